Context: an optimization exercise on an open-source flow, tuned for small area, a short achievable clock period and few clock cycles. The choices shown serve that exercise and are no tape-out recipe. RTL that was checked went through simulation tests only; none was proved equivalent to the original. The runs stand in the order in which they began. Some may have run side by side, so a run need not build on the results above it, and the first need not be the original design. Not every run is shown, and edits may drop behaviour that the tests do not exercise. The RTL of run 2 was laid out without a check of its function. Power figures rest on the tool's default switching activity, not on a simulated workload.

==> design/flow/design.v <==
module bitio_core (
    input  wire        clk,
    input  wire        rst,
    input  wire        cmd_valid,
    output wire        cmd_ready,
    input  wire [15:0] cmd,
    input  wire [63:0] opnd,
    output wire        rsp_valid,
    input  wire        rsp_ready,
    output reg  [3:0]  rsp_status,
    output reg  [7:0]  rsp_count,
    output reg  [63:0] rsp_result,
    output wire        src_req,
    input  wire        src_ack,
    input  wire        src_exh,
    input  wire [7:0]  src_data,
    output wire        snk_req,
    output wire [7:0]  snk_data,
    input  wire        snk_ack,
    input  wire        snk_fail
);
    localparam [3:0] ST_OK = 4'd0, ST_EOD = 4'd1, ST_CAP = 4'd2, ST_PRECOND = 4'd3,
                     ST_ILLEGAL = 4'd4, ST_POSOVF = 4'd5, ST_FAULTED = 4'd6;
    localparam [7:0] OP_PACK = 8'h01, OP_UNPACK = 8'h02,
                     OP_RBITB = 8'h10, OP_RBYTE = 8'h11, OP_RBOOL = 8'h12, OP_RBITS = 8'h13,
                     OP_RFIELD = 8'h14, OP_RALIGN = 8'h15, OP_RARR = 8'h16, OP_RPOS = 8'h17,
                     OP_RRST = 8'h18,
                     OP_WBITB = 8'h20, OP_WBYTE = 8'h21, OP_WBOOL = 8'h22, OP_WBITS = 8'h23,
                     OP_WFIELD = 8'h24, OP_WALIGN = 8'h25, OP_WGROW = 8'h26, OP_WFLUSH = 8'h27,
                     OP_WLEN = 8'h28, OP_WPOS = 8'h29, OP_WRST = 8'h2A,
                     OP_SSTAT = 8'h30;
    localparam [2:0] S_IDLE = 3'd0, S_EXEC = 3'd1, S_RCHUNK = 3'd2, S_WCHUNK = 3'd3,
                     S_WPUSH = 3'd4, S_RESP = 3'd5;
    reg [2:0]  state;
    reg [63:0] rpos;
    reg [7:0]  rpend;
    reg [2:0]  rpcnt;
    reg [63:0] wpos;
    reg [7:0]  wpend;
    reg [2:0]  wpcnt;
    reg        fault;
    reg [3:0]  fcause;
    reg [15:0] cmd_q;
    reg [63:0] opnd_q;
    reg [6:0]  req_n;      
    reg [6:0]  done_n;     
    reg [2:0]  lane;       
    reg [63:0] acc;        
    reg [3:0]  pad_q;      
    wire [7:0] op = cmd_q[15:8];
    wire [7:0] n  = cmd_q[7:0];
    function [7:0] top_mask;
        input [3:0] k;
        begin
            top_mask = ~(8'hFF >> k);
        end
    endfunction
    reg        has_count;    
    reg        no_count;     
    reg        absent;       
    reg        n_bad;        
    always @(*) begin
        has_count = 1'b0;
        no_count  = 1'b0;
        absent    = 1'b0;
        n_bad     = 1'b0;
        case (op)
            OP_PACK, OP_UNPACK, OP_RFIELD, OP_WFIELD: begin
                has_count = 1'b1;
                n_bad = (n == 8'd0) || (n > 8'd64);
            end
            OP_RBITB, OP_WBITB: begin
                has_count = 1'b1;
                n_bad = (n == 8'd0) || (n > 8'd8);
            end
            OP_RBITS, OP_WBITS: begin
                has_count = 1'b1;
                n_bad = (n > 8'd64);
            end
            OP_RARR: begin
                has_count = 1'b1;
                absent = 1'b1;
            end
            OP_WGROW, OP_WLEN: begin
                no_count = 1'b1;
                absent = 1'b1;
            end
            OP_RBYTE, OP_RBOOL, OP_RALIGN, OP_RPOS, OP_RRST,
            OP_WBYTE, OP_WBOOL, OP_WALIGN, OP_WFLUSH, OP_WPOS, OP_WRST,
            OP_SSTAT: begin
                no_count = 1'b1;
            end
            default: ;
        endcase
    end
    wire row_match  = has_count || (no_count && n == 8'd0);
    wire read_only  = (cmd_q == 16'h1700) || (cmd_q == 16'h2900) || (cmd_q == 16'h3000);
    wire is_rdata = (op == OP_RBITB) || (op == OP_RBYTE) || (op == OP_RBOOL) ||
                    (op == OP_RBITS) || (op == OP_RFIELD);
    wire is_wdata = (op == OP_WBITB) || (op == OP_WBYTE) || (op == OP_WBOOL) ||
                    (op == OP_WBITS) || (op == OP_WFIELD);
    reg [6:0] full_n;
    always @(*) begin
        case (op)
            OP_RBYTE, OP_WBYTE: full_n = 7'd8;
            OP_RBOOL, OP_WBOOL: full_n = 7'd1;
            default:            full_n = n[6:0];
        endcase
    end
    wire [3:0] rpad = (rpcnt == 3'd0) ? 4'd0 : 4'd8 - {1'b0, rpcnt};
    wire [3:0] wpad = (wpcnt == 3'd0) ? 4'd0 : 4'd8 - {1'b0, wpcnt};
    wire [64:0] rpos_sum = {1'b0, rpos} + {58'd0, (op == OP_RALIGN) ? {3'd0, rpad} : full_n};
    wire [64:0] wpos_sum = {1'b0, wpos} + {58'd0, (op == OP_WALIGN || op == OP_WFLUSH) ? {3'd0, wpad} : full_n};
    wire posovf = ((is_rdata || op == OP_RALIGN) && rpos_sum[64]) ||
                  ((is_wdata || op == OP_WALIGN || op == OP_WFLUSH) && wpos_sum[64]);
    wire [6:0]  sh      = 7'd64 - {1'b0, n[6:0]};
    wire [63:0] packed_w  = opnd_q << sh;
    wire [63:0] unpacked_w = opnd_q >> sh;
    wire [7:0]  nbytes  = (n + 8'd7) >> 3;
    wire [6:0] left   = req_n - done_n;
    wire [3:0] m      = (left > 7'd8) ? 4'd8 : left[3:0];
    wire       last   = (left <= 7'd8);
    wire        r_pull = (rpcnt == 3'd0) || ({1'b0, m} > (4'd8 - {1'b0, rpcnt}));
    wire [15:0] r_win  = {rpend, (r_pull ? src_data : 8'h00)} << rpcnt;
    wire [7:0]  r_out  = (rpcnt == 3'd0) ? (src_data & top_mask(m)) : (r_win[15:8] & top_mask(m));
    wire [3:0]  r_cnt_sum = {1'b0, rpcnt} + m;
    wire [7:0]  w_lane = acc[63 - {lane, 3'b000} -: 8];
    wire [7:0]  w_ch   = w_lane & top_mask(m);
    wire [15:0] w_split = {w_ch, 8'h00} >> wpcnt;    
    wire [3:0]  w_cnt_sum = {1'b0, wpcnt} + m;
    wire        w_push = (w_cnt_sum >= 4'd8);
    wire [7:0]  w_byte = wpend | w_split[15:8];
    assign cmd_ready = (state == S_IDLE);
    assign rsp_valid = (state == S_RESP);
    assign src_req   = (state == S_RCHUNK) && r_pull;
    assign snk_req   = ((state == S_WCHUNK) && w_push) || (state == S_WPUSH);
    assign snk_data  = (state == S_WPUSH) ? wpend : w_byte;
    wire [63:0] r_acc_next = acc | ({r_out, 56'd0} >> {lane, 3'b000});
    task respond;
        input [3:0]  st;
        input [7:0]  cnt;
        input [63:0] res;
        begin
            rsp_status <= st;
            rsp_count  <= cnt;
            rsp_result <= res;
            state      <= S_RESP;
        end
    endtask
    task raise_fatal;
        input [3:0] code;
        begin
            fault  <= 1'b1;
            fcause <= code;
            respond(code, 8'd0, 64'd0);
        end
    endtask
    task finish_read;
        input [3:0]  st;
        input [6:0]  cnt;
        input [63:0] word;
        begin
            if (st != ST_OK)
                respond(st, {1'b0, cnt}, word);
            else if (op == OP_RBOOL)
                respond(st, {1'b0, cnt}, {63'd0, word[63]});
            else if (op == OP_RFIELD)
                respond(st, {1'b0, cnt}, word >> sh);
            else
                respond(st, {1'b0, cnt}, word);
        end
    endtask
    always @(posedge clk) begin
        if (rst) begin
            state      <= S_IDLE;
            rpos       <= 64'd0;
            rpend      <= 8'd0;
            rpcnt      <= 3'd0;
            wpos       <= 64'd0;
            wpend      <= 8'd0;
            wpcnt      <= 3'd0;
            fault      <= 1'b0;
            fcause     <= 4'd0;
            rsp_status <= 4'd0;
            rsp_count  <= 8'd0;
            rsp_result <= 64'd0;
            cmd_q      <= 16'd0;
            opnd_q     <= 64'd0;
            req_n      <= 7'd0;
            done_n     <= 7'd0;
            lane       <= 3'd0;
            acc        <= 64'd0;
            pad_q      <= 4'd0;
        end else begin
            case (state)
                S_IDLE: begin
                    if (cmd_valid) begin
                        cmd_q  <= cmd;
                        opnd_q <= opnd;
                        state  <= S_EXEC;
                    end
                end
                S_EXEC: begin
                    done_n <= 7'd0;
                    lane   <= 3'd0;
                    req_n  <= full_n;
                    if (fault && !read_only)
                        respond(ST_FAULTED, 8'd0, 64'd0);
                    else if (!row_match || absent)
                        raise_fatal(ST_ILLEGAL);
                    else if (n_bad)
                        raise_fatal(ST_PRECOND);
                    else if (posovf)
                        raise_fatal(ST_POSOVF);
                    else begin
                        case (op)
                            OP_PACK:   respond(ST_OK, nbytes, packed_w);
                            OP_UNPACK: respond(ST_OK, nbytes, unpacked_w);
                            OP_RPOS:   respond(ST_OK, 8'd0, rpos);
                            OP_WPOS:   respond(ST_OK, 8'd0, wpos);
                            OP_SSTAT:  respond(ST_OK, 8'd0, {59'd0, fault, fcause});
                            OP_RRST: begin
                                rpos  <= opnd_q;
                                rpend <= 8'd0;
                                rpcnt <= opnd_q[2:0];
                                respond(ST_OK, 8'd0, 64'd0);
                            end
                            OP_WRST: begin
                                wpos  <= opnd_q;
                                wpend <= 8'd0;
                                wpcnt <= opnd_q[2:0];
                                respond(ST_OK, 8'd0, 64'd0);
                            end
                            OP_RALIGN: begin
                                rpos  <= rpos_sum[63:0];
                                rpend <= 8'd0;
                                rpcnt <= 3'd0;
                                respond(ST_OK, {4'd0, rpad}, 64'd0);
                            end
                            OP_WALIGN, OP_WFLUSH: begin
                                if (wpad == 4'd0)
                                    respond(ST_OK, 8'd0, 64'd0);
                                else begin
                                    pad_q <= wpad;
                                    state <= S_WPUSH;
                                end
                            end
                            default: begin
                                if (full_n == 7'd0)
                                    respond(ST_OK, 8'd0, 64'd0);
                                else if (is_rdata) begin
                                    acc   <= 64'd0;
                                    state <= S_RCHUNK;
                                end else begin
                                    if (op == OP_WFIELD)
                                        acc <= packed_w;
                                    else if (op == OP_WBOOL)
                                        acc <= {opnd_q[0], 63'd0};
                                    else
                                        acc <= opnd_q;
                                    state <= S_WCHUNK;
                                end
                            end
                        endcase
                    end
                end
                S_RCHUNK: begin
                    if (!r_pull || src_ack) begin
                        if (r_pull && src_exh) begin
                            finish_read(ST_EOD, done_n, acc);
                        end else begin
                            if (rpcnt == 3'd0) begin
                                rpend <= (m == 4'd8) ? 8'd0 : src_data;
                                rpcnt <= m[2:0];
                            end else if (r_pull) begin
                                rpend <= src_data;
                                rpcnt <= r_cnt_sum[2:0];
                            end else begin
                                rpend <= (r_cnt_sum == 4'd8) ? 8'd0 : rpend;
                                rpcnt <= r_cnt_sum[2:0];
                            end
                            rpos   <= rpos + {60'd0, m};
                            acc    <= r_acc_next;
                            done_n <= done_n + {3'd0, m};
                            lane   <= lane + 3'd1;
                            if (last)
                                finish_read(ST_OK, req_n, r_acc_next);
                        end
                    end
                end
                S_WCHUNK: begin
                    if (!w_push || snk_ack) begin
                        if (w_push && snk_fail) begin
                            respond(ST_CAP, {1'b0, done_n}, 64'd0);
                        end else begin
                            if (w_push) begin
                                wpend <= w_split[7:0];
                                wpcnt <= w_cnt_sum[2:0];
                            end else begin
                                wpend <= w_byte;
                                wpcnt <= w_cnt_sum[2:0];
                            end
                            wpos   <= wpos + {60'd0, m};
                            done_n <= done_n + {3'd0, m};
                            lane   <= lane + 3'd1;
                            if (last)
                                respond(ST_OK, {1'b0, req_n}, 64'd0);
                        end
                    end
                end
                S_WPUSH: begin
                    if (snk_ack) begin
                        if (snk_fail)
                            respond(ST_CAP, 8'd0, 64'd0);
                        else begin
                            wpend <= 8'd0;
                            wpcnt <= 3'd0;
                            wpos  <= wpos + {60'd0, pad_q};
                            respond(ST_OK, {4'd0, pad_q}, 64'd0);
                        end
                    end
                end
                S_RESP: begin
                    if (rsp_ready)
                        state <= S_IDLE;
                end
                default: state <= S_IDLE;
            endcase
        end
    end
endmodule
==> design/flow/run.sh <==
#!/bin/bash
# synth_recipe.tcl (not shown) runs the flow's synth.tcl, then flattens the netlist and writes it again
# the make line also repeats each setting of config.mk as NAME=value (left out here)
make -C /OpenROAD-flow-scripts/flow DESIGN_CONFIG=/design/flow/config.mk WORK_HOME=/design/flow/orfs CLKGATE_MAP_FILE= SYNTH_SCRIPT=/design/flow/synth_recipe.tcl finish
==> design/flow/config.mk <==
export PLATFORM = sky130hd
export DESIGN_NAME = bitio_core
export DESIGN_NICKNAME = bitio_core
export VERILOG_FILES = /design/flow/design.v
export SDC_FILE = /design/flow/constraint.sdc
export NUM_CORES = 4
export LEC_CHECK = 0
export CAP_MARGIN = 20
export CORE_MARGIN = 2
export CORE_UTILIZATION = 20
export PLACE_DENSITY = 0.4
export SLEW_MARGIN = 20
==> design/flow/constraint.sdc <==
create_clock -name core_clock -period 10.0 [get_ports {clk}]
set_input_delay 2.0000 -clock core_clock [delete_from_list [all_inputs] [get_ports {clk}]]
set_output_delay 2.0000 -clock core_clock [all_outputs]
set_load 0.01 [all_outputs]
==> summary.txt, run 1 <==
I/O Buffers=between 150 and 200; CP Data Required Time=around 8000 ps; Worst slew margin=5.19%; H-tree depth=2; vias per cell=6.17; min-delay src=opnd_q[3]; final WL=325 mm; status=no timing/DRC/antenna violations; final hold vios=0; share of post-route cells with drive strength above 1=roughly 11%; GRT overflow=0; worst-case clock buffer depth=3; CORE AREA=207,000 um2; largest fanout on the critical path=20; post-synthesis average cell area=6.79 um2; fin crit period=slightly above 9000 ps; sequential element share of the synthesized area=between 10% and 20%; setup TNS=0 ps; Post-CTS Setup Inserts=0; crit start category=register; Power Internal=6.84 mW; Placed Area=46,800 um2; RR Startpoint=rpcnt[1]; post-layout instance area=49,000 um2; Post-Synthesis Cell Area=41,600 um2; PnR Total Power=18.6 mW; Post-Synthesis Cells=6,120; EDFF count, synth=0; Hold WC Path Type=register to register; pwr/cell area=380 nW/um2; Synth Register Bits=398; post-synth top area share=19.2%; root buffer cell=clkbuf_16; antenna violations before repair=23; highest clock rate=around 110 MHz; worst setup skew after layout=88.2 ps; first-pass GRT wire length=437 mm; Final #Nets=6,144; Fill cells=roughly 23,000; crit path from=req_n[0]; floorplan row count=167; Synth Warn #=1; clk sink count=398; Post-CTS Resized=0; max_cap viols=0; Post-Place Cells=8,642; Final period util=between 90% and 100%; Combinational Power Share=74.1%; worst skew pair latency=790 ps; First-pass DRT Iterations=11; cells on worst reg2reg path=20; critical path class=register to output port; Worst Tran Pin Value=1420 ps; Synth top cells by count=nor2_1 (861), nand2_1 (759), a21oi_1 (610); Synth area leader=dfxtp_1; Clock power frac=12.6%; R2R Setup Slk=1530 ps; most frequent cell after synthesis=nor2_1; Place WS=between 1500 and 2000 ps; CP endpoint kind=output port; Initial Utilization=approximately a fifth; final antenna-violating net count=0; wire per inst=37.1 um; number of global-route vias before repair=49,319; ys async rst share=0%; VDD IR max=0.210 mV; Static Leakage=15.7 nW; Clk pin slew, worst setup/hold paths=around 70 ps; Hold Path End=opnd_q[3]; top cells by area, synth=dfxtp_1 (19%), nor2_1 (7.8%), a21oi_1 (7.3%), nand2_1 (6.9%), o21ai_0 (5.6%); total track usage=between 20 and 30%; Hold WS=458 ps; Non-Filler Instances=8,766; Synthesized Nets=6,260; GPL Wtd Cong=1.09; switching power=11.8 mW; Chip Height=between 400 and 500 um; Synth Flop Type=dfxtp_1; hold buffers post-CTS=0; Util after Layout=between 20% and 30%; TritonCTS clock tree=built; HPWL Detailed=243 mm; Area Growth Syn to Fin=17.8%; post-route setup slack=913 ps; RSZ-0062 raised after global routing=no; crit path DAT=just over 7000 ps; vias=~54,000; RR Endpoint=rsp_result[7]; post-synth cell types=~130; switching portion of total power=63.2%; largest net degree at the start of global routing=129; Final Max Slew Viols=0; WHS Path Cells=2; Flop pwr share=13.2%; I/O pin count=184; total CTS buffers=61; die area=about 210,000 um2; final setup fails=0; DRC=0; Die X=roughly 460 um; DRT iter0 DRCs=8,839
## placed cells by master (no fill, tap or decap), drive strengths merged, types with 24 or more instances in the layout
master	synthesis	final
a222oi	71	71
a21o	44	44
mux2	42	42
nor2	865	865
a211oi	192	192
a31oi	63	63
mux2i	167	167
clkbuf	479	90
o31ai	42	42
nand3	186	186
o22ai	83	83
nand4	44	44
and3	40	40
a221oi	60	60
mux4	87	87
o211ai	99	99
xnor2	68	68
a22oi	75	75
or2	24	24
a311oi	36	36
nand2	762	762
ha	41	41
a21oi	615	615
nor3	202	202
o21ai	475	475
o221ai	44	44
or3	55	55
nand2b	58	58
xor2	25	25
a32oi	30	30
and2	29	29
inv	65	69
nor4	49	49
buf	147	264
clkdlybuf4s50	0	182
dfxtp	398	398
a22o	24	24
o21a	24	24
## logic make-up after synthesis
| group | Yosys count | synth area share, % |
|---|---|---|
| compound gates | 2209 | 35.5 |
| simple gates | 2376 | 25.3 |
| fa+ha+maj | 51 | 1.55 |
| xor+xnor | 93 | 2.00 |
| flops | 398 | 19.2 |
| mux | 296 | 9.87 |
| buf+inv | 697 | 6.67 |
## state kept, by name, indices dropped and copies added (netlist names)
signal and cells:
req_n 7, acc 64, state 3, lane 3
wpcnt 3, fault 1, rpcnt 3, rpend 8
rpos 64, wpos 64, cmd_q 16, done_n 7
rsp_result 64, rsp_count 8, rsp_status 4, wpend 8
opnd_q 64, pad_q 4, fcause 3
## how the worst max path moves through the flow
stage	to	slack (ps)	depth (start not counted)
4_1_cts	src_req	750	18
5_1_grt	src_req	580	18
2_1_floorplan	acc[25]	3950	26
6_report	src_req	910	18
3_3_place_gp	rsp_result[43]	1410	21
3_5_place_dp	rsp_result[7]	1580	22
## power groups by stage
stage / combinational, mW / sequential, mW / clock (mW)
4_1_cts: 13.1 / 2.42 / 2.39
5_1_grt: 14.0 / 2.46 / 2.43
2_1_floorplan: 7.43 / 2.10 / 0
3_5_place_dp: 13.1 / 2.46 / 0
6_report: 13.8 / 2.46 / 2.35
3_3_place_gp: 13.2 / 2.46 / 0
## critical path: stages (launching register included)
cell and delay [ps]:
dfxtp_1 360, inv_1 70, ha_1 230, fa_1 450, nand2b_2 230, a211oi_2 210
o21a_1 180, o221a_2 580, and2_1 600, nand2b_1 240, ha_1 260, nand2_1 80
nand2_1 60, o21ai_0 120, a31oi_1 210, nor2_2 790, o21ai_1 560, nor2_1 460
clkdlybuf4s50_1 610
## cell type report
type | instances | area, um2 | share of cell area [%]
sequential | 398 | 7970 | 16.3
inverter | 70 | 265 | 0.542
antenna | 11 | 27.5 | 0.0562
clock inverter | 22 | 310 | 0.633
timing repair buffer | 448 | 3920 | 8.01
multi-input combinational | 5025 | 31300 | 63.9
tap | 2704 | 3380 | 6.91
clock buffer | 88 | 1780 | 3.63
## per-layer routing
layer  track usage (%)  vias up  wire (um)
met5                 0        -        105
met4              20.9       16      27700
met3              6.58      874      33300
met2              43.4     3859     135000
met1              37.5    26624     129000
li1                  -    22700          -
Testbench counts, summed over its fixed seeds: cycles 18,906.
==> run 2, diff against run 1 <==
==> design/flow/design.v (replaced) <==
module bitio_core (
    input  wire        clk,
    input  wire        rst,
    input  wire        cmd_valid,
    output wire        cmd_ready,
    input  wire [15:0] cmd,
    input  wire [63:0] opnd,
    output wire        rsp_valid,
    input  wire        rsp_ready,
    output reg  [3:0]  rsp_status,
    output reg  [7:0]  rsp_count,
    output reg  [63:0] rsp_result,
    output wire        src_req,
    input  wire        src_ack,
    input  wire        src_exh,
    input  wire [7:0]  src_data,
    output wire        snk_req,
    output wire [7:0]  snk_data,
    input  wire        snk_ack,
    input  wire        snk_fail
);
    localparam [3:0] ST_OK = 4'd0, ST_EOD = 4'd1, ST_CAP = 4'd2, ST_PRECOND = 4'd3,
                     ST_ILLEGAL = 4'd4, ST_POSOVF = 4'd5, ST_FAULTED = 4'd6;
    localparam [7:0] OP_PACK = 8'h01, OP_UNPACK = 8'h02,
                     OP_RBITB = 8'h10, OP_RBYTE = 8'h11, OP_RBOOL = 8'h12, OP_RBITS = 8'h13,
                     OP_RFIELD = 8'h14, OP_RALIGN = 8'h15, OP_RARR = 8'h16, OP_RPOS = 8'h17,
                     OP_RRST = 8'h18,
                     OP_WBITB = 8'h20, OP_WBYTE = 8'h21, OP_WBOOL = 8'h22, OP_WBITS = 8'h23,
                     OP_WFIELD = 8'h24, OP_WALIGN = 8'h25, OP_WGROW = 8'h26, OP_WFLUSH = 8'h27,
                     OP_WLEN = 8'h28, OP_WPOS = 8'h29, OP_WRST = 8'h2A,
                     OP_SSTAT = 8'h30;
    reg        idle_q, dec_q, src_req_q, snk_req_q, rsp_valid_q;
    reg        upd_r, upd_w;       
    reg [63:0] rpos, wpos;
    reg [7:0]  rpend;              
    reg [7:0]  wpend;              
    reg        fault;
    reg [3:0]  fcause;
    reg [15:0] cmd_q;
    reg [6:0]  nb_q;               
    reg        fld_q;              
    reg        aln_q;              
    reg [3:0]  pc;                 
    reg [7:0]  snk_data_q;
    assign cmd_ready = idle_q;
    assign rsp_valid = rsp_valid_q;
    assign src_req   = src_req_q;
    assign snk_req   = snk_req_q;
    assign snk_data  = snk_data_q;
    wire [2:0] rc = rpos[2:0];
    wire [2:0] wc = wpos[2:0];
    wire rtop = &rpos[63:7];
    wire wtop = &wpos[63:7];
    function [7:0] top_mask;       
        input [3:0] k;
        begin
            top_mask = ~(8'hFF >> k);
        end
    endfunction
    function [7:0] win8;
        input [7:0] hi;
        input [7:0] lo;
        input [2:0] s;
        reg [15:0] t;
        begin
            t = {hi, lo} << s;
            win8 = (s == 3'd0) ? lo : t[15:8];
        end
    endfunction
    wire [7:0] i_op = cmd[15:8];
    wire [7:0] i_n  = cmd[7:0];
    wire i_n0    = (i_n == 8'd0);
    wire i_le8   = (i_n[7:4] == 4'd0) && (!i_n[3] || i_n[2:0] == 3'd0);
    wire i_le64  = (i_n[7] == 1'b0) && (!i_n[6] || i_n[5:0] == 6'd0);
    wire i_rd = !fault && !rtop && (
                    (i_op == OP_RBITB  && !i_n0 && i_le8) ||
                    (i_op == OP_RBYTE  && i_n0) ||
                    (i_op == OP_RBOOL  && i_n0) ||
                    (i_op == OP_RBITS  && i_le64) ||
                    (i_op == OP_RFIELD && !i_n0 && i_le64));
    wire i_wr = !fault && !wtop && (
                    (i_op == OP_WBITB  && !i_n0 && i_le8) ||
                    (i_op == OP_WBYTE  && i_n0) ||
                    (i_op == OP_WBOOL  && i_n0) ||
                    (i_op == OP_WBITS  && i_le64));
    wire i_byte = (i_op[3:0] == 4'h1);
    wire i_bool = (i_op[3:0] == 4'h2);
    wire [6:0] i_N = i_byte ? 7'd8 : i_bool ? 7'd1 : i_n[6:0];
    wire [7:0] i_rsum = {1'b0, i_N} + {5'd0, rc};
    wire i_rpull = (rc == 3'd0) ? (i_N != 7'd0) : (i_rsum > 8'd8);
    wire [7:0] i_wsum = {1'b0, i_N} + {5'd0, wc};
    wire i_wpush = (i_wsum >= 8'd8);
    wire [7:0] i_lane0 = i_bool ? {opnd[0], 7'd0} : opnd[63:56];
    wire [7:0] i_push0 = wpend | (i_lane0 >> wc);
    wire [3:0] r_avail = (rc == 3'd0) ? 4'd0 : 4'd8 - {1'b0, rc};
    wire [7:0] r_need  = {1'b0, nb_q} - {4'd0, r_avail};          
    wire [3:0] r_k     = r_need[6:3] + {3'd0, (r_need[2:0] != 3'd0)};   
    wire [2:0] r_cn    = rc + nb_q[2:0];                          
    wire [2:0] r_s     = fld_q ? r_cn : rc;
    wire       r_first = (pc == 4'd0);
    wire       r_last  = (pc + 4'd1 == r_k);
    wire [7:0] r_lmask = (r_cn == 3'd0) ? 8'hFF : top_mask({1'b0, r_cn});
    wire [7:0] r_prev  = r_first ? (rpend & (8'hFF >> rc) & {8{rc != 3'd0}}) : rpend;
    wire [7:0] r_b     = r_last ? (src_data & r_lmask) : src_data;
    wire [7:0] r_win   = src_exh ? 8'd0 : win8(r_prev, r_b, r_s);
    wire [7:0] r_left  = (src_exh || r_s == 3'd0) ? 8'd0 : (r_b << r_s);
    wire [7:0] r_pre   = win8(8'd0, r_prev, r_s);
    reg [63:0] r_next;
    integer t;
    always @(*) begin
        if (fld_q) begin
            if (r_first) r_next = {48'd0, r_pre, r_win};
            else         r_next = {rsp_result[55:0], r_win};
        end else begin
            for (t = 0; t < 8; t = t + 1) begin
                if (pc[2:0] == t[2:0] && !pc[3])
                    r_next[63 - 8*t -: 8] = r_win;
                else if (pc + 4'd1 == t[3:0])
                    r_next[63 - 8*t -: 8] = r_left;
                else
                    r_next[63 - 8*t -: 8] = r_first ? 8'd0 : rsp_result[63 - 8*t -: 8];
            end
        end
    end
    wire [7:0] w_sum   = {1'b0, nb_q} + {5'd0, wc};
    wire [3:0] w_k     = w_sum[6:3];                              
    wire [2:0] w_rem   = w_sum[2:0];
    wire       w_last  = aln_q || (pc + 4'd1 == w_k);
    wire [15:0] w_pair = {rsp_result[63:48]} >> wc;
    wire [7:0] w_next  = w_pair[7:0];                             
    wire [7:0] w_left  = aln_q ? 8'd0 : (w_next & top_mask({1'b0, w_rem}));
    wire [7:0] op = cmd_q[15:8];
    wire [7:0] n  = cmd_q[7:0];
    reg has_count, no_count, absent, n_bad;
    always @(*) begin
        has_count = 1'b0;
        no_count  = 1'b0;
        absent    = 1'b0;
        n_bad     = 1'b0;
        case (op)
            OP_PACK, OP_UNPACK, OP_RFIELD, OP_WFIELD: begin
                has_count = 1'b1;
                n_bad = (n == 8'd0) || (n > 8'd64);
            end
            OP_RBITB, OP_WBITB: begin
                has_count = 1'b1;
                n_bad = (n == 8'd0) || (n > 8'd8);
            end
            OP_RBITS, OP_WBITS: begin
                has_count = 1'b1;
                n_bad = (n > 8'd64);
            end
            OP_RARR: begin
                has_count = 1'b1;
                absent = 1'b1;
            end
            OP_WGROW, OP_WLEN: begin
                no_count = 1'b1;
                absent = 1'b1;
            end
            OP_RBYTE, OP_RBOOL, OP_RALIGN, OP_RPOS, OP_RRST,
            OP_WBYTE, OP_WBOOL, OP_WALIGN, OP_WFLUSH, OP_WPOS, OP_WRST,
            OP_SSTAT: begin
                no_count = 1'b1;
            end
            default: ;
        endcase
    end
    wire row_match = has_count || (no_count && n == 8'd0);
    wire read_only = (cmd_q == 16'h1700) || (cmd_q == 16'h2900) || (cmd_q == 16'h3000);
    wire is_rdata  = (op == OP_RBITB) || (op == OP_RBYTE) || (op == OP_RBOOL) ||
                     (op == OP_RBITS) || (op == OP_RFIELD);
    wire is_wdata  = (op == OP_WBITB) || (op == OP_WBYTE) || (op == OP_WBOOL) ||
                     (op == OP_WBITS) || (op == OP_WFIELD);
    wire is_walign = (op == OP_WALIGN) || (op == OP_WFLUSH);
    reg [6:0] full_n;
    always @(*) begin
        case (op)
            OP_RBYTE, OP_WBYTE: full_n = 7'd8;
            OP_RBOOL, OP_WBOOL: full_n = 7'd1;
            default:            full_n = n[6:0];
        endcase
    end
    wire [3:0] rpad = (rc == 3'd0) ? 4'd0 : 4'd8 - {1'b0, rc};
    wire [3:0] wpad = (wc == 3'd0) ? 4'd0 : 4'd8 - {1'b0, wc};
    wire [64:0] rpos_sum = {1'b0, rpos} + {58'd0, (op == OP_RALIGN) ? {3'd0, rpad} : full_n};
    wire [64:0] wpos_sum = {1'b0, wpos} + {58'd0, is_walign ? {3'd0, wpad} : full_n};
    wire posovf = ((is_rdata || op == OP_RALIGN) && rpos_sum[64]) ||
                  ((is_wdata || is_walign) && wpos_sum[64]);
    wire       d_unpack = (op == OP_UNPACK);
    wire       d_wlane  = (op == OP_WBITB) || (op == OP_WBYTE) || (op == OP_WBITS);
    wire [5:0] rot_amt  = d_unpack ? n[5:0] : d_wlane ? 6'd0 : (6'd0 - full_n[5:0]);
    reg [63:0] rot;
    always @(*) begin
        rot = rsp_result;
        if (rot_amt[0]) rot = {rot[62:0], rot[63]};
        if (rot_amt[1]) rot = {rot[61:0], rot[63:62]};
        if (rot_amt[2]) rot = {rot[59:0], rot[63:60]};
        if (rot_amt[3]) rot = {rot[55:0], rot[63:56]};
        if (rot_amt[4]) rot = {rot[47:0], rot[63:48]};
        if (rot_amt[5]) rot = {rot[31:0], rot[63:32]};
    end
    wire [63:0] lo_mask = ~(64'hFFFF_FFFF_FFFF_FFFF << full_n);
    wire [63:0] hi_mask = ~(64'hFFFF_FFFF_FFFF_FFFF >> full_n);
    wire [63:0] codec   = rot & (d_unpack ? lo_mask : hi_mask);
    wire [7:0]  d_push0 = wpend | (codec[63:56] >> wc);
    wire [7:0]  d_wsum  = {1'b0, full_n} + {5'd0, wc};
    wire [7:0] d_prev  = rpend & (8'hFF >> rc) & {8{rc != 3'd0}};
    wire [2:0] d_r     = r_avail[2:0] - full_n[2:0];              
    wire [7:0] d_rfld  = d_prev >> d_r;
    wire [7:0] d_rlane = (rpend << rc) & top_mask(full_n[3:0]);
    wire       d_fld   = (op == OP_RFIELD) || (op == OP_RBOOL);
    wire [7:0] d_rsum  = {1'b0, full_n} + {5'd0, rc};
    wire       d_rpull = (rc == 3'd0) ? (full_n != 7'd0) : (d_rsum > 8'd8);
    task respond;
        input [3:0] st;
        input [7:0] cnt;
        begin
            rsp_valid_q <= 1'b1;
            rsp_status  <= st;
            rsp_count   <= cnt;
        end
    endtask
    task fatal;
        input [3:0] code;
        begin
            fault  <= 1'b1;
            fcause <= code;
            respond(code, 8'd0);
            rsp_result <= 64'd0;
        end
    endtask
    always @(posedge clk) begin
        if (rst) begin
            idle_q      <= 1'b1;
            dec_q       <= 1'b0;
            src_req_q   <= 1'b0;
            snk_req_q   <= 1'b0;
            rsp_valid_q <= 1'b0;
            upd_r       <= 1'b0;
            upd_w       <= 1'b0;
            rpos        <= 64'd0;
            wpos        <= 64'd0;
            rpend       <= 8'd0;
            wpend       <= 8'd0;
            fault       <= 1'b0;
            fcause      <= 4'd0;
            cmd_q       <= 16'd0;
            nb_q        <= 7'd0;
            fld_q       <= 1'b0;
            aln_q       <= 1'b0;
            pc          <= 4'd0;
            snk_data_q  <= 8'd0;
            rsp_status  <= 4'd0;
            rsp_count   <= 8'd0;
            rsp_result  <= 64'd0;
        end else begin
            upd_r <= 1'b0;
            upd_w <= 1'b0;
            if (upd_r) rpos <= rpos + {56'd0, rsp_count};
            if (upd_w) wpos <= wpos + {56'd0, rsp_count};
            if (idle_q) begin
                cmd_q      <= cmd;
                rsp_result <= opnd;
                nb_q       <= i_N;
                fld_q      <= (i_op[3:0] == 4'h4) || i_bool;
                aln_q      <= 1'b0;
                pc         <= 4'd0;
                snk_data_q <= i_push0;
                if (cmd_valid) begin
                    idle_q <= 1'b0;
                    if (i_rd && i_rpull) begin
                        src_req_q <= 1'b1;
                    end else if (i_wr && i_wpush) begin
                        snk_req_q <= 1'b1;
                    end else if (i_wr) begin
                        wpend <= i_push0 & top_mask(i_wsum[3:0]);
                        respond(ST_OK, {1'b0, i_N});
                        upd_w <= 1'b1;
                        rsp_result <= 64'd0;
                    end else begin
                        dec_q <= 1'b1;
                    end
                end
            end
            if (dec_q) begin
                dec_q <= 1'b0;
                nb_q  <= full_n;
                fld_q <= d_fld;
                if (fault && !read_only) begin
                    respond(ST_FAULTED, 8'd0);
                    rsp_result <= 64'd0;
                end else if (!row_match || absent)
                    fatal(ST_ILLEGAL);
                else if (n_bad)
                    fatal(ST_PRECOND);
                else if (posovf)
                    fatal(ST_POSOVF);
                else begin
                    case (op)
                        OP_PACK, OP_UNPACK: begin
                            respond(ST_OK, (n + 8'd7) >> 3);
                            rsp_result <= codec;
                        end
                        OP_RPOS: begin
                            respond(ST_OK, 8'd0);
                            rsp_result <= rpos;
                        end
                        OP_WPOS: begin
                            respond(ST_OK, 8'd0);
                            rsp_result <= wpos;
                        end
                        OP_SSTAT: begin
                            respond(ST_OK, 8'd0);
                            rsp_result <= {59'd0, fault, fcause};
                        end
                        OP_RRST: begin
                            rpos  <= rsp_result;
                            rpend <= 8'd0;
                            respond(ST_OK, 8'd0);
                            rsp_result <= 64'd0;
                        end
                        OP_WRST: begin
                            wpos  <= rsp_result;
                            wpend <= 8'd0;
                            respond(ST_OK, 8'd0);
                            rsp_result <= 64'd0;
                        end
                        OP_RALIGN: begin
                            rpend <= 8'd0;
                            respond(ST_OK, {4'd0, rpad});
                            upd_r <= 1'b1;
                            rsp_result <= 64'd0;
                        end
                        OP_WALIGN, OP_WFLUSH: begin
                            rsp_result <= 64'd0;
                            if (wpad == 4'd0)
                                respond(ST_OK, 8'd0);
                            else begin
                                nb_q       <= {3'd0, wpad};
                                aln_q      <= 1'b1;
                                snk_data_q <= wpend;
                                snk_req_q  <= 1'b1;
                            end
                        end
                        default: begin
                            if (is_rdata) begin
                                if (d_rpull)
                                    src_req_q <= 1'b1;
                                else begin
                                    respond(ST_OK, {1'b0, full_n});
                                    upd_r <= 1'b1;
                                    rsp_result <= d_fld ? {56'd0, d_rfld} : {d_rlane, 56'd0};
                                end
                            end else begin
                                rsp_result <= codec;
                                snk_data_q <= d_push0;
                                if (d_wsum >= 8'd8)
                                    snk_req_q <= 1'b1;
                                else begin
                                    wpend <= d_push0 & top_mask(d_wsum[3:0]);
                                    respond(ST_OK, {1'b0, full_n});
                                    upd_w <= 1'b1;
                                    rsp_result <= 64'd0;
                                end
                            end
                        end
                    endcase
                end
            end
            if (src_req_q && src_ack) begin
                rsp_result <= r_next;
                if (src_exh) begin
                    src_req_q <= 1'b0;
                    respond(ST_EOD, {1'b0, pc[3:0], 3'd0});
                    upd_r <= 1'b1;
                end else begin
                    rpend <= src_data;
                    pc    <= pc + 4'd1;
                    if (r_last) begin
                        src_req_q <= 1'b0;
                        respond(ST_OK, {1'b0, nb_q});
                        upd_r <= 1'b1;
                    end
                end
            end
            if (snk_req_q && snk_ack) begin
                if (snk_fail) begin
                    snk_req_q <= 1'b0;
                    wpend <= snk_data_q & top_mask({1'b0, wc});
                    respond(ST_CAP, {1'b0, pc[3:0], 3'd0});
                    upd_w <= 1'b1;
                    rsp_result <= 64'd0;
                end else if (w_last) begin
                    snk_req_q <= 1'b0;
                    wpend <= w_left;
                    respond(ST_OK, {1'b0, nb_q});
                    upd_w <= 1'b1;
                    rsp_result <= 64'd0;
                end else begin
                    snk_data_q <= w_next;
                    pc <= pc + 4'd1;
                    rsp_result <= {rsp_result[55:0], 8'd0};
                end
            end
            if (rsp_valid_q && rsp_ready) begin
                rsp_valid_q <= 1'b0;
                idle_q      <= 1'b1;
            end
        end
    end
endmodule
==> run 2 against run 1 <==
Against the previous run: final cell count is 28% lower; flip-flop and latch count is 130 lower; utilization grew 0.11 points.
==> summary.txt, run 2 <==
largest net degree at the start of global routing=93 (-28%); commonest non-fill, non-tap cell in the layout=nor2_1; Post-Synthesis Cell Area=30,700 um2 (-26%); largest fanout on the critical path=14 (-30%); final WL=217 mm (-33%); crit start category=register; top cells by area, synth=dfxtp_1 (17%), mux2i_1 (11%), nor2_1 (6.6%), a211oi_1 (5.0%), a21oi_1 (4.7%); I/O pin count=184 (unchanged); Static Leakage=13.2 nW (-16%); Clk pin slew, worst setup/hold paths=60 ps (about the same); WHS Path Cells=1 (-1); CP Data Required Time=10,570 ps (+2570 ps); cells on worst reg2reg path=23 (+15%); Largest regs=rpos: 64 flops, rsp_result: 64 flops, wpos: 64 flops; DRC=0 (unchanged); post-synth cell types=106 (-15%); most frequent cells in the layout=nor2_1 (536), nand2_1 (350), mux2i_1 (346); CORE AREA=152,000 um2 (-26%); PnR Total Power=5.13 mW (-72%); Slowest-stage cell, CP=o21ai_0; most frequent cell after synthesis=nor2_1; vias per cell=5.97 (-3.2%); worst-case clock buffer depth=3 (unchanged); worst skew pair latency=640 ps (-150 ps); Worst slew margin=15.5% (+10 points); RSZ-0062 raised after global routing=no; crit-path cells=inv_1 > ha_1 > ha_1 > nor3_1 > nand2_1 > ha_1 > o21a_1 > o31a_1 > a21oi_1 > ha_1 > ha_1 > xnor2_1 > or4_1 > nand4_1 > or3_1 > a2bb2oi_1 > mux2i_1 > o21ai_0 > nand2_1 > or3_1 > o311a_1 > o221ai_1 > o2111a_1; root buffer cell=clkbuf_16; worst setup skew after layout=38.0 ps (-50.2 ps); CP max stage delay=910 ps (+120 ps); Die X=396 um (-14%); Synth Register Bits=268 (-33%); I/O Buffers=183 (unchanged); pwr/cell area=142 nW/um2 (-63%); total track usage=26.7% (-2.7 points); ys async rst share=0% (unchanged); TritonCTS clock tree=built; Synth Flop Type=dfxtp_1; H-tree depth=2 (unchanged); clk sink count=268 (-33%); sequential element share of the synthesized area=17.5% (-1.7 points); hold buffers post-CTS=0 (unchanged); Final period util=79.8% (-11 points); Fill cells=17,035 (-27%); GRT overflow=0 (unchanged); final hold vios=0 (unchanged); max_cap viols=0 (unchanged); Post-Synthesis Cells=4,256 (-30%); number of global-route vias before repair=35,500 (-28%); fin crit period=7980 ps (-1100 ps); Non-Filler Instances=6,322 (-28%); Post-CTS Setup Inserts=0 (unchanged); worst path buffer plus inverter count=1 (-1); Area Growth Syn to Fin=18.0%; most used cell, CP=ha_1; CP top delay family=simple AND/OR/NAND/NOR gates; First-pass DRT Iterations=6 (-5); first-pass GRT wire length=299 mm (-31%); highest clock rate=125 MHz (+14%); critical path class=register to register; final antenna-violating net count=0 (unchanged); Chip Height=396 um (-14%); share of post-route cells with drive strength above 1=8.77% (-2.3 points); post-synthesis average cell area=7.20 um2 (+6.0%); Initial Utilization=20.2% (+0.061 points); final setup fails=0 (unchanged); Synth Warn #=1 (unchanged); Hold WC Path Type=register to register; HPWL Detailed=165 mm (-32%); GPL Wtd Cong=1.00 (-7.9%); Worst Tran Pin Value=1250 ps (-168 ps); DRT iter0 DRCs=5,731 (-35%); Synth area leader=dfxtp_1; floorplan row count=143 (-14%); EDFF count, synth=0 (unchanged); critical path depth in cells=23 (+5); Post-CTS Resized=0 (unchanged); setup TNS=0 ps (unchanged); wire per inst=34.4 um (-7.4%); crit path DAT=8550 ps (+1460 ps); CP endpoint kind=register; Synthesized Nets=4,432 (-29%); status=no timing/DRC/antenna violations; Post-Place Cells=6,247 (-28%); antenna violations before repair=20 (-13%); vias=37,747 (-30%); Final Max Slew Viols=0 (unchanged); die area=156,000 um2 (-26%); post-synth top area share=17.5% (-1.7 points); total CTS buffers=40 (-34%); Final #Nets=4,436 (-28%); VDD IR max=0.112 mV (-47%); Synth top cells by count=nor2_1 (541), nand2_1 (353), mux2i_1 (348)
run 2: changes by cell type after synthesis, sizes merged, moves of 172 or more:
cell / delta
nor2: -320
clkbuf: -224
nand2: -409
a21oi: -328
o21ai: -172
mux2i: +189
run 2: kinds of logic (layout without fill, tap and decap cells):
group / count (synthesis) / count (layout) / share of synthesized area [%]
DFF: 268 / 268 / 17.5
adders and majority gates: 80 / 80 / 3.48
buffers and inverters: 468 / 500 / 6.48
muxes: 411 / 411 / 14.3
other: 0 / 4 / 0
AOI/OAI and AO/OA: 1470 / 1470 / 33.1
and+or+nand+nor: 1408 / 1408 / 20.8
xor gates and xnor gates: 151 / 151 / 4.31
run 2: final cells by class:
| type | instances | area (um2) | area share (%) |
|---|---|---|---|
| well taps | 2030 | 2540 | 7.02 |
| clock buffers | 56 | 1140 | 3.15 |
| repair buffers | 341 | 3070 | 8.50 |
| multi-input cells | 3520 | 23400 | 64.8 |
| diodes | 4 | 10.0 | 0.0277 |
| flip-flops and latches | 268 | 5380 | 14.9 |
| inverters | 89 | 335 | 0.927 |
| clock inverters | 14 | 258 | 0.712 |
run 2: routing by layer:
| layer | GRT usage [%] | up-vias | share of wire, % |
|---|---|---|---|
| met5 | 0 | - | 0.054 |
| met4 | 12.6 | 20 | 5.6 |
| met3 | 7.04 | 510 | 11 |
| met2 | 40.1 | 2483 | 42 |
| met1 | 35.2 | 18627 | 41 |
| li1 | - | 16107 | - |
run 2: path summary, 6_finish.rpt:
| check | startpoint | endpoint | slack [ps] |
|---|---|---|---|
| worst min register to register | rsp_status[3] | rsp_status[3] | 490 |
| worst max register to register | rpos[1] | rsp_result[36] | 2020 |
| worst min-delay path | rsp_status[3] | rsp_status[3] | 490 |
| worst max-delay path | rpos[1] | rsp_result[36] | 2020 |
run 2: where the power goes:
part	internal, mW	switching (mW)	total, mW
registers	1.10	0.118	1.22
logic	0.697	1.59	2.29
clock network	0.953	0.661	1.61
total	2.75	2.37	5.13
run 2: through the flow:
| step | cell area [um2] | setup WS, ps | utilization (%) | hold WS, ps |
|---|---|---|---|---|
| finish | 36200 | 2020 | 23.8 | 493 |
| global route | 36200 | 1850 | 23.8 | 524 |
| CTS | 36200 | 2280 | 23.8 | 493 |
| detailed placement | 34800 | 2300 | 22.9 | 483 |
| floorplan | 30700 | 4110 | - | 456 |
| global placement | 34700 | 2380 | 22.8 | 472 |
==> run 3, diff against run 2 <==
==> design/flow/design.v (replaced) <==
module bitio_core (
    input  wire        clk,
    input  wire        rst,
    input  wire        cmd_valid,
    output wire        cmd_ready,
    input  wire [15:0] cmd,
    input  wire [63:0] opnd,
    output wire        rsp_valid,
    input  wire        rsp_ready,
    output reg  [3:0]  rsp_status,
    output reg  [7:0]  rsp_count,
    output reg  [63:0] rsp_result,
    output wire        src_req,
    input  wire        src_ack,
    input  wire        src_exh,
    input  wire [7:0]  src_data,
    output wire        snk_req,
    output wire [7:0]  snk_data,
    input  wire        snk_ack,
    input  wire        snk_fail
);
    localparam [3:0] ST_OK = 4'd0, ST_EOD = 4'd1, ST_CAP = 4'd2, ST_PRECOND = 4'd3,
                     ST_ILLEGAL = 4'd4, ST_POSOVF = 4'd5, ST_FAULTED = 4'd6;
    reg        idle_q, dec_q, rot_q, src_req_q, snk_req_q, fix_q, rsp_valid_q;
    reg        upd_r, upd_w;       
    reg        wfin_q;             
    reg [63:0] rpos, wpos;
    reg [7:0]  rpend;              
    reg [7:0]  wpend;              
    reg        fault;
    reg [3:0]  fcause;
    reg        drd_q, dwr_q, dra_q, drot_q;   
    reg [6:0]  nb_q;               
    reg        fld_q;              
    reg        unp_q;              
    reg        wfl_q;              
    reg        aln_q;              
    reg        ill_q, nbad_q, ro_q;    
    reg [3:0]  k_q;                
    reg [3:0]  wk_q;               
    reg [2:0]  s_q;                
    reg [7:0]  lmask_q;            
    reg [3:0]  pc;                 
    reg [3:0]  fixn;               
    reg [7:0]  snk_data_q;
    reg        short_q;            
    reg [7:0]  wl_q;               
    assign cmd_ready = idle_q;
    assign rsp_valid = rsp_valid_q;
    assign src_req   = src_req_q;
    assign snk_req   = snk_req_q;
    assign snk_data  = snk_data_q;
    function [7:0] top_mask;       
        input [3:0] k;
        begin
            top_mask = ~(8'hFF >> k);
        end
    endfunction
    function [7:0] win8;
        input [7:0] hi;
        input [7:0] lo;
        input [2:0] s;
        reg [15:0] t;
        begin
            t = {hi, lo} << s;
            win8 = (s == 3'd0) ? lo : t[15:8];
        end
    endfunction
    wire [2:0] rc     = rpos[2:0];
    wire [2:0] wc     = wpos[2:0];
    wire       rc0    = (rc == 3'd0);
    wire       wc0    = (wc == 3'd0);
    wire [3:0] ravail = rc0 ? 4'd0 : 4'd8 - {1'b0, rc};         
    wire [3:0] wpad   = wc0 ? 4'd0 : 4'd8 - {1'b0, wc};
    wire [7:0] pmask  = rc0 ? 8'h00 : (8'hFF >> rc);             
    wire       rtop   = &rpos[63:7];
    wire       wtop   = &wpos[63:7];
    wire       rtop3  = &rpos[63:3];
    wire       wtop3  = &wpos[63:3];
    wire [2:0] rcm1   = rc - 3'd1;                               
    wire [7:0] op = cmd[15:8];
    wire [7:0] n  = cmd[7:0];
    wire n0   = (n == 8'd0);
    wire le8  = (n[7:4] == 4'd0) && (!n[3] || n[2:0] == 3'd0);
    wire le64 = (n[7] == 1'b0) && (!n[6] || n[5:0] == 6'd0);
    wire o_pack   = (op == 8'h01);
    wire o_unpack = (op == 8'h02);
    wire o_rbitb  = (op == 8'h10);
    wire o_rbyte  = (op == 8'h11);
    wire o_rbool  = (op == 8'h12);
    wire o_rbits  = (op == 8'h13);
    wire o_rfield = (op == 8'h14);
    wire o_ralign = (op == 8'h15);
    wire o_rarr   = (op == 8'h16);
    wire o_rpos   = (op == 8'h17);
    wire o_rrst   = (op == 8'h18);
    wire o_wbitb  = (op == 8'h20);
    wire o_wbyte  = (op == 8'h21);
    wire o_wbool  = (op == 8'h22);
    wire o_wbits  = (op == 8'h23);
    wire o_wfield = (op == 8'h24);
    wire o_walign = (op == 8'h25) || (op == 8'h27);
    wire o_wgrow  = (op == 8'h26) || (op == 8'h28);
    wire o_wpos   = (op == 8'h29);
    wire o_wrst   = (op == 8'h2A);
    wire o_sstat  = (op == 8'h30);
    wire counted  = o_pack | o_unpack | o_rbitb | o_rbits | o_rfield | o_rarr |
                    o_wbitb | o_wbits | o_wfield;
    wire plain    = o_rbyte | o_rbool | o_ralign | o_rpos | o_rrst |
                    o_wbyte | o_wbool | o_walign | o_wgrow | o_wpos | o_wrst | o_sstat;
    wire i_ill    = !(counted || (plain && n0)) || o_rarr || o_wgrow;
    wire i_nbad   = ((o_pack | o_unpack | o_rfield | o_wfield) && (n0 || !le64)) ||
                    ((o_rbitb | o_wbitb) && (n0 || !le8)) ||
                    ((o_rbits | o_wbits) && !le64);
    wire i_ro     = (o_rpos | o_wpos | o_sstat) && n0;
    wire i_byte = o_rbyte | o_wbyte;
    wire i_bool = o_rbool | o_wbool;
    wire [6:0] N = i_byte ? 7'd8 : i_bool ? 7'd1 : n[6:0];
    wire [3:0] rthr   = ravail + 4'd1;
    wire i_rge        = (n[6:4] != 3'd0) || (n[3:0] >= rthr);
    wire i_rdok  = !fault && !rtop && (
                    (o_rbitb  && !n0 && le8) ||
                    (o_rbyte  && n0) ||
                    (o_rbool  && n0) ||
                    (o_rbits  && le64) ||
                    (o_rfield && !n0 && le64));
    wire i_rneed = ((o_rbitb || o_rbits || o_rfield) && i_rge) || o_rbyte || (o_rbool && rc0);
    wire i_rfast = i_rdok && i_rneed;
    wire [3:0] wthr   = 4'd8 - {1'b0, wc};
    wire i_wge        = (n[6:4] != 3'd0) || (n[3:0] >= wthr);
    wire i_wlegal = !fault && !wtop && (
                    (o_wbitb && !n0 && le8) ||
                    (o_wbyte && n0) ||
                    (o_wbool && n0) ||
                    (o_wbits && le64));
    wire i_wpush  = (o_wbitb && i_wge) || o_wbyte || (o_wbool && wc == 3'd7) ||
                    (o_wbits && i_wge);
    wire i_short  = o_wbitb | o_wbyte | o_wbool;                  
    wire i_wafast = !fault && o_walign && n0 && !wc0 && !wtop3;
    wire i_rot    = !fault && (o_pack || o_unpack || (o_wfield && !wtop)) && !n0 && le64;
    wire i_rk0    = i_rdok && !i_rneed;                           
    wire i_wk0    = i_wlegal && i_short && !i_wpush;              
    wire i_ralg   = !fault && o_ralign && n0 && !(rtop3 && !rc0);
    wire i_walg0  = !fault && o_walign && n0 && wc0;
    wire i_rst    = !fault && (o_rrst || o_wrst) && n0;
    wire i_resp   = i_rk0 || i_wk0 || i_ralg || i_walg0 || i_rst || i_ro;
    wire [6:0] i_cnt = (i_rk0 || i_wk0) ? N : i_ralg ? {3'd0, ravail} : 7'd0;
    wire [7:0] i_lane0 = o_wbool ? {opnd[0], 7'd0} : opnd[63:56];
    wire [7:0] i_push0 = wpend | (i_lane0 >> wc);
    wire [7:0] i_rk   = {1'b0, N} + {5'd0, rcm1};                
    wire [2:0] i_rcn  = rc + N[2:0];                              
    wire [7:0] i_wk   = {1'b0, N} + {5'd0, wc};                   
    wire [15:0] i_wlp = {i_lane0, 8'd0} >> wc;
    wire [7:0] i_wl   = i_wlp[7:0] & top_mask({1'b0, i_wk[2:0]});   
    wire [2:0] i_r    = ravail[2:0] - N[2:0];                     
    wire [7:0] i_rfld = (rpend & pmask) >> i_r;                   
    wire [7:0] i_rlane = (rpend << rc) & top_mask(N[3:0]);        
    wire       i_fld  = o_rfield | o_rbool;
    wire acc = idle_q && cmd_valid;
    wire       pull    = src_req_q && src_ack;
    wire       r_first = (pc == 4'd0);
    wire       r_last  = (pc + 4'd1 == k_q);
    wire [7:0] r_prev  = r_first ? (rpend & pmask) : rpend;
    wire [7:0] r_b     = r_last ? (src_data & lmask_q) : src_data;
    wire [7:0] r_win   = src_exh ? 8'd0 : win8(r_prev, r_b, s_q);
    wire [7:0] r_left  = (src_exh || s_q == 3'd0) ? 8'd0 : (r_b << s_q);
    wire [7:0] r_pre   = src_exh ? 8'd0 : win8(8'd0, r_prev, s_q);
    wire [3:0] r_fixn  = k_q - pc - 4'd1;                         
    wire       push    = snk_req_q && snk_ack;
    wire       w_last  = aln_q || (pc + 4'd1 == wk_q);
    wire [15:0] w_pair = rsp_result[63:48] >> wc;
    wire [7:0] w_next  = w_pair[7:0];                             
    wire [3:0] w_cn    = {1'b0, wc} + {1'b0, nb_q[2:0]};
    wire [7:0] w_rmask = top_mask({1'b0, w_cn[2:0]});             
    wire       push_more = push && !snk_fail && !w_last;
    wire [5:0] rot_amt = unp_q ? nb_q[5:0] : (6'd0 - nb_q[5:0]);
    reg [63:0] rot;
    always @(*) begin
        rot = rsp_result;
        if (rot_amt[0]) rot = {rot[62:0], rot[63]};
        if (rot_amt[1]) rot = {rot[61:0], rot[63:62]};
        if (rot_amt[2]) rot = {rot[59:0], rot[63:60]};
        if (rot_amt[3]) rot = {rot[55:0], rot[63:56]};
        if (rot_amt[4]) rot = {rot[47:0], rot[63:48]};
        if (rot_amt[5]) rot = {rot[31:0], rot[63:32]};
    end
    wire [63:0] lo_mask = ~(64'hFFFF_FFFF_FFFF_FFFF << nb_q);
    wire [63:0] hi_mask = ~(64'hFFFF_FFFF_FFFF_FFFF >> nb_q);
    wire [63:0] codec   = rot & (unp_q ? lo_mask : hi_mask);
    wire [7:0]  x_push0 = wpend | (codec[63:56] >> wc);
    wire        x_wpush = (wk_q != 4'd0);
    wire d_rd     = drd_q;
    wire d_wr     = dwr_q;
    wire d_ralign = dra_q;
    wire d_walign = aln_q;
    wire [7:0] d_rlo = {1'b0, rpos[6:0]} + {1'b0, nb_q};
    wire [7:0] d_wlo = {1'b0, wpos[6:0]} + {1'b0, nb_q};
    wire d_posovf = (d_rd && rtop && d_rlo[7]) ||
                    (d_wr && wtop && d_wlo[7]) ||
                    (d_ralign && rtop3 && !rc0) ||
                    (d_walign && wtop3 && !wc0);
    wire d_faulted = fault && !ro_q;
    wire d_bad     = d_faulted || ill_q || nbad_q || d_posovf;
    wire [3:0] d_st = d_faulted ? ST_FAULTED : ill_q ? ST_ILLEGAL :
                      nbad_q ? ST_PRECOND : ST_POSOVF;
    wire d_rpull  = ({1'b0, nb_q} > {4'd0, ravail});
    wire [2:0] d_r    = ravail[2:0] - nb_q[2:0];                  
    wire [7:0] d_rfld = (rpend & pmask) >> d_r;
    wire [7:0] d_rlane = (rpend << rc) & top_mask(nb_q[3:0]);
    wire dv_wr   = !d_bad && ((d_wr && x_wpush) || drot_q);                               
    wire dv_rk0  = !d_bad && d_rd && !d_rpull;
    wire [63:0] dec_val = ({64{dv_wr}} & rsp_result) |
                          {{8{dv_rk0 && !fld_q}} & d_rlane, 48'd0,
                           {8{dv_rk0 && fld_q}} & d_rfld};
    wire ld_opnd = !cmd_valid || o_pack || o_unpack || o_wbits || o_wfield;
    wire ld_rd   = cmd_valid && op[7:4] == 4'h1 && op[3:0] <= 4'h4;
    wire [63:0] ld_val = ({64{ld_opnd}} & opnd) |
                         ({64{cmd_valid && o_rpos}} & rpos) |
                         ({64{cmd_valid && o_wpos}} & wpos) |
                         {59'd0, {5{cmd_valid && o_sstat}} & {fault, fcause}} |
                         {{8{ld_rd && !i_fld}} & i_rlane, 48'd0, {8{ld_rd && i_fld}} & i_rfld};
    wire shift   = pull || push_more || (fix_q && fixn != 4'd0);
    reg [63:0] r_d;
    integer t;
    always @(*) begin
        for (t = 0; t < 8; t = t + 1) begin
            if (idle_q)
                r_d[63 - 8*t -: 8] = ld_val[63 - 8*t -: 8];
            else if (dec_q)
                r_d[63 - 8*t -: 8] = dec_val[63 - 8*t -: 8];
            else if (rot_q)
                r_d[63 - 8*t -: 8] = (wfl_q && !x_wpush) ? 8'd0 : codec[63 - 8*t -: 8];
            else if (shift) begin
                if (pull && (fld_q ? (t == 7) : (k_q == t[3:0] + 4'd1)))
                    r_d[63 - 8*t -: 8] = r_win;
                else if (pull && !fld_q && k_q == t[3:0])
                    r_d[63 - 8*t -: 8] = r_left;
                else if (pull && fld_q && r_first && t == 6)
                    r_d[63 - 8*t -: 8] = r_pre;
                else if (t == 7)
                    r_d[63 - 8*t -: 8] = 8'd0;
                else
                    r_d[63 - 8*t -: 8] = rsp_result[55 - 8*t -: 8];
            end else if (push)
                r_d[63 - 8*t -: 8] = 8'd0;
            else
                r_d[63 - 8*t -: 8] = rsp_result[63 - 8*t -: 8];
        end
    end
    wire [63:0] pos_a   = upd_w ? wpos : rpos;
    wire [7:0]  pos_lo  = {1'b0, pos_a[6:0]} + {1'b0, rsp_count[6:0]};
    reg  [56:0] pos_all;           
    integer b;
    always @(*) begin
        pos_all[0] = 1'b1;
        for (b = 1; b < 57; b = b + 1)
            pos_all[b] = &(pos_a[63:7] | ~({57{1'b1}} >> (57 - b)));
    end
    wire [56:0] pos_hi = pos_a[63:7] ^ ({57{pos_lo[7]}} & pos_all);
    wire [63:0] pos_sum = {pos_hi, pos_lo[6:0]};
    task respond;
        input [3:0] st;
        input [7:0] cnt;
        begin
            rsp_valid_q <= 1'b1;
            rsp_status  <= st;
            rsp_count   <= cnt;
        end
    endtask
    always @(posedge clk) begin
        rsp_result <= r_d;
        if (rst) begin
            idle_q      <= 1'b1;
            dec_q       <= 1'b0;
            rot_q       <= 1'b0;
            src_req_q   <= 1'b0;
            snk_req_q   <= 1'b0;
            fix_q       <= 1'b0;
            rsp_valid_q <= 1'b0;
            upd_r       <= 1'b0;
            upd_w       <= 1'b0;
            wfin_q      <= 1'b0;
            rpos        <= 64'd0;
            wpos        <= 64'd0;
            wpend       <= 8'd0;
            fault       <= 1'b0;
            fcause      <= 4'd0;
        end else begin
            upd_r  <= 1'b0;
            upd_w  <= 1'b0;
            wfin_q <= 1'b0;
            if (upd_r) rpos <= pos_sum;
            if (upd_w) wpos <= pos_sum;
            if (wfin_q) wpend <= snk_data_q & top_mask(w_cn);
            if (acc) begin
                idle_q <= 1'b0;
                if (i_rfast)
                    src_req_q <= 1'b1;
                else if (i_wlegal && i_wpush)
                    snk_req_q <= 1'b1;
                else if (i_resp) begin
                    respond(ST_OK, {1'b0, i_cnt});
                    upd_r  <= i_rk0 || i_ralg;
                    upd_w  <= i_wk0;
                    wfin_q <= i_wk0;
                    if (i_rst && !op[5]) rpos <= opnd;
                    if (i_rst && op[5]) begin
                        wpos  <= opnd;
                        wpend <= 8'd0;
                    end
                end else if (i_wafast)
                    snk_req_q <= 1'b1;
                else if (i_rot)
                    rot_q <= 1'b1;
                else
                    dec_q <= 1'b1;
            end
            if (dec_q) begin
                dec_q <= 1'b0;
                if (d_bad) begin
                    respond(d_st, 8'd0);
                    if (!d_faulted) begin
                        fault  <= 1'b1;
                        fcause <= d_st;
                    end
                end else if (drot_q) begin
                    rot_q <= 1'b1;
                end else if (d_rd) begin
                    if (d_rpull)
                        src_req_q <= 1'b1;
                    else begin
                        respond(ST_OK, {1'b0, nb_q});
                        upd_r <= 1'b1;
                    end
                end else if (d_wr) begin
                    if (x_wpush)
                        snk_req_q <= 1'b1;
                    else begin
                        respond(ST_OK, {1'b0, nb_q});
                        upd_w  <= 1'b1;
                        wfin_q <= 1'b1;
                    end
                end else if (d_walign && !wc0) begin
                    snk_req_q <= 1'b1;
                end else begin
                    respond(ST_OK, d_ralign ? {4'd0, ravail} : 8'd0);
                    upd_r <= d_ralign;
                end
            end
            if (rot_q) begin
                rot_q <= 1'b0;
                if (!wfl_q)
                    respond(ST_OK, {4'd0, nb_q[6:3]} + {7'd0, (nb_q[2:0] != 3'd0)});
                else if (x_wpush)
                    snk_req_q <= 1'b1;
                else begin
                    respond(ST_OK, {1'b0, nb_q});
                    upd_w  <= 1'b1;
                    wfin_q <= 1'b1;
                end
            end
            if (fix_q) begin
                fixn <= fixn - 4'd1;
                if (fixn == 4'd0) begin
                    fix_q <= 1'b0;
                    respond(ST_EOD, {1'b0, pc[3:0], 3'd0});
                    upd_r <= 1'b1;
                end
            end
            if (pull) begin
                if (src_exh) begin
                    src_req_q <= 1'b0;
                    if (fld_q || r_fixn == 4'd0) begin
                        respond(ST_EOD, {1'b0, pc[3:0], 3'd0});
                        upd_r <= 1'b1;
                    end else begin
                        fix_q <= 1'b1;
                        fixn  <= r_fixn;
                    end
                end else if (r_last) begin
                    src_req_q <= 1'b0;
                    respond(ST_OK, {1'b0, nb_q});
                    upd_r <= 1'b1;
                end
            end
            if (push) begin
                if (snk_fail) begin
                    snk_req_q <= 1'b0;
                    wpend <= snk_data_q & top_mask({1'b0, wc});
                    respond(ST_CAP, {1'b0, pc[3:0], 3'd0});
                    upd_w <= 1'b1;
                end else if (w_last) begin
                    snk_req_q <= 1'b0;
                    wpend <= aln_q ? 8'd0 : short_q ? wl_q : (w_next & w_rmask);
                    respond(ST_OK, {1'b0, nb_q});
                    upd_w <= 1'b1;
                end
            end
            if (rsp_valid_q && rsp_ready) begin
                rsp_valid_q <= 1'b0;
                idle_q      <= 1'b1;
            end
        end
    end
    always @(posedge clk) begin
        if (pull && !src_exh)
            rpend <= src_data;
        if (dec_q && !d_bad && d_ralign)
            rpend <= 8'd0;
        if (acc && (i_ralg || (i_rst && !op[5])))
            rpend <= 8'd0;
        if (idle_q) begin
            drd_q   <= o_rbitb | o_rbyte | o_rbool | o_rbits | o_rfield;
            dwr_q   <= o_wbitb | o_wbyte | o_wbool | o_wbits | o_wfield;
            dra_q   <= o_ralign;
            drot_q  <= o_pack || o_unpack || o_wfield;
            nb_q    <= o_walign ? {3'd0, wpad} : N;
            fld_q   <= o_rfield | o_rbool;
            unp_q   <= o_unpack;
            wfl_q   <= o_wfield;
            aln_q   <= o_walign;
            ill_q   <= i_ill;
            nbad_q  <= i_nbad;
            ro_q    <= i_ro;
            k_q     <= i_rk[6:3];
            wk_q    <= i_wk[6:3];
            s_q     <= (o_rfield | o_rbool) ? i_rcn : rc;
            lmask_q <= (i_rcn == 3'd0) ? 8'hFF : top_mask({1'b0, i_rcn});
            snk_data_q <= o_walign ? wpend : i_push0;
            short_q <= i_short;
            wl_q    <= i_wl;
        end
        if (rot_q)
            snk_data_q <= x_push0;
        if (idle_q || dec_q || rot_q)
            pc <= 4'd0;
        if ((pull && !src_exh) || push_more)
            pc <= pc + 4'd1;
        if (push_more)
            snk_data_q <= w_next;
    end
endmodule
==> design/flow/flow/run.sh (new file) <==
#!/bin/bash
set -euo pipefail
bash standard.sh SETUP_SLACK_MARGIN=6.5 finish > run_standard.log 2>&1
==> design/flow/standard.sh (new file) <==
#!/bin/bash
# synth_recipe.tcl (not shown) runs the flow's synth.tcl, then flattens the netlist and writes it again
# the make line also repeats each setting of config.mk as NAME=value (left out here)
make -C /OpenROAD-flow-scripts/flow DESIGN_CONFIG=/design/flow/config.mk WORK_HOME=/design/flow/orfs CLKGATE_MAP_FILE= SYNTH_SCRIPT=/design/flow/synth_recipe.tcl "${@:-finish}"
--- a/design/flow/config.mk
+++ b/design/flow/config.mk
@@ -7,6 +7,6 @@
 export LEC_CHECK = 0
 export CAP_MARGIN = 20
 export CORE_MARGIN = 2
-export CORE_UTILIZATION = 20
-export PLACE_DENSITY = 0.4
+export CORE_UTILIZATION = 35
+export PLACE_DENSITY = 0.5
 export SLEW_MARGIN = 20
removed: design/flow/run.sh
==> run 3 against run 2 <==
Against the previous run: still clean on timing, DRC and antenna; synthesized cell count is 4.3% lower; total power is 20% higher; sequential power is about 20% higher; critical endpoint is now wpos[45]; largest power group unchanged.
==> summary.txt, run 3 <==
First-pass DRT Iterations=8 (+2); post-synth cell types=96 (-9.4%); max_cap viols=0 (unchanged); CP endpoint kind=register; HPWL Detailed=127 mm (-23%); I/O Buffers=183 (unchanged); XOR/XNOR Fraction of Synth Area=3.24% (-1.1 points); CP Data Required Time=10,500 ps (-70 ps); RSZ-0062 raised after global routing=yes; Synth area leader=edfxtp_1; most frequent cell after synthesis=nand2_1; post-layout instance area=47,100 um2 (+30%); DRT iter0 DRCs=6,585 (+15%); Final Max Slew Viols=0 (unchanged); root buffer cell=clkbuf_16; final WL=205 mm (-5.8%); wire per inst=35.6 um (+3.7%); Final #Nets=4,707 (+6.1%); worst setup skew after layout=33.3 ps (-4.68 ps); VDD IR max=0.102 mV (-9.0%); Post-Synthesis Cell Area=31,500 um2 (+2.9%); total track usage=41.6% (+15 points); DRC=0 (unchanged); largest fanout on the critical path=6 (-8); CORE AREA=89,700 um2 (-41%); post-synth top area share=13.0% (-4.5 points); critical path class=primary input to register; final antenna-violating net count=0 (unchanged); commonest non-fill, non-tap cell in the layout=nand2_1; Chip Height=304 um (-23%); worst skew pair latency=600 ps (-40 ps); Die X=304 um (-23%); Final period util=46.7% (-33 points); worst-case clock buffer depth=3 (unchanged); PnR Total Power=6.15 mW (+20%); largest net degree at the start of global routing=92 (-1.1%); Non-Filler Instances=5,747 (-9.1%); Adder-Cell Fraction of Synth Area=3.14% (-0.34 points); routed wl met2=86.2 mm (-6.2%); EDFF count, synth=137 (+137); met3 wire len=26.5 mm (+11%); Placed Area=35,100 um2 (+1.0%); Clk pin slew, worst setup/hold paths=60 ps (about the same); compound-gate portion of the synthesized area=27.7% (-5.4 points); WL met1=77.2 mm (-14%); Synth Register Bits=295 (+10%); Hold WC Path Type=register to register; CP top delay family=simple AND/OR/NAND/NOR gates; top cells by area, synth=edfxtp_1 (13%), dfxtp_1 (10%), mux2i_1 (8.2%), nand2_1 (6.4%), mux4_2 (6.3%); largest family of logic cells by synthesized area=compound AO/OA/AOI/OAI gates; GPL Wtd Cong=1.03 (+2.5%); Worst slew margin=15.3% (-0.16 points); setup TNS=0 ps (unchanged); vias=40,257 (+6.6%); I/O pin count=184 (unchanged); crit start category=primary input; H-tree depth=2 (unchanged); GRT overflow=0 (unchanged); worst path buffer plus inverter count=4 (+3); most frequent cells in the layout=nand2_1 (481), buf_4 (357), nor2_1 (272); highest clock rate=214 MHz (+71%); multiplexer share of the synthesized area=15.8% (+1.5 points); fin crit period=4670 ps (-3310 ps); antenna violations before repair=24 (+20%); crit-path cells=buf_12 > or4_4 > o31a_1 > nor3_2 > o211ai_2 > a2111oi_4 > a2111oi_4 > buf_4 > or2_4 > or3_4 > buf_12 > clkbuf_16 > a211oi_2; die area=92,500 um2 (-41%); sequential element share of the synthesized area=23.1% (+5.6 points); share of post-route cells with drive strength above 1=36.4% (+28 points); Synth top cells by count=nand2_1 (541), nor2_1 (381), a21oi_1 (326); CP max stage delay=530 ps (-380 ps); Worst Tran Pin Value=1270 ps (+10.9 ps); clk sink count=295 (+10%); Largest regs=rpos: 64 flops, rsp_result: 64 flops, wpos: 64 flops; Highest Signal Layer=met5; number of global-route vias before repair=36,164 (+1.9%); Slowest-stage cell, CP=or4_4; crit path DAT=5180 ps (-3370 ps); floorplan row count=110 (-23%); ys async rst share=0% (unchanged); Area Growth Syn to Fin=49.3%; vias per cell=7.00 (+17%); first-pass GRT wire length=280 mm (-6.4%); Synthesized Nets=4,242 (-4.3%); Synth Warn #=1 (unchanged); Fill cells=8,373 (-51%); Synth Flop Type=dfxtp_1; status=no timing/DRC/antenna violations; Initial Utilization=35.2% (+15 points); post-synthesis average cell area=7.75 um2 (+7.6%); Post-Synthesis Cells=4,071 (-4.3%); final hold vios=0 (unchanged); final setup fails=0 (unchanged); simple-gate area share of the yosys netlist=21.4% (+0.63 points); TritonCTS clock tree=built; pwr/cell area=131 nW/um2 (-7.8%); Post-Place Cells=5,165 (-17%); total CTS buffers=39 (-2.5%); Static Leakage=16.7 nW (+26%)
## run 3: changes by cell type after synthesis, moves of 39 or more
cell      previous run  this run
nand2_1            353       541
nor2_1             541       381
edfxtp_1             0       137
dfxtp_1            268       158
a211oi_1           203       104
mux2i_1            348       260
mux4_2              15        88
a22oi_1            119        49
a21oi_1            287       326
## run 3: through the flow
stage | setup WS [ps] | util [%] | hold slack [ps]
after floorplan | 5150 | - | 431
after global placement | 2770 | 39.1 | 457
after detailed placement | 2650 | 39.1 | 455
after CTS | 5350 | 49.2 | 464
after global routing | 5260 | 52.5 | 485
final | 5330 | 52.5 | 469
## run 3: power breakdown
| group | total (mW) | leakage, nW | switching, mW | internal, mW |
|---|---|---|---|---|
| Sequential | 1.46 | 2.72 | 0.107 | 1.35 |
| Clock | 1.49 | 0.631 | 0.633 | 0.862 |
| Combinational | 3.20 | 13.4 | 1.89 | 1.31 |
## run 3: routing by layer
layer / track usage [%] / vias to the layer above
met5: 0 / -
met4: 22.0 / 12
met3: 11.0 / 741
met2: 61.4 / 3347
met1: 55.3 / 19687
li1: - / 16470
## run 3: path summary, 6_finish.rpt
kind,startpoint,depth (start not counted),slack (ps),end
setup / recovery,cmd[1],13,5330,wpos[45]
setup reg to reg,upd_w,16,5580,rpos[40]
hold / removal,fcause[2],2,470,fcause[2]
hold reg to reg,fcause[2],2,470,fcause[2]
## run 3: cells by family (layout without fill, tap and decap cells)
| logic type | Yosys count | after routing |
|---|---|---|
| flip-flops | 295 | 295 |
| other | 1 | 7 |
| AND/OR/NAND/NOR | 1475 | 1494 |
| multiplexers | 383 | 384 |
| buffers and inverters | 442 | 915 |
| AO/OA/AOI/OAI | 1285 | 1286 |
| adder cells (fa/ha/maj) | 75 | 75 |
| XOR/XNOR | 115 | 115 |
## run 3: final cells by class
cell class / instances / area (um2) / share of cell area (%)
Timing Repair inverter: 1 / 8.76 / 0.0186
Timing Repair Buffer: 758 / 8190 / 17.4
Sequential cell: 295 / 7300 / 15.5
Clock buffer: 52 / 1120 / 2.37
Tap cell: 1176 / 1470 / 3.12
Multi-Input combinational cell: 3355 / 28400 / 60.4
Inverter: 86 / 390 / 0.829
Clock inverter: 18 / 173 / 0.367
Antenna cell: 6 / 15.0 / 0.0319
## run 3: repair_timing
item	CTS	global route
hold buffers	0	0
resized for setup	1062	430
setup buffers	344	98
pin swaps	210	209
endpoints found under the setup margin	437	272
cloned	53	11
## run 3: tightest hold or removal path: stages, from the launching register on
cell and delay (ps):
dfxtp_1 310, inv_1 60, a211oi_1 50
Testbench counts for the RTL of run 3, summed over its fixed seeds: cycles 15,601.
==> run 4, diff against run 3 <==
--- a/design/flow/design.v
+++ b/design/flow/design.v
@@ -36,10 +36,6 @@
     reg        wfl_q;              
     reg        aln_q;              
     reg        ill_q, nbad_q, ro_q;    
-    reg [3:0]  k_q;                
-    reg [3:0]  wk_q;               
-    reg [2:0]  s_q;                
-    reg [7:0]  lmask_q;            
     reg [3:0]  pc;                 
     reg [3:0]  fixn;               
     reg [7:0]  snk_data_q;
@@ -143,22 +139,30 @@
     wire i_ralg   = !fault && o_ralign && n0 && !(rtop3 && !rc0);
     wire i_walg0  = !fault && o_walign && n0 && wc0;
     wire i_rst    = !fault && (o_rrst || o_wrst) && n0;
+    wire i_rrst   = !fault && o_rrst && n0;
+    wire i_wrst   = !fault && o_wrst && n0;
     wire i_resp   = i_rk0 || i_wk0 || i_ralg || i_walg0 || i_rst || i_ro;
-    wire [6:0] i_cnt = (i_rk0 || i_wk0) ? N : i_ralg ? {3'd0, ravail} : 7'd0;
+    wire i_wfast  = (i_wlegal && i_wpush) || i_wafast;
+    wire i_dec    = !(i_rfast || i_wfast || i_resp || i_rot);
+    wire [6:0] i_cnt = (o_rbitb | o_rbyte | o_rbool | o_rbits | o_rfield | i_short) ? N :
+                       o_ralign ? {3'd0, ravail} : 7'd0;
     wire [7:0] i_lane0 = o_wbool ? {opnd[0], 7'd0} : opnd[63:56];
     wire [7:0] i_push0 = wpend | (i_lane0 >> wc);
-    wire [7:0] i_rk   = {1'b0, N} + {5'd0, rcm1};                
-    wire [2:0] i_rcn  = rc + N[2:0];                              
-    wire [7:0] i_wk   = {1'b0, N} + {5'd0, wc};                   
     wire [15:0] i_wlp = {i_lane0, 8'd0} >> wc;
-    wire [7:0] i_wl   = i_wlp[7:0] & top_mask({1'b0, i_wk[2:0]});   
-    wire [2:0] i_r    = ravail[2:0] - N[2:0];                     
-    wire [7:0] i_rfld = (rpend & pmask) >> i_r;                   
-    wire [7:0] i_rlane = (rpend << rc) & top_mask(N[3:0]);        
+    wire [7:0] rla    = rpend << rc;
+    wire [7:0] i_rfld = {1'b0, rla[7:1]} >> (~N[2:0]);            
+    wire [7:0] i_rlane = rla & top_mask({1'b0, N[2:0]});          
     wire       i_fld  = o_rfield | o_rbool;
     wire acc = idle_q && cmd_valid;
     wire       pull    = src_req_q && src_ack;
     wire       r_first = (pc == 4'd0);
+    wire [7:0] r_ksum  = {1'b0, nb_q} + {5'd0, rcm1};
+    wire [3:0] k_q     = r_ksum[6:3];                             
+    wire [2:0] r_cn    = rc + nb_q[2:0];                          
+    wire [2:0] s_q     = fld_q ? r_cn : rc;                       
+    wire [7:0] lmask_q = (r_cn == 3'd0) ? 8'hFF : top_mask({1'b0, r_cn});   
+    wire [7:0] w_ksum  = {1'b0, nb_q} + {5'd0, wc};
+    wire [3:0] wk_q    = w_ksum[6:3];                             
     wire       r_last  = (pc + 4'd1 == k_q);
     wire [7:0] r_prev  = r_first ? (rpend & pmask) : rpend;
     wire [7:0] r_b     = r_last ? (src_data & lmask_q) : src_data;
@@ -204,9 +208,8 @@
     wire [3:0] d_st = d_faulted ? ST_FAULTED : ill_q ? ST_ILLEGAL :
                       nbad_q ? ST_PRECOND : ST_POSOVF;
     wire d_rpull  = ({1'b0, nb_q} > {4'd0, ravail});
-    wire [2:0] d_r    = ravail[2:0] - nb_q[2:0];                  
-    wire [7:0] d_rfld = (rpend & pmask) >> d_r;
-    wire [7:0] d_rlane = (rpend << rc) & top_mask(nb_q[3:0]);
+    wire [7:0] d_rfld = {1'b0, rla[7:1]} >> (~nb_q[2:0]);
+    wire [7:0] d_rlane = rla & top_mask({1'b0, nb_q[2:0]});
     wire dv_wr   = !d_bad && ((d_wr && x_wpush) || drot_q);                               
     wire dv_rk0  = !d_bad && d_rd && !d_rpull;
     wire [63:0] dec_val = ({64{dv_wr}} & rsp_result) |
@@ -220,31 +223,25 @@
                          {59'd0, {5{cmd_valid && o_sstat}} & {fault, fcause}} |
                          {{8{ld_rd && !i_fld}} & i_rlane, 48'd0, {8{ld_rd && i_fld}} & i_rfld};
     wire shift   = pull || push_more || (fix_q && fixn != 4'd0);
+    wire s_rot  = rot_q && !(wfl_q && !x_wpush);
+    wire s_hold = !(idle_q || dec_q || rot_q || shift || push);
     reg [63:0] r_d;
+    reg        ins_w, ins_l, ins_p, sh_t;
     integer t;
     always @(*) begin
         for (t = 0; t < 8; t = t + 1) begin
-            if (idle_q)
-                r_d[63 - 8*t -: 8] = ld_val[63 - 8*t -: 8];
-            else if (dec_q)
-                r_d[63 - 8*t -: 8] = dec_val[63 - 8*t -: 8];
-            else if (rot_q)
-                r_d[63 - 8*t -: 8] = (wfl_q && !x_wpush) ? 8'd0 : codec[63 - 8*t -: 8];
-            else if (shift) begin
-                if (pull && (fld_q ? (t == 7) : (k_q == t[3:0] + 4'd1)))
-                    r_d[63 - 8*t -: 8] = r_win;
-                else if (pull && !fld_q && k_q == t[3:0])
-                    r_d[63 - 8*t -: 8] = r_left;
-                else if (pull && fld_q && r_first && t == 6)
-                    r_d[63 - 8*t -: 8] = r_pre;
-                else if (t == 7)
-                    r_d[63 - 8*t -: 8] = 8'd0;
-                else
-                    r_d[63 - 8*t -: 8] = rsp_result[55 - 8*t -: 8];
-            end else if (push)
-                r_d[63 - 8*t -: 8] = 8'd0;
-            else
-                r_d[63 - 8*t -: 8] = rsp_result[63 - 8*t -: 8];
+            ins_w = pull && (fld_q ? (t == 7) : (k_q == t[3:0] + 4'd1));
+            ins_l = pull && !fld_q && k_q == t[3:0];
+            ins_p = pull && fld_q && r_first && t == 6;
+            sh_t  = shift && !ins_w && !ins_l && !ins_p && t != 7;
+            r_d[63 - 8*t -: 8] = ({8{idle_q}} & ld_val[63 - 8*t -: 8]) |
+                                 ({8{dec_q}}  & dec_val[63 - 8*t -: 8]) |
+                                 ({8{s_rot}}  & codec[63 - 8*t -: 8]) |
+                                 ({8{ins_w}}  & r_win) |
+                                 ({8{ins_l}}  & r_left) |
+                                 ({8{ins_p}}  & r_pre) |
+                                 ({8{sh_t}}   & rsp_result[(t == 7 ? 7 : 55 - 8*t) -: 8]) |
+                                 ({8{s_hold}} & rsp_result[63 - 8*t -: 8]);
         end
     end
     wire [63:0] pos_a   = upd_w ? wpos : rpos;
@@ -293,27 +290,23 @@
             if (upd_w) wpos <= pos_sum;
             if (wfin_q) wpend <= snk_data_q & top_mask(w_cn);
             if (acc) begin
-                idle_q <= 1'b0;
-                if (i_rfast)
-                    src_req_q <= 1'b1;
-                else if (i_wlegal && i_wpush)
-                    snk_req_q <= 1'b1;
-                else if (i_resp) begin
-                    respond(ST_OK, {1'b0, i_cnt});
-                    upd_r  <= i_rk0 || i_ralg;
-                    upd_w  <= i_wk0;
-                    wfin_q <= i_wk0;
-                    if (i_rst && !op[5]) rpos <= opnd;
-                    if (i_rst && op[5]) begin
-                        wpos  <= opnd;
-                        wpend <= 8'd0;
-                    end
-                end else if (i_wafast)
-                    snk_req_q <= 1'b1;
-                else if (i_rot)
-                    rot_q <= 1'b1;
-                else
-                    dec_q <= 1'b1;
+                idle_q    <= 1'b0;
+                src_req_q <= i_rfast;
+                snk_req_q <= i_wfast;
+                rot_q     <= i_rot;
+                dec_q     <= i_dec;
+                rsp_valid_q <= i_resp;
+                rsp_status  <= ST_OK;
+                rsp_count   <= {1'b0, i_cnt};
+                upd_r  <= i_rk0 || i_ralg;
+                upd_w  <= i_wk0;
+                wfin_q <= i_wk0;
+            end
+            if (acc && i_rrst)
+                rpos <= opnd;
+            if (acc && i_wrst) begin
+                wpos  <= opnd;
+                wpend <= 8'd0;
             end
             if (dec_q) begin
                 dec_q <= 1'b0;
@@ -391,7 +384,7 @@
                     upd_w <= 1'b1;
                 end else if (w_last) begin
                     snk_req_q <= 1'b0;
-                    wpend <= aln_q ? 8'd0 : short_q ? wl_q : (w_next & w_rmask);
+                    wpend <= aln_q ? 8'd0 : ((short_q ? wl_q : w_next) & w_rmask);
                     respond(ST_OK, {1'b0, nb_q});
                     upd_w <= 1'b1;
                 end
@@ -407,7 +400,7 @@
             rpend <= src_data;
         if (dec_q && !d_bad && d_ralign)
             rpend <= 8'd0;
-        if (acc && (i_ralg || (i_rst && !op[5])))
+        if (acc && (i_ralg || i_rrst))
             rpend <= 8'd0;
         if (idle_q) begin
             drd_q   <= o_rbitb | o_rbyte | o_rbool | o_rbits | o_rfield;
@@ -422,13 +415,9 @@
             ill_q   <= i_ill;
             nbad_q  <= i_nbad;
             ro_q    <= i_ro;
-            k_q     <= i_rk[6:3];
-            wk_q    <= i_wk[6:3];
-            s_q     <= (o_rfield | o_rbool) ? i_rcn : rc;
-            lmask_q <= (i_rcn == 3'd0) ? 8'hFF : top_mask({1'b0, i_rcn});
             snk_data_q <= o_walign ? wpend : i_push0;
             short_q <= i_short;
-            wl_q    <= i_wl;
+            wl_q    <= i_wlp[7:0];
         end
         if (rot_q)
             snk_data_q <= x_push0;
--- a/design/flow/config.mk
+++ b/design/flow/config.mk
@@ -6,7 +6,8 @@
 export NUM_CORES = 4
 export LEC_CHECK = 0
 export CAP_MARGIN = 20
+export CELL_PAD_IN_SITES_DETAIL_PLACEMENT = 1
 export CORE_MARGIN = 2
-export CORE_UTILIZATION = 35
-export PLACE_DENSITY = 0.5
+export CORE_UTILIZATION = 25
+export PLACE_DENSITY = 0.4
 export SLEW_MARGIN = 20
==> run 4 against run 3 <==
Against the previous run: register-to-register slack better by 120 ps; synthesized cell count is 4.5% lower; global-route usage is 11 points lower; final cell count is 2.2% higher; critical path depth is 2 lower.
==> summary.txt, run 4 <==
H-tree depth=2 (unchanged); clk sink count=276 (-6.4%); Chip Height=353 um (+16%); Largest regs=rpos: 64 flops, rsp_result: 64 flops, wpos: 64 flops; PnR Total Power=5.38 mW (-12%); min-delay src=ill_q; WHS Path Cells=1 (-1); final setup fails=0 (unchanged); root buffer cell=clkbuf_16; vias=37,409 (-7.1%); Static Leakage=15.6 nW (-6.6%); HPWL Detailed=136 mm (+7.0%); Synth Warn #=1 (unchanged); post-synth cell types=97 (+1.0%); Worst slew margin=24.0% (+8.7 points); Post-Synthesis Cells=3,888 (-4.5%); Hold WS=481 ps (+12.1 ps); ys async rst share=0% (unchanged); status=no timing/DRC/antenna violations; cells on worst reg2reg path=11 (-5); antenna violations before repair=10 (-58%); largest net degree at the start of global routing=80 (-13%); I/O pin count=184 (unchanged); Hold WC Path Type=register to register; final antenna-violating net count=0 (unchanged); vias per cell=6.37 (-9.1%); setup TNS=0 ps (unchanged); Clk pin slew, worst setup/hold paths=60 ps (about the same); CORE AREA=120,000 um2 (+34%); largest fanout on the critical path=63 (+57); wire per inst=34.4 um (-3.4%); EDFF count, synth=54 (-61%); R2R Setup Slk=5700 ps (+120 ps); highest clock rate=233 MHz (+8.7%); crit path DAT=4700 ps (-480 ps); DRT iter0 DRCs=4,579 (-30%); worst setup skew after layout=30.9 ps (-2.40 ps); Synthesized Nets=4,053 (-4.5%); fin crit period=4300 ps (-376 ps); Initial Utilization=25.3% (-9.9 points); DRC=0 (unchanged); VDD IR max=0.115 mV (+14%); CP Data Required Time=10,400 ps (-100 ps); most frequent cell after synthesis=nand2_1; Final #Nets=4,390 (-6.7%); share of post-route cells with drive strength above 1=32.6% (-3.8 points); final hold vios=0 (unchanged); pwr/cell area=124 nW/um2 (-5.0%); Synth Register Bits=276 (-6.4%); total CTS buffers=39 (unchanged); top cells by area, synth=dfxtp_1 (15%), mux4_2 (8.6%), mux2i_1 (8.5%), edfxtp_1 (5.3%), nand2_1 (5.2%); most frequent cells in the layout=nand2_1 (392), nor2_1 (328), buf_4 (279); critical path class=register to register; CP endpoint kind=register; Die X=353 um (+16%); Final Max Slew Viols=0 (unchanged); First-pass DRT Iterations=8 (unchanged); first-pass GRT wire length=282 mm (+0.71%); worst-case clock buffer depth=3 (unchanged); Final period util=43.0% (-3.8 points); Worst Tran Pin Value=1130 ps (-138 ps); RR Endpoint=rsp_result[3]; TritonCTS clock tree=built; Multi-input gate area=26,600 um2 (-6.4%); Hold Path End=fcause[0]; post-synthesis average cell area=7.82 um2 (+0.89%); commonest non-fill, non-tap cell in the layout=nand2_1; Util after Layout=36.1% (-16 points); Post-Synthesis Cell Area=30,400 um2 (-3.6%); floorplan row count=127 (+15%); GRT overflow=0 (unchanged); worst skew pair latency=600 ps (about the same); I/O Buffers=183 (unchanged); Synth top cells by count=nand2_1 (425), nor2_1 (376), mux2i_1 (259); die area=124,000 um2 (+34%); register area=6290 um2 (-14%); crit start category=register; RR Startpoint=wpos[58]; final WL=202 mm (-1.2%); total track usage=30.8% (-11 points); GPL Wtd Cong=0.970 (-5.6%); Fill cells=13,783 (+65%); RSZ-0062 raised after global routing=yes; Synth Flop Type=dfxtp_1; sequential element share of the synthesized area=20.0% (-3.1 points); Area Growth Syn to Fin=42.8%; max_cap viols=0 (unchanged); post-synth top area share=14.6% (+1.6 points); Synth area leader=dfxtp_1; number of global-route vias before repair=36,211 (+0.13%)
-- run 4: cell count changes in the layout (fill, tap and decap cells not counted), moves of 33 or more --
| cell | before | now |
|---|---|---|
| a21oi_1 | 243 | 183 |
| a222oi_1 | 6 | 64 |
| buf_4 | 357 | 279 |
| dfxtp_4 | 5 | 57 |
| edfxtp_1 | 137 | 54 |
| mux2_2 | 28 | 61 |
| mux2i_1 | 151 | 206 |
| nand2_1 | 481 | 392 |
| nor2_1 | 272 | 328 |
| nor2_4 | 68 | 27 |
| o21ai_0 | 202 | 150 |
-- run 4: final cells by class --
| class | instances | area share [%] |
|---|---|---|
| Timing Repair inverter | 2 | 0.0317 |
| Tap cell | 1612 | 4.65 |
| Inverter | 90 | 0.940 |
| Clock inverter | 18 | 0.574 |
| Timing Repair Buffer | 618 | 15.3 |
| Antenna cell | 5 | 0.0288 |
| Multi-Input combinational cell | 3198 | 61.3 |
| Clock buffer | 54 | 2.66 |
| Sequential cell | 276 | 14.5 |
-- run 4: repair_timing --
item	in CTS	in global routing
setup endpoints to repair	368	244
cloned	37	8
hold endpoints to repair	0	0
setup buffers	253	59
pin swaps	194	149
gates resized for setup	850	224
hold buffers	0	0
-- run 4: power breakdown --
part | leakage, nW | total, mW | switching [mW] | internal, mW
Clock | 0.683 | 1.58 | 0.637 | 0.944
Combinational | 12.5 | 2.51 | 1.51 | 1.00
Sequential | 2.41 | 1.29 | 0.104 | 1.19
-- run 4: how the worst max path moves through the flow --
stage / from / to / slack [ps] / cells after the start
after floorplan: upd_w / rpos[60] / 5730 / 23
after global placement: cmd[13] / rsp_result[6] / 3860 / 9
after detailed placement: cmd[13] / rsp_result[6] / 3820 / 9
after CTS: src_ack / rsp_result[3] / 5760 / 9
after global routing: wpos[58] / rsp_result[3] / 5760 / 11
final: wpos[58] / rsp_result[3] / 5700 / 11
-- run 4: kinds of logic after synthesis --
| logic type | share of synthesized area (%) |
|---|---|
| buf+inv | 5.69 |
| compound gates | 27.6 |
| simple gates | 21.2 |
| xor+xnor | 2.93 |
| flops | 20.0 |
| fa+ha+maj | 2.97 |
| mux | 19.6 |
-- run 4: worst max-delay path, stage by stage (launching register included) --
cell and delay [ps]:
dfxtp_1 680, nand4_1 230, nor3_2 300, nand4_1 490, nor2_4 380, a221oi_2 170
nand3_1 190, buf_4 350, o21ai_4 110, buf_12 220, a222oi_1 630, nand4b_1 290
-- run 4: stage by stage --
stage          cell area (um2)  setup WS, ps  std cells
4_1_cts                  41800          5760       5801
2_1_floorplan            32100          5730       3888
5_1_grt                  43400          5760       5868
3_5_place_dp             34800          3820       5439
6_report                 43400          5700       5873
3_3_place_gp             34700          3860       5438
-- run 4: metal layers --
metal  global-route usage (%)  part of all wire, %
met5                        0                0.028
met4                     13.4                  5.8
met3                     6.06                  9.4
met2                     48.2                   44
met1                     41.1                   41
Testbench counts for the RTL of run 4, summed over its fixed seeds: cycles 15,601.
==> run 5, diff against run 4 <==
--- a/design/flow/design.v
+++ b/design/flow/design.v
@@ -21,7 +21,8 @@
 );
     localparam [3:0] ST_OK = 4'd0, ST_EOD = 4'd1, ST_CAP = 4'd2, ST_PRECOND = 4'd3,
                      ST_ILLEGAL = 4'd4, ST_POSOVF = 4'd5, ST_FAULTED = 4'd6;
-    reg        idle_q, dec_q, rot_q, src_req_q, snk_req_q, fix_q, rsp_valid_q;
+    reg        idle_q, dec_q, rot_q, pos_q, src_req_q, snk_req_q, fix_q, rsp_valid_q;
+    reg        posw_q;             
     reg        upd_r, upd_w;       
     reg        wfin_q;             
     reg [63:0] rpos, wpos;
@@ -141,9 +142,10 @@
     wire i_rst    = !fault && (o_rrst || o_wrst) && n0;
     wire i_rrst   = !fault && o_rrst && n0;
     wire i_wrst   = !fault && o_wrst && n0;
-    wire i_resp   = i_rk0 || i_wk0 || i_ralg || i_walg0 || i_rst || i_ro;
+    wire i_pos    = (o_rpos | o_wpos) && n0;                      
+    wire i_resp   = i_rk0 || i_wk0 || i_ralg || i_walg0 || i_rst || (o_sstat && n0);
     wire i_wfast  = (i_wlegal && i_wpush) || i_wafast;
-    wire i_dec    = !(i_rfast || i_wfast || i_resp || i_rot);
+    wire i_dec    = !(i_rfast || i_wfast || i_resp || i_rot || i_pos);
     wire [6:0] i_cnt = (o_rbitb | o_rbyte | o_rbool | o_rbits | o_rfield | i_short) ? N :
                        o_ralign ? {3'd0, ravail} : 7'd0;
     wire [7:0] i_lane0 = o_wbool ? {opnd[0], 7'd0} : opnd[63:56];
@@ -208,44 +210,42 @@
     wire [3:0] d_st = d_faulted ? ST_FAULTED : ill_q ? ST_ILLEGAL :
                       nbad_q ? ST_PRECOND : ST_POSOVF;
     wire d_rpull  = ({1'b0, nb_q} > {4'd0, ravail});
-    wire [7:0] d_rfld = {1'b0, rla[7:1]} >> (~nb_q[2:0]);
-    wire [7:0] d_rlane = rla & top_mask({1'b0, nb_q[2:0]});
-    wire dv_wr   = !d_bad && ((d_wr && x_wpush) || drot_q);                               
-    wire dv_rk0  = !d_bad && d_rd && !d_rpull;
-    wire [63:0] dec_val = ({64{dv_wr}} & rsp_result) |
-                          {{8{dv_rk0 && !fld_q}} & d_rlane, 48'd0,
-                           {8{dv_rk0 && fld_q}} & d_rfld};
+    wire dec_keep = !d_bad && (d_rd || (d_wr && x_wpush) || drot_q);
     wire ld_opnd = !cmd_valid || o_pack || o_unpack || o_wbits || o_wfield;
     wire ld_rd   = cmd_valid && op[7:4] == 4'h1 && op[3:0] <= 4'h4;
     wire [63:0] ld_val = ({64{ld_opnd}} & opnd) |
-                         ({64{cmd_valid && o_rpos}} & rpos) |
-                         ({64{cmd_valid && o_wpos}} & wpos) |
                          {59'd0, {5{cmd_valid && o_sstat}} & {fault, fcause}} |
                          {{8{ld_rd && !i_fld}} & i_rlane, 48'd0, {8{ld_rd && i_fld}} & i_rfld};
     wire shift   = pull || push_more || (fix_q && fixn != 4'd0);
     wire s_rot  = rot_q && !(wfl_q && !x_wpush);
-    wire s_hold = !(idle_q || dec_q || rot_q || shift || push);
+    wire s_fsh  = fix_q && fixn != 4'd0;
+    wire s_hold = (dec_q && dec_keep) || (fix_q && fixn == 4'd0) ||
+                  !(idle_q || dec_q || rot_q || pos_q || fix_q || src_req_q || snk_req_q);
+    wire w_end  = snk_fail || w_last;
     reg [63:0] r_d;
-    reg        ins_w, ins_l, ins_p, sh_t;
+    reg        pw, pl, pp;
+    reg [7:0]  r_up, rp, wp;
     integer t;
     always @(*) begin
         for (t = 0; t < 8; t = t + 1) begin
-            ins_w = pull && (fld_q ? (t == 7) : (k_q == t[3:0] + 4'd1));
-            ins_l = pull && !fld_q && k_q == t[3:0];
-            ins_p = pull && fld_q && r_first && t == 6;
-            sh_t  = shift && !ins_w && !ins_l && !ins_p && t != 7;
+            pw   = fld_q ? (t == 7) : (k_q == t[3:0] + 4'd1);
+            pl   = !fld_q && k_q == t[3:0];
+            pp   = fld_q && r_first && t == 6;
+            r_up = (t == 7) ? 8'd0 : rsp_result[(t == 7 ? 7 : 55 - 8*t) -: 8];
+            rp   = pw ? r_win : pl ? r_left : pp ? r_pre : r_up;      
+            wp   = w_end ? 8'd0 : r_up;                              
             r_d[63 - 8*t -: 8] = ({8{idle_q}} & ld_val[63 - 8*t -: 8]) |
-                                 ({8{dec_q}}  & dec_val[63 - 8*t -: 8]) |
+                                 ({8{pos_q}}  & pos_sum[63 - 8*t -: 8]) |
                                  ({8{s_rot}}  & codec[63 - 8*t -: 8]) |
-                                 ({8{ins_w}}  & r_win) |
-                                 ({8{ins_l}}  & r_left) |
-                                 ({8{ins_p}}  & r_pre) |
-                                 ({8{sh_t}}   & rsp_result[(t == 7 ? 7 : 55 - 8*t) -: 8]) |
-                                 ({8{s_hold}} & rsp_result[63 - 8*t -: 8]);
+                                 ({8{s_fsh}}  & r_up) |
+                                 ({8{s_hold}} & rsp_result[63 - 8*t -: 8]) |
+                                 ({8{src_req_q}} & (src_ack ? rp : rsp_result[63 - 8*t -: 8])) |
+                                 ({8{snk_req_q}} & (snk_ack ? wp : rsp_result[63 - 8*t -: 8]));
         end
     end
-    wire [63:0] pos_a   = upd_w ? wpos : rpos;
-    wire [7:0]  pos_lo  = {1'b0, pos_a[6:0]} + {1'b0, rsp_count[6:0]};
+    wire [63:0] pos_a   = (pos_q ? posw_q : upd_w) ? wpos : rpos;
+    wire [6:0]  pos_c   = (upd_r || upd_w) ? rsp_count[6:0] : 7'd0;
+    wire [7:0]  pos_lo  = {1'b0, pos_a[6:0]} + {1'b0, pos_c};
     reg  [56:0] pos_all;           
     integer b;
     always @(*) begin
@@ -270,6 +270,7 @@
             idle_q      <= 1'b1;
             dec_q       <= 1'b0;
             rot_q       <= 1'b0;
+            pos_q       <= 1'b0;
             src_req_q   <= 1'b0;
             snk_req_q   <= 1'b0;
             fix_q       <= 1'b0;
@@ -294,6 +295,7 @@
                 src_req_q <= i_rfast;
                 snk_req_q <= i_wfast;
                 rot_q     <= i_rot;
+                pos_q     <= i_pos;
                 dec_q     <= i_dec;
                 rsp_valid_q <= i_resp;
                 rsp_status  <= ST_OK;
@@ -340,6 +342,10 @@
                     upd_r <= d_ralign;
                 end
             end
+            if (pos_q) begin
+                pos_q <= 1'b0;
+                respond(ST_OK, 8'd0);
+            end
             if (rot_q) begin
                 rot_q <= 1'b0;
                 if (!wfl_q)
@@ -415,6 +421,7 @@
             ill_q   <= i_ill;
             nbad_q  <= i_nbad;
             ro_q    <= i_ro;
+            posw_q  <= o_wpos;
             snk_data_q <= o_walign ? wpend : i_push0;
             short_q <= i_short;
             wl_q    <= i_wlp[7:0];
==> design/flow/flow/run.sh (replaced) <==
#!/bin/bash
set -euo pipefail
bash standard.sh SETUP_SLACK_MARGIN=6.8 MATCH_CELL_FOOTPRINT=0 \
  'BUFFER_PORTS_ARGS=-buffer_cell sky130_fd_sc_hd__buf_4' finish > run_standard.log 2>&1
--- a/design/flow/config.mk
+++ b/design/flow/config.mk
@@ -11,3 +11,4 @@
 export CORE_UTILIZATION = 25
 export PLACE_DENSITY = 0.4
 export SLEW_MARGIN = 20
+export TNS_END_PERCENT = 0
==> run 5 against run 4 <==
Against the previous run: via count decreased by 11%; final area decreased by 18%; non-clock buffer count decreased by 268; maximum frequency increased by 3.5%; sequential power increased by 6%; die area decreased by 4.6%; clock power decreased by 6%; wire length decreased by 12%; register-to-register slack improved by 160 ps.
==> summary.txt, run 5 <==
largest fanout on the critical path=20 (-68%); worst skew pair latency=630 ps (+30 ps); critical path class=primary input to register; Worst Tran Pin Value=1030 ps (-96.1 ps); Synth Register Bits=278 (+0.72%); root buffer cell=clkbuf_16; GPL Wtd Cong=0.973 (+0.39%); setup TNS=0 ps (unchanged); DRC=0 (unchanged); XOR/XNOR Fraction of Synth Area=3.61% (+0.68 points); final antenna-violating net count=0 (unchanged); vias per cell=6.10 (-4.2%); ys async rst share=0% (unchanged); Worst slew margin=31.0% (+7.0 points); post-synth cell types=106 (+9.3%); Hold WS=493 ps (+12.7 ps); wire per inst=32.7 um (-4.9%); floorplan row count=124 (-2.4%); final WL=179 mm (-12%); top cells by area, synth=dfxtp_1 (15%), mux2i_1 (13%), nor2_1 (5.8%), edfxtp_1 (5.7%), nand2_1 (4.8%); worst-case clock buffer depth=3 (unchanged); I/O pin count=184 (unchanged); final setup fails=0 (unchanged); I/O Buffers=183 (unchanged); Synth top cells by count=nor2_1 (451), mux2i_1 (373), nand2_1 (373); Die X=344 um (-2.3%); largest family of logic cells by synthesized area=compound AO/OA/AOI/OAI gates; Fill cells=13,651 (-0.96%); register area=6140 um2 (-2.5%); most frequent cell after synthesis=nor2_1; post-layout instance area=35,600 um2 (-18%); antenna violations before repair=4 (-6); crit start category=primary input; Adder-Cell Fraction of Synth Area=3.08% (+0.11 points); Final period util=41.5% (-1.4 points); CP endpoint kind=register; vias=33,282 (-11%); Synth area leader=dfxtp_1; CP Data Required Time=10,450 ps (+50 ps); largest net degree at the start of global routing=76 (-5.0%); Place WS=4200 ps (+385 ps); Multi-input gate area=22,900 um2 (-14%); GRT overflow=0 (unchanged); VDD IR max=0.111 mV (-4.0%); H-tree depth=2 (unchanged); total CTS buffers=40 (+2.6%); clk sink count=278 (+0.72%); Synth Flop Type=dfxtp_1; Final Max Slew Viols=0 (unchanged); die area=119,000 um2 (-4.6%); Non-Filler Instances=5,455 (-7.1%); compound-gate portion of the synthesized area=28.0% (+0.42 points); EDFF count, synth=55 (+1.9%); number of global-route vias before repair=32,134 (-11%); Post-Synthesis Cells=3,832 (-1.4%); Area Growth Syn to Fin=23.0%; CORE AREA=115,000 um2 (-4.7%); commonest non-fill, non-tap cell in the layout=nor2_1; status=no timing/DRC/antenna violations; TritonCTS clock tree=built; DRT iter0 DRCs=3,945 (-14%); Static Leakage=12.7 nW (-18%); post-synthesis average cell area=7.56 um2 (-3.3%); most frequent cells in the layout=nor2_1 (436), nand2_1 (368), mux2i_1 (340); RSZ-0062 raised after global routing=yes; post-route setup slack=5850 ps (+145 ps); share of post-route cells with drive strength above 1=20.6% (-12 points); multiplexer share of the synthesized area=18.6% (-1.1 points); pwr/cell area=138 nW/um2 (+11%); final hold vios=0 (unchanged); Final #Nets=4,082 (-7.0%); Placed Area=31,800 um2 (-8.5%); fin crit period=4150 ps (-145 ps); total track usage=28.9% (-2.0 points); Initial Utilization=25.3% (about the same); Post-Synthesis Cell Area=29,000 um2 (-4.7%); Largest regs=rpos: 64 flops, rsp_result: 64 flops, wpos: 64 flops; First-pass DRT Iterations=8 (unchanged); Chip Height=344 um (-2.3%); sequential element share of the synthesized area=21.1% (+1.2 points); Synthesized Nets=3,997 (-1.4%); crit path DAT=4600 ps (-100 ps); Clk pin slew, worst setup/hold paths=50 ps (about the same); highest clock rate=241 MHz (+3.5%); Hold WC Path Type=register to register; first-pass GRT wire length=248 mm (-12%); worst setup skew after layout=53.2 ps (+22.3 ps); post-synth top area share=15.4% (+0.79 points); max_cap viols=0 (unchanged); simple-gate area share of the yosys netlist=20.2% (-1.1 points); Synth Warn #=1 (unchanged); HPWL Detailed=133 mm (-2.3%); Post-Place Cells=5,297 (-2.6%)
## run 5: cell types whose count changed in the layout (fill, tap and decap cells not counted), moves of 60 or more
| cell | delta |
|---|---|
| mux2i_1 | +134 |
| a211oi_1 | +82 |
| clkdlybuf4s50_1 | -76 |
| a211oi_2 | -60 |
| a21oi_1 | +78 |
| dfxtp_1 | +61 |
| nor2_1 | +108 |
| dlygate4sd2_1 | -86 |
| o21ai_0 | +64 |
| mux4_2 | -103 |
## run 5: timing repair
item                       4_1_cts  5_1_grt
setup buffers                   67       12
pin swaps                       47       21
hold buffers                     0        0
cloned                           8        3
resized for setup              295       55
setup endpoints to repair      359      353
## run 5: final cells by class
class                      instances  share of cell area (%)
inverter                          73                   0.889
clock buffer                      56                    3.17
antenna                            1                 0.00702
tap                             1512                    5.31
multi-input combinational       3173                    64.2
sequential                       278                    17.2
clock inverter                    11                   0.421
timing repair inverter             1                  0.0140
timing repair buffer             350                    8.72
## run 5: cell families after synthesis
group | after synthesis
and+or+nand+nor | 1282
buffers and inverters | 383
AOI/OAI and AO/OA | 1200
xor gates and xnor gates | 115
muxes | 505
DFF | 278
adders and majority gates | 69
## run 5: worst paths after layout
| path | start | end | slack (ps) | depth (start not counted) |
|---|---|---|---|---|
| max | src_ack | upd_r | 5850 | 9 |
| min reg2reg | wpend[0] | wpend[0] | 490 | 2 |
| max reg2reg | nb_q[0] | snk_data_q[6] | 5860 | 14 |
| min | wpend[0] | wpend[0] | 490 | 2 |
## run 5: critical path: stages
cell and delay (ps):
buf_4 320, nand2_1 90, buf_4 260, nor2_2 790
and2_2 450, nor3_4 100, o31ai_1 80, a21oi_1 80
a211oi_2 370
## run 5: stage by stage
| stage | utilization [%] | total power, mW |
|---|---|---|
| after global routing | 31.1 | 5.04 |
| final | 31.1 | 4.91 |
| after global placement | 27.7 | 3.10 |
| after floorplan | - | 2.37 |
| after CTS | 30.7 | 4.80 |
| after detailed placement | 27.7 | 3.10 |
## run 5: power by group
part           switching [mW]  internal (mW)  leakage, nW
logic                    1.28          0.766         9.71
registers               0.167           1.20         2.39
clock network           0.629          0.863        0.625
total                    2.08           2.83         12.7
## run 5: routing by layer
| layer | vias to the layer above | GRT usage [%] | wire (um) |
|---|---|---|---|
| met4 | 8 | 15.0 | 10900 |
| met5 | - | 0 | 47 |
| met1 | 16641 | 38.2 | 75200 |
| met3 | 371 | 4.77 | 14300 |
| met2 | 1684 | 45.0 | 78100 |
| li1 | 14578 | - | - |
Testbench counts for the RTL of run 5, summed over its fixed seeds: cycles 15,678.
==> run 6, diff against run 5 <==
--- a/design/flow/design.v
+++ b/design/flow/design.v
@@ -38,6 +38,10 @@
     reg        aln_q;              
     reg        ill_q, nbad_q, ro_q;    
     reg [3:0]  pc;                 
+    reg [3:0]  k_q;                
+    reg [3:0]  wk_q;               
+    reg [3:0]  kl_q;               
+    reg        drrst_q, dwrst_q;   
     reg [3:0]  fixn;               
     reg [7:0]  snk_data_q;
     reg        short_q;            
@@ -139,11 +143,8 @@
     wire i_wk0    = i_wlegal && i_short && !i_wpush;              
     wire i_ralg   = !fault && o_ralign && n0 && !(rtop3 && !rc0);
     wire i_walg0  = !fault && o_walign && n0 && wc0;
-    wire i_rst    = !fault && (o_rrst || o_wrst) && n0;
-    wire i_rrst   = !fault && o_rrst && n0;
-    wire i_wrst   = !fault && o_wrst && n0;
     wire i_pos    = (o_rpos | o_wpos) && n0;                      
-    wire i_resp   = i_rk0 || i_wk0 || i_ralg || i_walg0 || i_rst || (o_sstat && n0);
+    wire i_resp   = i_rk0 || i_wk0 || i_ralg || i_walg0 || (o_sstat && n0);
     wire i_wfast  = (i_wlegal && i_wpush) || i_wafast;
     wire i_dec    = !(i_rfast || i_wfast || i_resp || i_rot || i_pos);
     wire [6:0] i_cnt = (o_rbitb | o_rbyte | o_rbool | o_rbits | o_rfield | i_short) ? N :
@@ -151,6 +152,10 @@
     wire [7:0] i_lane0 = o_wbool ? {opnd[0], 7'd0} : opnd[63:56];
     wire [7:0] i_push0 = wpend | (i_lane0 >> wc);
     wire [15:0] i_wlp = {i_lane0, 8'd0} >> wc;
+    wire [3:0] i_rc3  = {1'b0, n[2:0]} + {1'b0, rcm1};
+    wire [3:0] i_wc3  = {1'b0, n[2:0]} + {1'b0, wc};
+    wire [3:0] i_k    = o_rbyte ? 4'd1 : o_rbool ? {3'd0, rc0} : n[6:3] + {3'd0, i_rc3[3]};
+    wire [3:0] i_wk   = o_wbyte ? 4'd1 : o_wbool ? {3'd0, wc == 3'd7} : n[6:3] + {3'd0, i_wc3[3]};
     wire [7:0] rla    = rpend << rc;
     wire [7:0] i_rfld = {1'b0, rla[7:1]} >> (~N[2:0]);            
     wire [7:0] i_rlane = rla & top_mask({1'b0, N[2:0]});          
@@ -158,22 +163,18 @@
     wire acc = idle_q && cmd_valid;
     wire       pull    = src_req_q && src_ack;
     wire       r_first = (pc == 4'd0);
-    wire [7:0] r_ksum  = {1'b0, nb_q} + {5'd0, rcm1};
-    wire [3:0] k_q     = r_ksum[6:3];                             
     wire [2:0] r_cn    = rc + nb_q[2:0];                          
     wire [2:0] s_q     = fld_q ? r_cn : rc;                       
     wire [7:0] lmask_q = (r_cn == 3'd0) ? 8'hFF : top_mask({1'b0, r_cn});   
-    wire [7:0] w_ksum  = {1'b0, nb_q} + {5'd0, wc};
-    wire [3:0] wk_q    = w_ksum[6:3];                             
-    wire       r_last  = (pc + 4'd1 == k_q);
+    wire       r_last  = (kl_q == 4'd1);
     wire [7:0] r_prev  = r_first ? (rpend & pmask) : rpend;
     wire [7:0] r_b     = r_last ? (src_data & lmask_q) : src_data;
     wire [7:0] r_win   = src_exh ? 8'd0 : win8(r_prev, r_b, s_q);
     wire [7:0] r_left  = (src_exh || s_q == 3'd0) ? 8'd0 : (r_b << s_q);
     wire [7:0] r_pre   = src_exh ? 8'd0 : win8(8'd0, r_prev, s_q);
-    wire [3:0] r_fixn  = k_q - pc - 4'd1;                         
+    wire [3:0] r_fixn  = kl_q - 4'd1;                             
     wire       push    = snk_req_q && snk_ack;
-    wire       w_last  = aln_q || (pc + 4'd1 == wk_q);
+    wire       w_last  = aln_q || (kl_q == 4'd1);
     wire [15:0] w_pair = rsp_result[63:48] >> wc;
     wire [7:0] w_next  = w_pair[7:0];                             
     wire [3:0] w_cn    = {1'b0, wc} + {1'b0, nb_q[2:0]};
@@ -211,7 +212,7 @@
                       nbad_q ? ST_PRECOND : ST_POSOVF;
     wire d_rpull  = ({1'b0, nb_q} > {4'd0, ravail});
     wire dec_keep = !d_bad && (d_rd || (d_wr && x_wpush) || drot_q);
-    wire ld_opnd = !cmd_valid || o_pack || o_unpack || o_wbits || o_wfield;
+    wire ld_opnd = !cmd_valid || o_pack || o_unpack || o_wbits || o_wfield || o_rrst || o_wrst;
     wire ld_rd   = cmd_valid && op[7:4] == 4'h1 && op[3:0] <= 4'h4;
     wire [63:0] ld_val = ({64{ld_opnd}} & opnd) |
                          {59'd0, {5{cmd_valid && o_sstat}} & {fault, fcause}} |
@@ -304,12 +305,6 @@
                 upd_w  <= i_wk0;
                 wfin_q <= i_wk0;
             end
-            if (acc && i_rrst)
-                rpos <= opnd;
-            if (acc && i_wrst) begin
-                wpos  <= opnd;
-                wpend <= 8'd0;
-            end
             if (dec_q) begin
                 dec_q <= 1'b0;
                 if (d_bad) begin
@@ -340,6 +335,11 @@
                 end else begin
                     respond(ST_OK, d_ralign ? {4'd0, ravail} : 8'd0);
                     upd_r <= d_ralign;
+                    if (drrst_q) rpos <= rsp_result;
+                    if (dwrst_q) begin
+                        wpos  <= rsp_result;
+                        wpend <= 8'd0;
+                    end
                 end
             end
             if (pos_q) begin
@@ -406,7 +406,9 @@
             rpend <= src_data;
         if (dec_q && !d_bad && d_ralign)
             rpend <= 8'd0;
-        if (acc && (i_ralg || i_rrst))
+        if (acc && i_ralg)
+            rpend <= 8'd0;
+        if (dec_q && !d_bad && drrst_q)
             rpend <= 8'd0;
         if (idle_q) begin
             drd_q   <= o_rbitb | o_rbyte | o_rbool | o_rbits | o_rfield;
@@ -422,6 +424,11 @@
             nbad_q  <= i_nbad;
             ro_q    <= i_ro;
             posw_q  <= o_wpos;
+            drrst_q <= o_rrst;
+            dwrst_q <= o_wrst;
+            k_q     <= i_k;
+            wk_q    <= i_wk;
+            kl_q    <= op[4] ? i_k : i_wk;
             snk_data_q <= o_walign ? wpend : i_push0;
             short_q <= i_short;
             wl_q    <= i_wlp[7:0];
@@ -430,8 +437,10 @@
             snk_data_q <= x_push0;
         if (idle_q || dec_q || rot_q)
             pc <= 4'd0;
-        if ((pull && !src_exh) || push_more)
-            pc <= pc + 4'd1;
+        if ((pull && !src_exh) || push_more) begin
+            pc   <= pc + 4'd1;
+            kl_q <= kl_q - 4'd1;
+        end
         if (push_more)
             snk_data_q <= w_next;
     end
==> run 6 against run 5 <==
Against the previous run: still clean; maximum frequency is 1.5% higher; via count is 7.2% higher; critical endpoint is now rsp_result[48]; critical path depth stayed put.
==> summary.txt, run 6 <==
RSZ-0062 raised after global routing=yes; switching power=1.97 mW (-5.3%); highest clock rate=244 MHz (+1.5%); floorplan row count=126 (+1.6%); setup TNS=0 ps (unchanged); largest net degree at the start of global routing=71 (-6.6%); multiplexer share of the synthesized area=16.1% (-2.4 points); root buffer cell=clkbuf_16; I/O pin count=184 (unchanged); Synth Register Bits=292 (+5.0%); DRT iter0 DRCs=4,209 (+6.7%); Final Max Slew Viols=0 (unchanged); Hold WC Path Type=register to register; CP max stage delay=520 ps (-270 ps); Clock power frac=33.8% (+3.4 points); Placed Area=33,000 um2 (+3.9%); Post-Synthesis Cell Area=29,900 um2 (+3.3%); CORE AREA=118,000 um2 (+3.3%); final hold vios=0 (unchanged); Initial Utilization=25.3% (about the same); worst skew pair latency=630 ps (about the same); XOR/XNOR Fraction of Synth Area=2.49% (-1.1 points); Final #Nets=4,237 (+3.8%); worst-case clock buffer depth=3 (unchanged); critical path class=primary input to register; GPL Wtd Cong=1.09 (+12%); post-synthesis average cell area=7.50 um2 (-0.78%); Synthesized Nets=4,156 (+4.0%); min-delay src=rpend[6]; Hold WS=502 ps (+9.03 ps); final WL=194 mm (+8.7%); Slowest-stage cell, CP=or4_1; Synth Flop Type=dfxtp_1; status=no timing/DRC/antenna violations; crit path from=snk_ack; commonest non-fill, non-tap cell in the layout=nand2_1; post-synth top area share=14.9% (-0.49 points); vias per cell=6.26 (+2.6%); post-layout instance area=36,300 um2 (+1.8%); Power Internal=2.81 mW (-0.74%); simple-gate area share of the yosys netlist=20.9% (+0.78 points); PnR Total Power=4.78 mW (-2.7%); First-pass DRT Iterations=9 (+1); Synth Warn #=1 (unchanged); wire per inst=34.1 um (+4.1%); sequential element share of the synthesized area=21.9% (+0.74 points); pwr/cell area=132 nW/um2 (-4.4%); switching portion of total power=41.2% (-1.1 points); routed wl met2=84.7 mm (+8.4%); ys async rst share=0% (unchanged); Clk pin slew, worst setup/hold paths=60 ps (about the same); crit-path cells=buf_4 > nand2_1 > or4_1 > and2_2 > o21ai_0 > a222oi_1 > inv_1 > a221oi_2 > o221ai_1; I/O Buffers=183 (unchanged); Worst slew margin=24.5% (-6.5 points); clk sink count=292 (+5.0%); TritonCTS clock tree=built; largest fanout on the critical path=7 (-65%); DRC=0 (unchanged); Util after Layout=30.6% (-0.45 points); Fill cells=14,154 (+3.7%); Combinational Power Share=37.0% (-4.7 points); Area Growth Syn to Fin=21.2%; post-synth cell types=102 (-3.8%); EDFF count, synth=69 (+25%); total track usage=30.6% (+1.8 points); HPWL Detailed=143 mm (+7.8%); WL met1=80.5 mm (+7.0%); Chip Height=350 um (+1.6%); number of global-route vias before repair=34,254 (+6.6%); die area=122,000 um2 (+3.2%); final setup fails=0 (unchanged); Die X=350 um (+1.6%); hold buffers post-CTS=0 (unchanged); Final period util=40.9% (-0.62 points); Non-Filler Instances=5,698 (+4.5%); crit path DAT=4510 ps (-90 ps); most frequent cells in the layout=nand2_1 (453), nor2_1 (360), buf_4 (346); met3 wire len=17.2 mm (+20%); crit start category=primary input; final antenna-violating net count=0 (unchanged); fin crit period=4090 ps (-61.7 ps); Synth area leader=dfxtp_1; Adder-Cell Fraction of Synth Area=3.09% (+0.0031 points); top cells by area, synth=dfxtp_1 (15%), mux2i_1 (11%), edfxtp_1 (6.9%), nand2_1 (5.8%), a21oi_1 (4.8%); antenna violations before repair=13 (+9); Flop pwr share=29.2% (+1.3 points); CP endpoint kind=register; post-route setup slack=5910 ps (+61.7 ps); CP Data Required Time=10,420 ps (-30 ps); most frequent cell after synthesis=nand2_1; worst setup skew after layout=65.1 ps (+11.9 ps); Highest Signal Layer=met5; Place WS=4470 ps (+265 ps); vias=35,662 (+7.2%); Largest regs=rpos: 64 flops, rsp_result: 64 flops, wpos: 64 flops; RR Startpoint=nb_q[1]; Worst Tran Pin Value=1120 ps (+91.1 ps); Post-Synthesis Cells=3,988 (+4.1%); compound-gate portion of the synthesized area=29.5% (+1.5 points); total CTS buffers=40 (unchanged); Static Leakage=13.4 nW (+5.1%); VDD IR max=0.105 mV (-4.7%); Post-Place Cells=5,542 (+4.6%); share of post-route cells with drive strength above 1=19.6% (-1.0 points); H-tree depth=2 (unchanged); GRT overflow=0 (unchanged); max_cap viols=0 (unchanged); Synth top cells by count=nand2_1 (460), nor2_1 (368), mux2i_1 (325); largest family of logic cells by synthesized area=compound AO/OA/AOI/OAI gates; first-pass GRT wire length=272 mm (+9.4%)
-- run 6: changes by cell type after synthesis, moves of 21 or more --
cell / before / now
a211oi_1: 146 / 113
inv_1: 67 / 91
nor2_1: 451 / 368
o211ai_1: 35 / 94
xnor2_1: 70 / 49
clkbuf_1: 226 / 248
o21ai_0: 229 / 257
nand2_1: 373 / 460
a222oi_1: 11 / 53
mux2i_1: 373 / 325
o2111ai_1: 10 / 33
a22oi_1: 48 / 27
-- run 6: final timing paths --
path	end	slack (ps)	cells after the start
worst max-delay path	rsp_result[48]	5910	9
worst min register to register	rpend[6]	500	2
worst max register to register	rsp_result[61]	5930	12
worst min-delay path	rpend[6]	500	2
-- run 6: metal layers --
layer,GRT usage [%],vias to the layer above
met2,47.4,1867
li1,-,15247
met5,0,-
met3,6.06,450
met4,15.7,18
met1,40.2,18080
-- run 6: power groups by stage --
stage	combinational, mW	clock [mW]	sequential [mW]
after floorplan	0.916	0	1.36
after global placement	1.58	0	1.41
after detailed placement	1.59	0	1.41
after CTS	1.69	1.62	1.39
after global routing	1.83	1.67	1.39
final	1.77	1.61	1.39
-- run 6: worst max-delay path: cells and delay by family --
family,cells,cell delay [ps]
buf+inv,2,250
simple gates,3,1150
compound gates,4,1090
-- run 6: layout make-up --
| type | instances | area [um2] | area share [%] |
|---|---|---|---|
| flip-flops and latches | 292 | 6560 | 18.1 |
| well taps | 1600 | 2000 | 5.52 |
| clock inverters | 16 | 260 | 0.718 |
| diodes | 1 | 2.50 | 0.00690 |
| inverters | 96 | 390 | 1.08 |
| repair buffers | 383 | 3190 | 8.81 |
| clock buffers | 54 | 1120 | 3.10 |
| multi-input cells | 3256 | 22700 | 62.7 |
-- run 6: logic make-up (layout without fill, tap and decap cells) --
group                      Yosys count  in the layout
DFF                                292            292
adders and majority gates           72             72
AOI/OAI and AO/OA                 1292           1292
other                                0              1
muxes                              454            459
and+or+nand+nor                   1347           1348
buffers and inverters              446            549
xor gates and xnor gates            85             85
-- run 6: what timing repair did --
item / 4_1_cts / 5_1_grt
gates resized for setup: 216 / 33
pin swaps: 45 / 11
cloned: 8 / 0
endpoints found under the setup margin: 368 / 368
setup buffers: 65 / 12
Testbench counts for the RTL of run 6, summed over its fixed seeds: cycles 15,742.
==> run 7, diff against run 6 <==
--- a/design/flow/design.v
+++ b/design/flow/design.v
@@ -41,6 +41,7 @@
     reg [3:0]  k_q;                
     reg [3:0]  wk_q;               
     reg [3:0]  kl_q;               
+    reg [5:0]  rot_q_amt;          
     reg        drrst_q, dwrst_q;   
     reg [3:0]  fixn;               
     reg [7:0]  snk_data_q;
@@ -180,7 +181,7 @@
     wire [3:0] w_cn    = {1'b0, wc} + {1'b0, nb_q[2:0]};
     wire [7:0] w_rmask = top_mask({1'b0, w_cn[2:0]});             
     wire       push_more = push && !snk_fail && !w_last;
-    wire [5:0] rot_amt = unp_q ? nb_q[5:0] : (6'd0 - nb_q[5:0]);
+    wire [5:0] rot_amt = rot_q_amt;
     reg [63:0] rot;
     always @(*) begin
         rot = rsp_result;
@@ -236,7 +237,8 @@
             rp   = pw ? r_win : pl ? r_left : pp ? r_pre : r_up;      
             wp   = w_end ? 8'd0 : r_up;                              
             r_d[63 - 8*t -: 8] = ({8{idle_q}} & ld_val[63 - 8*t -: 8]) |
-                                 ({8{pos_q}}  & pos_sum[63 - 8*t -: 8]) |
+                                 ({8{pos_q && !posw_q}} & rpos[63 - 8*t -: 8]) |
+                                 ({8{pos_q && posw_q}}  & wpos[63 - 8*t -: 8]) |
                                  ({8{s_rot}}  & codec[63 - 8*t -: 8]) |
                                  ({8{s_fsh}}  & r_up) |
                                  ({8{s_hold}} & rsp_result[63 - 8*t -: 8]) |
@@ -244,18 +246,12 @@
                                  ({8{snk_req_q}} & (snk_ack ? wp : rsp_result[63 - 8*t -: 8]));
         end
     end
-    wire [63:0] pos_a   = (pos_q ? posw_q : upd_w) ? wpos : rpos;
-    wire [6:0]  pos_c   = (upd_r || upd_w) ? rsp_count[6:0] : 7'd0;
-    wire [7:0]  pos_lo  = {1'b0, pos_a[6:0]} + {1'b0, pos_c};
-    reg  [56:0] pos_all;           
-    integer b;
-    always @(*) begin
-        pos_all[0] = 1'b1;
-        for (b = 1; b < 57; b = b + 1)
-            pos_all[b] = &(pos_a[63:7] | ~({57{1'b1}} >> (57 - b)));
-    end
-    wire [56:0] pos_hi = pos_a[63:7] ^ ({57{pos_lo[7]}} & pos_all);
-    wire [63:0] pos_sum = {pos_hi, pos_lo[6:0]};
+    wire [7:0]  rp_lo  = {1'b0, rpos[6:0]} + {1'b0, rsp_count[6:0]};
+    wire [7:0]  wp_lo  = {1'b0, wpos[6:0]} + {1'b0, rsp_count[6:0]};
+    wire [56:0] rp_hi1 = rpos[63:7] + 57'd1;
+    wire [56:0] wp_hi1 = wpos[63:7] + 57'd1;
+    wire [63:0] rpos_sum = {rp_lo[7] ? rp_hi1 : rpos[63:7], rp_lo[6:0]};
+    wire [63:0] wpos_sum = {wp_lo[7] ? wp_hi1 : wpos[63:7], wp_lo[6:0]};
     task respond;
         input [3:0] st;
         input [7:0] cnt;
@@ -288,8 +284,8 @@
             upd_r  <= 1'b0;
             upd_w  <= 1'b0;
             wfin_q <= 1'b0;
-            if (upd_r) rpos <= pos_sum;
-            if (upd_w) wpos <= pos_sum;
+            if (upd_r) rpos <= rpos_sum;
+            if (upd_w) wpos <= wpos_sum;
             if (wfin_q) wpend <= snk_data_q & top_mask(w_cn);
             if (acc) begin
                 idle_q    <= 1'b0;
@@ -427,6 +423,7 @@
             drrst_q <= o_rrst;
             dwrst_q <= o_wrst;
             k_q     <= i_k;
+            rot_q_amt <= o_unpack ? n[5:0] : (6'd0 - n[5:0]);
             wk_q    <= i_wk;
             kl_q    <= op[4] ? i_k : i_wk;
             snk_data_q <= o_walign ? wpend : i_push0;
==> run 7 against run 6 <==
Against the previous run: non-clock buffer count up 12; die area up 3.7%; still clean; global-route usage down 1.2 points; sequential power up 4%; highest routed layer unchanged; sequential share of layout area up 0.27 points; final cell count down 2.4%; via count down 2.6%; wire length down 0.46%; combinational power up 2%; area after synthesis up 3.7%; critical path depth down 1.
==> summary.txt, run 7 <==
Initial Utilization=25.1% (-0.14 points); VDD IR max=0.129 mV (+23%); hold buffers post-CTS=0 (unchanged); floorplan row count=129 (+2.4%); I/O pin count=184 (unchanged); EDFF count, synth=75 (+8.7%); Synth top cells by count=nand2_1 (439), nor2_1 (364), clkbuf_1 (249); top cells by area, synth=dfxtp_1 (14%), mux4_2 (7.8%), edfxtp_1 (7.3%), mux2i_1 (6.1%), nand2_1 (5.3%); final setup fails=0 (unchanged); worst skew pair latency=630 ps (about the same); switching portion of total power=41.8% (+0.56 points); Synth Register Bits=298 (+2.1%); Fill cells=14,631 (+3.4%); CP Data Required Time=10,450 ps (+30 ps); fin crit period=3870 ps (-220 ps); antenna violations before repair=9 (-4); highest clock rate=258 MHz (+5.7%); status=no timing/DRC/antenna violations; Synth Flop Type=dfxtp_1; total CTS buffers=41 (+2.5%); vias=34,722 (-2.6%); largest fanout on the critical path=9 (+2); setup TNS=0 ps (unchanged); Synth area leader=dfxtp_1; Hold WC Path Type=register to register; Area Growth Syn to Fin=18.7%; Worst Tran Pin Value=1200 ps (+77.3 ps); max_cap viols=0 (unchanged); ys async rst share=0% (unchanged); final hold vios=0 (unchanged); RSZ-0062 raised after global routing=yes; pwr/cell area=129 nW/um2 (-2.1%); Final #Nets=4,064 (-4.1%); Post-Synthesis Cell Area=31,000 um2 (+3.7%); final antenna-violating net count=0 (unchanged); Largest regs=rpos: 64 flops, rsp_result: 64 flops, wpos: 64 flops; Power Internal=2.76 mW (-1.5%); CORE AREA=123,000 um2 (+4.3%); post-synthesis average cell area=8.11 um2 (+8.1%); Clock power frac=31.3% (-2.5 points); total track usage=29.4% (-1.2 points); TritonCTS clock tree=built; GRT overflow=0 (unchanged); Flop pwr share=30.6% (+1.4 points); most frequent cell after synthesis=nand2_1; root buffer cell=clkbuf_16; Static Leakage=13.9 nW (+3.9%); First-pass DRT Iterations=10 (+1); vias per cell=6.24 (-0.22%); first-pass GRT wire length=269 mm (-1.0%); Final period util=38.7% (-2.2 points); CP endpoint kind=register; number of global-route vias before repair=33,604 (-1.9%); GPL Wtd Cong=1.01 (-7.4%); Post-Synthesis Cells=3,825 (-4.1%); Chip Height=356 um (+1.8%); PnR Total Power=4.75 mW (-0.60%); die area=127,000 um2 (+3.7%); commonest non-fill, non-tap cell in the layout=nand2_1; H-tree depth=2 (unchanged); share of post-route cells with drive strength above 1=22.3% (+2.7 points); final WL=193 mm (-0.46%); Synthesized Nets=4,000 (-3.8%); Synth Warn #=1 (unchanged); worst setup skew after layout=40.5 ps (-24.6 ps); HPWL Detailed=139 mm (-2.9%); Die X=356 um (+1.8%); most frequent cells in the layout=nand2_1 (434), nor2_1 (351), buf_4 (346); post-synth top area share=14.4% (-0.54 points); Clk pin slew, worst setup/hold paths=60 ps (about the same); switching power=1.98 mW (+0.74%); DRT iter0 DRCs=4,665 (+11%); Combinational Power Share=38.2% (+1.2 points); clk sink count=298 (+2.1%); crit start category=register; crit path DAT=4320 ps (-190 ps); Worst slew margin=19.1% (-5.4 points); largest net degree at the start of global routing=111 (+56%); I/O Buffers=183 (unchanged); DRC=0 (unchanged); sequential element share of the synthesized area=21.6% (-0.20 points); post-synth cell types=102 (unchanged); wire per inst=34.8 um (+2.0%); worst-case clock buffer depth=3 (unchanged); critical path class=register to register; Final Max Slew Viols=0 (unchanged); Util after Layout=29.8% (-0.80 points)
run 7: critical path, stage by stage, from the launching register on:
cell	delay (ps)
dfxtp_1	950
mux2i_1	460
a221oi_1	600
mux4_2	460
o211ai_2	250
mux2i_1	300
nor2_1	90
a2111o_1	390
a32oi_1	190
run 7: metal layers:
metal,GRT usage (%),up-vias,wire length [um]
li1,-,14681,-
met1,39.2,17594,79700
met2,44.5,1994,83400
met3,5.84,447,17900
met4,15.7,6,12300
met5,0,-,34
run 7: layout make-up:
cell class / instances / area, um2 / area share (%)
tap: 1637 / 2050 / 5.56
inverter: 74 / 335 / 0.911
sequential: 298 / 6760 / 18.4
timing repair buffer: 395 / 3390 / 9.20
clock inverter: 12 / 90.1 / 0.245
antenna: 3 / 7.51 / 0.0204
clock buffer: 62 / 1160 / 3.14
multi-input combinational: 3079 / 23000 / 62.6
run 7: cells by family after synthesis:
group           count (synthesis)  share of synthesized area, %
fa+ha+maj                      79                          3.28
mux                           449                          20.1
xor+xnor                      145                          4.09
compound gates               1107                          24.9
buf+inv                       449                          6.43
simple gates                 1298                          19.6
flops                         298                          21.6
run 7: worst paths after layout:
kind	end	cells past startpoint	slack, ps	startpoint
setup / recovery	snk_data_q[0]	8	6130	rsp_result[60]
hold / removal	rpend[7]	2	480	rpend[7]
setup reg to reg	snk_data_q[0]	8	6130	rsp_result[60]
hold reg to reg	rpend[7]	2	480	rpend[7]
run 7: repair_timing:
item	CTS	global route
pin swaps	56	12
endpoints found under the setup margin	369	349
resized for setup	227	26
gates cloned	9	1
setup buffers	69	5
run 7: per-stage QoR:
step | hold WS (ps) | cell area (um2) | setup WS [ps] | std cells
floorplan | 444 | 31100 | 5830 | 3825
global placement | 457 | 33900 | 4520 | 5399
detailed placement | 467 | 33900 | 4520 | 5399
CTS | 476 | 36600 | 6290 | 5551
global route | 499 | 36800 | 6150 | 5557
finish | 476 | 36800 | 6130 | 5560
run 7: power groups by stage:
stage               registers, mW  logic, mW  clock network (mW)
finish                       1.45       1.81                1.48
global route                 1.45       1.86                1.54
CTS                          1.45       1.74                1.51
detailed placement           1.47       1.65                   0
global placement             1.47       1.65                   0
floorplan                    1.39      0.992                   0
Testbench counts for the RTL of run 7, summed over its fixed seeds: cycles 15,742.
==> run 8, diff against run 7 <==
--- a/design/flow/design.v
+++ b/design/flow/design.v
@@ -400,10 +400,6 @@
     always @(posedge clk) begin
         if (pull && !src_exh)
             rpend <= src_data;
-        if (dec_q && !d_bad && d_ralign)
-            rpend <= 8'd0;
-        if (acc && i_ralg)
-            rpend <= 8'd0;
         if (dec_q && !d_bad && drrst_q)
             rpend <= 8'd0;
         if (idle_q) begin
==> design/flow/flow/run.sh (replaced) <==
#!/bin/bash
set -euo pipefail
bash standard.sh SETUP_SLACK_MARGIN=6.8 MATCH_CELL_FOOTPRINT=0 \
  'BUFFER_PORTS_ARGS=-buffer_cell sky130_fd_sc_hd__buf_2' finish > run_standard.log 2>&1
--- a/design/flow/config.mk
+++ b/design/flow/config.mk
@@ -5,6 +5,7 @@
 export SDC_FILE = /design/flow/constraint.sdc
 export NUM_CORES = 4
 export LEC_CHECK = 0
+export ABC_AREA = 1
 export CAP_MARGIN = 20
 export CELL_PAD_IN_SITES_DETAIL_PLACEMENT = 1
 export CORE_MARGIN = 2
==> run 8 against run 7 <==
Against the previous run: die area down 5.3%; area after synthesis down 5.4%; via count up 12%; utilization up 1.0 points; sequential power down 3%; final area down 2.6%; final cell count up 19%; total power down 4.2%; clock power up 4%; critical path type is now primary input to register; critical path depth up 8.
==> summary.txt, run 8 <==
status=no timing/DRC/antenna violations; Largest regs=rpos: 64 flops, rsp_result: 64 flops, wpos: 64 flops; Power Internal=2.61 mW (-5.6%); Final period util=36.3% (-2.4 points); register area=6740 um2 (-0.28%); critical path class=primary input to register; min-delay src=ill_q; DRC=0 (unchanged); TritonCTS clock tree=built; Combinational Power Share=35.0% (-3.2 points); Multi-input gate area=20,900 um2 (-9.3%); most frequent cell after synthesis=nand2_1; commonest non-fill, non-tap cell in the layout=nand2_1; compound-gate portion of the synthesized area=28.6% (+3.7 points); Fill cells=14,895 (+1.8%); WHS Path Cells=1 (-1); Non-Filler Instances=6,599 (+19%); First-pass DRT Iterations=6 (-4); Synth Warn #=1 (unchanged); Static Leakage=14.1 nW (+1.3%); fin crit period=3630 ps (-244 ps); Hold Path End=fcause[0]; GPL Wtd Cong=1.04 (+3.4%); VDD IR max=0.101 mV (-22%); Clock power frac=33.9% (+2.6 points); switching power=1.94 mW (-2.3%); Area Growth Syn to Fin=22.2%; highest clock rate=276 MHz (+6.7%); H-tree depth=2 (unchanged); Final Max Slew Viols=0 (unchanged); CP endpoint kind=register; cells on worst reg2reg path=14 (+6); Post-Synthesis Cell Area=29,400 um2 (-5.4%); final WL=210 mm (+8.7%); floorplan row count=125 (-3.1%); Chip Height=347 um (-2.7%); Worst slew margin=26.8% (+7.7 points); Hold WC Path Type=register to register; sequential element share of the synthesized area=22.9% (+1.2 points); Synth Flop Type=dfxtp_1; Post-Place Cells=6,371 (+18%); post-synth cell types=66 (-35%); RR Endpoint=rsp_result[8]; Die X=347 um (-2.7%); Post-Synthesis Cells=4,848 (+27%); Clk pin slew, worst setup/hold paths=60 ps (about the same); number of global-route vias before repair=37,091 (+10%); CP Data Required Time=10,480 ps (+30 ps); max_cap viols=0 (unchanged); root buffer cell=clkbuf_16; HPWL Detailed=159 mm (+15%); Flop pwr share=31.1% (+0.5 points); hold buffers post-CTS=0 (unchanged); die area=120,000 um2 (-5.3%); antenna violations before repair=22 (+13); Util after Layout=30.8% (+1.0 points); DRT iter0 DRCs=4,356 (-6.6%); vias per cell=5.87 (-5.9%); Synthesized Nets=5,023 (+26%); RSZ-0062 raised after global routing=yes; RR Startpoint=nb_q[0]; share of post-route cells with drive strength above 1=15.8% (-6.4 points); Initial Utilization=25.2% (+0.11 points); setup TNS=0 ps (unchanged); most frequent cells in the layout=nand2_1 (1,135), o21ai_0 (548), inv_1 (416); GRT overflow=0 (unchanged); XOR/XNOR Fraction of Synth Area=3.28% (-0.81 points); worst skew pair latency=620 ps (about the same); clk sink count=298 (unchanged); first-pass GRT wire length=288 mm (+7.3%); top cells by area, synth=dfxtp_1 (15%), nand2_1 (15%), o21ai_0 (11%), edfxtp_1 (7.7%), a21oi_1 (6.5%); post-synthesis average cell area=6.06 um2 (-25%); total CTS buffers=40 (-2.4%); EDFF count, synth=75 (unchanged); worst setup skew after layout=41.8 ps (+1.39 ps); post-synth top area share=15.2% (+0.81 points); Synth top cells by count=nand2_1 (1,183), o21ai_0 (634), inv_1 (452); total track usage=33.1% (+3.8 points); PnR Total Power=4.55 mW (-4.2%); I/O Buffers=183 (unchanged); post-layout instance area=35,900 um2 (-2.6%); final setup fails=0 (unchanged); Final #Nets=5,212 (+28%); Placed Area=31,800 um2 (-6.1%); I/O pin count=184 (unchanged); crit path DAT=4100 ps (-220 ps); vias=38,767 (+12%); pwr/cell area=127 nW/um2 (-1.7%); simple-gate area share of the yosys netlist=30.7% (+11 points); largest family of logic cells by synthesized area=simple AND/OR/NAND/NOR gates; CORE AREA=116,000 um2 (-5.8%); Synth Register Bits=298 (unchanged); ys async rst share=0% (unchanged); largest fanout on the critical path=12 (+3); final antenna-violating net count=0 (unchanged); Adder-Cell Fraction of Synth Area=3.47% (+0.19 points); crit start category=primary input; switching portion of total power=42.6% (+0.83 points); largest net degree at the start of global routing=88 (-21%); wire per inst=31.8 um (-8.4%); worst-case clock buffer depth=3 (unchanged); Synth area leader=dfxtp_1; final hold vios=0 (unchanged); R2R Setup Slk=6400 ps (+270 ps); multiplexer share of the synthesized area=1.20% (-19 points); Worst Tran Pin Value=1100 ps (-105 ps)
## run 8: timing repair
item | in CTS | in global routing
cloned | 9 | 6
setup buffers | 103 | 29
pin swaps | 49 | 57
resized for setup | 354 | 122
setup endpoints to repair | 352 | 339
endpoints found under the hold margin | 0 | 0
## run 8: worst max path at each step
stage / from / to / slack [ps] / cells after the start
floorplan: cmd[14] / rsp_count[1] / 6310 / 19
global placement: cmd[12] / rsp_result[46] / 4970 / 14
detailed placement: snk_ack / rsp_result[61] / 4830 / 13
CTS: cmd[15] / rsp_count[1] / 6460 / 20
global route: nb_q[0] / rsp_result[39] / 6230 / 15
finish: cmd[14] / rsp_result[4] / 6370 / 16
## run 8: final cells by class
type                            instances  area share (%)
Multi-Input combinational cell       3807            58.2
Timing Repair Buffer                  413            8.65
Clock inverter                         10           0.349
Sequential cell                       298            18.8
Tap cell                             1524            5.32
Inverter                              475            5.30
Timing Repair inverter                  2          0.0419
Antenna cell                            8          0.0558
Clock buffer                           62            3.28
## run 8: power by group through the flow
stage | clock network [mW] | registers, mW | logic (mW)
after floorplan | 0 | 1.40 | 0.746
after global placement | 0 | 1.44 | 1.38
after detailed placement | 0 | 1.44 | 1.38
after CTS | 1.55 | 1.41 | 1.49
after global routing | 1.60 | 1.41 | 1.67
final | 1.54 | 1.41 | 1.59
## run 8: cells by family after synthesis
family / after synthesis
buffers and inverters: 745
multiplexers: 34
AO/OA/AOI/OAI: 1458
XOR/XNOR: 110
flip-flops: 298
adder cells (fa/ha/maj): 79
AND/OR/NAND/NOR: 2124
## run 8: critical path, cell delays in order
cell,delay [ps]
buf_8,100
nor2_4,170
nand3_4,160
nor2_4,220
nor2_4,70
buf_4,140
nand2_4,150
nand2_1,90
o21ai_2,100
nand2_1,80
nand2_1,100
nor3_1,80
o21ai_1,180
nand2_1,130
a21oi_4,190
o2111ai_1,130
## run 8: per-stage QoR
stage	setup slack [ps]	hold WS, ps
final	6370	462
after global routing	6230	477
after CTS	6460	470
after detailed placement	4830	460
after global placement	4970	461
after floorplan	6310	434
## run 8: routing by layer
metal,up-vias,GRT usage [%],wire (um)
met1,18995,42.2,85100
met4,22,19.5,14800
met2,2037,51.1,90300
met3,573,7.51,19800
li1,17140,-,-
met5,-,0,160
Testbench counts for the RTL of run 8, summed over its fixed seeds: cycles 15,742.
==> run 9, diff against run 8 <==
--- a/design/flow/design.v
+++ b/design/flow/design.v
@@ -41,6 +41,7 @@
     reg [3:0]  k_q;                
     reg [3:0]  wk_q;               
     reg [3:0]  kl_q;               
+    reg [2:0]  rcn_q;              
     reg [5:0]  rot_q_amt;          
     reg        drrst_q, dwrst_q;   
     reg [3:0]  fixn;               
@@ -153,6 +154,7 @@
     wire [7:0] i_lane0 = o_wbool ? {opnd[0], 7'd0} : opnd[63:56];
     wire [7:0] i_push0 = wpend | (i_lane0 >> wc);
     wire [15:0] i_wlp = {i_lane0, 8'd0} >> wc;
+    wire [2:0] i_rcn  = rc + (o_rbool ? 3'd1 : n[2:0]);           
     wire [3:0] i_rc3  = {1'b0, n[2:0]} + {1'b0, rcm1};
     wire [3:0] i_wc3  = {1'b0, n[2:0]} + {1'b0, wc};
     wire [3:0] i_k    = o_rbyte ? 4'd1 : o_rbool ? {3'd0, rc0} : n[6:3] + {3'd0, i_rc3[3]};
@@ -164,7 +166,7 @@
     wire acc = idle_q && cmd_valid;
     wire       pull    = src_req_q && src_ack;
     wire       r_first = (pc == 4'd0);
-    wire [2:0] r_cn    = rc + nb_q[2:0];                          
+    wire [2:0] r_cn    = rcn_q;                                   
     wire [2:0] s_q     = fld_q ? r_cn : rc;                       
     wire [7:0] lmask_q = (r_cn == 3'd0) ? 8'hFF : top_mask({1'b0, r_cn});   
     wire       r_last  = (kl_q == 4'd1);
@@ -209,6 +211,7 @@
                     (d_walign && wtop3 && !wc0);
     wire d_faulted = fault && !ro_q;
     wire d_bad     = d_faulted || ill_q || nbad_q || d_posovf;
+    wire rst_ok    = !fault && !ill_q;
     wire [3:0] d_st = d_faulted ? ST_FAULTED : ill_q ? ST_ILLEGAL :
                       nbad_q ? ST_PRECOND : ST_POSOVF;
     wire d_rpull  = ({1'b0, nb_q} > {4'd0, ravail});
@@ -420,6 +423,7 @@
             dwrst_q <= o_wrst;
             k_q     <= i_k;
             rot_q_amt <= o_unpack ? n[5:0] : (6'd0 - n[5:0]);
+            rcn_q   <= i_rcn;
             wk_q    <= i_wk;
             kl_q    <= op[4] ? i_k : i_wk;
             snk_data_q <= o_walign ? wpend : i_push0;
==> run 9 against run 8 <==
Against the previous run: still clean; count of clock-buffer cells in the layout fell by 8; sequential share of layout area rose by 0.20 points; die area rose by 1.5%; global-route usage fell by 0.49 points; register-to-register slack improved by 180 ps; worst setup slack improved by 120 ps; maximum frequency rose by 3.3%; final cell count rose by 0.98%; clock skew rose by 1.7 ps; highest routed layer is now met4.
==> summary.txt, run 9 <==
RSZ-0062 raised after global routing=yes; Static Leakage=14.4 nW (+2.5%); Area Growth Syn to Fin=21.7%; post-synth top area share=15.0% (-0.23 points); root buffer cell=clkbuf_16; Hold WC Path Type=register to register; most frequent cells in the layout=nand2_1 (1,145), nand3_1 (533), o21ai_0 (412); final WL=207 mm (-1.5%); DRC=0 (unchanged); number of global-route vias before repair=37,446 (+0.96%); Final period util=35.1% (-1.2 points); most frequent cell after synthesis=nand2_1; Synth Register Bits=301 (+1.0%); worst setup skew after layout=43.6 ps (+1.75 ps); critical path class=primary input to register; hold buffers post-CTS=0 (unchanged); CP endpoint kind=register; highest clock rate=285 MHz (+3.3%); CORE AREA=118,000 um2 (+1.6%); post-synthesis average cell area=6.05 um2 (-0.16%); Post-Synthesis Cell Area=29,800 um2 (+1.5%); crit path DAT=3970 ps (-130 ps); sequential element share of the synthesized area=22.8% (-0.038 points); DRT iter0 DRCs=4,080 (-6.3%); fin crit period=3510 ps (-117 ps); GPL Wtd Cong=1.00 (-3.9%); Worst Tran Pin Value=1200 ps (+104 ps); Non-Filler Instances=6,664 (+0.98%); wire per inst=31.1 um (-2.5%); final hold vios=0 (unchanged); WHS Path Cells=2 (+1); floorplan row count=126 (+0.80%); Synth area leader=dfxtp_1; Final #Nets=5,267 (+1.1%); pwr/cell area=128 nW/um2 (+0.72%); post-synth cell types=67 (+1.5%); commonest non-fill, non-tap cell in the layout=nand2_1; setup TNS=0 ps (unchanged); Hold Path End=rpos[62]; worst skew pair latency=640 ps (+20 ps); die area=122,000 um2 (+1.5%); total CTS buffers=42 (+5.0%); Final Max Slew Viols=0 (unchanged); total track usage=32.7% (-0.49 points); H-tree depth=2 (unchanged); first-pass GRT wire length=288 mm (-0.17%); Synth Warn #=1 (unchanged); VDD IR max=0.113 mV (+12%); I/O Buffers=183 (unchanged); Initial Utilization=25.2% (-0.026 points); Die X=349 um (+0.74%); status=no timing/DRC/antenna violations; cells on worst reg2reg path=13 (-1); Fill cells=15,104 (+1.4%); I/O pin count=184 (unchanged); RR Startpoint=nb_q[2]; min-delay src=rpos[62]; Synth Flop Type=dfxtp_1; antenna violations before repair=2 (-91%); vias per cell=5.85 (-0.43%); HPWL Detailed=160 mm (+0.71%); First-pass DRT Iterations=5 (-1); Synth top cells by count=nand2_1 (1,187), nand3_1 (553), o21ai_0 (481); crit start category=primary input; Post-Synthesis Cells=4,929 (+1.7%); GRT overflow=0 (unchanged); top cells by area, synth=dfxtp_1 (15%), nand2_1 (15%), nand3_1 (9.3%), o21ai_0 (8.1%), edfxtp_1 (7.9%); ys async rst share=0% (unchanged); final setup fails=0 (unchanged); largest fanout on the critical path=22 (+10); Synthesized Nets=5,104 (+1.6%); share of post-route cells with drive strength above 1=15.5% (-0.39 points); Worst slew margin=19.3% (-7.5 points); EDFF count, synth=78 (+4.0%); RR Endpoint=rsp_result[7]; worst-case clock buffer depth=3 (unchanged); TritonCTS clock tree=built; vias=38,980 (+0.55%); largest net degree at the start of global routing=93 (+5.7%); final antenna-violating net count=0 (unchanged); CP Data Required Time=10,460 ps (-20 ps); max_cap viols=0 (unchanged); R2R Setup Slk=6580 ps (+180 ps); Clk pin slew, worst setup/hold paths=60 ps (about the same); Post-Place Cells=6,458 (+1.4%); Chip Height=349 um (+0.74%); Largest regs=rpos: 64 flops, rsp_result: 64 flops, wpos: 64 flops; clk sink count=301 (+1.0%)
run 9: layout make-up:
| type | count | area (um2) | share of cell area [%] |
|---|---|---|---|
| Tap cell | 1536 | 1920 | 5.30 |
| Timing Repair Buffer | 383 | 2820 | 7.77 |
| Inverter | 456 | 1860 | 5.14 |
| Multi-Input combinational cell | 3908 | 21400 | 58.9 |
| Sequential cell | 301 | 6890 | 19.0 |
| Clock buffer | 54 | 1150 | 3.16 |
| Antenna cell | 3 | 7.51 | 0.0207 |
| Clock inverter | 23 | 274 | 0.755 |
run 9: timing repair:
action,in CTS,in global routing
resized for setup,314,151
cloned,9,2
setup buffers,69,46
setup endpoints to repair,366,341
pin swaps,38,57
run 9: worst max-delay path, stage by stage:
cell and delay, ps:
buf_2 130, nand2_1 240, nor2_4 110, nand2_4 210, nand2_4 140, buf_12 220, a221oi_4 310, o21ai_0 150
a21oi_1 280, o2111ai_1 150
run 9: cells by family after synthesis:
kind of cell    share of synthesized area [%]
compound gates                           25.4
xor+xnor                                 3.47
flops                                    22.8
simple gates                             35.0
fa+ha+maj                                3.42
mux                                     0.269
buf+inv                                  9.58
run 9: power breakdown:
| group | switching [mW] | leakage (nW) | total, mW | internal, mW |
|---|---|---|---|---|
| Combinational | 1.14 | 11.1 | 1.56 | 0.415 |
| Clock | 0.699 | 0.695 | 1.62 | 0.925 |
| Sequential | 0.136 | 2.64 | 1.45 | 1.32 |
run 9: how the worst max path moves through the flow:
stage | startpoint | to | slack (ps) | depth (start not counted)
floorplan | cmd[15] | rsp_count[0] | 6400 | 21
global placement | rpos[0] | rpos[24] | 5210 | 18
detailed placement | rpos[0] | rpos[57] | 5050 | 18
CTS | wpos[36] | rsp_result[56] | 6590 | 16
global route | cmd[14] | rsp_result[13] | 6420 | 16
finish | snk_ack | rsp_result[59] | 6490 | 10
run 9: per-layer routing:
layer	vias up	global-route usage (%)	part of all wire [%]
met1	19260	43.0	42
met5	-	0	0
met2	1825	51.2	44
li1	17484	-	-
met3	411	4.98	7.7
met4	0	17.6	6.3
run 9: per-stage QoR:
stage | setup WS (ps) | instance area (um2) | hold slack, ps | utilization, % | power [mW]
floorplan | 6400 | 30000 | 444 | - | 2.20
detailed placement | 5050 | 32300 | 495 | 27.3 | 2.86
global route | 6420 | 36300 | 539 | 30.7 | 4.78
finish | 6490 | 36300 | 503 | 30.7 | 4.63
global placement | 5210 | 32300 | 486 | 27.3 | 2.86
CTS | 6590 | 35400 | 504 | 29.9 | 4.56
Testbench counts for the RTL of run 9, summed over its fixed seeds: cycles 15,742.
==> run 10, diff against run 9 <==
--- a/design/flow/design.v
+++ b/design/flow/design.v
@@ -216,11 +216,15 @@
                       nbad_q ? ST_PRECOND : ST_POSOVF;
     wire d_rpull  = ({1'b0, nb_q} > {4'd0, ravail});
     wire dec_keep = !d_bad && (d_rd || (d_wr && x_wpush) || drot_q);
-    wire ld_opnd = !cmd_valid || o_pack || o_unpack || o_wbits || o_wfield || o_rrst || o_wrst;
-    wire ld_rd   = cmd_valid && op[7:4] == 4'h1 && op[3:0] <= 4'h4;
+    wire ld_opnd = !cmd_valid || (!op[5] && !op[4]) || (!op[5] && op[4] && op[3]) ||
+                   (op[5] && !op[4] && (op[3] || (!op[2] && op[1] && op[0]) ||
+                                        (op[2] && !op[1] && !op[0])));
+    wire ld_rd   = cmd_valid && !op[5] && op[4] && !op[3] && !(op[2] && op[0]);    
+    wire ld_fld  = op[2] || (op[1] && !op[0]);                     
+    wire ld_st   = cmd_valid && op[5] && op[4];                    
     wire [63:0] ld_val = ({64{ld_opnd}} & opnd) |
-                         {59'd0, {5{cmd_valid && o_sstat}} & {fault, fcause}} |
-                         {{8{ld_rd && !i_fld}} & i_rlane, 48'd0, {8{ld_rd && i_fld}} & i_rfld};
+                         {59'd0, {5{ld_st}} & {fault, fcause}} |
+                         {{8{ld_rd && !ld_fld}} & i_rlane, 48'd0, {8{ld_rd && ld_fld}} & i_rfld};
     wire shift   = pull || push_more || (fix_q && fixn != 4'd0);
     wire s_rot  = rot_q && !(wfl_q && !x_wpush);
     wire s_fsh  = fix_q && fixn != 4'd0;
==> run 10 against run 9 <==
Against the previous run: still clean; first-iteration DRC count is 2.7% higher; worst setup slack worse by 160 ps; total power is 2.7% higher; critical path depth is 1 lower; clock power is 4% lower; sequential share of layout area hardly changed; final cell count is 0.87% higher; final area is 0.29% lower; global-route usage hardly changed; die area is 0.41% higher; maximum frequency is 4.3% lower; non-clock buffer count is 3 lower; critical path type unchanged.
==> summary.txt, run 10 <==
status=no timing/DRC/antenna violations; vias per cell=5.77 (-1.3%); share of post-route cells with drive strength above 1=15.6% (+0.099 points); pwr/cell area=132 nW/um2 (+3.0%); ys async rst share=0% (unchanged); RR Endpoint=rpos[29]; wire per inst=30.9 um (-0.61%); fin crit period=3670 ps (+158 ps); largest fanout on the critical path=39 (+77%); final antenna-violating net count=0 (unchanged); antenna violations before repair=13 (+11); Highest Signal Layer=met5; Synth Register Bits=301 (unchanged); Synthesized Nets=5,100 (-0.078%); WHS Path Cells=2 (unchanged); post-route setup slack=6330 ps (-158 ps); most frequent cells in the layout=nand2_1 (1,231), o21ai_0 (458), nand3_1 (423); VDD IR max=0.104 mV (-7.7%); top cells by area, synth=nand2_1 (16%), dfxtp_1 (15%), o21ai_0 (8.6%), edfxtp_1 (7.8%), nand3_1 (7.4%); CP Data Required Time=10,510 ps (+50 ps); EDFF count, synth=78 (unchanged); First-pass DRT Iterations=6 (+1); Placed Area=32,300 um2 (about the same); TritonCTS clock tree=built; setup TNS=0 ps (unchanged); crit start category=primary input; routed wl met2=89.7 mm (-0.83%); Non-Filler Instances=6,722 (+0.87%); hold buffers post-CTS=0 (unchanged); HPWL Detailed=159 mm (-0.59%); largest net degree at the start of global routing=93 (unchanged); commonest non-fill, non-tap cell in the layout=nand2_1; first-pass GRT wire length=288 mm (about the same); Chip Height=350 um (+0.20%); Hold WC Path Type=register to register; Util after Layout=30.6% (-0.13 points); Final period util=36.7% (+1.6 points); Post-Place Cells=6,511 (+0.82%); clk sink count=301 (unchanged); CORE AREA=118,000 um2 (+0.13%); Synth area leader=nand2_1; Die X=350 um (+0.20%); Hold Path End=wpos[53]; Largest regs=rpos: 64 flops, rsp_result: 64 flops, wpos: 64 flops; root buffer cell=clkbuf_16; I/O Buffers=183 (unchanged); vias=38,801 (-0.46%); Post-Synthesis Cells=4,925 (-0.081%); final hold vios=0 (unchanged); die area=123,000 um2 (+0.41%); critical path class=primary input to register; total track usage=32.7% (about the same); CP endpoint kind=register; worst setup skew after layout=42.1 ps (-1.45 ps); crit path DAT=4180 ps (+210 ps); max_cap viols=0 (unchanged); GRT overflow=0 (unchanged); DRT iter0 DRCs=4,191 (+2.7%); Static Leakage=14.4 nW (about the same); Place WS=4470 ps (-571 ps); min-delay src=wpos[53]; post-synth cell types=72 (+7.5%); Worst Tran Pin Value=1080 ps (-116 ps); Synth Warn #=1 (unchanged); Initial Utilization=25.3% (+0.071 points); final setup fails=0 (unchanged); floorplan row count=126 (unchanged); Hold WS=492 ps (-11.5 ps); Final Max Slew Viols=0 (unchanged); cells on worst reg2reg path=14 (+1); Post-Synthesis Cell Area=29,900 um2 (+0.42%); post-synthesis average cell area=6.08 um2 (+0.50%); RR Startpoint=nb_q[4]; most frequent cell after synthesis=nand2_1; met3 wire len=16.5 mm (+3.8%); post-synth top area share=15.9% (+0.92 points); Worst slew margin=27.6% (+8.2 points); worst skew pair latency=630 ps (about the same); Clk pin slew, worst setup/hold paths=70 ps (about the same); final WL=207 mm (+0.25%); Synth Flop Type=dfxtp_1; post-layout instance area=36,200 um2 (-0.29%); total CTS buffers=41 (-2.4%); Final #Nets=5,265 (-0.038%); worst-case clock buffer depth=3 (unchanged); WL met1=86.9 mm (-0.80%); PnR Total Power=4.76 mW (+2.7%); DRC=0 (unchanged); GPL Wtd Cong=1.00 (about the same); H-tree depth=2 (unchanged); sequential element share of the synthesized area=22.7% (-0.094 points); number of global-route vias before repair=37,693 (+0.66%); I/O pin count=184 (unchanged); Area Growth Syn to Fin=20.9%; Synth top cells by count=nand2_1 (1,268), o21ai_0 (516), nand3_1 (444); highest clock rate=273 MHz (-4.3%); R2R Setup Slk=6390 ps (-190 ps); RSZ-0062 raised after global routing=yes
[run 10: cell types whose count changed in the layout (fill, tap and decap cells not counted), moves of 10 or more]
cell,before,now
a21oi_1,378,325
buf_4,174,163
dfxtp_1,167,180
nand2_1,1145,1231
dfxtp_2,50,38
nand4_1,101,79
nor2_4,37,26
o22ai_1,32,42
mux2i_1,8,32
o21ai_1,90,67
o21ai_0,412,458
nand3_1,533,423
inv_1,391,416
a221oi_1,38,28
[run 10: worst max-delay path by stage]
| stage | start | to | slack, ps |
|---|---|---|---|
| global placement | wpos[1] | rpos[59] | 4620 |
| floorplan | cmd[12] | snk_data_q[3] | 6240 |
| CTS | cmd[15] | rsp_count[3] | 6520 |
| global route | cmd[4] | upd_r | 6310 |
| detailed placement | wpos[1] | rpos[59] | 4470 |
| finish | snk_ack | rsp_result[20] | 6330 |
[run 10: layout make-up]
type / instances / area, um2
clock buffer: 58 / 1180
multi-input combinational: 3885 / 21200
tap: 1600 / 2000
timing repair buffer: 380 / 2790
sequential: 301 / 6870
timing repair inverter: 2 / 12.5
fill: 15229 / 82200
clock inverter: 13 / 155
inverter: 479 / 1900
antenna: 4 / 10.0
[run 10: kinds of logic (layout without fill, tap and decap cells)]
group	Yosys count	in the layout	synth area share, %
flops	301	301	22.7
other cells	0	4	0
xor+xnor	118	118	3.45
mux	34	34	1.14
buf+inv	749	932	9.96
fa+ha+maj	79	79	3.40
simple gates	2355	2364	33.9
compound gates	1289	1290	25.4
[run 10: critical path, stage by stage]
cell	delay [ps]
buf_2	130
nand2_1	200
nor2_4	100
nand2_1	110
nand2_1	180
buf_12	240
a221oi_2	570
o21ai_0	340
nand3b_1	240
[run 10: what timing repair did]
action	4_1_cts	5_1_grt
endpoints found under the setup margin	358	351
gates resized for setup	377	58
hold endpoints to repair	0	0
cloned	10	3
setup buffers	103	20
pin swaps	56	37
[run 10: power breakdown]
| part | leakage [nW] | total [mW] | internal (mW) | switching [mW] |
|---|---|---|---|---|
| sequential | 2.64 | 1.50 | 1.33 | 0.171 |
| combinational | 11.1 | 1.71 | 0.460 | 1.25 |
| clock | 0.656 | 1.55 | 0.878 | 0.675 |
[run 10: layer usage]
metal	up-vias	global-route usage, %
li1	17305	-
met1	19141	42.5
met2	1858	50.6
met3	489	5.82
met4	8	19.0
met5	-	0
Testbench counts for the RTL of run 10, summed over its fixed seeds: cycles 15,742.
==> run 11, diff against run 10 <==
--- a/design/flow/config.mk
+++ b/design/flow/config.mk
@@ -9,7 +9,7 @@
 export CAP_MARGIN = 20
 export CELL_PAD_IN_SITES_DETAIL_PLACEMENT = 1
 export CORE_MARGIN = 2
-export CORE_UTILIZATION = 25
-export PLACE_DENSITY = 0.4
+export CORE_UTILIZATION = 32
+export PLACE_DENSITY = 0.45
 export SLEW_MARGIN = 20
 export TNS_END_PERCENT = 0
==> run 11 against run 10 <==
Against the previous run: wire length decreased by 4.5%; synthesized cell count unchanged; area after synthesis unchanged; clock skew decreased by 7.5 ps; largest cell class unchanged; total power increased by 1.5%; sequential share of layout area about the same; first-iteration DRC count increased by 4.7%; final cell count decreased by 5.2%; clock power increased by 6%; die area decreased by 22%; utilization increased by 8.2 points; final area decreased by 0.33%.
==> summary.txt, run 11 <==
number of global-route vias before repair=37,563 (-0.34%); wire per inst=31.1 um (+0.72%); Post-Synthesis Cell Area=29,900 um2 (unchanged); final setup fails=0 (unchanged); Final #Nets=5,255 (-0.19%); Largest regs=rpos: 64 flops, rsp_result: 64 flops, wpos: 64 flops; crit-path cells=buf_12 > inv_8 > nand2_4 > nor2_4 > nand2_8 > buf_6 > a31oi_1 > inv_1 > o21ai_0 > nor2_1 > nor4_1 > a21oi_1; Static Leakage=14.5 nW (+0.76%); vias=39,069 (+0.69%); DRC=0 (unchanged); worst setup skew after layout=34.6 ps (-7.54 ps); Worst slew margin=26.3% (-1.2 points); crit start category=primary input; I/O pin count=184 (unchanged); VDD IR max=0.126 mV (+21%); status=no timing/DRC/antenna violations; Synth top cells by count=nand2_1 (1,268), o21ai_0 (516), nand3_1 (444); vias per cell=6.13 (+6.2%); TritonCTS clock tree=built; crit path DAT=3960 ps (-220 ps); Synth Flop Type=dfxtp_1; post-synthesis average cell area=6.08 um2 (unchanged); ys async rst share=0% (unchanged); share of post-route cells with drive strength above 1=15.7% (+0.17 points); worst-case clock buffer depth=3 (unchanged); Final Max Slew Viols=0 (unchanged); CP Data Required Time=10,330 ps (-180 ps); commonest non-fill, non-tap cell in the layout=nand2_1; Clk pin slew, worst setup/hold paths=60 ps (about the same); total track usage=39.8% (+7.1 points); final antenna-violating net count=0 (unchanged); CORE AREA=93,000 um2 (-21%); top cells by area, synth=nand2_1 (16%), dfxtp_1 (15%), o21ai_0 (8.6%), edfxtp_1 (7.8%), nand3_1 (7.4%); root buffer cell=clkbuf_16; final hold vios=0 (unchanged); GPL Wtd Cong=1.04 (+3.9%); setup TNS=0 ps (unchanged); met3 wire len=17.9 mm (+8.2%); HPWL Detailed=153 mm (-4.1%); post-route setup slack=6370 ps (+37.2 ps); H-tree depth=2 (unchanged); RSZ-0062 raised after global routing=yes; largest fanout on the critical path=8 (-79%); Final period util=36.3% (-0.37 points); die area=96,000 um2 (-22%); hold buffers post-CTS=0 (unchanged); Synth area leader=nand2_1; clk sink count=301 (unchanged); First-pass DRT Iterations=7 (+1); worst skew pair latency=610 ps (-20 ps); WL met1=78.6 mm (-9.6%); RR Startpoint=rot_q_amt[0]; Highest Signal Layer=met5; Util after Layout=38.8% (+8.2 points); Initial Utilization=32.2% (+6.9 points); I/O Buffers=183 (unchanged); routed wl met2=85.1 mm (-5.2%); floorplan row count=112 (-11%); min-delay src=wpos[53]; most frequent cells in the layout=nand2_1 (1,221), o21ai_0 (462), nand3_1 (417); Post-Place Cells=6,174 (-5.2%); critical path class=primary input to register; total CTS buffers=42 (+2.4%); Place WS=4780 ps (+307 ps); crit path from=cmd[8]; Hold WC Path Type=register to register; Post-Synthesis Cells=4,925 (unchanged); max_cap viols=0 (unchanged); highest clock rate=275 MHz (+1.0%); sequential element share of the synthesized area=22.7% (unchanged); EDFF count, synth=78 (unchanged); CP max stage delay=300 ps (-270 ps); Slowest-stage cell, CP=o21ai_0; Synthesized Nets=5,100 (unchanged); antenna violations before repair=13 (unchanged); post-synth top area share=15.9% (unchanged); first-pass GRT wire length=275 mm (-4.5%); fin crit period=3630 ps (-37.2 ps); CP endpoint kind=register; Die X=310 um (-11%); Area Growth Syn to Fin=20.5%; DRT iter0 DRCs=4,387 (+4.7%); post-synth cell types=72 (unchanged); final WL=198 mm (-4.5%); Worst Tran Pin Value=1100 ps (+18.2 ps); GRT overflow=0 (unchanged); Synth Warn #=1 (unchanged); largest net degree at the start of global routing=99 (+6.5%); Synth Register Bits=301 (unchanged); Non-Filler Instances=6,371 (-5.2%); Chip Height=310 um (-11%); most frequent cell after synthesis=nand2_1; pwr/cell area=134 nW/um2 (+1.8%)
-- run 11: per-layer routing --
metal,global-route usage [%],vias to the layer above
li1,-,17261
met1,49.8,18996
met2,61.7,2184
met3,7.52,618
met4,27.5,10
met5,0,-
-- run 11: report_power, final --
part / internal, mW / total [mW] / switching [mW]
combinational: 0.459 / 1.71 / 1.25
clock: 0.990 / 1.65 / 0.655
sequential: 1.32 / 1.48 / 0.153
total: 2.77 / 4.83 / 2.06
-- run 11: stage by stage --
| step | power (mW) | area [um2] | hold slack, ps |
|---|---|---|---|
| 2_1_floorplan | 2.27 | 30000 | 445 |
| 4_1_cts | 4.74 | 35400 | 495 |
| 3_3_place_gp | 3.01 | 31900 | 489 |
| 5_1_grt | 4.98 | 36000 | 540 |
| 3_5_place_dp | 3.01 | 31900 | 487 |
| 6_report | 4.83 | 36100 | 494 |
-- run 11: final cells by class --
type                            count  area, um2
Clock buffer                       60       1240
Inverter                          479       1940
Tap cell                         1254       1570
Timing Repair Buffer              378       2830
Antenna cell                        5       12.5
Multi-Input combinational cell   3875      21400
Fill cell                       12176      57000
Clock inverter                     16        211
Sequential cell                   301       6870
Timing Repair inverter              3       20.0
-- run 11: logic make-up after synthesis --
group | after synthesis | share of synthesized area [%]
XOR/XNOR | 118 | 3.45
multiplexers | 34 | 1.14
adder cells (fa/ha/maj) | 79 | 3.40
AO/OA/AOI/OAI | 1289 | 25.4
buffers and inverters | 749 | 9.96
flip-flops | 301 | 22.7
AND/OR/NAND/NOR | 2355 | 33.9
-- run 11: worst max-delay path, delay by kind of cell --
kind / cells / cell delay [ps]
compound gates: 3 / 680
simple gates: 5 / 840
buf+inv: 4 / 440
-- run 11: what timing repair did --
item / CTS / global route
resized for setup: 372 / 124
cloned: 3 / 2
hold endpoints to repair: 0 / 0
pin swaps: 48 / 55
setup endpoints to repair: 353 / 341
setup buffers: 81 / 30
-- run 11: worst paths after layout --
path,to,slack (ps),cells past startpoint
worst max-delay path,snk_data_q[1],6370,12
worst min-delay path,wpos[53],490,2
worst max register to register,snk_data_q[2],6460,14
worst min register to register,wpos[53],490,2
==> run 12, diff against run 11 <==
--- a/design/flow/design.v
+++ b/design/flow/design.v
@@ -216,15 +216,11 @@
                       nbad_q ? ST_PRECOND : ST_POSOVF;
     wire d_rpull  = ({1'b0, nb_q} > {4'd0, ravail});
     wire dec_keep = !d_bad && (d_rd || (d_wr && x_wpush) || drot_q);
-    wire ld_opnd = !cmd_valid || (!op[5] && !op[4]) || (!op[5] && op[4] && op[3]) ||
-                   (op[5] && !op[4] && (op[3] || (!op[2] && op[1] && op[0]) ||
-                                        (op[2] && !op[1] && !op[0])));
-    wire ld_rd   = cmd_valid && !op[5] && op[4] && !op[3] && !(op[2] && op[0]);    
-    wire ld_fld  = op[2] || (op[1] && !op[0]);                     
-    wire ld_st   = cmd_valid && op[5] && op[4];                    
+    wire ld_opnd = !cmd_valid || o_pack || o_unpack || o_wbits || o_wfield || o_rrst || o_wrst;
+    wire ld_rd   = cmd_valid && op[7:4] == 4'h1 && op[3:0] <= 4'h4;
     wire [63:0] ld_val = ({64{ld_opnd}} & opnd) |
-                         {59'd0, {5{ld_st}} & {fault, fcause}} |
-                         {{8{ld_rd && !ld_fld}} & i_rlane, 48'd0, {8{ld_rd && ld_fld}} & i_rfld};
+                         {59'd0, {5{cmd_valid && o_sstat}} & {fault, fcause}} |
+                         {{8{ld_rd && !i_fld}} & i_rlane, 48'd0, {8{ld_rd && i_fld}} & i_rfld};
     wire shift   = pull || push_more || (fix_q && fixn != 4'd0);
     wire s_rot  = rot_q && !(wfl_q && !x_wpush);
     wire s_fsh  = fix_q && fixn != 4'd0;
==> design/flow/flow/run.sh (replaced) <==
#!/bin/bash
set -euo pipefail
bash standard.sh SETUP_SLACK_MARGIN=6.8 MATCH_CELL_FOOTPRINT=0 \
  'BUFFER_PORTS_ARGS=-buffer_cell sky130_fd_sc_hd__buf_4' finish > run_standard.log 2>&1
--- a/design/flow/config.mk
+++ b/design/flow/config.mk
@@ -9,7 +9,7 @@
 export CAP_MARGIN = 20
 export CELL_PAD_IN_SITES_DETAIL_PLACEMENT = 1
 export CORE_MARGIN = 2
-export CORE_UTILIZATION = 32
-export PLACE_DENSITY = 0.45
+export CORE_UTILIZATION = 25
+export PLACE_DENSITY = 0.4
 export SLEW_MARGIN = 20
 export TNS_END_PERCENT = 0
==> run 12 against run 11 <==
Against the previous run: still clean on timing, DRC and antenna; sequential share of layout area about the same; final cell count up 4.0%; die area up 27%; non-clock buffer count down 27; critical path depth down 2; total power down 5.9%.
==> summary.txt, run 12 <==
status=no timing/DRC/antenna violations; GRT overflow=0 (unchanged); first-pass GRT wire length=287 mm (+4.4%); Place WS=4600 ps (-185 ps); top cells by area, synth=dfxtp_1 (15%), nand2_1 (15%), nand3_1 (9.3%), o21ai_0 (8.1%), edfxtp_1 (7.9%); final hold vios=0 (unchanged); Fill cells=15,171 (+25%); compound-gate portion of the synthesized area=25.4% (+0.043 points); most frequent cells in the layout=nand2_1 (1,134), nand3_1 (534), o21ai_0 (429); final setup fails=0 (unchanged); hold buffers post-CTS=0 (unchanged); floorplan row count=126 (+13%); Final Max Slew Viols=0 (unchanged); total CTS buffers=42 (unchanged); pwr/cell area=126 nW/um2 (-5.9%); critical path class=register to register; Initial Utilization=25.2% (-7.0 points); simple-gate area share of the yosys netlist=35.0% (+1.1 points); root buffer cell=clkbuf_16; EDFF count, synth=78 (unchanged); I/O Buffers=183 (unchanged); total track usage=32.7% (-7.1 points); First-pass DRT Iterations=6 (-1); highest clock rate=284 MHz (+2.9%); number of global-route vias before repair=37,268 (-0.79%); antenna violations before repair=8 (-5); CP endpoint kind=register; CORE AREA=118,000 um2 (+27%); multiplexer share of the synthesized area=0.269% (-0.87 points); largest fanout on the critical path=16 (+8); Final #Nets=5,236 (-0.36%); post-route setup slack=6470 ps (+103 ps); vias=38,647 (-1.1%); worst setup skew after layout=39.1 ps (+4.48 ps); crit start category=register; CP Data Required Time=10,520 ps (+190 ps); sequential element share of the synthesized area=22.8% (+0.094 points); Largest regs=rpos: 64 flops, rsp_result: 64 flops, wpos: 64 flops; H-tree depth=2 (unchanged); largest family of logic cells by synthesized area=simple AND/OR/NAND/NOR gates; Adder-Cell Fraction of Synth Area=3.42% (+0.014 points); Synth Flop Type=dfxtp_1; post-synth cell types=67 (-6.9%); most frequent cell after synthesis=nand2_1; worst-case clock buffer depth=3 (unchanged); TritonCTS clock tree=built; clk sink count=301 (unchanged); post-synth top area share=15.0% (-0.92 points); fin crit period=3530 ps (-103 ps); Synthesized Nets=5,104 (+0.078%); Post-Synthesis Cells=4,929 (+0.081%); Synth top cells by count=nand2_1 (1,187), nand3_1 (553), o21ai_0 (481); Synth area leader=dfxtp_1; DRT iter0 DRCs=4,178 (-4.8%); ys async rst share=0% (unchanged); crit path DAT=4050 ps (+90 ps); Final period util=35.3% (-1.0 points); Post-Synthesis Cell Area=29,800 um2 (-0.41%); post-synthesis average cell area=6.05 um2 (-0.49%); setup TNS=0 ps (unchanged); largest net degree at the start of global routing=83 (-16%); final WL=206 mm (+4.0%); Worst slew margin=28.3% (+1.9 points); vias per cell=5.83 (-4.9%); Synth Warn #=1 (unchanged); die area=122,000 um2 (+27%); GPL Wtd Cong=0.989 (-4.8%); wire per inst=31.1 um (about the same); XOR/XNOR Fraction of Synth Area=3.47% (+0.014 points); Static Leakage=14.3 nW (-1.7%); RSZ-0062 raised after global routing=yes; VDD IR max=0.117 mV (-7.1%); HPWL Detailed=161 mm (+5.2%); Clk pin slew, worst setup/hold paths=60 ps (about the same); Die X=349 um (+13%); commonest non-fill, non-tap cell in the layout=nand2_1; Hold WC Path Type=register to register; worst skew pair latency=620 ps (about the same); Synth Register Bits=301 (unchanged); Worst Tran Pin Value=1070 ps (-35.7 ps); final antenna-violating net count=0 (unchanged); share of post-route cells with drive strength above 1=14.2% (-1.5 points); Chip Height=349 um (+13%); DRC=0 (unchanged); PnR Total Power=4.55 mW (-5.9%); I/O pin count=184 (unchanged); Area Growth Syn to Fin=21.0%; max_cap viols=0 (unchanged)
-- run 12: changes by cell type after synthesis, moves of 15 or more --
cell,delta
a221oi_1,+15
o21ai_0,-35
buf_1,+18
a21oi_1,+52
nand4_1,+22
nand2_1,-81
mux2i_1,-25
nand3_1,+109
inv_1,-23
-- run 12: repair_timing --
action / CTS / global route
setup buffers: 47 / 38
resized for setup: 251 / 128
pin swaps: 27 / 59
hold endpoints to repair: 0 / 0
gates cloned: 9 / 0
setup endpoints to repair: 364 / 352
-- run 12: logic make-up after synthesis --
kind of cell,after synthesis
buffers and inverters,725
xor gates and xnor gates,118
and+or+nand+nor,2394
DFF,301
AOI/OAI and AO/OA,1304
muxes,8
adders and majority gates,79
-- run 12: layout make-up --
class | count | area [um2] | share of cell area [%]
Antenna cell | 2 | 5.00 | 0.0139
Multi-Input combinational cell | 3909 | 21200 | 58.8
Clock inverter | 6 | 82.6 | 0.229
Tap cell | 1536 | 1920 | 5.33
Timing Repair Buffer | 351 | 2910 | 8.07
Sequential cell | 301 | 6870 | 19.0
Clock buffer | 64 | 1220 | 3.37
Inverter | 456 | 1860 | 5.15
-- run 12: routing by layer --
layer	track usage (%)	wire [um]
met1	42.8	86800
met2	50.9	90200
met3	5.51	15700
met5	0	42
met4	17.8	13300
-- run 12: worst max-delay path, stage by stage, from the launching register on --
cell	delay [ps]
edfxtp_1	420
buf_4	250
nor2_1	70
buf_4	210
nand2_2	300
nand2_1	340
a21oi_1	400
o21ai_0	230
a221oi_1	580
nand3_2	390
o2111ai_1	250
-- run 12: through the flow --
stage | std cells | hold WS, ps | utilization, % | area [um2]
global placement | 6459 | 484 | 27.7 | 32700
global route | 6623 | 534 | 30.5 | 36100
finish | 6625 | 504 | 30.5 | 36100
CTS | 6585 | 505 | 29.9 | 35300
floorplan | 4929 | 444 | - | 30000
detailed placement | 6459 | 497 | 27.7 | 32700
-- run 12: path summary, 6_finish.rpt --
path / from / slack [ps] / depth (start not counted) / endpoint
worst max register to register: nb_q[6] / 6470 / 10 / rsp_result[33]
worst min register to register: rpos[62] / 500 / 2 / rpos[62]
worst max-delay path: nb_q[6] / 6470 / 10 / rsp_result[33]
worst min-delay path: rpos[62] / 500 / 2 / rpos[62]
-- run 12: power by group --
group	internal, mW	switching, mW	total (mW)
sequential	1.32	0.133	1.45
combinational	0.432	1.12	1.56
clock	0.882	0.658	1.54
Testbench counts for the RTL of run 12, summed over its fixed seeds: cycles 15,742.
==> run 13, diff against run 12 <==
--- a/design/flow/config.mk
+++ b/design/flow/config.mk
@@ -9,7 +9,7 @@
 export CAP_MARGIN = 20
 export CELL_PAD_IN_SITES_DETAIL_PLACEMENT = 1
 export CORE_MARGIN = 2
-export CORE_UTILIZATION = 25
-export PLACE_DENSITY = 0.4
+export CORE_UTILIZATION = 32
+export PLACE_DENSITY = 0.45
 export SLEW_MARGIN = 20
 export TNS_END_PERCENT = 0
==> run 13 against run 12 <==
Against the previous run: still clean; final cell count shrank 3.7%; die area shrank 22%; global-route usage grew 8.6 points; maximum frequency grew 0.60%; count of clock-buffer cells in the layout shrank 5; clock power grew 8%; worst setup slack gained 21 ps; combinational power grew 4%; final area grew 1.5%; first-iteration DRC count grew 17%; utilization grew 9.3 points; critical path type is now primary input to register; largest cell class unchanged; largest power group is now clock.
==> summary.txt, run 13 <==
status=no timing/DRC/antenna violations; EDFF count, synth=78 (unchanged); die area=95,600 um2 (-22%); DRT iter0 DRCs=4,874 (+17%); Die X=309 um (-11%); GPL Wtd Cong=1.08 (+9.5%); final hold vios=0 (unchanged); DRC=0 (unchanged); Post-Synthesis Cell Area=29,800 um2 (unchanged); Static Leakage=14.7 nW (+2.6%); switching power=1.99 mW (+3.8%); number of global-route vias before repair=38,440 (+3.1%); total CTS buffers=41 (-2.4%); switching portion of total power=41.9% (-0.19 points); Synth Flop Type=dfxtp_1; vias=39,884 (+3.2%); final WL=204 mm (-1.0%); Post-Synthesis Cells=4,929 (unchanged); ys async rst share=0% (unchanged); critical path class=primary input to register; post-synth cell types=67 (unchanged); Worst Tran Pin Value=1220 ps (+155 ps); Clk pin slew, worst setup/hold paths=60 ps (about the same); final antenna-violating net count=0 (unchanged); HPWL Detailed=155 mm (-3.7%); crit path DAT=3990 ps (-60 ps); fin crit period=3510 ps (-21.0 ps); post-synth top area share=15.0% (unchanged); GRT overflow=0 (unchanged); CP Data Required Time=10,480 ps (-40 ps); sequential element share of the synthesized area=22.8% (unchanged); Final period util=35.1% (-0.21 points); post-synthesis average cell area=6.05 um2 (unchanged); CP endpoint kind=register; Combinational Power Share=34.2% (about the same); Placed Area=32,300 um2 (-1.2%); post-route setup slack=6490 ps (+21.0 ps); I/O pin count=184 (unchanged); highest clock rate=285 MHz (+0.60%); share of post-route cells with drive strength above 1=15.6% (+1.3 points); Flop pwr share=30.7% (-1.2 points); Initial Utilization=32.4% (+7.2 points); worst setup skew after layout=31.2 ps (-7.89 ps); largest fanout on the critical path=7 (-9); Hold WC Path Type=register to register; Fill cells=12,000 (-21%); Worst slew margin=17.8% (-10 points); clk sink count=301 (unchanged); root buffer cell=clkbuf_16; most frequent cell after synthesis=nand2_1; worst skew pair latency=620 ps (about the same); antenna violations before repair=3 (-5); Synth Warn #=1 (unchanged); commonest non-fill, non-tap cell in the layout=nand2_1; Synth area leader=dfxtp_1; total track usage=41.2% (+8.6 points); RSZ-0062 raised after global routing=yes; Largest regs=rpos: 64 flops, rsp_result: 64 flops, wpos: 64 flops; vias per cell=6.25 (+7.2%); Final Max Slew Viols=0 (unchanged); floorplan row count=111 (-12%); Area Growth Syn to Fin=22.8%; TritonCTS clock tree=built; H-tree depth=2 (unchanged); largest net degree at the start of global routing=113 (+36%); Chip Height=309 um (-11%); max_cap viols=0 (unchanged); Final #Nets=5,273 (+0.71%); setup TNS=0 ps (unchanged); Synth Register Bits=301 (unchanged); pwr/cell area=130 nW/um2 (+2.8%); Place WS=4950 ps (+357 ps); Clock power frac=35.1% (+1.2 points); VDD IR max=0.128 mV (+9.1%); wire per inst=32.0 um (+2.8%); post-layout instance area=36,600 um2 (+1.5%); I/O Buffers=183 (unchanged); First-pass DRT Iterations=6 (unchanged); hold buffers post-CTS=0 (unchanged); Power Internal=2.75 mW (+4.6%); worst-case clock buffer depth=3 (unchanged); first-pass GRT wire length=285 mm (-0.93%); Synthesized Nets=5,104 (unchanged); top cells by area, synth=dfxtp_1 (15%), nand2_1 (15%), nand3_1 (9.3%), o21ai_0 (8.1%), edfxtp_1 (7.9%); Synth top cells by count=nand2_1 (1,187), nand3_1 (553), o21ai_0 (481); most frequent cells in the layout=nand2_1 (1,131), nand3_1 (525), o21ai_0 (434); CORE AREA=91,900 um2 (-22%); crit start category=primary input; final setup fails=0 (unchanged)
run 13: through the flow:
| step | hold WS [ps] | utilization, % | std cells | power, mW |
|---|---|---|---|---|
| final | 509 | 39.8 | 6379 | 4.74 |
| after detailed placement | 492 | 35.2 | 6162 | 2.89 |
| after CTS | 504 | 39.1 | 6345 | 4.62 |
| after floorplan | 444 | - | 4929 | 2.20 |
| after global placement | 480 | 35.2 | 6162 | 2.89 |
| after global routing | 535 | 39.8 | 6375 | 4.85 |
run 13: cells by family (layout without fill, tap and decap cells):
logic type	count (synthesis)	in the layout	share of synthesized area [%]
AOI/OAI and AO/OA	1304	1304	25.4
xor gates and xnor gates	118	118	3.47
adders and majority gates	79	79	3.42
buffers and inverters	725	923	9.58
DFF	301	301	22.8
muxes	8	8	0.269
other	0	5	0
and+or+nand+nor	2394	2398	35.0
run 13: worst max-delay path: stages:
cell      delay [ps]
buf_12           120
nor2_4           200
nand3_4          190
nand2_4          130
nand2_4          100
o21ai_4          120
buf_6            190
mux2i_4          230
buf_4            130
nor2_1            50
nand2_1           70
nand3_1          140
a21oi_2          200
o211ai_1         100
run 13: timing repair:
action | 4_1_cts | 5_1_grt
setup endpoints to repair | 358 | 339
resized for setup | 344 | 128
pin swaps | 56 | 50
gates cloned | 12 | 1
setup buffers | 95 | 28
run 13: power groups by stage:
stage          Clock [mW]  Sequential [mW]  Combinational [mW]
5_1_grt              1.70             1.45                1.70
4_1_cts              1.66             1.45                1.51
2_1_floorplan           0             1.41               0.790
3_3_place_gp            0             1.48                1.41
3_5_place_dp            0             1.48                1.41
6_report             1.66             1.46                1.62
run 13: final cells by class:
class,count,area (um2),area share (%)
timing repair buffer,391,3420,9.36
sequential,301,6890,18.8
inverter,456,1900,5.18
clock inverter,17,224,0.612
clock buffer,59,1230,3.35
antenna,5,12.5,0.0342
multi-input combinational,3907,21400,58.4
tap,1243,1560,4.25
run 13: metal layers:
metal,up-vias,track usage (%),part of all wire [%]
met5,-,0,0
met4,0,30.3,8.8
met3,640,7.58,8.8
met2,2271,63.4,43
met1,19474,51.6,40
li1,17499,-,-
run 13: worst paths after layout:
check | to | slack [ps] | depth (start not counted) | from
setup / recovery | rsp_result[1] | 6490 | 14 | cmd[15]
hold / removal | rpos[62] | 510 | 2 | rpos[62]
setup reg to reg | snk_data_q[1] | 6520 | 13 | rot_q_amt[0]
hold reg to reg | rpos[62] | 510 | 2 | rpos[62]

-- what the ideal ports hide --
The flow's constraints put no driver on any port. The routed layouts listed below were extracted and timed again, unchanged, in two steps.
Step 1 (the two cells are an assumption about what drives the block):
set clk [get_ports {clk}]
set_driving_cell -lib_cell sky130_fd_sc_hd__clkbuf_16 $clk
set_driving_cell -lib_cell sky130_fd_sc_hd__buf_2 [delete_from_list [all_inputs] $clk]
Step 2, shift: input delay + t, output delay - t, t = (earliest + latest rising clock arrival at the registers) / 2. This alone moves slack from input paths to output paths.
a / b / c = ideal / step 1 / step 2; a / b = the first two.
run | t (ns) | setup WS [ns] | hold slack, ns | cell pins on the clock port's net
run 1 | 0.837 | 0.913 / 0.819 / 1.526 | 0.458 / 0.458 / 0.458 | 1
run 2 | 0.708 | 2.015 / 2.015 / 2.015 | 0.493 / 0.493 / 0.493 | 1
run 3 | 0.651 | 5.327 / 5.338 / 4.687 | 0.469 / 0.469 / 0.469 | 1
run 4 | 0.655 | 5.703 / 5.703 / 5.121 | 0.481 / 0.481 / 0.481 | 1
run 5 | 0.678 | 5.848 / 5.860 / 5.214 | 0.493 / 0.493 / 0.493 | 1
run 6 | 0.669 | 5.910 / 5.931 / 5.297 | 0.502 / 0.502 / 0.502 | 1
run 7 | 0.684 | 6.129 / 6.112 / 5.516 | 0.476 / 0.476 / 0.476 | 1
run 8 | 0.673 | 6.374 / 6.331 / 5.731 | 0.462 / 0.462 / 0.462 | 1
run 9 | 0.687 | 6.491 / 6.499 / 5.852 | 0.503 / 0.503 / 0.503 | 1
run 10 | 0.676 | 6.333 / 6.384 / 5.708 | 0.492 / 0.492 / 0.492 | 1
run 11 | 0.665 | 6.370 / 6.396 / 5.730 | 0.494 / 0.494 / 0.494 | 1
run 12 | 0.670 | 6.473 / 6.448 / 5.855 | 0.504 / 0.504 / 0.504 | 1
run 13 | 0.672 | 6.494 / 6.462 / 5.846 | 0.509 / 0.509 / 0.509 | 1
After both steps every run listed still meets setup and hold. For run 13, which loses most, drivers alone change the setup slack by -0.032 ns; drivers and shift together by -0.648 ns.
